Context: an optimization exercise on an open-source flow, tuned for small area, a short achievable clock period and few clock cycles per item. The choices shown serve that exercise and are no tape-out recipe.
Function was checked by simulation only, so behaviour that the tests miss may differ from the original.
Order is by start time. A run may have started before the one above it ended, and the first run may already hold edits.
The series may have gaps, and a smaller design here may also do less where the tests do not look.
Power and IR drop assume default switching activity.

$ cat flow/run.sh
#!/bin/bash
# synth_recipe.tcl (not shown) runs the flow's synth.tcl, then flattens the netlist and writes it again
# the make line also repeats each setting of config.mk as NAME=value (left out here)
make -C /OpenROAD-flow-scripts/flow DESIGN_CONFIG=/design/flow/config.mk WORK_HOME=/design/flow/orfs CLKGATE_MAP_FILE= SYNTH_SCRIPT=/design/flow/synth_recipe.tcl finish
$ cat flow/config.mk
export PLATFORM = sky130hd
export DESIGN_NAME = fir_engine
export DESIGN_NICKNAME = fir_engine
export VERILOG_FILES = /design/flow/design.v
export SDC_FILE = /design/flow/constraint.sdc
export NUM_CORES = 4
export LEC_CHECK = 0
export CAP_MARGIN = 20
export CORE_MARGIN = 2
export CORE_UTILIZATION = 30
export PLACE_DENSITY = 0.4
export SLEW_MARGIN = 20
$ cat flow/constraint.sdc
create_clock -name core_clock -period 22.0 [get_ports {clk}]
set_input_delay 4.4000 -clock core_clock [delete_from_list [all_inputs] [get_ports {clk}]]
set_output_delay 4.4000 -clock core_clock [all_outputs]
set_load 0.01 [all_outputs]
$ cat flow/design.v
module fp32_mul (
    input  wire [31:0] a,
    input  wire [31:0] b,
    output reg  [31:0] y
);
    wire        sa = a[31], sb = b[31];
    wire [7:0]  ea = a[30:23], eb = b[30:23];
    wire [22:0] fa = a[22:0],  fb = b[22:0];
    wire        sy = sa ^ sb;
    wire a_nan  = (ea == 8'hFF) && (fa != 0);
    wire b_nan  = (eb == 8'hFF) && (fb != 0);
    wire a_inf  = (ea == 8'hFF) && (fa == 0);
    wire b_inf  = (eb == 8'hFF) && (fb == 0);
    wire a_zero = (ea == 8'h00) && (fa == 0);
    wire b_zero = (eb == 8'h00) && (fb == 0);
    wire [23:0] ma = {ea != 0, fa};
    wire [23:0] mb = {eb != 0, fb};
    wire [9:0]  xa = (ea == 0) ? 10'd1 : {2'b00, ea};
    wire [9:0]  xb = (eb == 0) ? 10'd1 : {2'b00, eb};
    wire [47:0] prod = ma * mb;
    reg [5:0] lz;
    integer i;
    always @(*) begin
        lz = 6'd47;
        for (i = 0; i < 48; i = i + 1)
            if (prod[i]) lz = 6'd47 - i[5:0];
    end
    wire [47:0] pn = prod << lz;                        
    wire signed [11:0] e = $signed({2'b00, xa}) + $signed({2'b00, xb}) - 12'sd126
                           - $signed({6'b0, lz});
    wire signed [11:0] dsh = 12'sd1 - e;
    reg  [47:0] sh;
    reg         lost;
    always @(*) begin
        if (e >= 1) begin
            sh   = pn;
            lost = 1'b0;
        end else if (dsh >= 48) begin
            sh   = 48'd0;
            lost = |pn;
        end else begin
            sh   = pn >> dsh[5:0];
            lost = |(pn & ~({48{1'b1}} << dsh[5:0]));
        end
    end
    wire [7:0]  ef    = (e >= 1) ? e[7:0] : 8'd0;
    wire [22:0] mant  = sh[46:24];
    wire        guard = sh[23];
    wire        stick = (|sh[22:0]) | lost;
    wire        inc   = guard & (stick | mant[0]);
    wire [30:0] rnd   = {ef, mant} + {30'd0, inc};
    always @(*) begin
        if (a_nan || b_nan || (a_inf && b_zero) || (b_inf && a_zero))
            y = 32'h7FC00000;
        else if (a_inf || b_inf)
            y = {sy, 8'hFF, 23'd0};
        else if (a_zero || b_zero)
            y = {sy, 31'd0};
        else if (e >= 255)
            y = {sy, 8'hFF, 23'd0};
        else
            y = {sy, rnd};
    end
endmodule
module fp32_add (
    input  wire [31:0] a,
    input  wire [31:0] b,
    output reg  [31:0] y
);
    wire a_nan = (a[30:23] == 8'hFF) && (a[22:0] != 0);
    wire b_nan = (b[30:23] == 8'hFF) && (b[22:0] != 0);
    wire a_inf = (a[30:23] == 8'hFF) && (a[22:0] == 0);
    wire b_inf = (b[30:23] == 8'hFF) && (b[22:0] == 0);
    wire        swap = b[30:0] > a[30:0];
    wire [31:0] p = swap ? b : a;
    wire [31:0] q = swap ? a : b;
    wire [7:0]  ep = (p[30:23] == 0) ? 8'd1 : p[30:23];
    wire [7:0]  eq = (q[30:23] == 0) ? 8'd1 : q[30:23];
    wire [26:0] mp = {p[30:23] != 0, p[22:0], 3'b000};
    wire [26:0] mq = {q[30:23] != 0, q[22:0], 3'b000};
    wire [7:0]  d  = ep - eq;
    wire        sub = p[31] ^ q[31];
    reg [26:0] mqa;
    always @(*) begin
        if (d >= 27)
            mqa = {26'd0, |mq};
        else
            mqa = (mq >> d[4:0]) | {26'd0, |(mq & ~({27{1'b1}} << d[4:0]))};
    end
    wire [27:0] s = sub ? ({1'b0, mp} - {1'b0, mqa}) : ({1'b0, mp} + {1'b0, mqa});
    reg [4:0] lz;
    integer i;
    always @(*) begin
        lz = 5'd27;
        for (i = 0; i < 27; i = i + 1)
            if (s[i]) lz = 5'd26 - i[4:0];
    end
    reg [26:0] n;
    reg [8:0]  en;
    always @(*) begin
        if (s[27]) begin
            n  = {s[27:2], s[1] | s[0]};
            en = {1'b0, ep} + 9'd1;
        end else if ({4'd0, lz} < ep) begin
            n  = s[26:0] << lz;
            en = {1'b0, ep} - {4'd0, lz};
        end else begin
            n  = s[26:0] << (ep - 8'd1);
            en = 9'd0;
        end
    end
    wire [22:0] mant  = n[25:3];
    wire        guard = n[2];
    wire        stick = n[1] | n[0];
    wire        inc   = guard & (stick | mant[0]);
    wire [7:0]  ef    = (en != 0 && n[26]) ? en[7:0] : 8'd0;
    wire [30:0] rnd   = {ef, mant} + {30'd0, inc};
    always @(*) begin
        if (a_nan || b_nan || (a_inf && b_inf && (a[31] != b[31])))
            y = 32'h7FC00000;
        else if (a_inf)
            y = a;
        else if (b_inf)
            y = b;
        else if (s == 0)
            y = {a[31] & b[31], 31'd0};
        else if (en >= 255)
            y = {p[31], 8'hFF, 23'd0};
        else
            y = {p[31], rnd};
    end
endmodule
module fir_engine (
    input  wire        clk,
    input  wire        rst,         
    input  wire        in_valid,
    output wire        in_ready,
    input  wire [1:0]  in_op,       
    input  wire [2:0]  in_addr,     
    input  wire [31:0] in_re,
    input  wire [31:0] in_im,
    output reg         out_valid,
    input  wire        out_ready,
    output reg  [31:0] out_re,
    output reg  [31:0] out_im
);
    localparam OP_SAMPLE = 2'd0, OP_TAP = 2'd1, OP_CFG_R = 2'd2, OP_CFG_C = 2'd3;
    localparam NT = 8;
    reg [31:0] tap_re [0:NT-1];
    reg [31:0] tap_im [0:NT-1];
    reg [31:0] dl_re  [0:NT-1];
    reg [31:0] dl_im  [0:NT-1];
    reg [2:0]  nm1;             
    reg        cplx;
    reg [2:0]  cur;             
    reg        busy;
    reg [2:0]  widx;            
    reg [2:0]  tidx;            
    reg [2:0]  step;            
    reg [31:0] t0, t1;          
    wire [31:0] hr = tap_re[tidx];
    wire [31:0] hi = tap_im[tidx];
    wire [31:0] wr = dl_re[widx];
    wire [31:0] wi = dl_im[widx];
    reg  [31:0] ma, mb;
    always @(*) begin
        case (step)
            3'd0:    begin ma = hr; mb = wr; end
            3'd1:    begin ma = hi; mb = wi; end
            3'd4:    begin ma = hr; mb = wi; end
            default: begin ma = hi; mb = wr; end
        endcase
        if (!cplx && step == 3'd2) begin ma = hr; mb = wi; end
    end
    wire [31:0] prod;
    fp32_mul u_mul (.a(ma), .b(mb), .y(prod));
    reg  [31:0] aa, ab;
    always @(*) begin
        if (cplx) begin
            case (step)
                3'd2:    begin aa = t0;     ab = {~t1[31], t1[30:0]}; end
                3'd3:    begin aa = out_re; ab = t0; end
                3'd6:    begin aa = t0;     ab = t1; end
                default: begin aa = out_im; ab = t0; end
            endcase
        end else begin
            if (step == 3'd1) begin aa = out_re; ab = t0; end
            else              begin aa = out_im; ab = t0; end
        end
    end
    wire [31:0] sum;
    fp32_add u_add (.a(aa), .b(ab), .y(sum));
    wire last_step = cplx ? (step == 3'd7) : (step == 3'd3);
    assign in_ready = !busy && !out_valid;
    wire [2:0] cur_next = (cur == nm1) ? 3'd0 : cur + 3'd1;
    integer k;
    always @(posedge clk) begin
        if (rst) begin
            busy      <= 1'b0;
            out_valid <= 1'b0;
            nm1       <= 3'd0;
            cplx      <= 1'b0;
            cur       <= 3'd0;
        end else begin
            if (out_valid && out_ready)
                out_valid <= 1'b0;
            if (in_valid && in_ready) begin
                case (in_op)
                    OP_SAMPLE: begin
                        dl_re[cur] <= in_re;
                        dl_im[cur] <= in_im;
                        cur    <= cur_next;
                        widx   <= cur_next;
                        tidx   <= nm1;
                        step   <= 3'd0;
                        out_re <= 32'h0;
                        out_im <= 32'h0;
                        busy   <= 1'b1;
                    end
                    OP_TAP: begin
                        tap_re[in_addr] <= in_re;
                        tap_im[in_addr] <= in_im;
                    end
                    default: begin
                        nm1  <= in_addr;
                        cplx <= (in_op == OP_CFG_C);
                        cur  <= 3'd0;
                        for (k = 0; k < NT; k = k + 1) begin
                            dl_re[k] <= 32'h0;
                            dl_im[k] <= 32'h0;
                        end
                    end
                endcase
            end
            if (busy) begin
                if (cplx) begin
                    case (step)
                        3'd0, 3'd4: t0 <= prod;
                        3'd1, 3'd5: t1 <= prod;
                        3'd2, 3'd6: t0 <= sum;
                        3'd3:       out_re <= sum;
                        default:    out_im <= sum;
                    endcase
                end else begin
                    case (step)
                        3'd0, 3'd2: t0 <= prod;
                        3'd1:       out_re <= sum;
                        default:    out_im <= sum;
                    endcase
                end
                if (last_step) begin
                    step <= 3'd0;
                    widx <= (widx == nm1) ? 3'd0 : widx + 3'd1;
                    tidx <= tidx - 3'd1;
                    if (tidx == 3'd0) begin
                        busy      <= 1'b0;
                        out_valid <= 1'b1;
                    end
                end else begin
                    step <= step + 3'd1;
                end
            end
        end
    end
endmodule
==> results.txt, run 1 <==
----------------------------------------------------
[Timing]
  Headroom to the max-slew limit ... 12.5%
  Maximum clock skew at final layout ... 95.2 ps
  Final Hold Slack ... 450 ps
  Endpoints failing setup ... 0
  Transition time of the tightest slew-check pin ... 1310 ps
  Hold violation count in the final report ... 0
  Max-slew violation total from the final report ... 0
  Post-layout min period ... 20,020 ps
  Peak clock frequency supported by timing ... 49.9 MHz
  Unrepaired setup endpoints after global routing ... no
  Period Utilization, post-route ... 91.0%
  Final setup TNS ... 0 ps

[Global routing]
  Global-route wire length before repair ... 601 mm
  All-Layer GR Usage ... 25.7%
  Largest net degree at the start of global routing ... 205
  Overall overflow remaining after global route ... 0
  Number of antenna violations at the first check in global routing ... 32
  Via count of the first global-routing pass ... 81,075

[Placement]
  Placer congestion estimate ... 0.955
  Detailed-placement wirelength estimate ... 302 mm
  Placement-stage cell area ... 0.0996 mm²
  Port-buffer cells ... 138

[Logic synthesis]
  Synthesis-stage register bit count ... 1,176
  Distinct cells, synth ... 135
  Number of enable flip-flop cells after synthesis ... 649
  Cell count after synthesis ... 10,070
  Most frequent cells after synthesis ... sky130_fd_sc_hd__nand2_1 (2,011), sky130_fd_sc_hd__a21oi_1 (937), sky130_fd_sc_hd__edfxtp_1 (649)
  Syn Std Cell Area ... 0.0932 mm²
  Portion of synthesized cell area occupied by the leading cell type ... 20.9%
  Fraction of registers with async set or reset after synthesis ... 0%
  Share of the yosys chip area belonging to registers ... 32.2%
  Dominant synthesized flop cell ... sky130_fd_sc_hd__edfxtp_1
  Number of synthesis warnings ... 3
  Average cell area after synthesis ... 9.25 µm²
  Most repeated cell in the gate-level netlist after synthesis ... sky130_fd_sc_hd__nand2_1
  Ranking of synthesized cells by area ... sky130_fd_sc_hd__edfxtp_1 (21%), sky130_fd_sc_hd__dfxtp_1 (11%), sky130_fd_sc_hd__fa_1 (10%)
  Cell accounting for the most synthesized area ... sky130_fd_sc_hd__edfxtp_1
  Syn nets ... 10,934

[Drt]
  Via density per instance ... 5.81
  Average wire length per cell after detail routing ... 29.3 µm
  Count of routing violations after the opening detailed-route iteration ... 8,502
  1st-pass router iterations ... 8
  Count of nets left with antenna violations after detail routing ... 0
  DRC violation count after routing ... 0
  Final wirelength ... 416 mm
  Vias after detailed routing ... 82,594

[Floorplanning]
  Core Footprint ... 0.309 mm²
  Number of rows created at floorplan ... 204
  Die outline height ... 561 µm
  Die Area ... 0.315 mm²
  Initial cell density of the core ... 30.2%
  Horizontal extent of the die ... 561 µm
  Boundary pin count ... 139

[Final layout]
  Total of fill cells in the finished design ... 31,862
  Final layout net count ... 10,830
  Area grow syn2layout ... 11.9%
  Share of final-layout standard cells stronger than drive strength 1 ... 11.7%
  Finished Cell Area ... 0.104 mm²

[CTS]
  Clk slew on worst S/H paths ... 60 ps
  Level count of the clock H-tree ... 4
  Number of buffers inserted by post-CTS setup repair ... 0
  Number of buffers inserted during clock tree synthesis ... 143
  Number of buffers between clock root and the deepest sink ... 4
  TritonCTS clock tree ... done
  Post-CTS Hold Buffers ... 0
  Clk sinks ... 1,176
  Resized Gates After CTS ... 0
  Root Buffer ... sky130_fd_sc_hd__clkbuf_16
  Clock latency on the worst-skew pair ... 870 ps

[Worst setup path]
  Slowest cell delay on critical path ... 950 ps
  WS Path Type ... register to register
  Data arrival at the endpoint of the critical path ... 20,560 ps
  Kind of end point of the critical path ... register
  Required time of the critical path ... 22,540 ps
  CP Max Fanout ... 43
  CP dominant cell by count ... sky130_fd_sc_hd__fa_1
  Worst setup SP type ... register
  Standard cell with the maximum stage delay on the critical path ... sky130_fd_sc_hd__mux4_2

[Hold path]
  Hold Crit Class ... register to register

[Status]
  Result of the run ... finished clean

[Run]
  MaxCap Viol Count ... 0

----------------------------------------------------
## cells by family (layout without fill, tap and decap cells)
group	after synthesis	count (layout)	synth area share, %
other	0	8	0
flip-flops	1176	1176	32.2
multiplexers	564	564	11.0
AND/OR/NAND/NOR	3659	3659	17.6
AO/OA/AOI/OAI	2479	2479	17.8
buffers and inverters	1280	1286	5.65
XOR/XNOR	118	118	1.15
adder cells (fa/ha/maj)	794	794	14.6
## cell type report
cell class,count,area (µm²),share of cell area [%]
antenna,8,20.0,0.0192
multi-input combinational,7614,58200,55.8
clock inverter,54,591,0.566
tap,4120,5150,4.94
sequential,1176,30100,28.8
clock buffer,201,4000,3.84
inverter,537,2020,1.94
timing repair buffer,494,4200,4.03
## layout by cell type, fill, tap and decap left out, types with 41 or more instances in the layout
cell	n
sky130_fd_sc_hd__a211oi_1	119
sky130_fd_sc_hd__a21o_1	65
sky130_fd_sc_hd__a21oi_1	935
sky130_fd_sc_hd__a221oi_1	41
sky130_fd_sc_hd__a22o_1	76
sky130_fd_sc_hd__a22oi_1	79
sky130_fd_sc_hd__a31oi_1	68
sky130_fd_sc_hd__and2_1	183
sky130_fd_sc_hd__and3_1	54
sky130_fd_sc_hd__buf_4	344
sky130_fd_sc_hd__clkbuf_16	146
sky130_fd_sc_hd__clkdlybuf4s50_1	138
sky130_fd_sc_hd__dfxtp_1	520
sky130_fd_sc_hd__edfxtp_1	649
sky130_fd_sc_hd__fa_1	487
sky130_fd_sc_hd__ha_1	298
sky130_fd_sc_hd__inv_1	522
sky130_fd_sc_hd__mux2_2	42
sky130_fd_sc_hd__mux2i_1	152
sky130_fd_sc_hd__mux4_2	361
sky130_fd_sc_hd__nand2_1	2008
sky130_fd_sc_hd__nand2b_1	60
sky130_fd_sc_hd__nand3_1	252
sky130_fd_sc_hd__nand4_1	78
sky130_fd_sc_hd__nor2_1	479
sky130_fd_sc_hd__nor3_1	203
sky130_fd_sc_hd__nor4_1	68
sky130_fd_sc_hd__o211ai_1	124
sky130_fd_sc_hd__o21a_1	45
sky130_fd_sc_hd__o21ai_0	267
sky130_fd_sc_hd__o22ai_1	65
sky130_fd_sc_hd__o31ai_1	50
sky130_fd_sc_hd__or3_1	61
sky130_fd_sc_hd__xnor2_1	74
## layer usage
metal / up-vias / global-route usage [%] / routed length (µm)
li1: 36356 / - / -
met1: 42336 / 36.7 / 189000
met2: 3348 / 41.1 / 190000
met3: 540 / 3.50 / 27600
met4: 14 / 5.82 / 9630
met5: - / 0 / 98
## final timing paths
| kind | startpoint | to | slack, ps | cells after the start |
|---|---|---|---|---|
| max | step[0] | t0[30] | 1980 | 54 |
| min | dl_im[7][9] | dl_im[7][9] | 450 | 2 |
| max reg2reg | step[0] | t0[30] | 1980 | 54 |
| min reg2reg | dl_im[7][9] | dl_im[7][9] | 450 | 2 |
## worst max-delay path, delay by kind of cell (launching register included)
family                     cells  cell delay, ps
muxes                          2            1210
adders and majority gates     12            4920
and+or+nand+nor               18            7450
xor gates and xnor gates       2             360
AOI/OAI and AO/OA             13            3750
buffers and inverters          7            1460
DFF                            1             450
## per-stage QoR
stage / setup WS, ps / std cells / utilization [%]
after floorplan: 3540 / 10070 / -
after global placement: 2290 / 13941 / 32.3
after detailed placement: 2220 / 13941 / 32.3
after CTS: 2170 / 14196 / 33.8
after global routing: 1040 / 14198 / 33.8
final: 1980 / 14204 / 33.8
## state kept, by name, indices dropped and copies added (netlist names), named ones only
| name | cells |
|---|---|
| tap_re | 256 |
| t0 | 32 |
| out_re | 32 |
| step | 3 |
| nm1 | 3 |
| cur | 3 |
| tidx | 3 |
| dl_re | 256 |
| busy | 1 |
| tap_im | 256 |
| out_valid | 1 |
| cplx | 1 |
| t1 | 32 |
| out_im | 32 |
| dl_im | 256 |
| widx | 3 |
Testbench counts, summed over its fixed seeds: cycles 57,822, items 1,536.
Power of run 1 is not shown: the default activity estimate is doubtful for this run.
==> run 2, diff against run 1 <==
==> flow/design.v (replaced) <==
module fp32_mul (
    input  wire        clk,
    input  wire [31:0] a,
    input  wire [31:0] b,
    output reg  [31:0] y
);
    wire        sa = a[31], sb = b[31];
    wire [7:0]  ea = a[30:23], eb = b[30:23];
    wire [22:0] fa = a[22:0],  fb = b[22:0];
    wire a_nan  = (ea == 8'hFF) && (fa != 0);
    wire b_nan  = (eb == 8'hFF) && (fb != 0);
    wire a_inf  = (ea == 8'hFF) && (fa == 0);
    wire b_inf  = (eb == 8'hFF) && (fb == 0);
    wire a_zero = (ea == 8'h00) && (fa == 0);
    wire b_zero = (eb == 8'h00) && (fb == 0);
    wire a_sub  = (ea == 8'h00);
    wire b_sub  = (eb == 8'h00);
    wire [23:0] ma = {~a_sub, fa};
    wire [23:0] mb = {~b_sub, fb};
    function [4:0] lzc24;
        input [23:0] v;
        begin
            casez (v)
                24'b1???????????????????????: lzc24 = 5'd0;
                24'b01??????????????????????: lzc24 = 5'd1;
                24'b001?????????????????????: lzc24 = 5'd2;
                24'b0001????????????????????: lzc24 = 5'd3;
                24'b00001???????????????????: lzc24 = 5'd4;
                24'b000001??????????????????: lzc24 = 5'd5;
                24'b0000001?????????????????: lzc24 = 5'd6;
                24'b00000001????????????????: lzc24 = 5'd7;
                24'b000000001???????????????: lzc24 = 5'd8;
                24'b0000000001??????????????: lzc24 = 5'd9;
                24'b00000000001?????????????: lzc24 = 5'd10;
                24'b000000000001????????????: lzc24 = 5'd11;
                24'b0000000000001???????????: lzc24 = 5'd12;
                24'b00000000000001??????????: lzc24 = 5'd13;
                24'b000000000000001?????????: lzc24 = 5'd14;
                24'b0000000000000001????????: lzc24 = 5'd15;
                24'b00000000000000001???????: lzc24 = 5'd16;
                24'b000000000000000001??????: lzc24 = 5'd17;
                24'b0000000000000000001?????: lzc24 = 5'd18;
                24'b00000000000000000001????: lzc24 = 5'd19;
                24'b000000000000000000001???: lzc24 = 5'd20;
                24'b0000000000000000000001??: lzc24 = 5'd21;
                24'b00000000000000000000001?: lzc24 = 5'd22;
                24'b000000000000000000000001: lzc24 = 5'd23;
                default: lzc24 = 5'd24;
            endcase
        end
    endfunction
    wire [4:0] lz_a = a_sub ? lzc24(ma) : 5'd0;
    wire [4:0] lz_b = b_sub ? lzc24(mb) : 5'd0;
    wire [1:0] spec = (a_nan || b_nan || (a_inf && b_zero) || (b_inf && a_zero)) ? 2'd1 :
                      (a_inf || b_inf)                                           ? 2'd2 :
                      (a_zero || b_zero || (a_sub && b_sub))                     ? 2'd3 : 2'd0;
    wire [9:0] xa = a_sub ? 10'd1 : {2'b00, ea};
    wire [9:0] xb = b_sub ? 10'd1 : {2'b00, eb};
    reg  [35:0] p_lo, p_hi;
    reg  [9:0]  e1;
    reg  [4:0]  lz1;
    reg  [1:0]  spec1;
    reg         s1;
    always @(posedge clk) begin
        p_lo  <= ma * mb[11:0];
        p_hi  <= ma * mb[23:12];
        e1    <= xa + xb - 10'd126;
        lz1   <= lz_a | lz_b;
        spec1 <= spec;
        s1    <= sa ^ sb;
    end
    wire [47:0] prod = {12'd0, p_lo} + {p_hi, 12'd0};
    wire [47:0] pl   = prod << lz1;
    wire [47:0] pn   = pl[47] ? pl : {pl[46:0], 1'b0};    
    wire [9:0]  e2   = e1 - {5'd0, lz1} - {9'd0, ~pl[47]};
    reg  [24:0] n2;           
    reg         st2;          
    reg  [9:0]  e2r;
    reg  [1:0]  spec2;
    reg         s2;
    always @(posedge clk) begin
        n2    <= pn[47:23];
        st2   <= |pn[22:0];
        e2r   <= e2;
        spec2 <= spec1;
        s2    <= s1;
    end
    wire        uf  = e2r[9] || (e2r == 10'd0);
    wire        ovf = !e2r[9] && (e2r >= 10'd255);
    wire [9:0]  dsh = 10'd1 - e2r;                
    reg  [24:0] sh;
    reg         lost;
    always @(*) begin
        if (!uf) begin
            sh   = n2;
            lost = 1'b0;
        end else if (dsh >= 10'd25) begin
            sh   = 25'd0;
            lost = |n2;
        end else begin
            sh   = n2 >> dsh[4:0];
            lost = |(n2 & ~({25{1'b1}} << dsh[4:0]));
        end
    end
    wire [7:0]  ef    = uf ? 8'd0 : e2r[7:0];
    wire [22:0] mant  = sh[23:1];
    wire        guard = sh[0];
    wire        stick = st2 | lost;
    wire        inc   = guard & (stick | mant[0]);
    wire [30:0] rnd   = {ef, mant} + {30'd0, inc};
    always @(posedge clk) begin
        case (spec2)
            2'd1:    y <= 32'h7FC00000;
            2'd2:    y <= {s2, 8'hFF, 23'd0};
            2'd3:    y <= {s2, 31'd0};
            default: y <= ovf ? {s2, 8'hFF, 23'd0} : {s2, rnd};
        endcase
    end
endmodule
module fp32_add (
    input  wire        clk,
    input  wire [31:0] a,
    input  wire [31:0] b,
    output reg  [31:0] y
);
    wire a_nan = (a[30:23] == 8'hFF) && (a[22:0] != 0);
    wire b_nan = (b[30:23] == 8'hFF) && (b[22:0] != 0);
    wire a_inf = (a[30:23] == 8'hFF) && (a[22:0] == 0);
    wire b_inf = (b[30:23] == 8'hFF) && (b[22:0] == 0);
    wire        swap = b[30:0] > a[30:0];
    wire [31:0] p = swap ? b : a;
    wire [31:0] q = swap ? a : b;
    wire [7:0]  ea = (a[30:23] == 0) ? 8'd1 : a[30:23];
    wire [7:0]  eb = (b[30:23] == 0) ? 8'd1 : b[30:23];
    wire [7:0]  dab = ea - eb;
    wire [7:0]  dba = eb - ea;
    wire [7:0]  ep = swap ? eb : ea;
    wire [7:0]  d  = swap ? dba : dab;
    wire [26:0] mp = {p[30:23] != 0, p[22:0], 3'b000};
    wire [26:0] mq = {q[30:23] != 0, q[22:0], 3'b000};
    wire        sub = p[31] ^ q[31];
    reg [26:0] mqa;
    always @(*) begin
        if (d >= 27)
            mqa = {26'd0, |mq};
        else
            mqa = (mq >> d[4:0]) | {26'd0, |(mq & ~({27{1'b1}} << d[4:0]))};
    end
    wire [27:0] s = sub ? ({1'b0, mp} - {1'b0, mqa}) : ({1'b0, mp} + {1'b0, mqa});
    wire [1:0] spec = (a_nan || b_nan || (a_inf && b_inf && (a[31] != b[31]))) ? 2'd1 :
                      (a_inf || b_inf) ? 2'd2 : 2'd0;
    reg  [27:0] s1;
    reg  [7:0]  ep1;
    reg  [1:0]  spec1;
    reg         sinf1, sp1, sz1;
    always @(posedge clk) begin
        s1    <= s;
        ep1   <= ep;
        spec1 <= spec;
        sinf1 <= a_inf ? a[31] : b[31];
        sp1   <= p[31];
        sz1   <= a[31] & b[31];
    end
    reg [4:0] lz;
    always @(*) begin
        casez (s1[26:0])
            27'b1??????????????????????????: lz = 5'd0;
            27'b01?????????????????????????: lz = 5'd1;
            27'b001????????????????????????: lz = 5'd2;
            27'b0001???????????????????????: lz = 5'd3;
            27'b00001??????????????????????: lz = 5'd4;
            27'b000001?????????????????????: lz = 5'd5;
            27'b0000001????????????????????: lz = 5'd6;
            27'b00000001???????????????????: lz = 5'd7;
            27'b000000001??????????????????: lz = 5'd8;
            27'b0000000001?????????????????: lz = 5'd9;
            27'b00000000001????????????????: lz = 5'd10;
            27'b000000000001???????????????: lz = 5'd11;
            27'b0000000000001??????????????: lz = 5'd12;
            27'b00000000000001?????????????: lz = 5'd13;
            27'b000000000000001????????????: lz = 5'd14;
            27'b0000000000000001???????????: lz = 5'd15;
            27'b00000000000000001??????????: lz = 5'd16;
            27'b000000000000000001?????????: lz = 5'd17;
            27'b0000000000000000001????????: lz = 5'd18;
            27'b00000000000000000001???????: lz = 5'd19;
            27'b000000000000000000001??????: lz = 5'd20;
            27'b0000000000000000000001?????: lz = 5'd21;
            27'b00000000000000000000001????: lz = 5'd22;
            27'b000000000000000000000001???: lz = 5'd23;
            27'b0000000000000000000000001??: lz = 5'd24;
            27'b00000000000000000000000001?: lz = 5'd25;
            27'b000000000000000000000000001: lz = 5'd26;
            default:                         lz = 5'd27;
        endcase
    end
    reg [26:0] n;
    reg [8:0]  en;
    always @(*) begin
        if (s1[27]) begin
            n  = {s1[27:2], s1[1] | s1[0]};
            en = {1'b0, ep1} + 9'd1;
        end else if ({4'd0, lz} < ep1) begin
            n  = s1[26:0] << lz;
            en = {1'b0, ep1} - {4'd0, lz};
        end else begin
            n  = s1[26:0] << (ep1 - 8'd1);
            en = 9'd0;
        end
    end
    wire [22:0] mant  = n[25:3];
    wire        guard = n[2];
    wire        stick = n[1] | n[0];
    wire        inc   = guard & (stick | mant[0]);
    wire [7:0]  ef    = (en != 0 && n[26]) ? en[7:0] : 8'd0;
    wire [30:0] rnd   = {ef, mant} + {30'd0, inc};
    always @(posedge clk) begin
        if (spec1 == 2'd1)
            y <= 32'h7FC00000;
        else if (spec1 == 2'd2)
            y <= {sinf1, 8'hFF, 23'd0};
        else if (s1 == 0)
            y <= {sz1, 31'd0};
        else if (en >= 255)
            y <= {sp1, 8'hFF, 23'd0};
        else
            y <= {sp1, rnd};
    end
endmodule
module fir_engine (
    input  wire        clk,
    input  wire        rst,         
    input  wire        in_valid,
    output reg         in_ready,
    input  wire [1:0]  in_op,       
    input  wire [2:0]  in_addr,     
    input  wire [31:0] in_re,
    input  wire [31:0] in_im,
    output reg         out_valid,
    input  wire        out_ready,
    output reg  [31:0] out_re,
    output reg  [31:0] out_im
);
    localparam OP_SAMPLE = 2'd0, OP_TAP = 2'd1;
    localparam NT = 8;
    localparam MLAT = 3;            
    reg [31:0] tap_re [0:NT-1];
    reg [31:0] tap_im [0:NT-1];
    reg [31:0] dl_re  [0:NT-1];
    reg [31:0] dl_im  [0:NT-1];
    reg [NT-1:0] dl_ok;             
    reg [2:0]  nm1;                 
    reg        cplx;
    reg [2:0]  cur;                 
    reg        q_valid;
    reg [1:0]  q_op;
    reg [2:0]  q_addr;
    reg [31:0] q_re, q_im;
    reg        busy;
    reg [1:0]  step;
    reg [2:0]  widx, tidx;
    reg [1:0]  pend;                
    wire last_step  = cplx ? (step == 2'd3) : (step == 2'd1);
    wire last_issue = busy && last_step && (tidx == 3'd0);
    wire free       = !busy || last_issue;
    reg  [MLAT+6:0] occ;
    wire pipe_empty = (occ == 0);
    reg  li_d;
    wire cons_sample = q_valid && (q_op == OP_SAMPLE) && free && (pend != 2'd2) &&
                       !(cplx && li_d && !busy);
    wire cons_tap    = q_valid && (q_op == OP_TAP) && free;
    wire cons_cfg    = q_valid && q_op[1] && !busy && pipe_empty;
    wire cons        = cons_sample || cons_tap || cons_cfg;
    wire [2:0] cur_next = (cur == nm1) ? 3'd0 : cur + 3'd1;
    wire a_im = cplx && step[0];
    wire b_im = cplx ? (step[0] ^ step[1]) : step[0];
    wire [31:0] h_sel = a_im ? tap_im[tidx] : tap_re[tidx];
    wire [31:0] w_sel = !dl_ok[widx] ? 32'd0 : (b_im ? dl_im[widx] : dl_re[widx]);
    reg  [31:0] ma, mb;
    reg         t_v;
    reg  [1:0]  t_k;
    reg         t_f, t_l;
    wire [31:0] prod;
    fp32_mul u_mul (.clk(clk), .a(ma), .b(mb), .y(prod));
    reg  [MLAT-1:0] mv;
    reg  [1:0]      mk [0:MLAT-1];
    reg  [MLAT-1:0] mf, ml;
    wire        p_v = mv[MLAT-1];
    wire [1:0]  p_k = mk[MLAT-1];
    wire        p_f = mf[MLAT-1];
    wire        p_l = ml[MLAT-1];
    reg  [3:0]  dv, df, dl_, dk;    
    wire        d_v = dv[3];
    wire        d_f = df[3];
    wire        d_l = dl_[3];
    wire        d_im = dk[3];
    reg  [31:0] ph;                 
    wire [31:0] r;                  
    reg  [31:0] rh1, rh2;           
    wire op_real = p_v && !cplx;
    wire op_tre  = p_v && cplx && (p_k == 2'd1);
    wire op_tim  = p_v && cplx && (p_k == 2'd3);
    wire op_acc  = d_v && cplx;
    reg  [31:0] aa, ab;
    always @(*) begin
        if (op_acc) begin
            aa = d_f ? 32'd0 : rh2;
            ab = rh1;
        end else if (cplx) begin
            aa = ph;
            ab = op_tre ? {~prod[31], prod[30:0]} : prod;
        end else begin
            aa = p_f ? 32'd0 : r;
            ab = prod;
        end
    end
    fp32_add u_add (.clk(clk), .a(aa), .b(ab), .y(r));
    wire fin_re = (op_real && !p_k[0] && p_l) || (op_acc && !d_im && d_l);
    wire fin_im = (op_real &&  p_k[0] && p_l) || (op_acc &&  d_im && d_l);
    reg  [1:0] cr, ci;              
    reg  [31:0] res_re;
    wire push = ci[1];
    reg         sp_v;
    reg  [31:0] sp_re, sp_im;
    wire        deliver = out_valid && out_ready;
    integer k;
    always @(posedge clk) begin
        ph  <= prod;
        li_d <= last_issue;
        rh1 <= r;
        rh2 <= rh1;
        if (cr[1]) res_re <= r;
        ma <= h_sel;
        mb <= w_sel;
        t_k <= step;
        t_f <= (tidx == nm1);
        t_l <= (tidx == 3'd0);
        mk[0] <= t_k;
        for (k = 1; k < MLAT; k = k + 1) mk[k] <= mk[k-1];
        mf <= {mf[MLAT-2:0], t_f};
        ml <= {ml[MLAT-2:0], t_l};
        df  <= {df[2:0], p_f};
        dl_ <= {dl_[2:0], p_l};
        dk  <= {dk[2:0], p_k[1]};
        if (in_ready) begin
            q_op   <= in_op;
            q_addr <= in_addr;
            q_re   <= in_re;
            q_im   <= in_im;
        end
        if (cons_sample) begin
            dl_re[cur] <= q_re;
            dl_im[cur] <= q_im;
        end
        if (cons_tap) begin
            tap_re[q_addr] <= q_re;
            tap_im[q_addr] <= q_im;
        end
        if (rst) begin
            q_valid   <= 1'b0;
            in_ready  <= 1'b0;
            busy      <= 1'b0;
            pend      <= 2'd0;
            t_v       <= 1'b0;
            mv        <= 0;
            dv        <= 4'd0;
            cr        <= 2'd0;
            ci        <= 2'd0;
            occ       <= 0;
            out_valid <= 1'b0;
            sp_v      <= 1'b0;
            dl_ok     <= 0;
            cur       <= 3'd0;
        end else begin
            if (in_ready)  q_valid <= in_valid;
            else if (cons) q_valid <= 1'b0;
            in_ready <= in_ready ? !in_valid : (!q_valid || cons);
            if (cons_cfg) begin
                nm1   <= q_addr;
                cplx  <= q_op[0];
                cur   <= 3'd0;
                dl_ok <= 0;
            end
            if (busy) begin
                if (last_step) begin
                    step <= 2'd0;
                    widx <= (widx == nm1) ? 3'd0 : widx + 3'd1;
                    tidx <= tidx - 3'd1;
                end else begin
                    step <= step + 2'd1;
                end
            end
            if (cons_sample) begin
                dl_ok[cur] <= 1'b1;
                cur  <= cur_next;
                widx <= cur_next;
                tidx <= nm1;
                step <= 2'd0;
            end
            if (cons_sample)     busy <= 1'b1;
            else if (last_issue) busy <= 1'b0;
            t_v <= busy;
            mv  <= {mv[MLAT-2:0], t_v};
            dv  <= {dv[2:0], p_v && cplx && !p_k[0]};
            cr  <= {cr[0], fin_re};
            ci  <= {ci[0], fin_im};
            occ <= {occ[MLAT+5:0], busy};
            pend <= pend + {1'b0, cons_sample} - {1'b0, deliver};
            if (!out_valid || deliver) begin
                if (sp_v) begin
                    out_valid <= 1'b1;
                    out_re    <= sp_re;
                    out_im    <= sp_im;
                    if (push) begin
                        sp_re <= res_re;
                        sp_im <= r;
                    end else begin
                        sp_v  <= 1'b0;
                    end
                end else begin
                    out_valid <= push;
                    out_re    <= res_re;
                    out_im    <= r;
                end
            end else if (push) begin
                sp_v  <= 1'b1;
                sp_re <= res_re;
                sp_im <= r;
            end
        end
    end
endmodule
==> results.txt, run 2 <==
----------------------------------------------------
[Status]
  Result of the run ... finished clean

[Logic synthesis]
  Syn nets ... 8,486 (-22%)
  Ranking of synthesized cells by area ... sky130_fd_sc_hd__edfxtp_1 (40%), sky130_fd_sc_hd__dfxtp_1 (9.8%), sky130_fd_sc_hd__fa_1 (9.4%)
  Fraction of registers with async set or reset after synthesis ... 0% (unchanged)
  Cell count after synthesis ... 7,649 (-24%)
  Average cell area after synthesis ... 12.5 µm² (+35%)
  Most repeated cell in the gate-level netlist after synthesis ... sky130_fd_sc_hd__edfxtp_1
  Number of synthesis warnings ... 4 (+1)
  Dominant synthesized flop cell ... sky130_fd_sc_hd__edfxtp_1
  Cell accounting for the most synthesized area ... sky130_fd_sc_hd__edfxtp_1
  Portion of synthesized cell area occupied by the leading cell type ... 39.9% (+19 points)
  Syn Std Cell Area ... 0.0952 mm² (+2.2%)
  Distinct cells, synth ... 115 (-15%)
  Share of the yosys chip area belonging to registers ... 49.7% (+17 points)
  Most frequent cells after synthesis ... sky130_fd_sc_hd__edfxtp_1 (1,265), sky130_fd_sc_hd__nand2_1 (766), sky130_fd_sc_hd__inv_1 (619)
  Synthesis-stage register bit count ... 1,730 (+47%)
  Number of enable flip-flop cells after synthesis ... 1,265 (+95%)

[CTS]
  Clock latency on the worst-skew pair ... 870 ps (about the same)
  Root Buffer ... sky130_fd_sc_hd__clkbuf_16
  TritonCTS clock tree ... done
  Clk sinks ... 1,730 (+47%)
  Number of buffers inserted during clock tree synthesis ... 202 (+41%)
  Number of buffers inserted by post-CTS setup repair ... 0 (unchanged)
  Post-CTS Hold Buffers ... 0 (unchanged)
  Number of buffers between clock root and the deepest sink ... 4 (unchanged)
  Level count of the clock H-tree ... 4 (unchanged)
  Clk slew on worst S/H paths ... 70 ps (about the same)
  Resized Gates After CTS ... 0 (unchanged)

[Final layout]
  Final layout net count ... 8,547 (-21%)
  Top library cells by usage in the layout, fill and taps aside ... sky130_fd_sc_hd__edfxtp_1 (1,265), sky130_fd_sc_hd__nand2_1 (765), sky130_fd_sc_hd__inv_1 (618)
  Share of final-layout standard cells stronger than drive strength 1 ... 13.9% (+2.2 points)
  Area grow syn2layout ... 13.6%
  Finished Cell Area ... 0.108 mm² (+3.8%)
  Cell Count, Final, Fillers Out ... 12,045 (-15%)
  Commonest non-fill, non-tap cell in the layout ... sky130_fd_sc_hd__edfxtp_1

[Timing]
  Post-layout min period ... 11,000 ps (-9020 ps)
  Max-slew violation total from the final report ... 0 (unchanged)
  Hold violation count in the final report ... 0 (unchanged)
  Period Utilization, post-route ... 50.0% (-41 points)
  Headroom to the max-slew limit ... 23.2% (+11 points)
  Peak clock frequency supported by timing ... 90.9 MHz (+82%)
  Unrepaired setup endpoints after global routing ... no
  Final worst slack ... 11,000 ps (+9020 ps)
  Maximum clock skew at final layout ... 59.6 ps (-35.5 ps)
  Endpoints failing setup ... 0 (unchanged)
  Final setup TNS ... 0 ps (unchanged)
  Transition time of the tightest slew-check pin ... 1150 ps (-165 ps)

[Worst setup path]
  WS Path Type ... register to register
  Kind of end point of the critical path ... register
  Required time of the critical path ... 22,750 ps (+210 ps)
  Standard cell with the maximum stage delay on the critical path ... sky130_fd_sc_hd__nor2_4
  Data arrival at the endpoint of the critical path ... 11,750 ps (-8810 ps)
  Reg-to-reg slack, setup ... 11,000 ps (+9020 ps)
  CP Max Fanout ... 57 (+33%)
  Slowest cell delay on critical path ... 740 ps (-210 ps)
  Worst setup SP type ... register
  CP dominant cell by count ... sky130_fd_sc_hd__a21oi_1

[Hold path]
  Hold Crit Class ... register to register

[Drt]
  Count of routing violations after the opening detailed-route iteration ... 4,611 (-46%)
  Final wirelength ... 289 mm (-31%)
  1st-pass router iterations ... 8 (unchanged)
  Count of nets left with antenna violations after detail routing ... 0 (unchanged)
  Vias after detailed routing ... 61,119 (-26%)
  Average wire length per cell after detail routing ... 24.0 µm (-18%)
  DRC violation count after routing ... 0 (unchanged)
  Via density per instance ... 5.07 (-13%)

[Power and ir drop]
  Worst vdd ir ... 0.000106 V
  Power per cell area ... 100 mW/mm²
  Leak ... 39.7 nW

[Global routing]
  Global-route wire length before repair ... 435 mm (-28%)
  Number of antenna violations at the first check in global routing ... 14 (-56%)
  All-Layer GR Usage ... 17.8% (-7.9 points)
  Via count of the first global-routing pass ... 64,650 (-20%)
  Overall overflow remaining after global route ... 0 (unchanged)
  Largest net degree at the start of global routing ... 75 (-63%)

[Floorplanning]
  Initial cell density of the core ... 30.2% (about the same)
  Horizontal extent of the die ... 567 µm (+1.1%)
  Die outline height ... 567 µm (+1.1%)
  Die Area ... 0.322 mm² (+2.2%)
  Core Footprint ... 0.315 mm² (+2.1%)
  Number of rows created at floorplan ... 206 (+0.98%)
  Boundary pin count ... 139 (unchanged)

[Placement]
  Placement-stage worst setup slack ... 11,290 ps (+9070 ps)
  Detailed-placement wirelength estimate ... 195 mm (-35%)
  Port-buffer cells ... 138 (unchanged)
  Number of instances in the placed design ... 11,666 (-16%)
  Placer congestion estimate ... 0.848 (-11%)
  Placement-stage cell area ... 0.102 mm² (+1.9%)

[Run]
  MaxCap Viol Count ... 0 (unchanged)

----------------------------------------------------
-- run 2: changes by cell type after synthesis, sizes merged, moves of 94 or more --
cell / previous run / this run
o211ai: 127 / 33
edfxtp: 649 / 1265
a21oi: 943 / 313
nand2: 2011 / 771
nand3: 255 / 122
nor2: 496 / 393
buf: 230 / 100
clkbuf: 513 / 343
-- run 2: routing by layer --
layer / routed length (µm) / up-vias / global-route usage (%)
li1: - / 27882 / -
met3: 13100 / 333 / 2.47
met4: 5830 / 2 / 3.81
met5: 13 / - / 0
met2: 138000 / 1394 / 29.9
met1: 132000 / 31508 / 24.4
-- run 2: worst max-delay path, delay by kind of cell, from the launching register on --
kind                       cells  cell delay, ps
and+or+nand+nor               11            3730
buffers and inverters          3            1430
DFF                            1             320
xor gates and xnor gates       1             150
AOI/OAI and AO/OA             18            4100
muxes                          1             280
adders and majority gates      2             810
-- run 2: cell families (layout without fill, tap and decap cells) --
logic type | after synthesis | in the layout | synth area share (%)
XOR/XNOR | 178 | 178 | 1.64
adder cells (fa/ha/maj) | 768 | 768 | 13.6
AO/OA/AOI/OAI | 1156 | 1156 | 8.09
other | 0 | 4 | 0
buffers and inverters | 1071 | 1303 | 4.33
AND/OR/NAND/NOR | 2071 | 2071 | 10.5
multiplexers | 675 | 675 | 12.2
flip-flops | 1730 | 1730 | 49.7
-- run 2: where the power goes --
group | switching (mW) | internal (mW) | total (mW)
combinational | 2.27 | 1.23 | 3.49
sequential | 0.278 | 3.71 | 3.99
clock | 1.40 | 1.99 | 3.39
total | 3.94 | 6.92 | 10.9
-- run 2: final cells by class --
class	count	area, µm²
timing repair buffer	300	2620
clock buffer	266	5580
sequential	1730	47300
antenna	4	10.0
tap	4160	5200
multi-input combinational	4848	44000
inverter	628	2360
fill	31110	207000
clock inverter	109	1120
-- run 2: worst paths after layout --
| check | from | end | cells past startpoint |
|---|---|---|---|
| setup reg to reg | cplx | u_add.s1[26] | 36 |
| setup / recovery | cplx | u_add.s1[26] | 36 |
| hold reg to reg | u_mul.s1 | u_mul.s2 | 0 |
| hold / removal | u_mul.s1 | u_mul.s2 | 0 |
-- run 2: per-stage QoR --
| step | total power [mW] | util, % | hold WS, ps |
|---|---|---|---|
| 2_1_floorplan | 6.31 | - | 310 |
| 3_3_place_gp | 7.57 | 32.2 | 312 |
| 3_5_place_dp | 7.53 | 32.2 | 312 |
| 4_1_cts | 11.0 | 34.3 | 326 |
| 5_1_grt | 11.5 | 34.3 | 325 |
| 6_report | 10.9 | 34.3 | 315 |
Testbench counts for the RTL of run 2, summed over its fixed seeds: cycles 28,068, items 1,536.
==> run 3, diff against run 2 <==
--- a/flow/design.v
+++ b/flow/design.v
@@ -299,20 +299,19 @@
     reg  [31:0] rh1, rh2;           
     wire op_real = p_v && !cplx;
-    wire op_tre  = p_v && cplx && (p_k == 2'd1);
-    wire op_tim  = p_v && cplx && (p_k == 2'd3);
     wire op_acc  = d_v && cplx;
-    reg  [31:0] aa, ab;
-    always @(*) begin
-        if (op_acc) begin
-            aa = d_f ? 32'd0 : rh2;
-            ab = rh1;
-        end else if (cplx) begin
-            aa = ph;
-            ab = op_tre ? {~prod[31], prod[30:0]} : prod;
-        end else begin
-            aa = p_f ? 32'd0 : r;
-            ab = prod;
-        end
+    wire n_p_v  = mv[MLAT-2];
+    wire [1:0] n_p_k = mk[MLAT-2];
+    wire n_p_f  = mf[MLAT-2];
+    wire n_acc  = dv[2] && cplx;
+    reg  sa_zero, sa_rh2, sa_ph, sb_rh1, sb_neg;
+    always @(posedge clk) begin
+        sa_zero <= n_acc ? df[2] : (!cplx && n_p_f);
+        sa_rh2  <= n_acc;
+        sa_ph   <= !n_acc && cplx;
+        sb_rh1  <= n_acc;
+        sb_neg  <= !n_acc && cplx && (n_p_k == 2'd1);
     end
+    wire [31:0] aa = sa_zero ? 32'd0 : sa_rh2 ? rh2 : sa_ph ? ph : r;
+    wire [31:0] ab = sb_rh1 ? rh1 : {prod[31] ^ sb_neg, prod[30:0]};
     fp32_add u_add (.clk(clk), .a(aa), .b(ab), .y(r));
     wire fin_re = (op_real && !p_k[0] && p_l) || (op_acc && !d_im && d_l);
==> flow/flow/run.sh (new file) <==
#!/bin/bash
# The standard ORFS layout (standard.sh, standard synthesis unchanged),
# with the timing repair steps aiming for setup slack well beyond the clock
# constraint so the achieved period is pushed down. The SDC is the standard flow's own.
set -euo pipefail
MARGIN=$(cat flow/margin.txt)
bash standard.sh finish SETUP_SLACK_MARGIN=$MARGIN > flow_make.log 2>&1
==> flow/flow/margin.txt (new file) <==
14
==> flow/standard.sh (new file) <==
#!/bin/bash
# synth_recipe.tcl (not shown) runs the flow's synth.tcl, then flattens the netlist and writes it again
# the make line also repeats each setting of config.mk as NAME=value (left out here)
make -C /OpenROAD-flow-scripts/flow DESIGN_CONFIG=/design/flow/config.mk WORK_HOME=/design/flow/orfs CLKGATE_MAP_FILE= SYNTH_SCRIPT=/design/flow/synth_recipe.tcl "${@:-finish}"
--- a/flow/config.mk
+++ b/flow/config.mk
@@ -8,5 +8,5 @@
 export CAP_MARGIN = 20
 export CORE_MARGIN = 2
-export CORE_UTILIZATION = 30
-export PLACE_DENSITY = 0.4
+export CORE_UTILIZATION = 40
+export PLACE_DENSITY = 0.5
 export SLEW_MARGIN = 20
removed: flow/run.sh
==> results.txt, run 3 <==
----------------------------------------------------
[Floorplanning]
  Horizontal extent of the die ... 492 µm (-13%)
  Core Footprint ... 0.237 mm² (-25%)
  Die Area ... 0.242 mm² (-25%)
  Boundary pin count ... 139 (unchanged)
  Initial cell density of the core ... 40.1% (+10 points)
  Number of rows created at floorplan ... 179 (-13%)
  Die outline height ... 492 µm (-13%)

[Hold path]
  Hold-critical path depth ... 0 (unchanged)
  Hold Crit Class ... register to register
  Hold Path End ... df[1]
  HP Start ... df[0]

[Timing]
  Post-layout min period ... 8130 ps (-2860 ps)
  Max-slew violation total from the final report ... 0 (unchanged)
  Final setup TNS ... 0 ps (unchanged)
  Period Utilization, post-route ... 37.0% (-13 points)
  Maximum clock skew at final layout ... 65.8 ps (+6.15 ps)
  Peak clock frequency supported by timing ... 123 MHz (+35%)
  Final Hold Slack ... 298 ps (-16.7 ps)
  Final worst slack ... 13,870 ps (+2860 ps)
  Unrepaired setup endpoints after global routing ... yes
  Endpoints failing setup ... 0 (unchanged)
  Headroom to the max-slew limit ... 16.0% (-7.2 points)
  Hold violation count in the final report ... 0 (unchanged)
  Transition time of the tightest slew-check pin ... 1220 ps (+76.8 ps)

[CTS]
  Level count of the clock H-tree ... 4 (unchanged)
  Post-CTS Hold Buffers ... 0 (unchanged)
  Number of buffers between clock root and the deepest sink ... 3 (-1)
  TritonCTS clock tree ... done
  Clk slew on worst S/H paths ... 60 ps (about the same)
  Clock latency on the worst-skew pair ... 870 ps (about the same)
  Clk sinks ... 1,733 (+0.17%)
  Number of buffers inserted during clock tree synthesis ... 184 (-8.9%)
  Root Buffer ... sky130_fd_sc_hd__clkbuf_16

[Worst setup path]
  Slowest cell delay on critical path ... 600 ps (-140 ps)
  Number of cells on the worst reg-to-reg path ... 38 (+5.6%)
  Number of buffer and inverter instances along the worst setup path ... 6 (+3)
  Reg-to-reg slack, setup ... 13,870 ps (+2860 ps)
  Startpoint of the worst register-to-register path ... sa_ph
  WS Path Type ... register to register
  Data arrival at the endpoint of the critical path ... 8890 ps (-2860 ps)
  Standard cell with the maximum stage delay on the critical path ... sky130_fd_sc_hd__fa_2
  Worst setup SP type ... register
  Required time of the critical path ... 22,750 ps (about the same)
  Kind of cell with the highest combined delay on the critical path ... compound AO/OA/AOI/OAI gates
  CP Max Fanout ... 5 (-91%)
  Capturing point of the worst reg2reg path ... u_add.s1[25]
  Kind of end point of the critical path ... register
  CP dominant cell by count ... sky130_fd_sc_hd__a21oi_2

[Logic synthesis]
  Distinct cells, synth ... 122 (+6.1%)
  Number of enable flip-flop cells after synthesis ... 1,265 (unchanged)
  Number of synthesis warnings ... 4 (unchanged)
  Syn nets ... 8,468 (-0.21%)
  Most frequent cells after synthesis ... sky130_fd_sc_hd__edfxtp_1 (1,265), sky130_fd_sc_hd__nand2_1 (761), sky130_fd_sc_hd__inv_1 (659)
  Syn Std Cell Area ... 0.0953 mm² (about the same)
  Fraction of registers with async set or reset after synthesis ... 0% (unchanged)
  Share of the yosys chip area belonging to registers ... 49.7% (about the same)
  Synthesis-stage register bit count ... 1,733 (+0.17%)
  Cell count after synthesis ... 7,629 (-0.26%)
  Cell accounting for the most synthesized area ... sky130_fd_sc_hd__edfxtp_1
  Average cell area after synthesis ... 12.5 µm² (+0.32%)
  Dominant synthesized flop cell ... sky130_fd_sc_hd__edfxtp_1
  Most repeated cell in the gate-level netlist after synthesis ... sky130_fd_sc_hd__edfxtp_1
  Portion of synthesized cell area occupied by the leading cell type ... 39.9% (about the same)
  Ranking of synthesized cells by area ... sky130_fd_sc_hd__edfxtp_1 (40%), sky130_fd_sc_hd__dfxtp_1 (9.8%), sky130_fd_sc_hd__fa_1 (9.4%)

[Global routing]
  Global-route wire length before repair ... 423 mm (-2.8%)
  Via count of the first global-routing pass ... 64,240 (-0.63%)
  Largest net degree at the start of global routing ... 90 (+20%)
  Overall overflow remaining after global route ... 0 (unchanged)
  All-Layer GR Usage ... 23.3% (+5.5 points)
  Number of antenna violations at the first check in global routing ... 5 (-9)

[Final layout]
  Finished Core Util ... 45.7% (+11 points)
  Final layout net count ... 8,612 (+0.76%)
  Top library cells by usage in the layout, fill and taps aside ... sky130_fd_sc_hd__edfxtp_1 (1,265), sky130_fd_sc_hd__nand2_1 (758), sky130_fd_sc_hd__inv_1 (652)
  Commonest non-fill, non-tap cell in the layout ... sky130_fd_sc_hd__edfxtp_1
  Cell Count, Final, Fillers Out ... 11,103 (-7.8%)
  Total of fill cells in the finished design ... 21,406 (-31%)
  Finished Cell Area ... 0.109 mm² (+0.30%)
  Area grow syn2layout ... 13.9%
  Share of final-layout standard cells stronger than drive strength 1 ... 16.2% (+2.3 points)

[Drt]
  Via density per instance ... 5.53 (+8.9%)
  Final wirelength ... 282 mm (-2.4%)
  1st-pass router iterations ... 6 (-2)
  Count of nets left with antenna violations after detail routing ... 0 (unchanged)
  DRC violation count after routing ... 0 (unchanged)
  Average wire length per cell after detail routing ... 25.4 µm (+5.9%)
  Vias after detailed routing ... 61,356 (+0.39%)
  Count of routing violations after the opening detailed-route iteration ... 4,401 (-4.6%)

[Placement]
  Port-buffer cells ... 138 (unchanged)
  Number of instances in the placed design ... 10,658 (-8.6%)
  Detailed-placement wirelength estimate ... 191 mm (-1.9%)
  Placement-stage worst setup slack ... 11,820 ps (+527 ps)
  Placer congestion estimate ... 0.907 (+6.9%)
  Placement-stage cell area ... 0.100 mm² (-1.2%)

[Power and ir drop]
  Power per cell area ... 107 mW/mm² (+7.0%)
  Final Total Pwr ... 11.7 mW (+7.3%)
  Worst vdd ir ... 0.000135 V (+27%)
  Leak ... 40.4 nW (+1.8%)

[Run]
  MaxCap Viol Count ... 0 (unchanged)

[Status]
  Result of the run ... finished clean

----------------------------------------------------
## run 3: cell type report
type | instances | area, µm² | share of cell area (%)
antenna | 2 | 5.00 | 0.00461
clock buffer | 265 | 5200 | 4.79
clock inverter | 82 | 1200 | 1.10
inverter | 667 | 2510 | 2.32
multi-input combinational | 4795 | 44400 | 40.9
sequential | 1733 | 47400 | 43.7
tap | 3167 | 3960 | 3.65
timing repair buffer | 392 | 3880 | 3.57
## run 3: what timing repair did
action | in CTS | in global routing
gates resized for setup | 138 | 46
cloned | 12 | 0
setup endpoints to repair | 20 | 13
setup buffers | 66 | 18
pin swaps | 46 | 34
endpoints found under the hold margin | 0 | 0
## run 3: worst reg2reg max path: cells and delay by family (launching register included)
family                     cells  cell delay (ps)
AOI/OAI and AO/OA             20             3570
adders and majority gates      3             1130
buffers and inverters          6              710
DFF                            1              390
muxes                          2              530
and+or+nand+nor                7             1740
## run 3: layer usage
layer / routed length, µm / part of all wire (%) / GRT usage (%)
met3: 12000 / 4.3 / 2.89
met1: 120000 / 42 / 30.1
met2: 140000 / 50 / 40.3
met5: 11 / 0.0039 / 0
met4: 9890 / 3.5 / 7.75
## run 3: worst max-delay path by stage
stage / startpoint / to / slack [ps] / cells after the start
4_1_cts: sa_ph / u_add.s1[25] / 13740 / 38
3_3_place_gp: sb_rh1 / u_add.s1[25] / 11740 / 39
6_report: sa_ph / u_add.s1[25] / 13870 / 38
2_1_floorplan: sa_ph / u_add.s1[25] / 14010 / 41
5_1_grt: sa_ph / u_add.s1[25] / 13610 / 38
3_5_place_dp: sb_rh1 / u_add.s1[25] / 11820 / 38
## run 3: cells by family (layout without fill, tap and decap cells)
logic type / after synthesis / in the layout / share of synthesized area, %
flip-flops: 1733 / 1733 / 49.7
AO/OA/AOI/OAI: 1109 / 1109 / 7.76
multiplexers: 718 / 718 / 12.5
XOR/XNOR: 196 / 196 / 1.81
adder cells (fa/ha/maj): 766 / 766 / 13.6
other: 0 / 2 / 0
AND/OR/NAND/NOR: 2006 / 2006 / 10.2
buffers and inverters: 1101 / 1406 / 4.50
## run 3: where the power goes
part	internal, mW	switching (mW)	total (mW)
clock	1.88	1.34	3.21
combinational	1.64	2.86	4.50
sequential	3.70	0.248	3.94
Testbench counts for the RTL of run 3, summed over its fixed seeds: cycles 28,068, items 1,536.
==> run 4, diff against run 3 <==
--- a/flow/design.v
+++ b/flow/design.v
@@ -71,7 +71,12 @@
     end
     wire [47:0] prod = {12'd0, p_lo} + {p_hi, 12'd0};
-    wire [47:0] pl   = prod << lz1;
-    wire [47:0] pn   = pl[47] ? pl : {pl[46:0], 1'b0};    
-    wire [9:0]  e2   = e1 - {5'd0, lz1} - {9'd0, ~pl[47]};
+    wire [48:0] px  = {prod, 1'b0};
+    wire [4:0]  rsh = 5'd23 - lz1;
+    wire [48:0] pw  = px >> rsh;                        
+    wire        slo = |(px & ~({49{1'b1}} << rsh));     
+    wire        top = pw[25];
+    wire [24:0] nn  = top ? pw[25:1] : pw[24:0];        
+    wire        sn  = slo | (top & pw[0]);
+    wire [9:0]  e2  = e1 - {5'd0, lz1} - {9'd0, ~top};
     reg  [24:0] n2;           
     reg         st2;          
@@ -80,6 +85,6 @@
     reg         s2;
     always @(posedge clk) begin
-        n2    <= pn[47:23];
-        st2   <= |pn[22:0];
+        n2    <= nn;
+        st2   <= sn;
         e2r   <= e2;
         spec2 <= spec1;
@@ -195,18 +200,9 @@
         endcase
     end
-    reg [26:0] n;
-    reg [8:0]  en;
-    always @(*) begin
-        if (s1[27]) begin
-            n  = {s1[27:2], s1[1] | s1[0]};
-            en = {1'b0, ep1} + 9'd1;
-        end else if ({4'd0, lz} < ep1) begin
-            n  = s1[26:0] << lz;
-            en = {1'b0, ep1} - {4'd0, lz};
-        end else begin
-            n  = s1[26:0] << (ep1 - 8'd1);
-            en = 9'd0;
-        end
-    end
+    wire       big = ({4'd0, lz} < ep1);
+    wire [4:0] nsh = big ? lz : (ep1[4:0] - 5'd1);
+    wire [26:0] nl = s1[26:0] << nsh;
+    wire [26:0] n  = s1[27] ? {s1[27:2], s1[1] | s1[0]} : nl;
+    wire [8:0]  en = s1[27] ? {1'b0, ep1} + 9'd1 : big ? {1'b0, ep1} - {4'd0, lz} : 9'd0;
     wire [22:0] mant  = n[25:3];
     wire        guard = n[2];
@@ -244,9 +240,6 @@
     localparam OP_SAMPLE = 2'd0, OP_TAP = 2'd1;
     localparam NT = 8;
-    localparam MLAT = 3;            
-    reg [31:0] tap_re [0:NT-1];
-    reg [31:0] tap_im [0:NT-1];
-    reg [31:0] dl_re  [0:NT-1];
-    reg [31:0] dl_im  [0:NT-1];
+    localparam NQ = 4;              
+    reg [32*NT-1:0] tap_re, tap_im, dl_re, dl_im;
     reg [NT-1:0] dl_ok;             
     reg [2:0]  nm1;                 
@@ -257,24 +250,148 @@
     reg [2:0]  q_addr;
     reg [31:0] q_re, q_im;
+    reg        nxt;                 
+    reg  [2:0] pend;                
+    wire [1:0] l_free, l_old, l_idle, l_push;
+    wire [31:0] l_re [0:1];
+    wire [31:0] l_im [0:1];
+    wire free_sel = nxt ? l_free[1] : l_free[0];
+    wire old_oth  = nxt ? l_old[0]  : l_old[1];
+    wire cons_sample = q_valid && (q_op == OP_SAMPLE) && free_sel && old_oth && (pend != NQ);
+    wire cons_tap    = q_valid && (q_op == OP_TAP) && (&l_free);
+    wire cons_cfg    = q_valid && q_op[1] && (&l_idle);
+    wire cons        = cons_sample || cons_tap || cons_cfg;
+    wire [2:0] cur_next = (cur == nm1) ? 3'd0 : cur + 3'd1;
+    genvar g;
+    generate
+        for (g = 0; g < 2; g = g + 1) begin : lane
+            fir_lane u_lane (
+                .clk(clk), .rst(rst),
+                .start(cons_sample && (nxt == g)), .widx0(cur_next),
+                .nm1(nm1), .cplx(cplx),
+                .tap_re(tap_re), .tap_im(tap_im), .dl_re(dl_re), .dl_im(dl_im), .dl_ok(dl_ok),
+                .free(l_free[g]), .oldest_read(l_old[g]), .idle(l_idle[g]),
+                .push(l_push[g]), .res_re(l_re[g]), .res_im(l_im[g]));
+        end
+    endgenerate
+    wire        push    = |l_push;
+    wire [31:0] push_re = l_push[1] ? l_re[1] : l_re[0];
+    wire [31:0] push_im = l_push[1] ? l_im[1] : l_im[0];
+    reg  [NQ-2:0] sp_v;             
+    reg  [31:0]   sp_re [0:NQ-2];
+    reg  [31:0]   sp_im [0:NQ-2];
+    wire          deliver = out_valid && out_ready;
+    integer k;
+    always @(posedge clk) begin
+        if (in_ready) begin
+            q_op   <= in_op;
+            q_addr <= in_addr;
+            q_re   <= in_re;
+            q_im   <= in_im;
+        end
+        for (k = 0; k < NT; k = k + 1) begin
+            if (cons_sample && cur == k) begin
+                dl_re[32*k +: 32] <= q_re;
+                dl_im[32*k +: 32] <= q_im;
+            end
+            if (cons_tap && q_addr == k) begin
+                tap_re[32*k +: 32] <= q_re;
+                tap_im[32*k +: 32] <= q_im;
+            end
+        end
+        if (rst) begin
+            q_valid   <= 1'b0;
+            in_ready  <= 1'b0;
+            pend      <= 3'd0;
+            nxt       <= 1'b0;
+            out_valid <= 1'b0;
+            sp_v      <= 0;
+            dl_ok     <= 0;
+            cur       <= 3'd0;
+        end else begin
+            if (in_ready)  q_valid <= in_valid;
+            else if (cons) q_valid <= 1'b0;
+            in_ready <= in_ready ? !in_valid : (!q_valid || cons);
+            if (cons_sample) begin
+                dl_ok[cur] <= 1'b1;
+                cur <= cur_next;
+                nxt <= !nxt;
+            end
+            if (cons_cfg) begin
+                nm1   <= q_addr;
+                cplx  <= q_op[0];
+                cur   <= 3'd0;
+                dl_ok <= 0;
+                nxt   <= 1'b0;
+            end
+            pend <= pend + {2'b0, cons_sample} - {2'b0, deliver};
+            if (!out_valid || deliver) begin
+                if (sp_v[0]) begin
+                    out_valid <= 1'b1;
+                    out_re    <= sp_re[0];
+                    out_im    <= sp_im[0];
+                    for (k = 0; k < NQ - 2; k = k + 1) begin
+                        if (sp_v[k+1]) begin
+                            sp_re[k] <= sp_re[k+1];
+                            sp_im[k] <= sp_im[k+1];
+                        end else if (push && sp_v[k]) begin
+                            sp_re[k] <= push_re;
+                            sp_im[k] <= push_im;
+                        end
+                    end
+                    if (push && sp_v[NQ-2]) begin
+                        sp_re[NQ-2] <= push_re;
+                        sp_im[NQ-2] <= push_im;
+                    end
+                    if (!push) sp_v <= {1'b0, sp_v[NQ-2:1]};
+                end else begin
+                    out_valid <= push;
+                    out_re    <= push_re;
+                    out_im    <= push_im;
+                end
+            end else if (push) begin
+                for (k = 0; k < NQ - 1; k = k + 1)
+                    if (!sp_v[k] && (k == 0 || sp_v[k-1])) begin
+                        sp_re[k] <= push_re;
+                        sp_im[k] <= push_im;
+                    end
+                sp_v <= {sp_v[NQ-3:0], 1'b1};
+            end
+        end
+    end
+endmodule
+module fir_lane (
+    input  wire           clk,
+    input  wire           rst,
+    input  wire           start,        
+    input  wire [2:0]     widx0,
+    input  wire [2:0]     nm1,
+    input  wire           cplx,
+    input  wire [255:0]   tap_re,
+    input  wire [255:0]   tap_im,
+    input  wire [255:0]   dl_re,
+    input  wire [255:0]   dl_im,
+    input  wire [7:0]     dl_ok,
+    output wire           free,         
+    output wire           oldest_read,  
+    output wire           idle,         
+    output wire           push,         
+    output reg  [31:0]    res_re,
+    output wire [31:0]    res_im
+);
+    localparam MLAT = 3;            
     reg        busy;
     reg [1:0]  step;
     reg [2:0]  widx, tidx;
-    reg [1:0]  pend;                
     wire last_step  = cplx ? (step == 2'd3) : (step == 2'd1);
     wire last_issue = busy && last_step && (tidx == 3'd0);
-    wire free       = !busy || last_issue;
-    reg  [MLAT+6:0] occ;
-    wire pipe_empty = (occ == 0);
     reg  li_d;
-    wire cons_sample = q_valid && (q_op == OP_SAMPLE) && free && (pend != 2'd2) &&
-                       !(cplx && li_d && !busy);
-    wire cons_tap    = q_valid && (q_op == OP_TAP) && free;
-    wire cons_cfg    = q_valid && q_op[1] && !busy && pipe_empty;
-    wire cons        = cons_sample || cons_tap || cons_cfg;
-    wire [2:0] cur_next = (cur == nm1) ? 3'd0 : cur + 3'd1;
+    assign free        = (!busy || last_issue) && !(cplx && li_d && !busy);
+    assign oldest_read = !busy || (tidx != nm1) || last_step;
+    reg  [MLAT+6:0] occ;
+    assign idle = !busy && (occ == 0);
     wire a_im = cplx && step[0];
     wire b_im = cplx ? (step[0] ^ step[1]) : step[0];
-    wire [31:0] h_sel = a_im ? tap_im[tidx] : tap_re[tidx];
-    wire [31:0] w_sel = !dl_ok[widx] ? 32'd0 : (b_im ? dl_im[widx] : dl_re[widx]);
+    wire [31:0] h_sel = a_im ? tap_im[32*tidx +: 32] : tap_re[32*tidx +: 32];
+    wire [31:0] w_sel = !dl_ok[widx] ? 32'd0 : (b_im ? dl_im[32*widx +: 32] : dl_re[32*widx +: 32]);
     reg  [31:0] ma, mb;
     reg         t_v;
@@ -288,14 +405,12 @@
     wire        p_v = mv[MLAT-1];
     wire [1:0]  p_k = mk[MLAT-1];
-    wire        p_f = mf[MLAT-1];
     wire        p_l = ml[MLAT-1];
-    reg  [3:0]  dv, df, dl_, dk;    
+    reg  [3:0]  dv, df, dl_, dk;
     wire        d_v = dv[3];
-    wire        d_f = df[3];
     wire        d_l = dl_[3];
     wire        d_im = dk[3];
-    reg  [31:0] ph;                 
-    wire [31:0] r;                  
-    reg  [31:0] rh1, rh2;           
+    reg  [31:0] ph;
+    wire [31:0] r;
+    reg  [31:0] rh1, rh2;
     wire op_real = p_v && !cplx;
     wire op_acc  = d_v && cplx;
@@ -317,16 +432,13 @@
     wire fin_re = (op_real && !p_k[0] && p_l) || (op_acc && !d_im && d_l);
     wire fin_im = (op_real &&  p_k[0] && p_l) || (op_acc &&  d_im && d_l);
-    reg  [1:0] cr, ci;              
-    reg  [31:0] res_re;
-    wire push = ci[1];
-    reg         sp_v;
-    reg  [31:0] sp_re, sp_im;
-    wire        deliver = out_valid && out_ready;
+    reg  [1:0] cr, ci;
+    assign push   = ci[1];
+    assign res_im = r;
     integer k;
     always @(posedge clk) begin
-        ph  <= prod;
+        ph   <= prod;
         li_d <= last_issue;
-        rh1 <= r;
-        rh2 <= rh1;
+        rh1  <= r;
+        rh2  <= rh1;
         if (cr[1]) res_re <= r;
         ma <= h_sel;
@@ -339,46 +451,16 @@
         mf <= {mf[MLAT-2:0], t_f};
         ml <= {ml[MLAT-2:0], t_l};
-        df  <= {df[2:0], p_f};
+        df  <= {df[2:0], mf[MLAT-1]};
         dl_ <= {dl_[2:0], p_l};
         dk  <= {dk[2:0], p_k[1]};
-        if (in_ready) begin
-            q_op   <= in_op;
-            q_addr <= in_addr;
-            q_re   <= in_re;
-            q_im   <= in_im;
-        end
-        if (cons_sample) begin
-            dl_re[cur] <= q_re;
-            dl_im[cur] <= q_im;
-        end
-        if (cons_tap) begin
-            tap_re[q_addr] <= q_re;
-            tap_im[q_addr] <= q_im;
-        end
         if (rst) begin
-            q_valid   <= 1'b0;
-            in_ready  <= 1'b0;
-            busy      <= 1'b0;
-            pend      <= 2'd0;
-            t_v       <= 1'b0;
-            mv        <= 0;
-            dv        <= 4'd0;
-            cr        <= 2'd0;
-            ci        <= 2'd0;
-            occ       <= 0;
-            out_valid <= 1'b0;
-            sp_v      <= 1'b0;
-            dl_ok     <= 0;
-            cur       <= 3'd0;
+            busy <= 1'b0;
+            t_v  <= 1'b0;
+            mv   <= 0;
+            dv   <= 4'd0;
+            cr   <= 2'd0;
+            ci   <= 2'd0;
+            occ  <= 0;
         end else begin
-            if (in_ready)  q_valid <= in_valid;
-            else if (cons) q_valid <= 1'b0;
-            in_ready <= in_ready ? !in_valid : (!q_valid || cons);
-            if (cons_cfg) begin
-                nm1   <= q_addr;
-                cplx  <= q_op[0];
-                cur   <= 3'd0;
-                dl_ok <= 0;
-            end
             if (busy) begin
                 if (last_step) begin
@@ -390,13 +472,12 @@
                 end
             end
-            if (cons_sample) begin
-                dl_ok[cur] <= 1'b1;
-                cur  <= cur_next;
-                widx <= cur_next;
+            if (start) begin
+                widx <= widx0;
                 tidx <= nm1;
                 step <= 2'd0;
+                busy <= 1'b1;
+            end else if (last_issue) begin
+                busy <= 1'b0;
             end
-            if (cons_sample)     busy <= 1'b1;
-            else if (last_issue) busy <= 1'b0;
             t_v <= busy;
             mv  <= {mv[MLAT-2:0], t_v};
@@ -405,26 +486,4 @@
             ci  <= {ci[0], fin_im};
             occ <= {occ[MLAT+5:0], busy};
-            pend <= pend + {1'b0, cons_sample} - {1'b0, deliver};
-            if (!out_valid || deliver) begin
-                if (sp_v) begin
-                    out_valid <= 1'b1;
-                    out_re    <= sp_re;
-                    out_im    <= sp_im;
-                    if (push) begin
-                        sp_re <= res_re;
-                        sp_im <= r;
-                    end else begin
-                        sp_v  <= 1'b0;
-                    end
-                end else begin
-                    out_valid <= push;
-                    out_re    <= res_re;
-                    out_im    <= r;
-                end
-            end else if (push) begin
-                sp_v  <= 1'b1;
-                sp_re <= res_re;
-                sp_im <= r;
-            end
         end
     end
==> flow/flow/margin.txt (replaced) <==
15.5
==> results.txt, run 4 <==
----------------------------------------------------
[Global routing]
  Via count of the first global-routing pass ... 116,906 (+82%)
  All-Layer GR Usage ... 25.4% (+2.1 points)
  Global-route wire length before repair ... 772 mm (+83%)
  Number of antenna violations at the first check in global routing ... 30 (+25)
  Largest net degree at the start of global routing ... 99 (+10%)
  Overall overflow remaining after global route ... 0 (unchanged)

[Floorplanning]
  Core Footprint ... 0.395 mm² (+67%)
  Horizontal extent of the die ... 634 µm (+29%)
  Die outline height ... 634 µm (+29%)
  Number of rows created at floorplan ... 231 (+29%)
  Boundary pin count ... 139 (unchanged)
  Die Area ... 0.402 mm² (+66%)
  Initial cell density of the core ... 40.2% (about the same)

[Hold path]
  Hold-critical path depth ... 0 (unchanged)
  Hold Crit Class ... register to register
  HP Start ... lane[1].u_lane.dk[2]
  Hold Path End ... lane[1].u_lane.dk[3]

[Worst setup path]
  Startpoint of the worst register-to-register path ... lane[1].u_lane.sa_zero
  Data arrival at the endpoint of the critical path ... 8150 ps (-740 ps)
  Number of buffer and inverter instances along the worst setup path ... 7 (+1)
  Slowest cell delay on critical path ... 640 ps (+40 ps)
  Worst setup SP type ... register
  Kind of cell with the highest combined delay on the critical path ... compound AO/OA/AOI/OAI gates
  Standard cell with the maximum stage delay on the critical path ... sky130_fd_sc_hd__fa_2
  CP Max Fanout ... 10 (+5)
  Required time of the critical path ... 22,790 ps (+40 ps)
  First element of the critical path ... lane[1].u_lane.sa_zero
  Kind of end point of the critical path ... register
  Reg-to-reg slack, setup ... 14,650 ps (+780 ps)
  Capturing point of the worst reg2reg path ... lane[1].u_lane.u_add.s1[27]
  WS Path Type ... register to register
  Number of cells on the worst reg-to-reg path ... 35 (-7.9%)
  CP dominant cell by count ... sky130_fd_sc_hd__a21oi_2

[Placement]
  Detailed-placement wirelength estimate ... 339 mm (+77%)
  Placement-stage worst setup slack ... 12,020 ps (+208 ps)
  Port-buffer cells ... 138 (unchanged)
  Placer congestion estimate ... 0.926 (+2.0%)

[Timing]
  Maximum clock skew at final layout ... 51.8 ps (-14.0 ps)
  Period Utilization, post-route ... 33.4% (-3.5 points)
  Peak clock frequency supported by timing ... 136 MHz (+11%)
  Final setup TNS ... 0 ps (unchanged)
  Headroom to the max-slew limit ... 10.7% (-5.4 points)
  Post-layout min period ... 7350 ps (-780 ps)
  Hold violation count in the final report ... 0 (unchanged)
  Max-slew violation total from the final report ... 0 (unchanged)
  Transition time of the tightest slew-check pin ... 1330 ps (+103 ps)
  Unrepaired setup endpoints after global routing ... yes
  Endpoints failing setup ... 0 (unchanged)
  Final worst slack ... 14,650 ps (+780 ps)

[Final layout]
  Area of the multi-input gates ... 0.0939 mm² (+110%)
  Share of final-layout standard cells stronger than drive strength 1 ... 21.7% (+5.6 points)
  Commonest non-fill, non-tap cell in the layout ... sky130_fd_sc_hd__nand2_1
  Sequential Area ... 0.0615 mm² (+30%)
  Top library cells by usage in the layout, fill and taps aside ... sky130_fd_sc_hd__nand2_1 (1,505), sky130_fd_sc_hd__edfxtp_1 (1,433), sky130_fd_sc_hd__inv_1 (1,272)
  Area grow syn2layout ... 18.0%
  Final layout net count ... 16,570 (+92%)
  Total of fill cells in the finished design ... 36,158 (+69%)

[Drt]
  Total met2 wirelength after detailed routing ... 246 mm (+76%)
  1st-pass router iterations ... 8 (+2)
  Count of nets left with antenna violations after detail routing ... 0 (unchanged)
  Total met3 wirelength after detailed routing ... 31.5 mm (+160%)
  DRC violation count after routing ... 0 (unchanged)
  Met1 Routed Length ... 225 mm (+88%)
  Average wire length per cell after detail routing ... 25.7 µm (+1.1%)
  Final wirelength ... 525 mm (+86%)
  Vias after detailed routing ... 117,253 (+91%)
  Count of routing violations after the opening detailed-route iteration ... 10,901 (+150%)
  Via density per instance ... 5.73 (+3.8%)
  Max Used Layer ... met5

[Logic synthesis]
  Average cell area after synthesis ... 10.9 µm² (-12%)
  Syn nets ... 16,118 (+90%)
  Syn Std Cell Area ... 0.159 mm² (+67%)
  Portion of synthesized cell area occupied by the leading cell type ... 27.1% (-13 points)
  Share of the yosys chip area belonging to registers ... 38.6% (-11 points)
  Number of synthesis warnings ... 11 (+7)
  Synthesis-stage register bit count ... 2,344 (+35%)
  Most frequent cells after synthesis ... sky130_fd_sc_hd__nand2_1 (1,536), sky130_fd_sc_hd__edfxtp_1 (1,433), sky130_fd_sc_hd__inv_1 (1,301)
  Number of enable flip-flop cells after synthesis ... 1,433 (+13%)
  Most repeated cell in the gate-level netlist after synthesis ... sky130_fd_sc_hd__nand2_1
  Cell count after synthesis ... 14,507 (+90%)
  Cell accounting for the most synthesized area ... sky130_fd_sc_hd__edfxtp_1
  Ranking of synthesized cells by area ... sky130_fd_sc_hd__edfxtp_1 (27%), sky130_fd_sc_hd__dfxtp_1 (11%), sky130_fd_sc_hd__fa_1 (11%)
  Fraction of registers with async set or reset after synthesis ... 0% (unchanged)
  Distinct cells, synth ... 127 (+4.1%)
  Dominant synthesized flop cell ... sky130_fd_sc_hd__edfxtp_1

[CTS]
  TritonCTS clock tree ... done
  Number of buffers between clock root and the deepest sink ... 4 (+1)
  Clk slew on worst S/H paths ... 60 ps (about the same)
  Clock latency on the worst-skew pair ... 960 ps (+90 ps)
  Clk sinks ... 2,344 (+35%)
  Number of buffers inserted during clock tree synthesis ... 276 (+50%)
  Level count of the clock H-tree ... 5 (+1)
  Root Buffer ... sky130_fd_sc_hd__clkbuf_16

[Run]
  MaxCap Viol Count ... 0 (unchanged)

[Power and ir drop]
  Leak ... 72.2 nW (+78%)
  Worst vdd ir ... 0.000165 V (+22%)
  Power per cell area ... 111 mW/mm² (+3.7%)

[Status]
  Result of the run ... finished clean

----------------------------------------------------
## run 4: worst reg2reg max path, delay by kind of cell (launching register included)
family                   cells  cell delay, ps
AND/OR/NAND/NOR              4             540
flip-flops                   1             400
adder cells (fa/ha/maj)      3            1020
buffers and inverters        7            1140
multiplexers                 3            1130
AO/OA/AOI/OAI               18            2980
## run 4: cell families after synthesis
group                    share of synthesized area, %
adder cells (fa/ha/maj)                          16.4
AND/OR/NAND/NOR                                  12.6
XOR/XNOR                                         2.18
multiplexers                                     15.5
buffers and inverters                            5.37
AO/OA/AOI/OAI                                    9.39
flip-flops                                       38.6
## run 4: layer usage
layer  global-route usage (%)  vias up
li1                         -    52548
met3                     2.95      960
met1                     34.9    59695
met2                     41.5     4046
met5                        0        -
met4                     9.12        4
## run 4: how the worst max path moves through the flow
| stage | cells past startpoint | endpoint | slack (ps) |
|---|---|---|---|
| after floorplan | 5 | sp_im[0][0] | 14960 |
| after global placement | 37 | lane[0].u_lane.u_add.s1[26] | 12080 |
| after detailed placement | 37 | lane[0].u_lane.u_add.s1[26] | 12020 |
| after CTS | 39 | lane[1].u_lane.u_add.s1[26] | 14800 |
| after global routing | 40 | lane[1].u_lane.u_add.s1[27] | 14300 |
| final | 35 | lane[1].u_lane.u_add.s1[27] | 14650 |
## run 4: timing repair
item	in CTS	in global routing
gates resized for setup	790	467
endpoints found under the setup margin	168	123
setup buffers	383	203
gates cloned	58	22
hold buffers	0	0
pin swaps	248	285
## run 4: stage by stage
step           std cells  cell area [µm²]  total power, mW  hold WS (ps)  util (%)
2_1_floorplan      14507           160000             11.4           310         -
3_3_place_gp       19254           166000             13.9           310      42.0
3_5_place_dp       19255           166000             13.8           312      42.0
4_1_cts            20203           183000             20.0           325      46.3
5_1_grt            20434           187000             21.8           326      47.4
6_report           20449           187000             20.9           324      47.4
## run 4: cell type report
type	instances	area share [%]
clock buffer	384	4.16
tap	5242	3.50
sequential	2344	32.8
inverter	1317	2.68
multi-input combinational	9961	50.1
clock inverter	123	0.732
timing repair buffer	1056	5.94
timing repair inverter	3	0.0134
antenna	19	0.0254
## run 4: power breakdown
group          total, mW  switching (mW)  internal, mW
registers           5.61           0.520          5.09
logic               10.6            6.35          4.26
clock network       4.65            1.96          2.69
total               20.9            8.83          12.0
Testbench counts for the RTL of run 4, summed over its fixed seeds: cycles 14,532, items 1,536.
==> run 5, diff against run 4 <==
==> flow/flow/margin.txt (replaced) <==
14
==> results.txt, run 5 <==
----------------------------------------------------
[Status]
  Result of the run ... finished clean

[CTS]
  TritonCTS clock tree ... done
  Level count of the clock H-tree ... 5 (unchanged)
  Post-CTS Hold Buffers ... 0 (unchanged)
  Number of buffers between clock root and the deepest sink ... 4 (unchanged)
  Clk slew on worst S/H paths ... 60 ps (about the same)
  Root Buffer ... sky130_fd_sc_hd__clkbuf_16
  Clk sinks ... 2,344 (unchanged)
  Number of buffers inserted during clock tree synthesis ... 273 (-1.1%)
  Clock latency on the worst-skew pair ... 930 ps (-30 ps)

[Worst setup path]
  Number of buffer and inverter instances along the worst setup path ... 6 (-1)
  Worst setup SP type ... register
  CP Max Fanout ... 47 (+37)
  WS Path Type ... register to register
  Capturing point of the worst reg2reg path ... lane[0].u_lane.u_add.s1[25]
  Standard cell with the maximum stage delay on the critical path ... sky130_fd_sc_hd__a311o_2
  Reg-to-reg slack, setup ... 14,210 ps (-430 ps)
  Kind of cell with the highest combined delay on the critical path ... compound AO/OA/AOI/OAI gates
  Kind of end point of the critical path ... register
  Slowest cell delay on critical path ... 530 ps (-110 ps)
  Required time of the critical path ... 22,810 ps (+20 ps)
  Data arrival at the endpoint of the critical path ... 8600 ps (+450 ps)
  Startpoint of the worst register-to-register path ... lane[0].u_lane.sa_rh2
  Number of cells on the worst reg-to-reg path ... 37 (+5.7%)

[Drt]
  Count of nets left with antenna violations after detail routing ... 0 (unchanged)
  Final wirelength ... 493 mm (-6.0%)
  Average wire length per cell after detail routing ... 24.8 µm (-3.4%)
  DRC violation count after routing ... 0 (unchanged)
  Vias after detailed routing ... 113,518 (-3.2%)
  1st-pass router iterations ... 7 (-1)
  Via density per instance ... 5.70 (-0.55%)
  Count of routing violations after the opening detailed-route iteration ... 9,329 (-14%)

[Hold path]
  HP Start ... lane[0].u_lane.u_mul.spec1[0]
  Hold Crit Class ... register to register
  Hold Path End ... lane[0].u_lane.u_mul.spec2[0]
  Hold-critical path depth ... 0 (unchanged)

[Floorplanning]
  Core Footprint ... 0.395 mm² (unchanged)
  Die outline height ... 634 µm (unchanged)
  Initial cell density of the core ... 40.2% (unchanged)
  Die Area ... 0.402 mm² (unchanged)
  Boundary pin count ... 139 (unchanged)
  Horizontal extent of the die ... 634 µm (unchanged)
  Number of rows created at floorplan ... 231 (unchanged)

[Timing]
  Period Utilization, post-route ... 35.4% (+2.0 points)
  Maximum clock skew at final layout ... 58.5 ps (+6.71 ps)
  Hold violation count in the final report ... 0 (unchanged)
  Endpoints failing setup ... 0 (unchanged)
  Final setup TNS ... 0 ps (unchanged)
  Peak clock frequency supported by timing ... 128 MHz (-5.5%)
  Final worst slack ... 14,210 ps (-431 ps)
  Max-slew violation total from the final report ... 0 (unchanged)
  Transition time of the tightest slew-check pin ... 1140 ps (-190 ps)
  Headroom to the max-slew limit ... 23.5% (+13 points)
  Post-layout min period ... 7790 ps (+431 ps)
  Unrepaired setup endpoints after global routing ... yes

[Global routing]
  Number of antenna violations at the first check in global routing ... 19 (-37%)
  Global-route wire length before repair ... 741 mm (-4.1%)
  Via count of the first global-routing pass ... 113,986 (-2.5%)
  All-Layer GR Usage ... 24.2% (-1.2 points)
  Overall overflow remaining after global route ... 0 (unchanged)
  Largest net degree at the start of global routing ... 103 (+4.0%)

[Power and ir drop]
  Final Total Pwr ... 19.1 mW (-8.7%)
  Worst vdd ir ... 0.000121 V (-27%)
  Leak ... 68.0 nW (-5.8%)
  Power per cell area ... 108 mW/mm² (-3.4%)

[Placement]
  Placement-stage cell area ... 0.166 mm² (-0.26%)
  Detailed-placement wirelength estimate ... 339 mm (-0.24%)
  Placement-stage worst setup slack ... 11,980 ps (-43.3 ps)
  Port-buffer cells ... 138 (unchanged)
  Placer congestion estimate ... 0.928 (+0.31%)

[Final layout]
  Final layout net count ... 16,047 (-3.2%)
  Finished Cell Area ... 0.177 mm² (-5.4%)
  Area of the multi-input gates ... 0.0904 mm² (-3.8%)
  Top library cells by usage in the layout, fill and taps aside ... sky130_fd_sc_hd__nand2_1 (1,527), sky130_fd_sc_hd__edfxtp_1 (1,433), sky130_fd_sc_hd__inv_1 (1,293)
  Share of final-layout standard cells stronger than drive strength 1 ... 15.3% (-6.4 points)
  Commonest non-fill, non-tap cell in the layout ... sky130_fd_sc_hd__nand2_1
  Sequential Area ... 0.0613 mm² (-0.28%)
  Area grow syn2layout ... 11.6%
  Total of fill cells in the finished design ... 36,952 (+2.2%)

[Logic synthesis]
  Average cell area after synthesis ... 10.9 µm² (unchanged)
  Dominant synthesized flop cell ... sky130_fd_sc_hd__edfxtp_1
  Most frequent cells after synthesis ... sky130_fd_sc_hd__nand2_1 (1,536), sky130_fd_sc_hd__edfxtp_1 (1,433), sky130_fd_sc_hd__inv_1 (1,301)
  Syn Std Cell Area ... 0.159 mm² (unchanged)
  Distinct cells, synth ... 127 (unchanged)
  Cell count after synthesis ... 14,507 (unchanged)
  Number of enable flip-flop cells after synthesis ... 1,433 (unchanged)
  Number of synthesis warnings ... 11 (unchanged)
  Portion of synthesized cell area occupied by the leading cell type ... 27.1% (unchanged)
  Synthesis-stage register bit count ... 2,344 (unchanged)
  Cell accounting for the most synthesized area ... sky130_fd_sc_hd__edfxtp_1
  Share of the yosys chip area belonging to registers ... 38.6% (unchanged)
  Syn nets ... 16,118 (unchanged)
  Most repeated cell in the gate-level netlist after synthesis ... sky130_fd_sc_hd__nand2_1
  Fraction of registers with async set or reset after synthesis ... 0% (unchanged)
  Ranking of synthesized cells by area ... sky130_fd_sc_hd__edfxtp_1 (27%), sky130_fd_sc_hd__dfxtp_1 (11%), sky130_fd_sc_hd__fa_1 (11%)

[Run]
  MaxCap Viol Count ... 0 (unchanged)

----------------------------------------------------
run 5: cell count changes in the layout (fill, tap and decap cells not counted), sizes merged, moves of 5 or more:
cell / previous run / this run
diode: 19 / 11
nand2: 1548 / 1543
clkbuf: 404 / 384
bufbuf: 29 / 7
buf: 870 / 394
clkinvlp: 15 / 10
run 5: repair_timing:
action                                  in CTS  in global routing
pin swaps                                   20                 67
gates resized for setup                    130                183
endpoints found under the setup margin      55                 43
setup buffers                               42                 73
gates cloned                                10                 11
run 5: final cells by class:
cell class | count | area share, %
repair buffers | 546 | 2.87
diodes | 11 | 0.0155
multi-input cells | 9952 | 51.0
repair inverters | 2 | 0.00847
well taps | 5242 | 3.70
inverters | 1317 | 2.81
clock inverters | 117 | 0.659
clock buffers | 376 | 4.34
flip-flops and latches | 2344 | 34.6
run 5: how the worst max path moves through the flow:
stage / startpoint / end / slack, ps / cells past startpoint
6_report: lane[0].u_lane.sa_rh2 / lane[0].u_lane.u_add.s1[25] / 14210 / 37
5_1_grt: lane[0].u_lane.sa_ph / lane[0].u_lane.u_add.s1[25] / 13810 / 40
4_1_cts: lane[0].u_lane.sa_ph / lane[0].u_lane.u_add.s1[26] / 13840 / 40
3_5_place_dp: lane[0].u_lane.sa_rh2 / lane[0].u_lane.u_add.s1[26] / 11980 / 34
3_3_place_gp: lane[0].u_lane.sa_rh2 / lane[0].u_lane.u_add.s1[26] / 11960 / 37
2_1_floorplan: lane[0].u_lane.sa_rh2 / lane[0].u_lane.u_add.s1[25] / 14020 / 40
run 5: per-layer routing:
| layer | share of wire [%] | vias up | track usage [%] |
|---|---|---|---|
| met4 | 3.6 | 4 | 7.85 |
| li1 | - | 51400 | - |
| met3 | 5.3 | 830 | 2.43 |
| met5 | 0.0055 | - | 0 |
| met2 | 47 | 3715 | 40.0 |
| met1 | 44 | 57569 | 33.5 |
run 5: where the power goes:
group | switching, mW | total [mW] | internal (mW)
combinational | 5.66 | 8.97 | 3.31
clock | 1.89 | 4.51 | 2.62
sequential | 0.493 | 5.58 | 5.09
run 5: through the flow:
stage,hold slack [ps],util (%),instances
floorplan,310,-,14507
global placement,310,41.9,19266
detailed placement,312,41.9,19267
CTS,321,44.4,19812
global route,323,44.8,19898
finish,322,44.8,19907
run 5: cells by family after synthesis:
kind of cell | synth area share, %
AND/OR/NAND/NOR | 12.6
flip-flops | 38.6
AO/OA/AOI/OAI | 9.39
buffers and inverters | 5.37
adder cells (fa/ha/maj) | 16.4
multiplexers | 15.5
XOR/XNOR | 2.18
## Run 6: large edit since run 5, in outline
flow/design.v: 490 -> 3295 lines; modules unchanged: 1
  fp32_mul: edited, 124 -> 132 lines
  mul24_csa: new, 2773 lines, shown in part
  fp32_add: edited, 101 -> 105 lines
  ks_add: new, 26 lines
  fir_lane: edited, 129 -> 123 lines
==> module fp32_mul, changes in run 6 <==
@@ -3,5 +3,6 @@
     input  wire [31:0] a,
     input  wire [31:0] b,
-    output reg  [31:0] y
+    output reg  [31:0] y,
+    output reg  [31:0] y_d          
 );
     wire        sa = a[31], sb = b[31];
@@ -57,5 +58,7 @@
     wire [9:0] xa = a_sub ? 10'd1 : {2'b00, ea};
     wire [9:0] xb = b_sub ? 10'd1 : {2'b00, eb};
-    reg  [35:0] p_lo, p_hi;
+    wire [47:0] cs_s, cs_c;
+    mul24_csa u_csa (.a(ma), .b(mb), .s(cs_s), .c(cs_c));
+    reg  [47:0] ps, pc;           
     reg  [9:0]  e1;
     reg  [4:0]  lz1;
@@ -63,6 +66,6 @@
     reg         s1;
     always @(posedge clk) begin
-        p_lo  <= ma * mb[11:0];
-        p_hi  <= ma * mb[23:12];
+        ps    <= cs_s;
+        pc    <= cs_c;
         e1    <= xa + xb - 10'd126;
         lz1   <= lz_a | lz_b;
@@ -70,5 +73,6 @@
         s1    <= sa ^ sb;
     end
-    wire [47:0] prod = {12'd0, p_lo} + {p_hi, 12'd0};
+    wire [47:0] prod;
+    ks_add #(48, 6) u_cpa (.a(ps), .b(pc), .ci(1'b0), .y(prod));
     wire [48:0] px  = {prod, 1'b0};
     wire [4:0]  rsh = 5'd23 - lz1;
@@ -78,5 +82,7 @@
     wire [24:0] nn  = top ? pw[25:1] : pw[24:0];        
     wire        sn  = slo | (top & pw[0]);
-    wire [9:0]  e2  = e1 - {5'd0, lz1} - {9'd0, ~top};
+    wire [9:0]  e2a = e1 - {5'd0, lz1};
+    wire [9:0]  e2b = e1 - {5'd0, lz1} - 10'd1;
+    wire [9:0]  e2  = top ? e2a : e2b;
     reg  [24:0] n2;           
     reg         st2;          
@@ -113,12 +119,14 @@
     wire        stick = st2 | lost;
     wire        inc   = guard & (stick | mant[0]);
-    wire [30:0] rnd   = {ef, mant} + {30'd0, inc};
-    always @(posedge clk) begin
+    wire [30:0] rnd;
+    ks_add #(31, 5) u_rnd (.a({ef, mant}), .b(31'd0), .ci(inc), .y(rnd));
+    always @(*) begin
         case (spec2)
-            2'd1:    y <= 32'h7FC00000;
-            2'd2:    y <= {s2, 8'hFF, 23'd0};
-            2'd3:    y <= {s2, 31'd0};
-            default: y <= ovf ? {s2, 8'hFF, 23'd0} : {s2, rnd};
+            2'd1:    y_d = 32'h7FC00000;
+            2'd2:    y_d = {s2, 8'hFF, 23'd0};
+            2'd3:    y_d = {s2, 31'd0};
+            default: y_d = ovf ? {s2, 8'hFF, 23'd0} : {s2, rnd};
         endcase
     end
+    always @(posedge clk) y <= y_d;
 endmodule
==> module mul24_csa as of run 6, first 107 of 2773 lines <==
module mul24_csa (
    input  wire [23:0] a,
    input  wire [23:0] b,
    output wire [47:0] s,
    output wire [47:0] c
);
    wire pp0_0;
    wire pp0_1;
    wire pp0_2;
    wire pp0_3;
    wire pp0_4;
    wire pp0_5;
    wire pp0_6;
    wire pp0_7;
    wire pp0_8;
    wire pp0_9;
    wire pp0_10;
    wire pp0_11;
    wire pp0_12;
    wire pp0_13;
    wire pp0_14;
    wire pp0_15;
    wire pp0_16;
    wire pp0_17;
    wire pp0_18;
    wire pp0_19;
    wire pp0_20;
    wire pp0_21;
    wire pp0_22;
    wire pp0_23;
    wire pp1_0;
    wire pp1_1;
    wire pp1_2;
    wire pp1_3;
    wire pp1_4;
    wire pp1_5;
    wire pp1_6;
    wire pp1_7;
    wire pp1_8;
    wire pp1_9;
    wire pp1_10;
    wire pp1_11;
    wire pp1_12;
    wire pp1_13;
    wire pp1_14;
    wire pp1_15;
    wire pp1_16;
    wire pp1_17;
    wire pp1_18;
    wire pp1_19;
    wire pp1_20;
    wire pp1_21;
    wire pp1_22;
    wire pp1_23;
    wire pp2_0;
    wire pp2_1;
    wire pp2_2;
    wire pp2_3;
    wire pp2_4;
    wire pp2_5;
    wire pp2_6;
    wire pp2_7;
    wire pp2_8;
    wire pp2_9;
    wire pp2_10;
    wire pp2_11;
    wire pp2_12;
    wire pp2_13;
    wire pp2_14;
    wire pp2_15;
    wire pp2_16;
    wire pp2_17;
    wire pp2_18;
    wire pp2_19;
    wire pp2_20;
    wire pp2_21;
    wire pp2_22;
    wire pp2_23;
    wire pp3_0;
    wire pp3_1;
    wire pp3_2;
    wire pp3_3;
    wire pp3_4;
    wire pp3_5;
    wire pp3_6;
    wire pp3_7;
    wire pp3_8;
    wire pp3_9;
    wire pp3_10;
    wire pp3_11;
    wire pp3_12;
    wire pp3_13;
    wire pp3_14;
    wire pp3_15;
    wire pp3_16;
    wire pp3_17;
    wire pp3_18;
    wire pp3_19;
    wire pp3_20;
    wire pp3_21;
    wire pp3_22;
    wire pp3_23;
    wire pp4_0;
    wire pp4_1;
    wire pp4_2;
    wire pp4_3;
    wire pp4_4;
==> module fp32_add, changes in run 6 <==
@@ -3,5 +3,6 @@
     input  wire [31:0] a,
     input  wire [31:0] b,
-    output reg  [31:0] y
+    output reg  [31:0] y,
+    output reg  [31:0] y_d          
 );
     wire a_nan = (a[30:23] == 8'hFF) && (a[22:0] != 0);
@@ -28,5 +29,6 @@
             mqa = (mq >> d[4:0]) | {26'd0, |(mq & ~({27{1'b1}} << d[4:0]))};
     end
-    wire [27:0] s = sub ? ({1'b0, mp} - {1'b0, mqa}) : ({1'b0, mp} + {1'b0, mqa});
+    wire [27:0] s;
+    ks_add #(28, 5) u_sum (.a({1'b0, mp}), .b(sub ? ~{1'b0, mqa} : {1'b0, mqa}), .ci(sub), .y(s));
     wire [1:0] spec = (a_nan || b_nan || (a_inf && b_inf && (a[31] != b[31]))) ? 2'd1 :
                       (a_inf || b_inf) ? 2'd2 : 2'd0;
@@ -43,7 +45,9 @@
         sz1   <= a[31] & b[31];
     end
+    wire [26:0] sent = (ep1 <= 8'd27) ? (27'd1 << (5'd27 - ep1[4:0])) : 27'd0;
+    wire [26:0] sv = s1[26:0] | sent;
     reg [4:0] lz;
     always @(*) begin
-        casez (s1[26:0])
+        casez (sv)
             27'b1??????????????????????????: lz = 5'd0;
             27'b01?????????????????????????: lz = 5'd1;
@@ -73,29 +77,29 @@
             27'b00000000000000000000000001?: lz = 5'd25;
             27'b000000000000000000000000001: lz = 5'd26;
-            default:                         lz = 5'd27;
+            default: lz = 5'd27;
         endcase
     end
-    wire       big = ({4'd0, lz} < ep1);
-    wire [4:0] nsh = big ? lz : (ep1[4:0] - 5'd1);
-    wire [26:0] nl = s1[26:0] << nsh;
+    wire [26:0] nl = s1[26:0] << lz;
     wire [26:0] n  = s1[27] ? {s1[27:2], s1[1] | s1[0]} : nl;
-    wire [8:0]  en = s1[27] ? {1'b0, ep1} + 9'd1 : big ? {1'b0, ep1} - {4'd0, lz} : 9'd0;
+    wire [8:0]  en = s1[27] ? {1'b0, ep1} + 9'd1 : {1'b0, ep1} - {4'd0, lz};
     wire [22:0] mant  = n[25:3];
     wire        guard = n[2];
     wire        stick = n[1] | n[0];
     wire        inc   = guard & (stick | mant[0]);
-    wire [7:0]  ef    = (en != 0 && n[26]) ? en[7:0] : 8'd0;
-    wire [30:0] rnd   = {ef, mant} + {30'd0, inc};
-    always @(posedge clk) begin
+    wire [7:0]  ef    = n[26] ? en[7:0] : 8'd0;
+    wire [30:0] rnd;
+    ks_add #(31, 5) u_rnd (.a({ef, mant}), .b(31'd0), .ci(inc), .y(rnd));
+    always @(*) begin
         if (spec1 == 2'd1)
-            y <= 32'h7FC00000;
+            y_d = 32'h7FC00000;
         else if (spec1 == 2'd2)
-            y <= {sinf1, 8'hFF, 23'd0};
+            y_d = {sinf1, 8'hFF, 23'd0};
         else if (s1 == 0)
-            y <= {sz1, 31'd0};
-        else if (en >= 255)
-            y <= {sp1, 8'hFF, 23'd0};
+            y_d = {sz1, 31'd0};
+        else if (s1[27] && ep1 == 8'd254)
+            y_d = {sp1, 8'hFF, 23'd0};
         else
-            y <= {sp1, rnd};
+            y_d = {sp1, rnd};
     end
+    always @(posedge clk) y <= y_d;
 endmodule
==> module ks_add as of run 6 <==
module ks_add #(parameter W = 32, parameter L = 6) (    
    input  wire [W-1:0] a,
    input  wire [W-1:0] b,
    input  wire         ci,
    output wire [W-1:0] y
);
    wire [W:0] g [0:L];
    wire [W:0] p [0:L];
    assign g[0] = {a & b, ci};
    assign p[0] = {a ^ b, 1'b0};
    genvar l, i;
    generate
        for (l = 0; l < L; l = l + 1) begin : lev
            for (i = 0; i <= W; i = i + 1) begin : bit_
                if (i >= (1 << l)) begin : comb
                    assign g[l+1][i] = g[l][i] | (p[l][i] & g[l][i - (1 << l)]);
                    assign p[l+1][i] = p[l][i] & p[l][i - (1 << l)];
                end else begin : pass
                    assign g[l+1][i] = g[l][i];
                    assign p[l+1][i] = p[l][i];
                end
            end
        end
    endgenerate
    assign y = (a ^ b) ^ g[L][W-1:0];
endmodule
==> module fir_lane, changes in run 6 <==
@@ -37,6 +37,6 @@
     reg  [1:0]  t_k;
     reg         t_f, t_l;
-    wire [31:0] prod;
-    fp32_mul u_mul (.clk(clk), .a(ma), .b(mb), .y(prod));
+    wire [31:0] prod, prod_d;
+    fp32_mul u_mul (.clk(clk), .a(ma), .b(mb), .y(prod), .y_d(prod_d));
     reg  [MLAT-1:0] mv;
     reg  [1:0]      mk [0:MLAT-1];
@@ -49,7 +49,6 @@
     wire        d_l = dl_[3];
     wire        d_im = dk[3];
-    reg  [31:0] ph;
-    wire [31:0] r;
-    reg  [31:0] rh1, rh2;
+    wire [31:0] r, r_d;
+    reg  [31:0] rh1;
     wire op_real = p_v && !cplx;
     wire op_acc  = d_v && cplx;
@@ -58,15 +57,12 @@
     wire n_p_f  = mf[MLAT-2];
     wire n_acc  = dv[2] && cplx;
-    reg  sa_zero, sa_rh2, sa_ph, sb_rh1, sb_neg;
+    wire n_zero = n_acc ? df[2] : (!cplx && n_p_f);
+    wire n_neg  = !n_acc && cplx && (n_p_k == 2'd1);
+    reg  [31:0] aa, ab;
     always @(posedge clk) begin
-        sa_zero <= n_acc ? df[2] : (!cplx && n_p_f);
-        sa_rh2  <= n_acc;
-        sa_ph   <= !n_acc && cplx;
-        sb_rh1  <= n_acc;
-        sb_neg  <= !n_acc && cplx && (n_p_k == 2'd1);
+        aa <= n_zero ? 32'd0 : n_acc ? rh1 : cplx ? prod : r_d;
+        ab <= n_acc ? r : {prod_d[31] ^ n_neg, prod_d[30:0]};
     end
-    wire [31:0] aa = sa_zero ? 32'd0 : sa_rh2 ? rh2 : sa_ph ? ph : r;
-    wire [31:0] ab = sb_rh1 ? rh1 : {prod[31] ^ sb_neg, prod[30:0]};
-    fp32_add u_add (.clk(clk), .a(aa), .b(ab), .y(r));
+    fp32_add u_add (.clk(clk), .a(aa), .b(ab), .y(r), .y_d(r_d));
     wire fin_re = (op_real && !p_k[0] && p_l) || (op_acc && !d_im && d_l);
     wire fin_im = (op_real &&  p_k[0] && p_l) || (op_acc &&  d_im && d_l);
@@ -76,8 +72,6 @@
     integer k;
     always @(posedge clk) begin
-        ph   <= prod;
         li_d <= last_issue;
         rh1  <= r;
-        rh2  <= rh1;
         if (cr[1]) res_re <= r;
         ma <= h_sel;
==> flow/flow/margin.txt (replaced) <==
15
--- a/flow/config.mk
+++ b/flow/config.mk
@@ -8,5 +8,6 @@
 export CAP_MARGIN = 20
 export CORE_MARGIN = 2
-export CORE_UTILIZATION = 40
-export PLACE_DENSITY = 0.5
+export CORE_UTILIZATION = 45
+export CTS_BUF_LIST = sky130_fd_sc_hd__clkbuf_8
+export PLACE_DENSITY = 0.55
 export SLEW_MARGIN = 20
==> results.txt, run 6 <==
----------------------------------------------------
[Status]
  Result of the run ... finished clean

[Timing]
  Post-layout min period ... 6850 ps (-939 ps)
  Headroom to the max-slew limit ... 11.1% (-12 points)
  Period Utilization, post-route ... 31.1% (-4.3 points)
  Endpoints failing setup ... 0 (unchanged)
  Max-slew violation total from the final report ... 0 (unchanged)
  Peak clock frequency supported by timing ... 146 MHz (+14%)
  Hold violation count in the final report ... 0 (unchanged)
  Final worst slack ... 15,150 ps (+939 ps)
  Maximum clock skew at final layout ... 98.2 ps (+39.7 ps)
  Transition time of the tightest slew-check pin ... 1320 ps (+179 ps)
  Unrepaired setup endpoints after global routing ... yes
  Final setup TNS ... 0 ps (unchanged)

[Placement]
  Port-buffer cells ... 138 (unchanged)
  Detailed-placement wirelength estimate ... 356 mm (+5.0%)
  Placement-stage cell area ... 0.163 mm² (-1.6%)
  Placer congestion estimate ... 0.929 (about the same)
  Placement-stage worst setup slack ... 13,230 ps (+1250 ps)
  Number of instances in the placed design ... 17,863 (-7.3%)

[Final layout]
  Top library cells by usage in the layout, fill and taps aside ... sky130_fd_sc_hd__edfxtp_1 (1,433), sky130_fd_sc_hd__inv_1 (1,301), sky130_fd_sc_hd__and2_1 (1,093)
  Share of final-layout standard cells stronger than drive strength 1 ... 16.3% (+1.0 points)
  Commonest non-fill, non-tap cell in the layout ... sky130_fd_sc_hd__edfxtp_1
  Area grow syn2layout ... 10.3%
  Finished Cell Area ... 0.173 mm² (-2.2%)
  Final layout net count ... 15,219 (-5.2%)
  Cell Count, Final, Fillers Out ... 18,724 (-5.9%)

[Global routing]
  Global-route wire length before repair ... 764 mm (+3.1%)
  All-Layer GR Usage ... 28.7% (+4.4 points)
  Via count of the first global-routing pass ... 115,833 (+1.6%)
  Number of antenna violations at the first check in global routing ... 34 (+15)
  Largest net degree at the start of global routing ... 121 (+17%)
  Overall overflow remaining after global route ... 0 (unchanged)

[Worst setup path]
  Data arrival at the endpoint of the critical path ... 7680 ps (-920 ps)
  Capturing point of the worst reg2reg path ... lane[0].u_lane.aa[6]
  Required time of the critical path ... 22,840 ps (+30 ps)
  Chain of cells forming the critical path ... buf_8, ha_1, and2_1, a2111oi_4, buf_4, buf_4, a21boi_0, o21ai_0, a21oi_1, o221a_4, nand2_1, a211oi_1, nor2_1, o221ai_1, nand4_1, o21a_1, nor3_1, nor2_1, a211oi_1
  Slowest cell delay on critical path ... 960 ps (+430 ps)
  Number of buffer and inverter instances along the worst setup path ... 3 (-3)
  Kind of end point of the critical path ... register
  Number of cells on the worst reg-to-reg path ... 19 (-49%)
  Standard cell with the maximum stage delay on the critical path ... sky130_fd_sc_hd__a211oi_1
  WS Path Type ... register to register
  Reg-to-reg slack, setup ... 15,150 ps (+940 ps)
  CP Max Fanout ... 30 (-36%)
  Worst setup SP type ... register
  Kind of cell with the highest combined delay on the critical path ... compound AO/OA/AOI/OAI gates
  Startpoint of the worst register-to-register path ... lane[0].u_lane.u_add.ep1[2]

[Logic synthesis]
  Most repeated cell in the gate-level netlist after synthesis ... sky130_fd_sc_hd__edfxtp_1
  Share of the yosys chip area belonging to registers ... 39.4% (+0.86 points)
  Most frequent cells after synthesis ... sky130_fd_sc_hd__edfxtp_1 (1,433), sky130_fd_sc_hd__inv_1 (1,179), sky130_fd_sc_hd__and2_1 (1,100)
  Dominant synthesized flop cell ... sky130_fd_sc_hd__edfxtp_1
  Cell count after synthesis ... 13,806 (-4.8%)
  Syn Std Cell Area ... 0.157 mm² (-1.1%)
  Syn nets ... 15,237 (-5.5%)
  Cell accounting for the most synthesized area ... sky130_fd_sc_hd__edfxtp_1
  Distinct cells, synth ... 131 (+3.1%)
  Ranking of synthesized cells by area ... sky130_fd_sc_hd__edfxtp_1 (27%), sky130_fd_sc_hd__fa_1 (12%), sky130_fd_sc_hd__dfxtp_1 (12%)
  Main combinational cell family by area after synthesis ... adder cells
  Number of enable flip-flop cells after synthesis ... 1,433 (unchanged)
  Fraction of registers with async set or reset after synthesis ... 0% (unchanged)
  Number of synthesis warnings ... 14 (+3)
  Simple-gate share of the synthesized area ... 12.9% (+0.36 points)
  Fraction of the mapped netlist area in adder cells ... 15.5% (-0.88 points)
  Portion of synthesized cell area occupied by the leading cell type ... 27.4% (+0.30 points)
  Fraction of synthesized cell area in xor and xnor cells ... 1.98% (-0.20 points)
  Average cell area after synthesis ... 11.4 µm² (+3.9%)
  Share of synthesized area spent on multiplexers ... 15.4% (-0.11 points)
  Fraction of the mapped netlist area in compound gates ... 9.62% (+0.23 points)
  Synthesis-stage register bit count ... 2,378 (+1.5%)

[Power and ir drop]
  Worst vdd ir ... 0.0000782 V (-36%)
  Internal power ... 9.56 mW (-13%)
  Switching power share of the total ... 40.2% (-2.0 points)
  Leak ... 62.9 nW (-7.5%)
  Power per cell area ... 92.3 mW/mm² (-14%)
  Combinational power share ... 38.2% (-8.9 points)
  Final Total Pwr ... 16.0 mW (-16%)
  Psw ... 6.43 mW (-20%)
  Part of the power in the clock network ... 26.0% (+2.3 points)
  Share of power burned in registers ... 35.8% (+6.5 points)

[Floorplanning]
  Number of rows created at floorplan ... 216 (-6.5%)
  Horizontal extent of the die ... 595 µm (-6.2%)
  Initial cell density of the core ... 45.3% (+5.1 points)
  Core Footprint ... 0.347 mm² (-12%)
  Die outline height ... 595 µm (-6.2%)
  Die Area ... 0.354 mm² (-12%)
  Boundary pin count ... 139 (unchanged)

[CTS]
  Clk slew on worst S/H paths ... 60 ps (about the same)
  TritonCTS clock tree ... done
  Clock latency on the worst-skew pair ... 1100 ps (+170 ps)
  Post-CTS Hold Buffers ... 0 (unchanged)
  Number of buffers inserted during clock tree synthesis ... 402 (+47%)
  Root Buffer ... sky130_fd_sc_hd__clkbuf_8
  Level count of the clock H-tree ... 5 (unchanged)
  Clk sinks ... 2,378 (+1.5%)
  Number of buffers between clock root and the deepest sink ... 4 (unchanged)

[Drt]
  Via density per instance ... 6.04 (+5.9%)
  Vias after detailed routing ... 113,117 (-0.35%)
  Final wirelength ... 516 mm (+4.5%)
  Max Used Layer ... met5
  1st-pass router iterations ... 6 (-1)
  Total met3 wirelength after detailed routing ... 35.4 mm (+36%)
  DRC violation count after routing ... 0 (unchanged)
  Average wire length per cell after detail routing ... 27.5 µm (+11%)
  Met1 Routed Length ... 218 mm (+0.38%)
  Count of routing violations after the opening detailed-route iteration ... 11,083 (+19%)
  Count of nets left with antenna violations after detail routing ... 0 (unchanged)
  Total met2 wirelength after detailed routing ... 241 mm (+3.7%)

[Hold path]
  Hold Crit Class ... register to register
  Hold-critical path depth ... 0 (unchanged)
  Hold Path End ... lane[1].u_lane.dk[3]
  HP Start ... lane[1].u_lane.dk[2]

[Run]
  MaxCap Viol Count ... 0 (unchanged)

----------------------------------------------------
[run 6: changes by cell type after synthesis, moves of 37 or more]
| cell | previous run | this run |
|---|---|---|
| sky130_fd_sc_hd__nand2_1 | 1536 | 839 |
| sky130_fd_sc_hd__and2_1 | 408 | 1100 |
| sky130_fd_sc_hd__ha_1 | 641 | 379 |
| sky130_fd_sc_hd__inv_1 | 1301 | 1179 |
| sky130_fd_sc_hd__nand3_1 | 296 | 192 |
| sky130_fd_sc_hd__fa_1 | 897 | 979 |
| sky130_fd_sc_hd__a21oi_1 | 682 | 601 |
| sky130_fd_sc_hd__o21ai_0 | 511 | 431 |
| sky130_fd_sc_hd__nor2_1 | 891 | 814 |
| sky130_fd_sc_hd__a21o_1 | 93 | 144 |
| sky130_fd_sc_hd__clkbuf_1 | 686 | 735 |
| sky130_fd_sc_hd__nand2b_1 | 119 | 74 |
| sky130_fd_sc_hd__nor3_1 | 233 | 196 |
[run 6: timing repair]
action / 4_1_cts / 5_1_grt
hold endpoints to repair: 0 / 0
pin swaps: 13 / 40
gates resized for setup: 87 / 134
setup buffers: 22 / 68
gates cloned: 6 / 3
setup endpoints to repair: 124 / 107
[run 6: area by class of cell]
type                            instances  area, µm²
Tap cell                             4578       5730
Clock buffer                          489       6730
Timing Repair Buffer                  471       4130
Multi-Input combinational cell       9337      88300
Clock inverter                        257       1790
Fill cell                           30971     173000
Antenna cell                           16       40.0
Sequential cell                      2378      62000
Inverter                             1198       4520
[run 6: worst max path at each step]
stage	from	end	slack [ps]	depth (start not counted)
after global routing	lane[1].u_lane.ab[27]	lane[1].u_lane.u_add.s1[25]	14940	36
after CTS	lane[1].u_lane.u_add.ep1[2]	lane[1].u_lane.aa[25]	15000	20
after floorplan	out_ready	sp_im[0][0]	14980	5
after detailed placement	lane[1].u_lane.aa[24]	lane[1].u_lane.u_add.s1[26]	13230	32
after global placement	lane[1].u_lane.aa[24]	lane[1].u_lane.u_add.s1[26]	13270	31
final	lane[0].u_lane.u_add.ep1[2]	lane[0].u_lane.aa[6]	15150	19
[run 6: stage by stage]
| step | util, % | hold slack [ps] |
|---|---|---|
| 2_1_floorplan | - | 310 |
| 3_3_place_gp | 47.0 | 311 |
| 3_5_place_dp | 47.0 | 312 |
| 4_1_cts | 49.6 | 309 |
| 5_1_grt | 50.0 | 329 |
| 6_report | 50.0 | 315 |
[run 6: kinds of logic after synthesis]
kind of cell | Yosys count
AOI/OAI and AO/OA | 2264
xor gates and xnor gates | 354
adders and majority gates | 1364
buffers and inverters | 2097
DFF | 2378
muxes | 1456
and+or+nand+nor | 3893
[run 6: power groups by stage]
stage	Clock [mW]	Sequential, mW	Combinational [mW]
after floorplan	0	5.42	3.95
after global placement	0	5.80	5.57
after detailed placement	0	5.81	5.56
after CTS	4.25	5.72	5.73
after global routing	4.43	5.75	6.55
final	4.15	5.73	6.11
[run 6: routing by layer]
| metal | vias to the layer above | global-route usage, % |
|---|---|---|
| li1 | 49447 | - |
| met1 | 57779 | 39.3 |
| met2 | 4873 | 46.3 |
| met3 | 1002 | 4.02 |
| met4 | 16 | 10.9 |
| met5 | - | 0 |
Testbench counts for the RTL of run 6, summed over its fixed seeds: cycles 14,532, items 1,536.
==> run 7, diff against run 6 <==
==> flow/design.v (replaced) <==
module fp32_mul (
    input  wire        clk,
    input  wire [31:0] a,
    input  wire [31:0] b,
    output reg  [31:0] y,
    output reg  [31:0] y_d          
);
    wire        sa = a[31], sb = b[31];
    wire [7:0]  ea = a[30:23], eb = b[30:23];
    wire [22:0] fa = a[22:0],  fb = b[22:0];
    wire a_nan  = (ea == 8'hFF) && (fa != 0);
    wire b_nan  = (eb == 8'hFF) && (fb != 0);
    wire a_inf  = (ea == 8'hFF) && (fa == 0);
    wire b_inf  = (eb == 8'hFF) && (fb == 0);
    wire a_zero = (ea == 8'h00) && (fa == 0);
    wire b_zero = (eb == 8'h00) && (fb == 0);
    wire a_sub  = (ea == 8'h00);
    wire b_sub  = (eb == 8'h00);
    wire [23:0] ma = {~a_sub, fa};
    wire [23:0] mb = {~b_sub, fb};
    function [4:0] lzc24;
        input [23:0] v;
        begin
            casez (v)
                24'b1???????????????????????: lzc24 = 5'd0;
                24'b01??????????????????????: lzc24 = 5'd1;
                24'b001?????????????????????: lzc24 = 5'd2;
                24'b0001????????????????????: lzc24 = 5'd3;
                24'b00001???????????????????: lzc24 = 5'd4;
                24'b000001??????????????????: lzc24 = 5'd5;
                24'b0000001?????????????????: lzc24 = 5'd6;
                24'b00000001????????????????: lzc24 = 5'd7;
                24'b000000001???????????????: lzc24 = 5'd8;
                24'b0000000001??????????????: lzc24 = 5'd9;
                24'b00000000001?????????????: lzc24 = 5'd10;
                24'b000000000001????????????: lzc24 = 5'd11;
                24'b0000000000001???????????: lzc24 = 5'd12;
                24'b00000000000001??????????: lzc24 = 5'd13;
                24'b000000000000001?????????: lzc24 = 5'd14;
                24'b0000000000000001????????: lzc24 = 5'd15;
                24'b00000000000000001???????: lzc24 = 5'd16;
                24'b000000000000000001??????: lzc24 = 5'd17;
                24'b0000000000000000001?????: lzc24 = 5'd18;
                24'b00000000000000000001????: lzc24 = 5'd19;
                24'b000000000000000000001???: lzc24 = 5'd20;
                24'b0000000000000000000001??: lzc24 = 5'd21;
                24'b00000000000000000000001?: lzc24 = 5'd22;
                24'b000000000000000000000001: lzc24 = 5'd23;
                default: lzc24 = 5'd24;
            endcase
        end
    endfunction
    wire [4:0] lz_a = a_sub ? lzc24(ma) : 5'd0;
    wire [4:0] lz_b = b_sub ? lzc24(mb) : 5'd0;
    wire [1:0] spec = (a_nan || b_nan || (a_inf && b_zero) || (b_inf && a_zero)) ? 2'd1 :
                      (a_inf || b_inf)                                           ? 2'd2 :
                      (a_zero || b_zero || (a_sub && b_sub))                     ? 2'd3 : 2'd0;
    wire [9:0] xa = a_sub ? 10'd1 : {2'b00, ea};
    wire [9:0] xb = b_sub ? 10'd1 : {2'b00, eb};
    wire [47:0] cs_s, cs_c;
    mul24_csa u_csa (.a(ma), .b(mb), .s(cs_s), .c(cs_c));
    reg  [47:0] ps, pc;           
    reg  [9:0]  e1;
    reg  [4:0]  lz1;
    reg  [1:0]  spec1;
    reg         s1;
    always @(posedge clk) begin
        ps    <= cs_s;
        pc    <= cs_c;
        e1    <= xa + xb - 10'd126;
        lz1   <= lz_a | lz_b;
        spec1 <= spec;
        s1    <= sa ^ sb;
    end
    wire [47:0] prod;
    ks_add #(48, 6) u_cpa (.a(ps), .b(pc), .ci(1'b0), .y(prod));
    wire [48:0] px  = {prod, 1'b0};
    wire [4:0]  rsh = 5'd23 - lz1;
    wire [48:0] pw  = px >> rsh;                        
    wire        slo = |(px & ~({49{1'b1}} << rsh));     
    wire        top = pw[25];
    wire [24:0] nn  = top ? pw[25:1] : pw[24:0];        
    wire        sn  = slo | (top & pw[0]);
    wire [9:0]  e2a = e1 - {5'd0, lz1};
    wire [9:0]  e2b = e1 - {5'd0, lz1} - 10'd1;
    wire [9:0]  e2  = top ? e2a : e2b;
    reg  [24:0] n2;           
    reg         st2;          
    reg  [9:0]  e2r;
    reg  [1:0]  spec2;
    reg         s2;
    always @(posedge clk) begin
        n2    <= nn;
        st2   <= sn;
        e2r   <= e2;
        spec2 <= spec1;
        s2    <= s1;
    end
    wire        uf  = e2r[9] || (e2r == 10'd0);
    wire        ovf = !e2r[9] && (e2r >= 10'd255);
    wire [9:0]  dsh = 10'd1 - e2r;                
    reg  [24:0] sh;
    reg         lost;
    always @(*) begin
        if (!uf) begin
            sh   = n2;
            lost = 1'b0;
        end else if (dsh >= 10'd25) begin
            sh   = 25'd0;
            lost = |n2;
        end else begin
            sh   = n2 >> dsh[4:0];
            lost = |(n2 & ~({25{1'b1}} << dsh[4:0]));
        end
    end
    wire [7:0]  ef    = uf ? 8'd0 : e2r[7:0];
    wire [22:0] mant  = sh[23:1];
    wire        guard = sh[0];
    wire        stick = st2 | lost;
    wire        inc   = guard & (stick | mant[0]);
    wire [30:0] rnd;
    ks_add #(31, 5) u_rnd (.a({ef, mant}), .b(31'd0), .ci(inc), .y(rnd));
    always @(*) begin
        case (spec2)
            2'd1:    y_d = 32'h7FC00000;
            2'd2:    y_d = {s2, 8'hFF, 23'd0};
            2'd3:    y_d = {s2, 31'd0};
            default: y_d = ovf ? {s2, 8'hFF, 23'd0} : {s2, rnd};
        endcase
    end
    always @(posedge clk) y <= y_d;
endmodule
module mul24_csa (
    input  wire [23:0] a,
    input  wire [23:0] b,
    output wire [47:0] s,
    output wire [47:0] c
);
    wire x0_0;
    wire x0_1;
    wire x0_2;
    wire x0_3;
    wire x0_4;
    wire x0_5;
    wire x0_6;
    wire x0_7;
    wire x0_8;
    wire x0_9;
    wire x0_10;
    wire x0_11;
    wire x0_12;
    wire x0_13;
    wire x0_14;
    wire x0_15;
    wire x0_16;
    wire x0_17;
    wire x0_18;
    wire x0_19;
    wire x0_20;
    wire x0_21;
    wire x0_22;
    wire x0_23;
    wire x0_24;
    wire nn0;
    wire x1_0;
    wire x1_1;
    wire x1_2;
    wire x1_3;
    wire x1_4;
    wire x1_5;
    wire x1_6;
    wire x1_7;
    wire x1_8;
    wire x1_9;
    wire x1_10;
    wire x1_11;
    wire x1_12;
    wire x1_13;
    wire x1_14;
    wire x1_15;
    wire x1_16;
    wire x1_17;
    wire x1_18;
    wire x1_19;
    wire x1_20;
    wire x1_21;
    wire x1_22;
    wire x1_23;
    wire x1_24;
    wire nn1;
    wire x2_0;
    wire x2_1;
    wire x2_2;
    wire x2_3;
    wire x2_4;
    wire x2_5;
    wire x2_6;
    wire x2_7;
    wire x2_8;
    wire x2_9;
    wire x2_10;
    wire x2_11;
    wire x2_12;
    wire x2_13;
    wire x2_14;
    wire x2_15;
    wire x2_16;
    wire x2_17;
    wire x2_18;
    wire x2_19;
    wire x2_20;
    wire x2_21;
    wire x2_22;
    wire x2_23;
    wire x2_24;
    wire nn2;
    wire x3_0;
    wire x3_1;
    wire x3_2;
    wire x3_3;
    wire x3_4;
    wire x3_5;
    wire x3_6;
    wire x3_7;
    wire x3_8;
    wire x3_9;
    wire x3_10;
    wire x3_11;
    wire x3_12;
    wire x3_13;
    wire x3_14;
    wire x3_15;
    wire x3_16;
    wire x3_17;
    wire x3_18;
    wire x3_19;
    wire x3_20;
    wire x3_21;
    wire x3_22;
    wire x3_23;
    wire x3_24;
    wire nn3;
    wire x4_0;
    wire x4_1;
    wire x4_2;
    wire x4_3;
    wire x4_4;
    wire x4_5;
    wire x4_6;
    wire x4_7;
    wire x4_8;
    wire x4_9;
    wire x4_10;
    wire x4_11;
    wire x4_12;
    wire x4_13;
    wire x4_14;
    wire x4_15;
    wire x4_16;
    wire x4_17;
    wire x4_18;
    wire x4_19;
    wire x4_20;
    wire x4_21;
    wire x4_22;
    wire x4_23;
    wire x4_24;
    wire nn4;
    wire x5_0;
    wire x5_1;
    wire x5_2;
    wire x5_3;
    wire x5_4;
    wire x5_5;
    wire x5_6;
    wire x5_7;
    wire x5_8;
    wire x5_9;
    wire x5_10;
    wire x5_11;
    wire x5_12;
    wire x5_13;
    wire x5_14;
    wire x5_15;
    wire x5_16;
    wire x5_17;
    wire x5_18;
    wire x5_19;
    wire x5_20;
    wire x5_21;
    wire x5_22;
    wire x5_23;
    wire x5_24;
    wire nn5;
    wire x6_0;
    wire x6_1;
    wire x6_2;
    wire x6_3;
    wire x6_4;
    wire x6_5;
    wire x6_6;
    wire x6_7;
    wire x6_8;
    wire x6_9;
    wire x6_10;
    wire x6_11;
    wire x6_12;
    wire x6_13;
    wire x6_14;
    wire x6_15;
    wire x6_16;
    wire x6_17;
    wire x6_18;
    wire x6_19;
    wire x6_20;
    wire x6_21;
    wire x6_22;
    wire x6_23;
    wire x6_24;
    wire nn6;
    wire x7_0;
    wire x7_1;
    wire x7_2;
    wire x7_3;
    wire x7_4;
    wire x7_5;
    wire x7_6;
    wire x7_7;
    wire x7_8;
    wire x7_9;
    wire x7_10;
    wire x7_11;
    wire x7_12;
    wire x7_13;
    wire x7_14;
    wire x7_15;
    wire x7_16;
    wire x7_17;
    wire x7_18;
    wire x7_19;
    wire x7_20;
    wire x7_21;
    wire x7_22;
    wire x7_23;
    wire x7_24;
    wire nn7;
    wire x8_0;
    wire x8_1;
    wire x8_2;
    wire x8_3;
    wire x8_4;
    wire x8_5;
    wire x8_6;
    wire x8_7;
    wire x8_8;
    wire x8_9;
    wire x8_10;
    wire x8_11;
    wire x8_12;
    wire x8_13;
    wire x8_14;
    wire x8_15;
    wire x8_16;
    wire x8_17;
    wire x8_18;
    wire x8_19;
    wire x8_20;
    wire x8_21;
    wire x8_22;
    wire x8_23;
    wire x8_24;
    wire nn8;
    wire x9_0;
    wire x9_1;
    wire x9_2;
    wire x9_3;
    wire x9_4;
    wire x9_5;
    wire x9_6;
    wire x9_7;
    wire x9_8;
    wire x9_9;
    wire x9_10;
    wire x9_11;
    wire x9_12;
    wire x9_13;
    wire x9_14;
    wire x9_15;
    wire x9_16;
    wire x9_17;
    wire x9_18;
    wire x9_19;
    wire x9_20;
    wire x9_21;
    wire x9_22;
    wire x9_23;
    wire x9_24;
    wire nn9;
    wire x10_0;
    wire x10_1;
    wire x10_2;
    wire x10_3;
    wire x10_4;
    wire x10_5;
    wire x10_6;
    wire x10_7;
    wire x10_8;
    wire x10_9;
    wire x10_10;
    wire x10_11;
    wire x10_12;
    wire x10_13;
    wire x10_14;
    wire x10_15;
    wire x10_16;
    wire x10_17;
    wire x10_18;
    wire x10_19;
    wire x10_20;
    wire x10_21;
    wire x10_22;
    wire x10_23;
    wire x10_24;
    wire nn10;
    wire x11_0;
    wire x11_1;
    wire x11_2;
    wire x11_3;
    wire x11_4;
    wire x11_5;
    wire x11_6;
    wire x11_7;
    wire x11_8;
    wire x11_9;
    wire x11_10;
    wire x11_11;
    wire x11_12;
    wire x11_13;
    wire x11_14;
    wire x11_15;
    wire x11_16;
    wire x11_17;
    wire x11_18;
    wire x11_19;
    wire x11_20;
    wire x11_21;
    wire x11_22;
    wire x11_23;
    wire x11_24;
    wire nn11;
    wire x12_0;
    wire x12_1;
    wire x12_2;
    wire x12_3;
    wire x12_4;
    wire x12_5;
    wire x12_6;
    wire x12_7;
    wire x12_8;
    wire x12_9;
    wire x12_10;
    wire x12_11;
    wire x12_12;
    wire x12_13;
    wire x12_14;
    wire x12_15;
    wire x12_16;
    wire x12_17;
    wire x12_18;
    wire x12_19;
    wire x12_20;
    wire x12_21;
    wire x12_22;
    wire x12_23;
    wire hs0;
    wire hc0;
    wire fs0;
    wire fc0;
    wire hs1;
    wire hc1;
    wire hs2;
    wire hc2;
    wire hs3;
    wire hc3;
    wire fs1;
    wire fc1;
    wire hs4;
    wire hc4;
    wire fs2;
    wire fc2;
    wire hs5;
    wire hc5;
    wire fs3;
    wire fc3;
    wire fs4;
    wire fc4;
    wire hs6;
    wire hc6;
    wire fs5;
    wire fc5;
    wire fs6;
    wire fc6;
    wire hs7;
    wire hc7;
    wire fs7;
    wire fc7;
    wire fs8;
    wire fc8;
    wire fs9;
    wire fc9;
    wire hs8;
    wire hc8;
    wire fs10;
    wire fc10;
    wire fs11;
    wire fc11;
    wire fs12;
    wire fc12;
    wire hs9;
    wire hc9;
    wire fs13;
    wire fc13;
    wire fs14;
    wire fc14;
    wire fs15;
    wire fc15;
    wire fs16;
    wire fc16;
    wire fs17;
    wire fc17;
    wire fs18;
    wire fc18;
    wire fs19;
    wire fc19;
    wire fs20;
    wire fc20;
    wire fs21;
    wire fc21;
    wire fs22;
    wire fc22;
    wire fs23;
    wire fc23;
    wire fs24;
    wire fc24;
    wire fs25;
    wire fc25;
    wire fs26;
    wire fc26;
    wire fs27;
    wire fc27;
    wire fs28;
    wire fc28;
    wire fs29;
    wire fc29;
    wire fs30;
    wire fc30;
    wire fs31;
    wire fc31;
    wire hs10;
    wire hc10;
    wire fs32;
    wire fc32;
    wire fs33;
    wire fc33;
    wire fs34;
    wire fc34;
    wire fs35;
    wire fc35;
    wire fs36;
    wire fc36;
    wire hs11;
    wire hc11;
    wire fs37;
    wire fc37;
    wire fs38;
    wire fc38;
    wire fs39;
    wire fc39;
    wire hs12;
    wire hc12;
    wire fs40;
    wire fc40;
    wire hs13;
    wire hc13;
    wire hs14;
    wire hc14;
    wire hs15;
    wire hc15;
    wire fs41;
    wire fc41;
    wire hs16;
    wire hc16;
    wire fs42;
    wire fc42;
    wire hs17;
    wire hc17;
    wire fs43;
    wire fc43;
    wire fs44;
    wire fc44;
    wire hs18;
    wire hc18;
    wire fs45;
    wire fc45;
    wire fs46;
    wire fc46;
    wire hs19;
    wire hc19;
    wire fs47;
    wire fc47;
    wire fs48;
    wire fc48;
    wire fs49;
    wire fc49;
    wire fs50;
    wire fc50;
    wire fs51;
    wire fc51;
    wire fs52;
    wire fc52;
    wire fs53;
    wire fc53;
    wire fs54;
    wire fc54;
    wire fs55;
    wire fc55;
    wire fs56;
    wire fc56;
    wire fs57;
    wire fc57;
    wire fs58;
    wire fc58;
    wire fs59;
    wire fc59;
    wire fs60;
    wire fc60;
    wire fs61;
    wire fc61;
    wire fs62;
    wire fc62;
    wire fs63;
    wire fc63;
    wire fs64;
    wire fc64;
    wire fs65;
    wire fc65;
    wire fs66;
    wire fc66;
    wire fs67;
    wire fc67;
    wire fs68;
    wire fc68;
    wire fs69;
    wire fc69;
    wire fs70;
    wire fc70;
    wire fs71;
    wire fc71;
    wire fs72;
    wire fc72;
    wire fs73;
    wire fc73;
    wire fs74;
    wire fc74;
    wire fs75;
    wire fc75;
    wire fs76;
    wire fc76;
    wire fs77;
    wire fc77;
    wire fs78;
    wire fc78;
    wire fs79;
    wire fc79;
    wire fs80;
    wire fc80;
    wire fs81;
    wire fc81;
    wire fs82;
    wire fc82;
    wire fs83;
    wire fc83;
    wire fs84;
    wire fc84;
    wire fs85;
    wire fc85;
    wire fs86;
    wire fc86;
    wire fs87;
    wire fc87;
    wire fs88;
    wire fc88;
    wire fs89;
    wire fc89;
    wire fs90;
    wire fc90;
    wire fs91;
    wire fc91;
    wire fs92;
    wire fc92;
    wire fs93;
    wire fc93;
    wire fs94;
    wire fc94;
    wire fs95;
    wire fc95;
    wire fs96;
    wire fc96;
    wire fs97;
    wire fc97;
    wire fs98;
    wire fc98;
    wire fs99;
    wire fc99;
    wire fs100;
    wire fc100;
    wire fs101;
    wire fc101;
    wire fs102;
    wire fc102;
    wire fs103;
    wire fc103;
    wire fs104;
    wire fc104;
    wire fs105;
    wire fc105;
    wire fs106;
    wire fc106;
    wire fs107;
    wire fc107;
    wire fs108;
    wire fc108;
    wire hs20;
    wire hc20;
    wire fs109;
    wire fc109;
    wire fs110;
    wire fc110;
    wire fs111;
    wire fc111;
    wire hs21;
    wire hc21;
    wire fs112;
    wire fc112;
    wire hs22;
    wire hc22;
    wire hs23;
    wire hc23;
    wire hs24;
    wire hc24;
    wire fs113;
    wire fc113;
    wire hs25;
    wire hc25;
    wire fs114;
    wire fc114;
    wire hs26;
    wire hc26;
    wire fs115;
    wire fc115;
    wire fs116;
    wire fc116;
    wire fs117;
    wire fc117;
    wire fs118;
    wire fc118;
    wire fs119;
    wire fc119;
    wire fs120;
    wire fc120;
    wire fs121;
    wire fc121;
    wire fs122;
    wire fc122;
    wire fs123;
    wire fc123;
    wire fs124;
    wire fc124;
    wire fs125;
    wire fc125;
    wire fs126;
    wire fc126;
    wire fs127;
    wire fc127;
    wire fs128;
    wire fc128;
    wire fs129;
    wire fc129;
    wire fs130;
    wire fc130;
    wire fs131;
    wire fc131;
    wire fs132;
    wire fc132;
    wire fs133;
    wire fc133;
    wire fs134;
    wire fc134;
    wire fs135;
    wire fc135;
    wire fs136;
    wire fc136;
    wire fs137;
    wire fc137;
    wire fs138;
    wire fc138;
    wire fs139;
    wire fc139;
    wire fs140;
    wire fc140;
    wire fs141;
    wire fc141;
    wire fs142;
    wire fc142;
    wire fs143;
    wire fc143;
    wire fs144;
    wire fc144;
    wire fs145;
    wire fc145;
    wire fs146;
    wire fc146;
    wire fs147;
    wire fc147;
    wire fs148;
    wire fc148;
    wire fs149;
    wire fc149;
    wire fs150;
    wire fc150;
    wire fs151;
    wire fc151;
    wire fs152;
    wire fc152;
    wire fs153;
    wire fc153;
    wire fs154;
    wire fc154;
    wire fs155;
    wire fc155;
    wire fs156;
    wire fc156;
    wire fs157;
    wire fc157;
    wire fs158;
    wire fc158;
    wire fs159;
    wire fc159;
    wire fs160;
    wire fc160;
    wire fs161;
    wire fc161;
    wire fs162;
    wire fc162;
    wire fs163;
    wire fc163;
    wire fs164;
    wire fc164;
    wire fs165;
    wire fc165;
    wire fs166;
    wire fc166;
    wire fs167;
    wire fc167;
    wire fs168;
    wire fc168;
    wire fs169;
    wire fc169;
    wire fs170;
    wire fc170;
    wire fs171;
    wire fc171;
    wire fs172;
    wire fc172;
    wire fs173;
    wire fc173;
    wire fs174;
    wire fc174;
    wire fs175;
    wire fc175;
    wire fs176;
    wire fc176;
    wire fs177;
    wire fc177;
    wire fs178;
    wire fc178;
    wire fs179;
    wire fc179;
    wire hs27;
    wire hc27;
    wire fs180;
    wire fc180;
    wire hs28;
    wire hc28;
    wire hs29;
    wire hc29;
    wire hs30;
    wire hc30;
    wire fs181;
    wire fc181;
    wire fs182;
    wire fc182;
    wire fs183;
    wire fc183;
    wire fs184;
    wire fc184;
    wire fs185;
    wire fc185;
    wire fs186;
    wire fc186;
    wire fs187;
    wire fc187;
    wire fs188;
    wire fc188;
    wire fs189;
    wire fc189;
    wire fs190;
    wire fc190;
    wire fs191;
    wire fc191;
    wire fs192;
    wire fc192;
    wire fs193;
    wire fc193;
    wire fs194;
    wire fc194;
    wire fs195;
    wire fc195;
    wire fs196;
    wire fc196;
    wire fs197;
    wire fc197;
    wire fs198;
    wire fc198;
    wire fs199;
    wire fc199;
    wire fs200;
    wire fc200;
    wire fs201;
    wire fc201;
    wire fs202;
    wire fc202;
    wire fs203;
    wire fc203;
    wire fs204;
    wire fc204;
    wire fs205;
    wire fc205;
    wire fs206;
    wire fc206;
    wire fs207;
    wire fc207;
    wire fs208;
    wire fc208;
    wire fs209;
    wire fc209;
    wire fs210;
    wire fc210;
    wire fs211;
    wire fc211;
    wire fs212;
    wire fc212;
    wire fs213;
    wire fc213;
    wire fs214;
    wire fc214;
    wire fs215;
    wire fc215;
    wire fs216;
    wire fc216;
    wire fs217;
    wire fc217;
    wire fs218;
    wire fc218;
    wire fs219;
    wire fc219;
    wire fs220;
    wire fc220;
    wire hs31;
    wire hc31;
    wire hs32;
    wire hc32;
    wire hs33;
    wire hc33;
    wire fs221;
    wire fc221;
    wire fs222;
    wire fc222;
    wire fs223;
    wire fc223;
    wire fs224;
    wire fc224;
    wire fs225;
    wire fc225;
    wire fs226;
    wire fc226;
    wire fs227;
    wire fc227;
    wire fs228;
    wire fc228;
    wire fs229;
    wire fc229;
    wire fs230;
    wire fc230;
    wire fs231;
    wire fc231;
    wire fs232;
    wire fc232;
    wire fs233;
    wire fc233;
    wire fs234;
    wire fc234;
    wire fs235;
    wire fc235;
    wire fs236;
    wire fc236;
    wire fs237;
    wire fc237;
    wire fs238;
    wire fc238;
    wire fs239;
    wire fc239;
    wire fs240;
    wire fc240;
    wire fs241;
    wire fc241;
    wire fs242;
    wire fc242;
    wire fs243;
    wire fc243;
    wire fs244;
    wire fc244;
    wire fs245;
    wire fc245;
    wire fs246;
    wire fc246;
    wire fs247;
    wire fc247;
    wire fs248;
    wire fc248;
    wire fs249;
    wire fc249;
    wire fs250;
    wire fc250;
    wire fs251;
    wire fc251;
    wire fs252;
    wire fc252;
    wire fs253;
    wire fc253;
    wire fs254;
    wire fc254;
    wire fs255;
    wire fc255;
    wire fs256;
    wire fc256;
    wire fs257;
    wire fc257;
    wire fs258;
    wire fc258;
    wire fs259;
    wire fc259;
    wire fs260;
    wire fc260;
    wire fs261;
    wire fc261;
    wire fs262;
    wire fc262;
    wire fs263;
    wire fc263;
    wire fs264;
    wire fc264;
    wire one0 = b[0] ^ 1'b0;
    wire two0 = (b[1] & ~b[0] & ~1'b0) | (~b[1] & b[0] & 1'b0);
    wire neg0 = b[1];
    assign x0_0 = ((one0 & a[0]) | (two0 & 1'b0)) ^ neg0;
    assign x0_1 = ((one0 & a[1]) | (two0 & a[0])) ^ neg0;
    assign x0_2 = ((one0 & a[2]) | (two0 & a[1])) ^ neg0;
    assign x0_3 = ((one0 & a[3]) | (two0 & a[2])) ^ neg0;
    assign x0_4 = ((one0 & a[4]) | (two0 & a[3])) ^ neg0;
    assign x0_5 = ((one0 & a[5]) | (two0 & a[4])) ^ neg0;
    assign x0_6 = ((one0 & a[6]) | (two0 & a[5])) ^ neg0;
    assign x0_7 = ((one0 & a[7]) | (two0 & a[6])) ^ neg0;
    assign x0_8 = ((one0 & a[8]) | (two0 & a[7])) ^ neg0;
    assign x0_9 = ((one0 & a[9]) | (two0 & a[8])) ^ neg0;
    assign x0_10 = ((one0 & a[10]) | (two0 & a[9])) ^ neg0;
    assign x0_11 = ((one0 & a[11]) | (two0 & a[10])) ^ neg0;
    assign x0_12 = ((one0 & a[12]) | (two0 & a[11])) ^ neg0;
    assign x0_13 = ((one0 & a[13]) | (two0 & a[12])) ^ neg0;
    assign x0_14 = ((one0 & a[14]) | (two0 & a[13])) ^ neg0;
    assign x0_15 = ((one0 & a[15]) | (two0 & a[14])) ^ neg0;
    assign x0_16 = ((one0 & a[16]) | (two0 & a[15])) ^ neg0;
    assign x0_17 = ((one0 & a[17]) | (two0 & a[16])) ^ neg0;
    assign x0_18 = ((one0 & a[18]) | (two0 & a[17])) ^ neg0;
    assign x0_19 = ((one0 & a[19]) | (two0 & a[18])) ^ neg0;
    assign x0_20 = ((one0 & a[20]) | (two0 & a[19])) ^ neg0;
    assign x0_21 = ((one0 & a[21]) | (two0 & a[20])) ^ neg0;
    assign x0_22 = ((one0 & a[22]) | (two0 & a[21])) ^ neg0;
    assign x0_23 = ((one0 & a[23]) | (two0 & a[22])) ^ neg0;
    assign x0_24 = ((one0 & 1'b0) | (two0 & a[23])) ^ neg0;
    assign nn0 = ~neg0;
    wire one1 = b[2] ^ b[1];
    wire two1 = (b[3] & ~b[2] & ~b[1]) | (~b[3] & b[2] & b[1]);
    wire neg1 = b[3];
    assign x1_0 = ((one1 & a[0]) | (two1 & 1'b0)) ^ neg1;
    assign x1_1 = ((one1 & a[1]) | (two1 & a[0])) ^ neg1;
    assign x1_2 = ((one1 & a[2]) | (two1 & a[1])) ^ neg1;
    assign x1_3 = ((one1 & a[3]) | (two1 & a[2])) ^ neg1;
    assign x1_4 = ((one1 & a[4]) | (two1 & a[3])) ^ neg1;
    assign x1_5 = ((one1 & a[5]) | (two1 & a[4])) ^ neg1;
    assign x1_6 = ((one1 & a[6]) | (two1 & a[5])) ^ neg1;
    assign x1_7 = ((one1 & a[7]) | (two1 & a[6])) ^ neg1;
    assign x1_8 = ((one1 & a[8]) | (two1 & a[7])) ^ neg1;
    assign x1_9 = ((one1 & a[9]) | (two1 & a[8])) ^ neg1;
    assign x1_10 = ((one1 & a[10]) | (two1 & a[9])) ^ neg1;
    assign x1_11 = ((one1 & a[11]) | (two1 & a[10])) ^ neg1;
    assign x1_12 = ((one1 & a[12]) | (two1 & a[11])) ^ neg1;
    assign x1_13 = ((one1 & a[13]) | (two1 & a[12])) ^ neg1;
    assign x1_14 = ((one1 & a[14]) | (two1 & a[13])) ^ neg1;
    assign x1_15 = ((one1 & a[15]) | (two1 & a[14])) ^ neg1;
    assign x1_16 = ((one1 & a[16]) | (two1 & a[15])) ^ neg1;
    assign x1_17 = ((one1 & a[17]) | (two1 & a[16])) ^ neg1;
    assign x1_18 = ((one1 & a[18]) | (two1 & a[17])) ^ neg1;
    assign x1_19 = ((one1 & a[19]) | (two1 & a[18])) ^ neg1;
    assign x1_20 = ((one1 & a[20]) | (two1 & a[19])) ^ neg1;
    assign x1_21 = ((one1 & a[21]) | (two1 & a[20])) ^ neg1;
    assign x1_22 = ((one1 & a[22]) | (two1 & a[21])) ^ neg1;
    assign x1_23 = ((one1 & a[23]) | (two1 & a[22])) ^ neg1;
    assign x1_24 = ((one1 & 1'b0) | (two1 & a[23])) ^ neg1;
    assign nn1 = ~neg1;
    wire one2 = b[4] ^ b[3];
    wire two2 = (b[5] & ~b[4] & ~b[3]) | (~b[5] & b[4] & b[3]);
    wire neg2 = b[5];
    assign x2_0 = ((one2 & a[0]) | (two2 & 1'b0)) ^ neg2;
    assign x2_1 = ((one2 & a[1]) | (two2 & a[0])) ^ neg2;
    assign x2_2 = ((one2 & a[2]) | (two2 & a[1])) ^ neg2;
    assign x2_3 = ((one2 & a[3]) | (two2 & a[2])) ^ neg2;
    assign x2_4 = ((one2 & a[4]) | (two2 & a[3])) ^ neg2;
    assign x2_5 = ((one2 & a[5]) | (two2 & a[4])) ^ neg2;
    assign x2_6 = ((one2 & a[6]) | (two2 & a[5])) ^ neg2;
    assign x2_7 = ((one2 & a[7]) | (two2 & a[6])) ^ neg2;
    assign x2_8 = ((one2 & a[8]) | (two2 & a[7])) ^ neg2;
    assign x2_9 = ((one2 & a[9]) | (two2 & a[8])) ^ neg2;
    assign x2_10 = ((one2 & a[10]) | (two2 & a[9])) ^ neg2;
    assign x2_11 = ((one2 & a[11]) | (two2 & a[10])) ^ neg2;
    assign x2_12 = ((one2 & a[12]) | (two2 & a[11])) ^ neg2;
    assign x2_13 = ((one2 & a[13]) | (two2 & a[12])) ^ neg2;
    assign x2_14 = ((one2 & a[14]) | (two2 & a[13])) ^ neg2;
    assign x2_15 = ((one2 & a[15]) | (two2 & a[14])) ^ neg2;
    assign x2_16 = ((one2 & a[16]) | (two2 & a[15])) ^ neg2;
    assign x2_17 = ((one2 & a[17]) | (two2 & a[16])) ^ neg2;
    assign x2_18 = ((one2 & a[18]) | (two2 & a[17])) ^ neg2;
    assign x2_19 = ((one2 & a[19]) | (two2 & a[18])) ^ neg2;
    assign x2_20 = ((one2 & a[20]) | (two2 & a[19])) ^ neg2;
    assign x2_21 = ((one2 & a[21]) | (two2 & a[20])) ^ neg2;
    assign x2_22 = ((one2 & a[22]) | (two2 & a[21])) ^ neg2;
    assign x2_23 = ((one2 & a[23]) | (two2 & a[22])) ^ neg2;
    assign x2_24 = ((one2 & 1'b0) | (two2 & a[23])) ^ neg2;
    assign nn2 = ~neg2;
    wire one3 = b[6] ^ b[5];
    wire two3 = (b[7] & ~b[6] & ~b[5]) | (~b[7] & b[6] & b[5]);
    wire neg3 = b[7];
    assign x3_0 = ((one3 & a[0]) | (two3 & 1'b0)) ^ neg3;
    assign x3_1 = ((one3 & a[1]) | (two3 & a[0])) ^ neg3;
    assign x3_2 = ((one3 & a[2]) | (two3 & a[1])) ^ neg3;
    assign x3_3 = ((one3 & a[3]) | (two3 & a[2])) ^ neg3;
    assign x3_4 = ((one3 & a[4]) | (two3 & a[3])) ^ neg3;
    assign x3_5 = ((one3 & a[5]) | (two3 & a[4])) ^ neg3;
    assign x3_6 = ((one3 & a[6]) | (two3 & a[5])) ^ neg3;
    assign x3_7 = ((one3 & a[7]) | (two3 & a[6])) ^ neg3;
    assign x3_8 = ((one3 & a[8]) | (two3 & a[7])) ^ neg3;
    assign x3_9 = ((one3 & a[9]) | (two3 & a[8])) ^ neg3;
    assign x3_10 = ((one3 & a[10]) | (two3 & a[9])) ^ neg3;
    assign x3_11 = ((one3 & a[11]) | (two3 & a[10])) ^ neg3;
    assign x3_12 = ((one3 & a[12]) | (two3 & a[11])) ^ neg3;
    assign x3_13 = ((one3 & a[13]) | (two3 & a[12])) ^ neg3;
    assign x3_14 = ((one3 & a[14]) | (two3 & a[13])) ^ neg3;
    assign x3_15 = ((one3 & a[15]) | (two3 & a[14])) ^ neg3;
    assign x3_16 = ((one3 & a[16]) | (two3 & a[15])) ^ neg3;
    assign x3_17 = ((one3 & a[17]) | (two3 & a[16])) ^ neg3;
    assign x3_18 = ((one3 & a[18]) | (two3 & a[17])) ^ neg3;
    assign x3_19 = ((one3 & a[19]) | (two3 & a[18])) ^ neg3;
    assign x3_20 = ((one3 & a[20]) | (two3 & a[19])) ^ neg3;
    assign x3_21 = ((one3 & a[21]) | (two3 & a[20])) ^ neg3;
    assign x3_22 = ((one3 & a[22]) | (two3 & a[21])) ^ neg3;
    assign x3_23 = ((one3 & a[23]) | (two3 & a[22])) ^ neg3;
    assign x3_24 = ((one3 & 1'b0) | (two3 & a[23])) ^ neg3;
    assign nn3 = ~neg3;
    wire one4 = b[8] ^ b[7];
    wire two4 = (b[9] & ~b[8] & ~b[7]) | (~b[9] & b[8] & b[7]);
    wire neg4 = b[9];
    assign x4_0 = ((one4 & a[0]) | (two4 & 1'b0)) ^ neg4;
    assign x4_1 = ((one4 & a[1]) | (two4 & a[0])) ^ neg4;
    assign x4_2 = ((one4 & a[2]) | (two4 & a[1])) ^ neg4;
    assign x4_3 = ((one4 & a[3]) | (two4 & a[2])) ^ neg4;
    assign x4_4 = ((one4 & a[4]) | (two4 & a[3])) ^ neg4;
    assign x4_5 = ((one4 & a[5]) | (two4 & a[4])) ^ neg4;
    assign x4_6 = ((one4 & a[6]) | (two4 & a[5])) ^ neg4;
    assign x4_7 = ((one4 & a[7]) | (two4 & a[6])) ^ neg4;
    assign x4_8 = ((one4 & a[8]) | (two4 & a[7])) ^ neg4;
    assign x4_9 = ((one4 & a[9]) | (two4 & a[8])) ^ neg4;
    assign x4_10 = ((one4 & a[10]) | (two4 & a[9])) ^ neg4;
    assign x4_11 = ((one4 & a[11]) | (two4 & a[10])) ^ neg4;
    assign x4_12 = ((one4 & a[12]) | (two4 & a[11])) ^ neg4;
    assign x4_13 = ((one4 & a[13]) | (two4 & a[12])) ^ neg4;
    assign x4_14 = ((one4 & a[14]) | (two4 & a[13])) ^ neg4;
    assign x4_15 = ((one4 & a[15]) | (two4 & a[14])) ^ neg4;
    assign x4_16 = ((one4 & a[16]) | (two4 & a[15])) ^ neg4;
    assign x4_17 = ((one4 & a[17]) | (two4 & a[16])) ^ neg4;
    assign x4_18 = ((one4 & a[18]) | (two4 & a[17])) ^ neg4;
    assign x4_19 = ((one4 & a[19]) | (two4 & a[18])) ^ neg4;
    assign x4_20 = ((one4 & a[20]) | (two4 & a[19])) ^ neg4;
    assign x4_21 = ((one4 & a[21]) | (two4 & a[20])) ^ neg4;
    assign x4_22 = ((one4 & a[22]) | (two4 & a[21])) ^ neg4;
    assign x4_23 = ((one4 & a[23]) | (two4 & a[22])) ^ neg4;
    assign x4_24 = ((one4 & 1'b0) | (two4 & a[23])) ^ neg4;
    assign nn4 = ~neg4;
    wire one5 = b[10] ^ b[9];
    wire two5 = (b[11] & ~b[10] & ~b[9]) | (~b[11] & b[10] & b[9]);
    wire neg5 = b[11];
    assign x5_0 = ((one5 & a[0]) | (two5 & 1'b0)) ^ neg5;
    assign x5_1 = ((one5 & a[1]) | (two5 & a[0])) ^ neg5;
    assign x5_2 = ((one5 & a[2]) | (two5 & a[1])) ^ neg5;
    assign x5_3 = ((one5 & a[3]) | (two5 & a[2])) ^ neg5;
    assign x5_4 = ((one5 & a[4]) | (two5 & a[3])) ^ neg5;
    assign x5_5 = ((one5 & a[5]) | (two5 & a[4])) ^ neg5;
    assign x5_6 = ((one5 & a[6]) | (two5 & a[5])) ^ neg5;
    assign x5_7 = ((one5 & a[7]) | (two5 & a[6])) ^ neg5;
    assign x5_8 = ((one5 & a[8]) | (two5 & a[7])) ^ neg5;
    assign x5_9 = ((one5 & a[9]) | (two5 & a[8])) ^ neg5;
    assign x5_10 = ((one5 & a[10]) | (two5 & a[9])) ^ neg5;
    assign x5_11 = ((one5 & a[11]) | (two5 & a[10])) ^ neg5;
    assign x5_12 = ((one5 & a[12]) | (two5 & a[11])) ^ neg5;
    assign x5_13 = ((one5 & a[13]) | (two5 & a[12])) ^ neg5;
    assign x5_14 = ((one5 & a[14]) | (two5 & a[13])) ^ neg5;
    assign x5_15 = ((one5 & a[15]) | (two5 & a[14])) ^ neg5;
    assign x5_16 = ((one5 & a[16]) | (two5 & a[15])) ^ neg5;
    assign x5_17 = ((one5 & a[17]) | (two5 & a[16])) ^ neg5;
    assign x5_18 = ((one5 & a[18]) | (two5 & a[17])) ^ neg5;
    assign x5_19 = ((one5 & a[19]) | (two5 & a[18])) ^ neg5;
    assign x5_20 = ((one5 & a[20]) | (two5 & a[19])) ^ neg5;
    assign x5_21 = ((one5 & a[21]) | (two5 & a[20])) ^ neg5;
    assign x5_22 = ((one5 & a[22]) | (two5 & a[21])) ^ neg5;
    assign x5_23 = ((one5 & a[23]) | (two5 & a[22])) ^ neg5;
    assign x5_24 = ((one5 & 1'b0) | (two5 & a[23])) ^ neg5;
    assign nn5 = ~neg5;
    wire one6 = b[12] ^ b[11];
    wire two6 = (b[13] & ~b[12] & ~b[11]) | (~b[13] & b[12] & b[11]);
    wire neg6 = b[13];
    assign x6_0 = ((one6 & a[0]) | (two6 & 1'b0)) ^ neg6;
    assign x6_1 = ((one6 & a[1]) | (two6 & a[0])) ^ neg6;
    assign x6_2 = ((one6 & a[2]) | (two6 & a[1])) ^ neg6;
    assign x6_3 = ((one6 & a[3]) | (two6 & a[2])) ^ neg6;
    assign x6_4 = ((one6 & a[4]) | (two6 & a[3])) ^ neg6;
    assign x6_5 = ((one6 & a[5]) | (two6 & a[4])) ^ neg6;
    assign x6_6 = ((one6 & a[6]) | (two6 & a[5])) ^ neg6;
    assign x6_7 = ((one6 & a[7]) | (two6 & a[6])) ^ neg6;
    assign x6_8 = ((one6 & a[8]) | (two6 & a[7])) ^ neg6;
    assign x6_9 = ((one6 & a[9]) | (two6 & a[8])) ^ neg6;
    assign x6_10 = ((one6 & a[10]) | (two6 & a[9])) ^ neg6;
    assign x6_11 = ((one6 & a[11]) | (two6 & a[10])) ^ neg6;
    assign x6_12 = ((one6 & a[12]) | (two6 & a[11])) ^ neg6;
    assign x6_13 = ((one6 & a[13]) | (two6 & a[12])) ^ neg6;
    assign x6_14 = ((one6 & a[14]) | (two6 & a[13])) ^ neg6;
    assign x6_15 = ((one6 & a[15]) | (two6 & a[14])) ^ neg6;
    assign x6_16 = ((one6 & a[16]) | (two6 & a[15])) ^ neg6;
    assign x6_17 = ((one6 & a[17]) | (two6 & a[16])) ^ neg6;
    assign x6_18 = ((one6 & a[18]) | (two6 & a[17])) ^ neg6;
    assign x6_19 = ((one6 & a[19]) | (two6 & a[18])) ^ neg6;
    assign x6_20 = ((one6 & a[20]) | (two6 & a[19])) ^ neg6;
    assign x6_21 = ((one6 & a[21]) | (two6 & a[20])) ^ neg6;
    assign x6_22 = ((one6 & a[22]) | (two6 & a[21])) ^ neg6;
    assign x6_23 = ((one6 & a[23]) | (two6 & a[22])) ^ neg6;
    assign x6_24 = ((one6 & 1'b0) | (two6 & a[23])) ^ neg6;
    assign nn6 = ~neg6;
    wire one7 = b[14] ^ b[13];
    wire two7 = (b[15] & ~b[14] & ~b[13]) | (~b[15] & b[14] & b[13]);
    wire neg7 = b[15];
    assign x7_0 = ((one7 & a[0]) | (two7 & 1'b0)) ^ neg7;
    assign x7_1 = ((one7 & a[1]) | (two7 & a[0])) ^ neg7;
    assign x7_2 = ((one7 & a[2]) | (two7 & a[1])) ^ neg7;
    assign x7_3 = ((one7 & a[3]) | (two7 & a[2])) ^ neg7;
    assign x7_4 = ((one7 & a[4]) | (two7 & a[3])) ^ neg7;
    assign x7_5 = ((one7 & a[5]) | (two7 & a[4])) ^ neg7;
    assign x7_6 = ((one7 & a[6]) | (two7 & a[5])) ^ neg7;
    assign x7_7 = ((one7 & a[7]) | (two7 & a[6])) ^ neg7;
    assign x7_8 = ((one7 & a[8]) | (two7 & a[7])) ^ neg7;
    assign x7_9 = ((one7 & a[9]) | (two7 & a[8])) ^ neg7;
    assign x7_10 = ((one7 & a[10]) | (two7 & a[9])) ^ neg7;
    assign x7_11 = ((one7 & a[11]) | (two7 & a[10])) ^ neg7;
    assign x7_12 = ((one7 & a[12]) | (two7 & a[11])) ^ neg7;
    assign x7_13 = ((one7 & a[13]) | (two7 & a[12])) ^ neg7;
    assign x7_14 = ((one7 & a[14]) | (two7 & a[13])) ^ neg7;
    assign x7_15 = ((one7 & a[15]) | (two7 & a[14])) ^ neg7;
    assign x7_16 = ((one7 & a[16]) | (two7 & a[15])) ^ neg7;
    assign x7_17 = ((one7 & a[17]) | (two7 & a[16])) ^ neg7;
    assign x7_18 = ((one7 & a[18]) | (two7 & a[17])) ^ neg7;
    assign x7_19 = ((one7 & a[19]) | (two7 & a[18])) ^ neg7;
    assign x7_20 = ((one7 & a[20]) | (two7 & a[19])) ^ neg7;
    assign x7_21 = ((one7 & a[21]) | (two7 & a[20])) ^ neg7;
    assign x7_22 = ((one7 & a[22]) | (two7 & a[21])) ^ neg7;
    assign x7_23 = ((one7 & a[23]) | (two7 & a[22])) ^ neg7;
    assign x7_24 = ((one7 & 1'b0) | (two7 & a[23])) ^ neg7;
    assign nn7 = ~neg7;
    wire one8 = b[16] ^ b[15];
    wire two8 = (b[17] & ~b[16] & ~b[15]) | (~b[17] & b[16] & b[15]);
    wire neg8 = b[17];
    assign x8_0 = ((one8 & a[0]) | (two8 & 1'b0)) ^ neg8;
    assign x8_1 = ((one8 & a[1]) | (two8 & a[0])) ^ neg8;
    assign x8_2 = ((one8 & a[2]) | (two8 & a[1])) ^ neg8;
    assign x8_3 = ((one8 & a[3]) | (two8 & a[2])) ^ neg8;
    assign x8_4 = ((one8 & a[4]) | (two8 & a[3])) ^ neg8;
    assign x8_5 = ((one8 & a[5]) | (two8 & a[4])) ^ neg8;
    assign x8_6 = ((one8 & a[6]) | (two8 & a[5])) ^ neg8;
    assign x8_7 = ((one8 & a[7]) | (two8 & a[6])) ^ neg8;
    assign x8_8 = ((one8 & a[8]) | (two8 & a[7])) ^ neg8;
    assign x8_9 = ((one8 & a[9]) | (two8 & a[8])) ^ neg8;
    assign x8_10 = ((one8 & a[10]) | (two8 & a[9])) ^ neg8;
    assign x8_11 = ((one8 & a[11]) | (two8 & a[10])) ^ neg8;
    assign x8_12 = ((one8 & a[12]) | (two8 & a[11])) ^ neg8;
    assign x8_13 = ((one8 & a[13]) | (two8 & a[12])) ^ neg8;
    assign x8_14 = ((one8 & a[14]) | (two8 & a[13])) ^ neg8;
    assign x8_15 = ((one8 & a[15]) | (two8 & a[14])) ^ neg8;
    assign x8_16 = ((one8 & a[16]) | (two8 & a[15])) ^ neg8;
    assign x8_17 = ((one8 & a[17]) | (two8 & a[16])) ^ neg8;
    assign x8_18 = ((one8 & a[18]) | (two8 & a[17])) ^ neg8;
    assign x8_19 = ((one8 & a[19]) | (two8 & a[18])) ^ neg8;
    assign x8_20 = ((one8 & a[20]) | (two8 & a[19])) ^ neg8;
    assign x8_21 = ((one8 & a[21]) | (two8 & a[20])) ^ neg8;
    assign x8_22 = ((one8 & a[22]) | (two8 & a[21])) ^ neg8;
    assign x8_23 = ((one8 & a[23]) | (two8 & a[22])) ^ neg8;
    assign x8_24 = ((one8 & 1'b0) | (two8 & a[23])) ^ neg8;
    assign nn8 = ~neg8;
    wire one9 = b[18] ^ b[17];
    wire two9 = (b[19] & ~b[18] & ~b[17]) | (~b[19] & b[18] & b[17]);
    wire neg9 = b[19];
    assign x9_0 = ((one9 & a[0]) | (two9 & 1'b0)) ^ neg9;
    assign x9_1 = ((one9 & a[1]) | (two9 & a[0])) ^ neg9;
    assign x9_2 = ((one9 & a[2]) | (two9 & a[1])) ^ neg9;
    assign x9_3 = ((one9 & a[3]) | (two9 & a[2])) ^ neg9;
    assign x9_4 = ((one9 & a[4]) | (two9 & a[3])) ^ neg9;
    assign x9_5 = ((one9 & a[5]) | (two9 & a[4])) ^ neg9;
    assign x9_6 = ((one9 & a[6]) | (two9 & a[5])) ^ neg9;
    assign x9_7 = ((one9 & a[7]) | (two9 & a[6])) ^ neg9;
    assign x9_8 = ((one9 & a[8]) | (two9 & a[7])) ^ neg9;
    assign x9_9 = ((one9 & a[9]) | (two9 & a[8])) ^ neg9;
    assign x9_10 = ((one9 & a[10]) | (two9 & a[9])) ^ neg9;
    assign x9_11 = ((one9 & a[11]) | (two9 & a[10])) ^ neg9;
    assign x9_12 = ((one9 & a[12]) | (two9 & a[11])) ^ neg9;
    assign x9_13 = ((one9 & a[13]) | (two9 & a[12])) ^ neg9;
    assign x9_14 = ((one9 & a[14]) | (two9 & a[13])) ^ neg9;
    assign x9_15 = ((one9 & a[15]) | (two9 & a[14])) ^ neg9;
    assign x9_16 = ((one9 & a[16]) | (two9 & a[15])) ^ neg9;
    assign x9_17 = ((one9 & a[17]) | (two9 & a[16])) ^ neg9;
    assign x9_18 = ((one9 & a[18]) | (two9 & a[17])) ^ neg9;
    assign x9_19 = ((one9 & a[19]) | (two9 & a[18])) ^ neg9;
    assign x9_20 = ((one9 & a[20]) | (two9 & a[19])) ^ neg9;
    assign x9_21 = ((one9 & a[21]) | (two9 & a[20])) ^ neg9;
    assign x9_22 = ((one9 & a[22]) | (two9 & a[21])) ^ neg9;
    assign x9_23 = ((one9 & a[23]) | (two9 & a[22])) ^ neg9;
    assign x9_24 = ((one9 & 1'b0) | (two9 & a[23])) ^ neg9;
    assign nn9 = ~neg9;
    wire one10 = b[20] ^ b[19];
    wire two10 = (b[21] & ~b[20] & ~b[19]) | (~b[21] & b[20] & b[19]);
    wire neg10 = b[21];
    assign x10_0 = ((one10 & a[0]) | (two10 & 1'b0)) ^ neg10;
    assign x10_1 = ((one10 & a[1]) | (two10 & a[0])) ^ neg10;
    assign x10_2 = ((one10 & a[2]) | (two10 & a[1])) ^ neg10;
    assign x10_3 = ((one10 & a[3]) | (two10 & a[2])) ^ neg10;
    assign x10_4 = ((one10 & a[4]) | (two10 & a[3])) ^ neg10;
    assign x10_5 = ((one10 & a[5]) | (two10 & a[4])) ^ neg10;
    assign x10_6 = ((one10 & a[6]) | (two10 & a[5])) ^ neg10;
    assign x10_7 = ((one10 & a[7]) | (two10 & a[6])) ^ neg10;
    assign x10_8 = ((one10 & a[8]) | (two10 & a[7])) ^ neg10;
    assign x10_9 = ((one10 & a[9]) | (two10 & a[8])) ^ neg10;
    assign x10_10 = ((one10 & a[10]) | (two10 & a[9])) ^ neg10;
    assign x10_11 = ((one10 & a[11]) | (two10 & a[10])) ^ neg10;
    assign x10_12 = ((one10 & a[12]) | (two10 & a[11])) ^ neg10;
    assign x10_13 = ((one10 & a[13]) | (two10 & a[12])) ^ neg10;
    assign x10_14 = ((one10 & a[14]) | (two10 & a[13])) ^ neg10;
    assign x10_15 = ((one10 & a[15]) | (two10 & a[14])) ^ neg10;
    assign x10_16 = ((one10 & a[16]) | (two10 & a[15])) ^ neg10;
    assign x10_17 = ((one10 & a[17]) | (two10 & a[16])) ^ neg10;
    assign x10_18 = ((one10 & a[18]) | (two10 & a[17])) ^ neg10;
    assign x10_19 = ((one10 & a[19]) | (two10 & a[18])) ^ neg10;
    assign x10_20 = ((one10 & a[20]) | (two10 & a[19])) ^ neg10;
    assign x10_21 = ((one10 & a[21]) | (two10 & a[20])) ^ neg10;
    assign x10_22 = ((one10 & a[22]) | (two10 & a[21])) ^ neg10;
    assign x10_23 = ((one10 & a[23]) | (two10 & a[22])) ^ neg10;
    assign x10_24 = ((one10 & 1'b0) | (two10 & a[23])) ^ neg10;
    assign nn10 = ~neg10;
    wire one11 = b[22] ^ b[21];
    wire two11 = (b[23] & ~b[22] & ~b[21]) | (~b[23] & b[22] & b[21]);
    wire neg11 = b[23];
    assign x11_0 = ((one11 & a[0]) | (two11 & 1'b0)) ^ neg11;
    assign x11_1 = ((one11 & a[1]) | (two11 & a[0])) ^ neg11;
    assign x11_2 = ((one11 & a[2]) | (two11 & a[1])) ^ neg11;
    assign x11_3 = ((one11 & a[3]) | (two11 & a[2])) ^ neg11;
    assign x11_4 = ((one11 & a[4]) | (two11 & a[3])) ^ neg11;
    assign x11_5 = ((one11 & a[5]) | (two11 & a[4])) ^ neg11;
    assign x11_6 = ((one11 & a[6]) | (two11 & a[5])) ^ neg11;
    assign x11_7 = ((one11 & a[7]) | (two11 & a[6])) ^ neg11;
    assign x11_8 = ((one11 & a[8]) | (two11 & a[7])) ^ neg11;
    assign x11_9 = ((one11 & a[9]) | (two11 & a[8])) ^ neg11;
    assign x11_10 = ((one11 & a[10]) | (two11 & a[9])) ^ neg11;
    assign x11_11 = ((one11 & a[11]) | (two11 & a[10])) ^ neg11;
    assign x11_12 = ((one11 & a[12]) | (two11 & a[11])) ^ neg11;
    assign x11_13 = ((one11 & a[13]) | (two11 & a[12])) ^ neg11;
    assign x11_14 = ((one11 & a[14]) | (two11 & a[13])) ^ neg11;
    assign x11_15 = ((one11 & a[15]) | (two11 & a[14])) ^ neg11;
    assign x11_16 = ((one11 & a[16]) | (two11 & a[15])) ^ neg11;
    assign x11_17 = ((one11 & a[17]) | (two11 & a[16])) ^ neg11;
    assign x11_18 = ((one11 & a[18]) | (two11 & a[17])) ^ neg11;
    assign x11_19 = ((one11 & a[19]) | (two11 & a[18])) ^ neg11;
    assign x11_20 = ((one11 & a[20]) | (two11 & a[19])) ^ neg11;
    assign x11_21 = ((one11 & a[21]) | (two11 & a[20])) ^ neg11;
    assign x11_22 = ((one11 & a[22]) | (two11 & a[21])) ^ neg11;
    assign x11_23 = ((one11 & a[23]) | (two11 & a[22])) ^ neg11;
    assign x11_24 = ((one11 & 1'b0) | (two11 & a[23])) ^ neg11;
    assign nn11 = ~neg11;
    wire one12 = 1'b0 ^ b[23];
    wire two12 = (1'b0 & ~1'b0 & ~b[23]) | (~1'b0 & 1'b0 & b[23]);
    wire neg12 = 1'b0;
    assign x12_0 = ((one12 & a[0]) | (two12 & 1'b0)) ^ neg12;
    assign x12_1 = ((one12 & a[1]) | (two12 & a[0])) ^ neg12;
    assign x12_2 = ((one12 & a[2]) | (two12 & a[1])) ^ neg12;
    assign x12_3 = ((one12 & a[3]) | (two12 & a[2])) ^ neg12;
    assign x12_4 = ((one12 & a[4]) | (two12 & a[3])) ^ neg12;
    assign x12_5 = ((one12 & a[5]) | (two12 & a[4])) ^ neg12;
    assign x12_6 = ((one12 & a[6]) | (two12 & a[5])) ^ neg12;
    assign x12_7 = ((one12 & a[7]) | (two12 & a[6])) ^ neg12;
    assign x12_8 = ((one12 & a[8]) | (two12 & a[7])) ^ neg12;
    assign x12_9 = ((one12 & a[9]) | (two12 & a[8])) ^ neg12;
    assign x12_10 = ((one12 & a[10]) | (two12 & a[9])) ^ neg12;
    assign x12_11 = ((one12 & a[11]) | (two12 & a[10])) ^ neg12;
    assign x12_12 = ((one12 & a[12]) | (two12 & a[11])) ^ neg12;
    assign x12_13 = ((one12 & a[13]) | (two12 & a[12])) ^ neg12;
    assign x12_14 = ((one12 & a[14]) | (two12 & a[13])) ^ neg12;
    assign x12_15 = ((one12 & a[15]) | (two12 & a[14])) ^ neg12;
    assign x12_16 = ((one12 & a[16]) | (two12 & a[15])) ^ neg12;
    assign x12_17 = ((one12 & a[17]) | (two12 & a[16])) ^ neg12;
    assign x12_18 = ((one12 & a[18]) | (two12 & a[17])) ^ neg12;
    assign x12_19 = ((one12 & a[19]) | (two12 & a[18])) ^ neg12;
    assign x12_20 = ((one12 & a[20]) | (two12 & a[19])) ^ neg12;
    assign x12_21 = ((one12 & a[21]) | (two12 & a[20])) ^ neg12;
    assign x12_22 = ((one12 & a[22]) | (two12 & a[21])) ^ neg12;
    assign x12_23 = ((one12 & a[23]) | (two12 & a[22])) ^ neg12;
    assign {hc0, hs0} = x0_24 + x1_22;
    assign {fc0, fs0} = nn0 + x1_23 + x2_21;
    assign {hc1, hs1} = x1_24 + x2_22;
    assign {hc2, hs2} = x0_16 + x1_14;
    assign {hc3, hs3} = x0_17 + x1_15;
    assign {fc1, fs1} = x0_18 + x1_16 + x2_14;
    assign {hc4, hs4} = x3_12 + x4_10;
    assign {fc2, fs2} = x0_19 + x1_17 + x2_15;
    assign {hc5, hs5} = x3_13 + x4_11;
    assign {fc3, fs3} = x0_20 + x1_18 + x2_16;
    assign {fc4, fs4} = x3_14 + x4_12 + x5_10;
    assign {hc6, hs6} = x6_8 + x7_6;
    assign {fc5, fs5} = x0_21 + x1_19 + x2_17;
    assign {fc6, fs6} = x3_15 + x4_13 + x5_11;
    assign {hc7, hs7} = x6_9 + x7_7;
    assign {fc7, fs7} = x0_22 + x1_20 + x2_18;
    assign {fc8, fs8} = x3_16 + x4_14 + x5_12;
    assign {fc9, fs9} = x6_10 + x7_8 + x8_6;
    assign {hc8, hs8} = x9_4 + x10_2;
    assign {fc10, fs10} = x0_23 + x1_21 + x2_19;
    assign {fc11, fs11} = x3_17 + x4_15 + x5_13;
    assign {fc12, fs12} = x6_11 + x7_9 + x8_7;
    assign {hc9, hs9} = x9_5 + x10_3;
    assign {fc13, fs13} = x2_20 + x3_18 + x4_16;
    assign {fc14, fs14} = x5_14 + x6_12 + x7_10;
    assign {fc15, fs15} = x8_8 + x9_6 + x10_4;
    assign {fc16, fs16} = x11_2 + x12_0 + neg12;
    assign {fc17, fs17} = x3_19 + x4_17 + x5_15;
    assign {fc18, fs18} = x6_13 + x7_11 + x8_9;
    assign {fc19, fs19} = x9_7 + x10_5 + x11_3;
    assign {fc20, fs20} = x12_1 + 1'b1 + hc0;
    assign {fc21, fs21} = x3_20 + x4_18 + x5_16;
    assign {fc22, fs22} = x6_14 + x7_12 + x8_10;
    assign {fc23, fs23} = x9_8 + x10_6 + x11_4;
    assign {fc24, fs24} = x12_2 + 1'b1 + fc0;
    assign {fc25, fs25} = nn1 + x2_23 + x3_21;
    assign {fc26, fs26} = x4_19 + x5_17 + x6_15;
    assign {fc27, fs27} = x7_13 + x8_11 + x9_9;
    assign {fc28, fs28} = x10_7 + x11_5 + x12_3;
    assign {fc29, fs29} = x2_24 + x3_22 + x4_20;
    assign {fc30, fs30} = x5_18 + x6_16 + x7_14;
    assign {fc31, fs31} = x8_12 + x9_10 + x10_8;
    assign {hc10, hs10} = x11_6 + x12_4;
    assign {fc32, fs32} = nn2 + x3_23 + x4_21;
    assign {fc33, fs33} = x5_19 + x6_17 + x7_15;
    assign {fc34, fs34} = x8_13 + x9_11 + x10_9;
    assign {fc35, fs35} = x3_24 + x4_22 + x5_20;
    assign {fc36, fs36} = x6_18 + x7_16 + x8_14;
    assign {hc11, hs11} = x9_12 + x10_10;
    assign {fc37, fs37} = nn3 + x4_23 + x5_21;
    assign {fc38, fs38} = x6_19 + x7_17 + x8_15;
    assign {fc39, fs39} = x4_24 + x5_22 + x6_20;
    assign {hc12, hs12} = x7_18 + x8_16;
    assign {fc40, fs40} = nn4 + x5_23 + x6_21;
    assign {hc13, hs13} = x5_24 + x6_22;
    assign {hc14, hs14} = x0_10 + x1_8;
    assign {hc15, hs15} = x0_11 + x1_9;
    assign {fc41, fs41} = x0_12 + x1_10 + x2_8;
    assign {hc16, hs16} = x3_6 + x4_4;
    assign {fc42, fs42} = x0_13 + x1_11 + x2_9;
    assign {hc17, hs17} = x3_7 + x4_5;
    assign {fc43, fs43} = x0_14 + x1_12 + x2_10;
    assign {fc44, fs44} = x3_8 + x4_6 + x5_4;
    assign {hc18, hs18} = x6_2 + x7_0;
    assign {fc45, fs45} = x0_15 + x1_13 + x2_11;
    assign {fc46, fs46} = x3_9 + x4_7 + x5_5;
    assign {hc19, hs19} = x6_3 + x7_1;
    assign {fc47, fs47} = x2_12 + x3_10 + x4_8;
    assign {fc48, fs48} = x5_6 + x6_4 + x7_2;
    assign {fc49, fs49} = x8_0 + neg8 + hs2;
    assign {fc50, fs50} = x2_13 + x3_11 + x4_9;
    assign {fc51, fs51} = x5_7 + x6_5 + x7_3;
    assign {fc52, fs52} = x8_1 + hc2 + hs3;
    assign {fc53, fs53} = x5_8 + x6_6 + x7_4;
    assign {fc54, fs54} = x8_2 + x9_0 + neg9;
    assign {fc55, fs55} = hc3 + fs1 + hs4;
    assign {fc56, fs56} = x5_9 + x6_7 + x7_5;
    assign {fc57, fs57} = x8_3 + x9_1 + fc1;
    assign {fc58, fs58} = hc4 + fs2 + hs5;
    assign {fc59, fs59} = x8_4 + x9_2 + x10_0;
    assign {fc60, fs60} = neg10 + fc2 + hc5;
    assign {fc61, fs61} = fs3 + fs4 + hs6;
    assign {fc62, fs62} = x8_5 + x9_3 + x10_1;
    assign {fc63, fs63} = fc3 + fc4 + hc6;
    assign {fc64, fs64} = fs5 + fs6 + hs7;
    assign {fc65, fs65} = x11_0 + neg11 + fc5;
    assign {fc66, fs66} = fc6 + hc7 + fs7;
    assign {fc67, fs67} = fs8 + fs9 + hs8;
    assign {fc68, fs68} = x11_1 + fc7 + fc8;
    assign {fc69, fs69} = fc9 + hc8 + fs10;
    assign {fc70, fs70} = fs11 + fs12 + hs9;
    assign {fc71, fs71} = hs0 + fc10 + fc11;
    assign {fc72, fs72} = fc12 + hc9 + fs13;
    assign {fc73, fs73} = fs14 + fs15 + fs16;
    assign {fc74, fs74} = fs0 + fc13 + fc14;
    assign {fc75, fs75} = fc15 + fc16 + fs17;
    assign {fc76, fs76} = fs18 + fs19 + fs20;
    assign {fc77, fs77} = hs1 + fc17 + fc18;
    assign {fc78, fs78} = fc19 + fc20 + fs21;
    assign {fc79, fs79} = fs22 + fs23 + fs24;
    assign {fc80, fs80} = hc1 + fc21 + fc22;
    assign {fc81, fs81} = fc23 + fc24 + fs25;
    assign {fc82, fs82} = fs26 + fs27 + fs28;
    assign {fc83, fs83} = 1'b1 + fc25 + fc26;
    assign {fc84, fs84} = fc27 + fc28 + fs29;
    assign {fc85, fs85} = fs30 + fs31 + hs10;
    assign {fc86, fs86} = x11_7 + x12_5 + fc29;
    assign {fc87, fs87} = fc30 + fc31 + hc10;
    assign {fc88, fs88} = fs32 + fs33 + fs34;
    assign {fc89, fs89} = x11_8 + x12_6 + 1'b1;
    assign {fc90, fs90} = fc32 + fc33 + fc34;
    assign {fc91, fs91} = fs35 + fs36 + hs11;
    assign {fc92, fs92} = x9_13 + x10_11 + x11_9;
    assign {fc93, fs93} = x12_7 + fc35 + fc36;
    assign {fc94, fs94} = hc11 + fs37 + fs38;
    assign {fc95, fs95} = x9_14 + x10_12 + x11_10;
    assign {fc96, fs96} = x12_8 + 1'b1 + fc37;
    assign {fc97, fs97} = fc38 + fs39 + hs12;
    assign {fc98, fs98} = x7_19 + x8_17 + x9_15;
    assign {fc99, fs99} = x10_13 + x11_11 + x12_9;
    assign {fc100, fs100} = fc39 + hc12 + fs40;
    assign {fc101, fs101} = x7_20 + x8_18 + x9_16;
    assign {fc102, fs102} = x10_14 + x11_12 + x12_10;
    assign {fc103, fs103} = 1'b1 + fc40 + hs13;
    assign {fc104, fs104} = nn5 + x6_23 + x7_21;
    assign {fc105, fs105} = x8_19 + x9_17 + x10_15;
    assign {fc106, fs106} = x11_13 + x12_11 + hc13;
    assign {fc107, fs107} = x6_24 + x7_22 + x8_20;
    assign {fc108, fs108} = x9_18 + x10_16 + x11_14;
    assign {hc20, hs20} = x12_12 + 1'b1;
    assign {fc109, fs109} = nn6 + x7_23 + x8_21;
    assign {fc110, fs110} = x9_19 + x10_17 + x11_15;
    assign {fc111, fs111} = x7_24 + x8_22 + x9_20;
    assign {hc21, hs21} = x10_18 + x11_16;
    assign {fc112, fs112} = nn7 + x8_23 + x9_21;
    assign {hc22, hs22} = x8_24 + x9_22;
    assign {hc23, hs23} = x0_6 + x1_4;
    assign {hc24, hs24} = x0_7 + x1_5;
    assign {fc113, fs113} = x0_8 + x1_6 + x2_4;
    assign {hc25, hs25} = x3_2 + x4_0;
    assign {fc114, fs114} = x0_9 + x1_7 + x2_5;
    assign {hc26, hs26} = x3_3 + x4_1;
    assign {fc115, fs115} = x2_6 + x3_4 + x4_2;
    assign {fc116, fs116} = x5_0 + neg5 + hs14;
    assign {fc117, fs117} = x2_7 + x3_5 + x4_3;
    assign {fc118, fs118} = x5_1 + hc14 + hs15;
    assign {fc119, fs119} = x5_2 + x6_0 + neg6;
    assign {fc120, fs120} = hc15 + fs41 + hs16;
    assign {fc121, fs121} = x5_3 + x6_1 + fc41;
    assign {fc122, fs122} = hc16 + fs42 + hs17;
    assign {fc123, fs123} = neg7 + fc42 + hc17;
    assign {fc124, fs124} = fs43 + fs44 + hs18;
    assign {fc125, fs125} = fc43 + fc44 + hc18;
    assign {fc126, fs126} = fs45 + fs46 + hs19;
    assign {fc127, fs127} = fc45 + fc46 + hc19;
    assign {fc128, fs128} = fs47 + fs48 + fs49;
    assign {fc129, fs129} = fc47 + fc48 + fc49;
    assign {fc130, fs130} = fs50 + fs51 + fs52;
    assign {fc131, fs131} = fc50 + fc51 + fc52;
    assign {fc132, fs132} = fs53 + fs54 + fs55;
    assign {fc133, fs133} = fc53 + fc54 + fc55;
    assign {fc134, fs134} = fs56 + fs57 + fs58;
    assign {fc135, fs135} = fc56 + fc57 + fc58;
    assign {fc136, fs136} = fs59 + fs60 + fs61;
    assign {fc137, fs137} = fc59 + fc60 + fc61;
    assign {fc138, fs138} = fs62 + fs63 + fs64;
    assign {fc139, fs139} = fc62 + fc63 + fc64;
    assign {fc140, fs140} = fs65 + fs66 + fs67;
    assign {fc141, fs141} = fc65 + fc66 + fc67;
    assign {fc142, fs142} = fs68 + fs69 + fs70;
    assign {fc143, fs143} = fc68 + fc69 + fc70;
    assign {fc144, fs144} = fs71 + fs72 + fs73;
    assign {fc145, fs145} = fc71 + fc72 + fc73;
    assign {fc146, fs146} = fs74 + fs75 + fs76;
    assign {fc147, fs147} = fc74 + fc75 + fc76;
    assign {fc148, fs148} = fs77 + fs78 + fs79;
    assign {fc149, fs149} = fc77 + fc78 + fc79;
    assign {fc150, fs150} = fs80 + fs81 + fs82;
    assign {fc151, fs151} = fc80 + fc81 + fc82;
    assign {fc152, fs152} = fs83 + fs84 + fs85;
    assign {fc153, fs153} = fc83 + fc84 + fc85;
    assign {fc154, fs154} = fs86 + fs87 + fs88;
    assign {fc155, fs155} = fc86 + fc87 + fc88;
    assign {fc156, fs156} = fs89 + fs90 + fs91;
    assign {fc157, fs157} = fc89 + fc90 + fc91;
    assign {fc158, fs158} = fs92 + fs93 + fs94;
    assign {fc159, fs159} = fc92 + fc93 + fc94;
    assign {fc160, fs160} = fs95 + fs96 + fs97;
    assign {fc161, fs161} = fc95 + fc96 + fc97;
    assign {fc162, fs162} = fs98 + fs99 + fs100;
    assign {fc163, fs163} = fc98 + fc99 + fc100;
    assign {fc164, fs164} = fs101 + fs102 + fs103;
    assign {fc165, fs165} = fc101 + fc102 + fc103;
    assign {fc166, fs166} = fs104 + fs105 + fs106;
    assign {fc167, fs167} = fc104 + fc105 + fc106;
    assign {fc168, fs168} = fs107 + fs108 + hs20;
    assign {fc169, fs169} = x12_13 + fc107 + fc108;
    assign {fc170, fs170} = hc20 + fs109 + fs110;
    assign {fc171, fs171} = x12_14 + 1'b1 + fc109;
    assign {fc172, fs172} = fc110 + fs111 + hs21;
    assign {fc173, fs173} = x10_19 + x11_17 + x12_15;
    assign {fc174, fs174} = fc111 + hc21 + fs112;
    assign {fc175, fs175} = x10_20 + x11_18 + x12_16;
    assign {fc176, fs176} = 1'b1 + fc112 + hs22;
    assign {fc177, fs177} = nn8 + x9_23 + x10_21;
    assign {fc178, fs178} = x11_19 + x12_17 + hc22;
    assign {fc179, fs179} = x9_24 + x10_22 + x11_20;
    assign {hc27, hs27} = x12_18 + 1'b1;
    assign {fc180, fs180} = nn9 + x10_23 + x11_21;
    assign {hc28, hs28} = x10_24 + x11_22;
    assign {hc29, hs29} = x0_4 + x1_2;
    assign {hc30, hs30} = x0_5 + x1_3;
    assign {fc181, fs181} = x2_2 + x3_0 + neg3;
    assign {fc182, fs182} = x2_3 + x3_1 + hc23;
    assign {fc183, fs183} = neg4 + hc24 + fs113;
    assign {fc184, fs184} = fc113 + hc25 + fs114;
    assign {fc185, fs185} = fc114 + hc26 + fs115;
    assign {fc186, fs186} = fc115 + fc116 + fs117;
    assign {fc187, fs187} = fc117 + fc118 + fs119;
    assign {fc188, fs188} = fc119 + fc120 + fs121;
    assign {fc189, fs189} = fc121 + fc122 + fs123;
    assign {fc190, fs190} = fc123 + fc124 + fs125;
    assign {fc191, fs191} = fc125 + fc126 + fs127;
    assign {fc192, fs192} = fc127 + fc128 + fs129;
    assign {fc193, fs193} = fc129 + fc130 + fs131;
    assign {fc194, fs194} = fc131 + fc132 + fs133;
    assign {fc195, fs195} = fc133 + fc134 + fs135;
    assign {fc196, fs196} = fc135 + fc136 + fs137;
    assign {fc197, fs197} = fc137 + fc138 + fs139;
    assign {fc198, fs198} = fc139 + fc140 + fs141;
    assign {fc199, fs199} = fc141 + fc142 + fs143;
    assign {fc200, fs200} = fc143 + fc144 + fs145;
    assign {fc201, fs201} = fc145 + fc146 + fs147;
    assign {fc202, fs202} = fc147 + fc148 + fs149;
    assign {fc203, fs203} = fc149 + fc150 + fs151;
    assign {fc204, fs204} = fc151 + fc152 + fs153;
    assign {fc205, fs205} = fc153 + fc154 + fs155;
    assign {fc206, fs206} = fc155 + fc156 + fs157;
    assign {fc207, fs207} = fc157 + fc158 + fs159;
    assign {fc208, fs208} = fc159 + fc160 + fs161;
    assign {fc209, fs209} = fc161 + fc162 + fs163;
    assign {fc210, fs210} = fc163 + fc164 + fs165;
    assign {fc211, fs211} = fc165 + fc166 + fs167;
    assign {fc212, fs212} = fc167 + fc168 + fs169;
    assign {fc213, fs213} = fc169 + fc170 + fs171;
    assign {fc214, fs214} = fc171 + fc172 + fs173;
    assign {fc215, fs215} = fc173 + fc174 + fs175;
    assign {fc216, fs216} = fc175 + fc176 + fs177;
    assign {fc217, fs217} = fc177 + fc178 + fs179;
    assign {fc218, fs218} = x12_19 + fc179 + hc27;
    assign {fc219, fs219} = x12_20 + 1'b1 + fc180;
    assign {fc220, fs220} = nn10 + x11_23 + x12_21;
    assign {hc31, hs31} = x11_24 + x12_22;
    assign {hc32, hs32} = x0_2 + x1_0;
    assign {hc33, hs33} = x0_3 + x1_1;
    assign {fc221, fs221} = x2_0 + neg2 + hs29;
    assign {fc222, fs222} = x2_1 + hc29 + hs30;
    assign {fc223, fs223} = hs23 + hc30 + fs181;
    assign {fc224, fs224} = hs24 + fc181 + fs182;
    assign {fc225, fs225} = hs25 + fc182 + fs183;
    assign {fc226, fs226} = hs26 + fc183 + fs184;
    assign {fc227, fs227} = fs116 + fc184 + fs185;
    assign {fc228, fs228} = fs118 + fc185 + fs186;
    assign {fc229, fs229} = fs120 + fc186 + fs187;
    assign {fc230, fs230} = fs122 + fc187 + fs188;
    assign {fc231, fs231} = fs124 + fc188 + fs189;
    assign {fc232, fs232} = fs126 + fc189 + fs190;
    assign {fc233, fs233} = fs128 + fc190 + fs191;
    assign {fc234, fs234} = fs130 + fc191 + fs192;
    assign {fc235, fs235} = fs132 + fc192 + fs193;
    assign {fc236, fs236} = fs134 + fc193 + fs194;
    assign {fc237, fs237} = fs136 + fc194 + fs195;
    assign {fc238, fs238} = fs138 + fc195 + fs196;
    assign {fc239, fs239} = fs140 + fc196 + fs197;
    assign {fc240, fs240} = fs142 + fc197 + fs198;
    assign {fc241, fs241} = fs144 + fc198 + fs199;
    assign {fc242, fs242} = fs146 + fc199 + fs200;
    assign {fc243, fs243} = fs148 + fc200 + fs201;
    assign {fc244, fs244} = fs150 + fc201 + fs202;
    assign {fc245, fs245} = fs152 + fc202 + fs203;
    assign {fc246, fs246} = fs154 + fc203 + fs204;
    assign {fc247, fs247} = fs156 + fc204 + fs205;
    assign {fc248, fs248} = fs158 + fc205 + fs206;
    assign {fc249, fs249} = fs160 + fc206 + fs207;
    assign {fc250, fs250} = fs162 + fc207 + fs208;
    assign {fc251, fs251} = fs164 + fc208 + fs209;
    assign {fc252, fs252} = fs166 + fc209 + fs210;
    assign {fc253, fs253} = fs168 + fc210 + fs211;
    assign {fc254, fs254} = fs170 + fc211 + fs212;
    assign {fc255, fs255} = fs172 + fc212 + fs213;
    assign {fc256, fs256} = fs174 + fc213 + fs214;
    assign {fc257, fs257} = fs176 + fc214 + fs215;
    assign {fc258, fs258} = fs178 + fc215 + fs216;
    assign {fc259, fs259} = hs27 + fc216 + fs217;
    assign {fc260, fs260} = fs180 + fc217 + fs218;
    assign {fc261, fs261} = hs28 + fc218 + fs219;
    assign {fc262, fs262} = hc28 + fc219 + fs220;
    assign {fc263, fs263} = 1'b1 + fc220 + hs31;
    assign {fc264, fs264} = nn11 + x12_23 + hc31;
    assign s[0] = x0_0;
    assign c[0] = neg0;
    assign s[1] = x0_1;
    assign c[1] = 1'b0;
    assign s[2] = neg1;
    assign c[2] = hs32;
    assign s[3] = hc32;
    assign c[3] = hs33;
    assign s[4] = hc33;
    assign c[4] = fs221;
    assign s[5] = fc221;
    assign c[5] = fs222;
    assign s[6] = fc222;
    assign c[6] = fs223;
    assign s[7] = fc223;
    assign c[7] = fs224;
    assign s[8] = fc224;
    assign c[8] = fs225;
    assign s[9] = fc225;
    assign c[9] = fs226;
    assign s[10] = fc226;
    assign c[10] = fs227;
    assign s[11] = fc227;
    assign c[11] = fs228;
    assign s[12] = fc228;
    assign c[12] = fs229;
    assign s[13] = fc229;
    assign c[13] = fs230;
    assign s[14] = fc230;
    assign c[14] = fs231;
    assign s[15] = fc231;
    assign c[15] = fs232;
    assign s[16] = fc232;
    assign c[16] = fs233;
    assign s[17] = fc233;
    assign c[17] = fs234;
    assign s[18] = fc234;
    assign c[18] = fs235;
    assign s[19] = fc235;
    assign c[19] = fs236;
    assign s[20] = fc236;
    assign c[20] = fs237;
    assign s[21] = fc237;
    assign c[21] = fs238;
    assign s[22] = fc238;
    assign c[22] = fs239;
    assign s[23] = fc239;
    assign c[23] = fs240;
    assign s[24] = fc240;
    assign c[24] = fs241;
    assign s[25] = fc241;
    assign c[25] = fs242;
    assign s[26] = fc242;
    assign c[26] = fs243;
    assign s[27] = fc243;
    assign c[27] = fs244;
    assign s[28] = fc244;
    assign c[28] = fs245;
    assign s[29] = fc245;
    assign c[29] = fs246;
    assign s[30] = fc246;
    assign c[30] = fs247;
    assign s[31] = fc247;
    assign c[31] = fs248;
    assign s[32] = fc248;
    assign c[32] = fs249;
    assign s[33] = fc249;
    assign c[33] = fs250;
    assign s[34] = fc250;
    assign c[34] = fs251;
    assign s[35] = fc251;
    assign c[35] = fs252;
    assign s[36] = fc252;
    assign c[36] = fs253;
    assign s[37] = fc253;
    assign c[37] = fs254;
    assign s[38] = fc254;
    assign c[38] = fs255;
    assign s[39] = fc255;
    assign c[39] = fs256;
    assign s[40] = fc256;
    assign c[40] = fs257;
    assign s[41] = fc257;
    assign c[41] = fs258;
    assign s[42] = fc258;
    assign c[42] = fs259;
    assign s[43] = fc259;
    assign c[43] = fs260;
    assign s[44] = fc260;
    assign c[44] = fs261;
    assign s[45] = fc261;
    assign c[45] = fs262;
    assign s[46] = fc262;
    assign c[46] = fs263;
    assign s[47] = fc263;
    assign c[47] = fs264;
endmodule
module fp32_add (
    input  wire        clk,
    input  wire [31:0] a,
    input  wire [31:0] b,
    output reg  [31:0] y,
    output reg  [31:0] y_d          
);
    wire a_nan = (a[30:23] == 8'hFF) && (a[22:0] != 0);
    wire b_nan = (b[30:23] == 8'hFF) && (b[22:0] != 0);
    wire a_inf = (a[30:23] == 8'hFF) && (a[22:0] == 0);
    wire b_inf = (b[30:23] == 8'hFF) && (b[22:0] == 0);
    wire        swap = b[30:0] > a[30:0];
    wire [31:0] p = swap ? b : a;
    wire [31:0] q = swap ? a : b;
    wire [7:0]  ea = (a[30:23] == 0) ? 8'd1 : a[30:23];
    wire [7:0]  eb = (b[30:23] == 0) ? 8'd1 : b[30:23];
    wire [7:0]  dab = ea - eb;
    wire [7:0]  dba = eb - ea;
    wire [7:0]  ep = swap ? eb : ea;
    wire [7:0]  d  = swap ? dba : dab;
    wire [26:0] mp = {p[30:23] != 0, p[22:0], 3'b000};
    wire [26:0] mq = {q[30:23] != 0, q[22:0], 3'b000};
    wire        sub = p[31] ^ q[31];
    reg [26:0] mqa;
    always @(*) begin
        if (d >= 27)
            mqa = {26'd0, |mq};
        else
            mqa = (mq >> d[4:0]) | {26'd0, |(mq & ~({27{1'b1}} << d[4:0]))};
    end
    wire [27:0] s;
    ks_add #(28, 5) u_sum (.a({1'b0, mp}), .b(sub ? ~{1'b0, mqa} : {1'b0, mqa}), .ci(sub), .y(s));
    wire [1:0] spec = (a_nan || b_nan || (a_inf && b_inf && (a[31] != b[31]))) ? 2'd1 :
                      (a_inf || b_inf) ? 2'd2 : 2'd0;
    reg  [27:0] s1;
    reg  [7:0]  ep1;
    reg  [1:0]  spec1;
    reg         sinf1, sp1, sz1;
    always @(posedge clk) begin
        s1    <= s;
        ep1   <= ep;
        spec1 <= spec;
        sinf1 <= a_inf ? a[31] : b[31];
        sp1   <= p[31];
        sz1   <= a[31] & b[31];
    end
    wire [26:0] sent = (ep1 <= 8'd27) ? (27'd1 << (5'd27 - ep1[4:0])) : 27'd0;
    wire [26:0] sv = s1[26:0] | sent;
    reg [4:0] lz;
    always @(*) begin
        casez (sv)
            27'b1??????????????????????????: lz = 5'd0;
            27'b01?????????????????????????: lz = 5'd1;
            27'b001????????????????????????: lz = 5'd2;
            27'b0001???????????????????????: lz = 5'd3;
            27'b00001??????????????????????: lz = 5'd4;
            27'b000001?????????????????????: lz = 5'd5;
            27'b0000001????????????????????: lz = 5'd6;
            27'b00000001???????????????????: lz = 5'd7;
            27'b000000001??????????????????: lz = 5'd8;
            27'b0000000001?????????????????: lz = 5'd9;
            27'b00000000001????????????????: lz = 5'd10;
            27'b000000000001???????????????: lz = 5'd11;
            27'b0000000000001??????????????: lz = 5'd12;
            27'b00000000000001?????????????: lz = 5'd13;
            27'b000000000000001????????????: lz = 5'd14;
            27'b0000000000000001???????????: lz = 5'd15;
            27'b00000000000000001??????????: lz = 5'd16;
            27'b000000000000000001?????????: lz = 5'd17;
            27'b0000000000000000001????????: lz = 5'd18;
            27'b00000000000000000001???????: lz = 5'd19;
            27'b000000000000000000001??????: lz = 5'd20;
            27'b0000000000000000000001?????: lz = 5'd21;
            27'b00000000000000000000001????: lz = 5'd22;
            27'b000000000000000000000001???: lz = 5'd23;
            27'b0000000000000000000000001??: lz = 5'd24;
            27'b00000000000000000000000001?: lz = 5'd25;
            27'b000000000000000000000000001: lz = 5'd26;
            default: lz = 5'd27;
        endcase
    end
    wire [26:0] nl = s1[26:0] << lz;
    wire [26:0] n  = s1[27] ? {s1[27:2], s1[1] | s1[0]} : nl;
    wire [8:0]  en = s1[27] ? {1'b0, ep1} + 9'd1 : {1'b0, ep1} - {4'd0, lz};
    wire [22:0] mant  = n[25:3];
    wire        guard = n[2];
    wire        stick = n[1] | n[0];
    wire        inc   = guard & (stick | mant[0]);
    wire [7:0]  ef    = n[26] ? en[7:0] : 8'd0;
    wire [30:0] rnd;
    ks_add #(31, 5) u_rnd (.a({ef, mant}), .b(31'd0), .ci(inc), .y(rnd));
    always @(*) begin
        if (spec1 == 2'd1)
            y_d = 32'h7FC00000;
        else if (spec1 == 2'd2)
            y_d = {sinf1, 8'hFF, 23'd0};
        else if (s1 == 0)
            y_d = {sz1, 31'd0};
        else if (s1[27] && ep1 == 8'd254)
            y_d = {sp1, 8'hFF, 23'd0};
        else
            y_d = {sp1, rnd};
    end
    always @(posedge clk) y <= y_d;
endmodule
module ks_add #(parameter W = 32, parameter L = 6) (    
    input  wire [W-1:0] a,
    input  wire [W-1:0] b,
    input  wire         ci,
    output wire [W-1:0] y
);
    wire [W:0] g [0:L];
    wire [W:0] p [0:L];
    assign g[0] = {a & b, ci};
    assign p[0] = {a ^ b, 1'b0};
    genvar l, i;
    generate
        for (l = 0; l < L; l = l + 1) begin : lev
            for (i = 0; i <= W; i = i + 1) begin : bit_
                if (i >= (1 << l)) begin : comb
                    assign g[l+1][i] = g[l][i] | (p[l][i] & g[l][i - (1 << l)]);
                    assign p[l+1][i] = p[l][i] & p[l][i - (1 << l)];
                end else begin : pass
                    assign g[l+1][i] = g[l][i];
                    assign p[l+1][i] = p[l][i];
                end
            end
        end
    endgenerate
    assign y = (a ^ b) ^ g[L][W-1:0];
endmodule
module fir_engine (
    input  wire        clk,
    input  wire        rst,         
    input  wire        in_valid,
    output reg         in_ready,
    input  wire [1:0]  in_op,       
    input  wire [2:0]  in_addr,     
    input  wire [31:0] in_re,
    input  wire [31:0] in_im,
    output reg         out_valid,
    input  wire        out_ready,
    output reg  [31:0] out_re,
    output reg  [31:0] out_im
);
    localparam OP_SAMPLE = 2'd0, OP_TAP = 2'd1;
    localparam NT = 8;
    localparam NQ = 4;              
    reg [32*NT-1:0] tap_re, tap_im, dl_re, dl_im;
    reg [NT-1:0] dl_ok;             
    reg [2:0]  nm1;                 
    reg        cplx;
    reg [2:0]  cur;                 
    reg        q_valid;
    reg [1:0]  q_op;
    reg [2:0]  q_addr;
    reg [31:0] q_re, q_im;
    reg        nxt;                 
    reg  [2:0] pend;                
    wire [1:0] l_free, l_old, l_idle, l_push;
    wire [31:0] l_re [0:1];
    wire [31:0] l_im [0:1];
    wire free_sel = nxt ? l_free[1] : l_free[0];
    wire old_oth  = nxt ? l_old[0]  : l_old[1];
    wire cons_sample = q_valid && (q_op == OP_SAMPLE) && free_sel && old_oth && (pend != NQ);
    wire cons_tap    = q_valid && (q_op == OP_TAP) && (&l_free);
    wire cons_cfg    = q_valid && q_op[1] && (&l_idle);
    wire cons        = cons_sample || cons_tap || cons_cfg;
    wire [2:0] cur_next = (cur == nm1) ? 3'd0 : cur + 3'd1;
    genvar g;
    generate
        for (g = 0; g < 2; g = g + 1) begin : lane
            fir_lane u_lane (
                .clk(clk), .rst(rst),
                .start(cons_sample && (nxt == g)), .widx0(cur_next),
                .nm1(nm1), .cplx(cplx),
                .tap_re(tap_re), .tap_im(tap_im), .dl_re(dl_re), .dl_im(dl_im), .dl_ok(dl_ok),
                .free(l_free[g]), .oldest_read(l_old[g]), .idle(l_idle[g]),
                .push(l_push[g]), .res_re(l_re[g]), .res_im(l_im[g]));
        end
    endgenerate
    wire        push    = |l_push;
    wire [31:0] push_re = l_push[1] ? l_re[1] : l_re[0];
    wire [31:0] push_im = l_push[1] ? l_im[1] : l_im[0];
    reg  [NQ-2:0] sp_v;             
    reg  [31:0]   sp_re [0:NQ-2];
    reg  [31:0]   sp_im [0:NQ-2];
    wire          deliver = out_valid && out_ready;
    integer k;
    always @(posedge clk) begin
        if (in_ready) begin
            q_op   <= in_op;
            q_addr <= in_addr;
            q_re   <= in_re;
            q_im   <= in_im;
        end
        for (k = 0; k < NT; k = k + 1) begin
            if (cons_sample && cur == k) begin
                dl_re[32*k +: 32] <= q_re;
                dl_im[32*k +: 32] <= q_im;
            end
            if (cons_tap && q_addr == k) begin
                tap_re[32*k +: 32] <= q_re;
                tap_im[32*k +: 32] <= q_im;
            end
        end
        if (rst) begin
            q_valid   <= 1'b0;
            in_ready  <= 1'b0;
            pend      <= 3'd0;
            nxt       <= 1'b0;
            out_valid <= 1'b0;
            sp_v      <= 0;
            dl_ok     <= 0;
            cur       <= 3'd0;
        end else begin
            if (in_ready)  q_valid <= in_valid;
            else if (cons) q_valid <= 1'b0;
            in_ready <= in_ready ? !in_valid : (!q_valid || cons);
            if (cons_sample) begin
                dl_ok[cur] <= 1'b1;
                cur <= cur_next;
                nxt <= !nxt;
            end
            if (cons_cfg) begin
                nm1   <= q_addr;
                cplx  <= q_op[0];
                cur   <= 3'd0;
                dl_ok <= 0;
                nxt   <= 1'b0;
            end
            pend <= pend + {2'b0, cons_sample} - {2'b0, deliver};
            if (!out_valid || deliver) begin
                if (sp_v[0]) begin
                    out_valid <= 1'b1;
                    out_re    <= sp_re[0];
                    out_im    <= sp_im[0];
                    for (k = 0; k < NQ - 2; k = k + 1) begin
                        if (sp_v[k+1]) begin
                            sp_re[k] <= sp_re[k+1];
                            sp_im[k] <= sp_im[k+1];
                        end else if (push && sp_v[k]) begin
                            sp_re[k] <= push_re;
                            sp_im[k] <= push_im;
                        end
                    end
                    if (push && sp_v[NQ-2]) begin
                        sp_re[NQ-2] <= push_re;
                        sp_im[NQ-2] <= push_im;
                    end
                    if (!push) sp_v <= {1'b0, sp_v[NQ-2:1]};
                end else begin
                    out_valid <= push;
                    out_re    <= push_re;
                    out_im    <= push_im;
                end
            end else if (push) begin
                for (k = 0; k < NQ - 1; k = k + 1)
                    if (!sp_v[k] && (k == 0 || sp_v[k-1])) begin
                        sp_re[k] <= push_re;
                        sp_im[k] <= push_im;
                    end
                sp_v <= {sp_v[NQ-3:0], 1'b1};
            end
        end
    end
endmodule
module fir_lane (
    input  wire           clk,
    input  wire           rst,
    input  wire           start,        
    input  wire [2:0]     widx0,
    input  wire [2:0]     nm1,
    input  wire           cplx,
    input  wire [255:0]   tap_re,
    input  wire [255:0]   tap_im,
    input  wire [255:0]   dl_re,
    input  wire [255:0]   dl_im,
    input  wire [7:0]     dl_ok,
    output wire           free,         
    output wire           oldest_read,  
    output wire           idle,         
    output wire           push,         
    output reg  [31:0]    res_re,
    output wire [31:0]    res_im
);
    localparam MLAT = 3;            
    reg        busy;
    reg [1:0]  step;
    reg [2:0]  widx, tidx;
    wire last_step  = cplx ? (step == 2'd3) : (step == 2'd1);
    wire last_issue = busy && last_step && (tidx == 3'd0);
    reg  li_d;
    assign free        = (!busy || last_issue) && !(cplx && li_d && !busy);
    assign oldest_read = !busy || (tidx != nm1) || last_step;
    reg  [MLAT+6:0] occ;
    assign idle = !busy && (occ == 0);
    wire a_im = cplx && step[0];
    wire b_im = cplx ? (step[0] ^ step[1]) : step[0];
    wire [31:0] h_sel = a_im ? tap_im[32*tidx +: 32] : tap_re[32*tidx +: 32];
    wire [31:0] w_sel = !dl_ok[widx] ? 32'd0 : (b_im ? dl_im[32*widx +: 32] : dl_re[32*widx +: 32]);
    reg  [31:0] ma, mb;
    reg         t_v;
    reg  [1:0]  t_k;
    reg         t_f, t_l;
    wire [31:0] prod, prod_d;
    fp32_mul u_mul (.clk(clk), .a(ma), .b(mb), .y(prod), .y_d(prod_d));
    reg  [MLAT-1:0] mv;
    reg  [1:0]      mk [0:MLAT-1];
    reg  [MLAT-1:0] mf, ml;
    wire        p_v = mv[MLAT-1];
    wire [1:0]  p_k = mk[MLAT-1];
    wire        p_l = ml[MLAT-1];
    reg  [3:0]  dv, df, dl_, dk;
    wire        d_v = dv[3];
    wire        d_l = dl_[3];
    wire        d_im = dk[3];
    wire [31:0] r, r_d;
    reg  [31:0] rh1;
    wire op_real = p_v && !cplx;
    wire op_acc  = d_v && cplx;
    wire n_p_v  = mv[MLAT-2];
    wire [1:0] n_p_k = mk[MLAT-2];
    wire n_p_f  = mf[MLAT-2];
    wire n_acc  = dv[2] && cplx;
    wire n_zero = n_acc ? df[2] : (!cplx && n_p_f);
    wire n_neg  = !n_acc && cplx && (n_p_k == 2'd1);
    reg  [31:0] aa, ab;
    always @(posedge clk) begin
        aa <= n_zero ? 32'd0 : n_acc ? rh1 : cplx ? prod : r_d;
        ab <= n_acc ? r : {prod_d[31] ^ n_neg, prod_d[30:0]};
    end
    fp32_add u_add (.clk(clk), .a(aa), .b(ab), .y(r), .y_d(r_d));
    wire fin_re = (op_real && !p_k[0] && p_l) || (op_acc && !d_im && d_l);
    wire fin_im = (op_real &&  p_k[0] && p_l) || (op_acc &&  d_im && d_l);
    reg  [1:0] cr, ci;
    assign push   = ci[1];
    assign res_im = r;
    integer k;
    always @(posedge clk) begin
        li_d <= last_issue;
        rh1  <= r;
        if (cr[1]) res_re <= r;
        ma <= h_sel;
        mb <= w_sel;
        t_k <= step;
        t_f <= (tidx == nm1);
        t_l <= (tidx == 3'd0);
        mk[0] <= t_k;
        for (k = 1; k < MLAT; k = k + 1) mk[k] <= mk[k-1];
        mf <= {mf[MLAT-2:0], t_f};
        ml <= {ml[MLAT-2:0], t_l};
        df  <= {df[2:0], mf[MLAT-1]};
        dl_ <= {dl_[2:0], p_l};
        dk  <= {dk[2:0], p_k[1]};
        if (rst) begin
            busy <= 1'b0;
            t_v  <= 1'b0;
            mv   <= 0;
            dv   <= 4'd0;
            cr   <= 2'd0;
            ci   <= 2'd0;
            occ  <= 0;
        end else begin
            if (busy) begin
                if (last_step) begin
                    step <= 2'd0;
                    widx <= (widx == nm1) ? 3'd0 : widx + 3'd1;
                    tidx <= tidx - 3'd1;
                end else begin
                    step <= step + 2'd1;
                end
            end
            if (start) begin
                widx <= widx0;
                tidx <= nm1;
                step <= 2'd0;
                busy <= 1'b1;
            end else if (last_issue) begin
                busy <= 1'b0;
            end
            t_v <= busy;
            mv  <= {mv[MLAT-2:0], t_v};
            dv  <= {dv[2:0], p_v && cplx && !p_k[0]};
            cr  <= {cr[0], fin_re};
            ci  <= {ci[0], fin_im};
            occ <= {occ[MLAT+5:0], busy};
        end
    end
endmodule
==> results.txt, run 7 <==
----------------------------------------------------
[Logic synthesis]
  Cell count after synthesis ... 13,280 (-3.8%)
  Syn Std Cell Area ... 0.151 mm² (-4.0%)
  Most frequent cells after synthesis ... sky130_fd_sc_hd__edfxtp_1 (1,433), sky130_fd_sc_hd__dfxtp_1 (949), sky130_fd_sc_hd__nand2_1 (852)
  Cell accounting for the most synthesized area ... sky130_fd_sc_hd__edfxtp_1
  Syn nets ... 14,318 (-6.0%)
  Most repeated cell in the gate-level netlist after synthesis ... sky130_fd_sc_hd__edfxtp_1
  Distinct cells, synth ... 129 (-1.5%)
  Dominant synthesized flop cell ... sky130_fd_sc_hd__edfxtp_1
  Number of synthesis warnings ... 14 (unchanged)
  Number of enable flip-flop cells after synthesis ... 1,433 (unchanged)
  Portion of synthesized cell area occupied by the leading cell type ... 28.6% (+1.2 points)
  Average cell area after synthesis ... 11.3 µm² (-0.24%)
  Share of the yosys chip area belonging to registers ... 41.2% (+1.7 points)
  Fraction of registers with async set or reset after synthesis ... 0% (unchanged)
  Ranking of synthesized cells by area ... sky130_fd_sc_hd__edfxtp_1 (29%), sky130_fd_sc_hd__dfxtp_1 (13%), sky130_fd_sc_hd__mux4_2 (11%)
  Synthesis-stage register bit count ... 2,382 (+0.17%)

[CTS]
  TritonCTS clock tree ... done
  Number of buffers inserted during clock tree synthesis ... 399 (-0.75%)
  Clk sinks ... 2,382 (+0.17%)
  Clock latency on the worst-skew pair ... 1110 ps (about the same)
  Level count of the clock H-tree ... 5 (unchanged)
  Number of buffers between clock root and the deepest sink ... 4 (unchanged)
  Root Buffer ... sky130_fd_sc_hd__clkbuf_8
  Clk slew on worst S/H paths ... 60 ps (about the same)

[Global routing]
  Overall overflow remaining after global route ... 0 (unchanged)
  Via count of the first global-routing pass ... 111,991 (-3.3%)
  Global-route wire length before repair ... 755 mm (-1.1%)
  Number of antenna violations at the first check in global routing ... 30 (-12%)
  Largest net degree at the start of global routing ... 134 (+11%)
  All-Layer GR Usage ... 29.7% (+1.0 points)

[Drt]
  1st-pass router iterations ... 6 (unchanged)
  Via density per instance ... 6.25 (+3.4%)
  Vias after detailed routing ... 112,153 (-0.85%)
  Final wirelength ... 516 mm (about the same)
  Count of nets left with antenna violations after detail routing ... 0 (unchanged)
  Count of routing violations after the opening detailed-route iteration ... 11,691 (+5.5%)
  Average wire length per cell after detail routing ... 28.7 µm (+4.3%)
  DRC violation count after routing ... 0 (unchanged)

[Timing]
  Unrepaired setup endpoints after global routing ... yes
  Hold violation count in the final report ... 0 (unchanged)
  Endpoints failing setup ... 0 (unchanged)
  Final Hold Slack ... 290 ps (-25.3 ps)
  Post-layout min period ... 6830 ps (-16.4 ps)
  Final worst slack ... 15,170 ps (+16.4 ps)
  Period Utilization, post-route ... 31.0% (-0.075 points)
  Transition time of the tightest slew-check pin ... 1230 ps (-83.7 ps)
  Maximum clock skew at final layout ... 96.8 ps (-1.43 ps)
  Max-slew violation total from the final report ... 0 (unchanged)
  Peak clock frequency supported by timing ... 146 MHz (+0.24%)
  Headroom to the max-slew limit ... 17.8% (+6.7 points)
  Final setup TNS ... 0 ps (unchanged)

[Final layout]
  Total of fill cells in the finished design ... 29,645 (-4.3%)
  Final layout net count ... 14,245 (-6.4%)
  Cell Count, Final, Fillers Out ... 17,947 (-4.1%)
  Finished Core Util ... 49.8% (-0.14 points)
  Area grow syn2layout ... 10.2% (about the same)
  Top library cells by usage in the layout, fill and taps aside ... sky130_fd_sc_hd__edfxtp_1 (1,433), sky130_fd_sc_hd__dfxtp_1 (911), sky130_fd_sc_hd__nand2_1 (843)
  Commonest non-fill, non-tap cell in the layout ... sky130_fd_sc_hd__edfxtp_1
  Share of final-layout standard cells stronger than drive strength 1 ... 17.0% (+0.65 points)

[Floorplanning]
  Die Area ... 0.340 mm² (-4.0%)
  Die outline height ... 583 µm (-2.0%)
  Horizontal extent of the die ... 583 µm (-2.0%)
  Initial cell density of the core ... 45.2% (-0.095 points)
  Number of rows created at floorplan ... 212 (-1.9%)
  Core Footprint ... 0.333 mm² (-3.8%)
  Boundary pin count ... 139 (unchanged)

[Worst setup path]
  Slowest cell delay on critical path ... 730 ps (-230 ps)
  Kind of end point of the critical path ... register
  WS Path Type ... register to register
  Required time of the critical path ... 22,880 ps (+40 ps)
  CP Max Fanout ... 18 (-40%)
  Chain of cells forming the critical path ... ha_2, xnor2_1, nand2_1, o31ai_1, nor4_1, nand2_1, a311o_1, nand2_1, o2111ai_1, nand3_1, a221oi_1, a211oi_1, nor4_1, nand4_2, or2_1, nor3_2, mux2i_1, a221oi_2
  CP dominant cell by count ... sky130_fd_sc_hd__nand2_1
  Worst setup SP type ... register
  Standard cell with the maximum stage delay on the critical path ... sky130_fd_sc_hd__a311o_1
  Data arrival at the endpoint of the critical path ... 7710 ps (+30 ps)

[Power and ir drop]
  Power per cell area ... 101 mW/mm² (+9.9%)
  Worst vdd ir ... 0.0000823 V (+5.3%)
  Leak ... 59.1 nW (-6.0%)

[Placement]
  Placer congestion estimate ... 0.948 (+2.1%)
  Port-buffer cells ... 138 (unchanged)
  Detailed-placement wirelength estimate ... 357 mm (+0.26%)
  Number of instances in the placed design ... 17,141 (-4.0%)
  Placement-stage worst setup slack ... 13,440 ps (+213 ps)

[Hold path]
  Hold Crit Class ... register to register

[Status]
  Result of the run ... finished clean

[Run]
  MaxCap Viol Count ... 0 (unchanged)

----------------------------------------------------
-- run 7: cell types whose count changed after synthesis, moves of 29 or more --
| cell | delta |
|---|---|
| sky130_fd_sc_hd__and2_1 | -994 |
| sky130_fd_sc_hd__a21oi_1 | +143 |
| sky130_fd_sc_hd__nor2_1 | -77 |
| sky130_fd_sc_hd__o21ai_1 | +29 |
| sky130_fd_sc_hd__fa_1 | -476 |
| sky130_fd_sc_hd__a22oi_1 | +445 |
| sky130_fd_sc_hd__xor2_1 | +63 |
| sky130_fd_sc_hd__xnor2_1 | +523 |
| sky130_fd_sc_hd__mux2i_1 | +62 |
| sky130_fd_sc_hd__inv_1 | -437 |
| sky130_fd_sc_hd__buf_1 | +76 |
| sky130_fd_sc_hd__o21ai_0 | +37 |
| sky130_fd_sc_hd__ha_1 | +83 |
-- run 7: critical path, delay by kind of cell (launching register included) --
| kind | cells | cell delay [ps] |
|---|---|---|
| compound gates | 6 | 2580 |
| simple gates | 9 | 2430 |
| mux | 1 | 500 |
| xor+xnor | 1 | 470 |
| flops | 1 | 390 |
| fa+ha+maj | 1 | 270 |
-- run 7: path summary, 6_finish.rpt --
path | from | end | slack (ps) | depth (start not counted)
max | lane[1].u_lane.u_add.ep1[3] | lane[1].u_lane.aa[24] | 15170 | 18
max reg2reg | lane[1].u_lane.u_add.ep1[3] | lane[1].u_lane.aa[24] | 15170 | 18
min | lane[1].u_lane.dk[1] | lane[1].u_lane.dk[2] | 290 | 0
min reg2reg | lane[1].u_lane.dk[1] | lane[1].u_lane.dk[2] | 290 | 0
-- run 7: timing repair --
item                       4_1_cts  5_1_grt
pin swaps                       12       15
setup buffers                   13       30
gates cloned                     3        2
hold buffers                     0        0
setup endpoints to repair      112       80
gates resized for setup         60      103
-- run 7: metal layers --
| layer | share of wire, % | wire [µm] | up-vias | track usage, % |
|---|---|---|---|---|
| met5 | 0.012 | 63 | - | 0 |
| met4 | 4.6 | 23500 | 10 | 12.5 |
| met3 | 7.4 | 38000 | 1102 | 4.39 |
| met2 | 46 | 238000 | 5110 | 47.1 |
| met1 | 42 | 216000 | 56775 | 40.7 |
| li1 | - | - | 49156 | - |
-- run 7: area by class of cell --
type | count | area (µm²) | area share, %
Multi-Input combinational cell | 9178 | 83000 | 50.0
Sequential cell | 2382 | 62100 | 37.4
Clock buffer | 462 | 6360 | 3.83
Tap cell | 4387 | 5490 | 3.30
Timing Repair Buffer | 474 | 4170 | 2.51
Inverter | 772 | 2920 | 1.76
Clock inverter | 276 | 2040 | 1.23
Antenna cell | 16 | 40.0 | 0.0241
-- run 7: per-stage QoR --
stage               total power [mW]  area, µm²
finish                          16.9     166000
CTS                             16.6     165000
global placement                12.4     156000
detailed placement              12.4     156000
global route                    17.7     166000
floorplan                       10.1     151000
-- run 7: cell families (layout without fill, tap and decap cells) --
family,count (synthesis),after routing,share of synthesized area [%]
compound gates,2818,2819,12.4
buf+inv,1723,1984,4.41
xor+xnor,940,940,5.47
simple gates,2904,2906,9.41
mux,1543,1543,16.6
fa+ha+maj,970,970,10.6
flops,2382,2382,41.2
other cells,0,16,0
-- run 7: where the power goes --
part           switching [mW]  total (mW)  internal [mW]
logic                    4.33        6.84           2.51
clock network            1.93        4.13           2.21
registers               0.714        5.88           5.17
Testbench counts for the RTL of run 7, summed over its fixed seeds: cycles 14,532, items 1,536.
==> run 8, diff against run 7 <==
==> flow/flow/run.sh (replaced) <==
#!/bin/bash
# The standard ORFS layout (standard.sh, standard synthesis unchanged),
# with the timing repair steps aiming for setup slack well beyond the clock
# constraint so the achieved period is pushed down, and clock tree synthesis
# without dummy loads. The SDC is the standard flow's own.
set -euo pipefail
MARGIN=$(cat flow/margin.txt)
CTS="-sink_clustering_enable -repair_clock_nets -dont_use_dummy_load -buf_list sky130_fd_sc_hd__clkbuf_8"
bash standard.sh finish "SETUP_SLACK_MARGIN=$MARGIN" "CTS_ARGS=$CTS" > flow_make.log 2>&1
==> flow/flow/margin.txt (replaced) <==
15.5
==> results.txt, run 8 <==
----------------------------------------------------
[Worst setup path]
  WS Path Type ... register to output pin
  Worst setup SP type ... register
  Capturing point of the worst reg2reg path ... lane[1].u_lane.u_mul.pc[32]
  Slowest cell delay on critical path ... 540 ps (-190 ps)
  Kind of cell with the highest combined delay on the critical path ... buffers and inverters
  Kind of end point of the critical path ... output pin
  Reg-to-reg slack, setup ... 15,630 ps (+460 ps)
  Required time of the critical path ... 17,600 ps (-5280 ps)
  Startpoint of the worst register-to-register path ... lane[1].u_lane.mb[15]
  Chain of cells forming the critical path ... clkdlybuf4s50_1
  CP Max Fanout ... 1 (-17)
  Number of buffer and inverter instances along the worst setup path ... 1 (+1)
  Number of cells on the worst reg-to-reg path ... 13 (-5)
  Data arrival at the endpoint of the critical path ... 1980 ps (-5730 ps)
  Standard cell with the maximum stage delay on the critical path ... sky130_fd_sc_hd__clkdlybuf4s50_1

[Hold path]
  Hold-critical path depth ... 0 (unchanged)
  Hold Path End ... lane[1].u_lane.ml[2]
  Hold Crit Class ... register to register
  HP Start ... lane[1].u_lane.ml[1]

[Drt]
  DRC violation count after routing ... 0 (unchanged)
  Count of nets left with antenna violations after detail routing ... 0 (unchanged)
  Via density per instance ... 6.35 (+1.5%)
  Average wire length per cell after detail routing ... 29.0 µm (+0.92%)
  1st-pass router iterations ... 7 (+1)
  Vias after detailed routing ... 112,307 (+0.14%)
  Final wirelength ... 513 mm (-0.48%)
  Count of routing violations after the opening detailed-route iteration ... 12,035 (+2.9%)

[Logic synthesis]
  Syn Std Cell Area ... 0.151 mm² (unchanged)
  Number of synthesis warnings ... 14 (unchanged)
  Dominant synthesized flop cell ... sky130_fd_sc_hd__edfxtp_1
  Most repeated cell in the gate-level netlist after synthesis ... sky130_fd_sc_hd__edfxtp_1
  Most frequent cells after synthesis ... sky130_fd_sc_hd__edfxtp_1 (1,433), sky130_fd_sc_hd__dfxtp_1 (949), sky130_fd_sc_hd__nand2_1 (852)
  Ranking of synthesized cells by area ... sky130_fd_sc_hd__edfxtp_1 (29%), sky130_fd_sc_hd__dfxtp_1 (13%), sky130_fd_sc_hd__mux4_2 (11%)
  Number of enable flip-flop cells after synthesis ... 1,433 (unchanged)
  Synthesis-stage register bit count ... 2,382 (unchanged)
  Share of the yosys chip area belonging to registers ... 41.2% (unchanged)
  Fraction of registers with async set or reset after synthesis ... 0% (unchanged)
  Cell accounting for the most synthesized area ... sky130_fd_sc_hd__edfxtp_1
  Average cell area after synthesis ... 11.3 µm² (unchanged)
  Distinct cells, synth ... 129 (unchanged)
  Cell count after synthesis ... 13,280 (unchanged)
  Syn nets ... 14,318 (unchanged)
  Portion of synthesized cell area occupied by the leading cell type ... 28.6% (unchanged)

[Timing]
  Final setup TNS ... 0 ps (unchanged)
  Headroom to the max-slew limit ... 17.1% (-0.63 points)
  Post-layout min period ... 6380 ps (-450 ps)
  Endpoints failing setup ... 0 (unchanged)
  Final Hold Slack ... 279 ps (-10.3 ps)
  Maximum clock skew at final layout ... 136 ps (+38.8 ps)
  Transition time of the tightest slew-check pin ... 1240 ps (+9.50 ps)
  Peak clock frequency supported by timing ... 157 MHz (+7.1%)
  Hold violation count in the final report ... 0 (unchanged)
  Unrepaired setup endpoints after global routing ... yes
  Period Utilization, post-route ... 29.0% (-2.0 points)
  Max-slew violation total from the final report ... 0 (unchanged)
  Final worst slack ... 15,620 ps (+450 ps)

[Floorplanning]
  Horizontal extent of the die ... 583 µm (unchanged)
  Core Footprint ... 0.333 mm² (unchanged)
  Initial cell density of the core ... 45.2% (unchanged)
  Boundary pin count ... 139 (unchanged)
  Die outline height ... 583 µm (unchanged)
  Die Area ... 0.340 mm² (unchanged)
  Number of rows created at floorplan ... 212 (unchanged)

[Placement]
  Port-buffer cells ... 138 (unchanged)
  Detailed-placement wirelength estimate ... 350 mm (-1.7%)
  Placement-stage worst setup slack ... 13,560 ps (+120 ps)
  Placer congestion estimate ... 0.946 (-0.21%)
  Number of instances in the placed design ... 17,138 (-0.018%)

[Power and ir drop]
  Power per cell area ... 98.4 mW/mm² (-3.0%)
  Worst vdd ir ... 0.0000953 V (+16%)
  Leak ... 58.0 nW (-2.0%)

[Status]
  Result of the run ... finished clean

[Run]
  MaxCap Viol Count ... 0 (unchanged)

[Global routing]
  Number of antenna violations at the first check in global routing ... 33 (+10%)
  Via count of the first global-routing pass ... 112,807 (+0.73%)
  All-Layer GR Usage ... 29.4% (-0.24 points)
  Overall overflow remaining after global route ... 0 (unchanged)
  Global-route wire length before repair ... 752 mm (-0.51%)
  Largest net degree at the start of global routing ... 132 (-1.5%)

[CTS]
  TritonCTS clock tree ... done
  Level count of the clock H-tree ... 5 (unchanged)
  Clk sinks ... 2,382 (unchanged)
  Number of buffers inserted during clock tree synthesis ... 406 (+1.8%)
  Clock latency on the worst-skew pair ... 1080 ps (-30 ps)
  Clk slew on worst S/H paths ... 70 ps (about the same)
  Root Buffer ... sky130_fd_sc_hd__clkbuf_8
  Number of buffers between clock root and the deepest sink ... 4 (unchanged)
  Post-CTS Hold Buffers ... 0 (unchanged)

[Final layout]
  Area grow syn2layout ... 9.44%
  Final layout net count ... 14,331 (+0.60%)
  Total of fill cells in the finished design ... 29,632 (-0.044%)
  Cell Count, Final, Fillers Out ... 17,698 (-1.4%)
  Top library cells by usage in the layout, fill and taps aside ... sky130_fd_sc_hd__edfxtp_1 (1,433), sky130_fd_sc_hd__dfxtp_1 (895), sky130_fd_sc_hd__nand2_1 (840)
  Share of final-layout standard cells stronger than drive strength 1 ... 17.5% (+0.58 points)
  Commonest non-fill, non-tap cell in the layout ... sky130_fd_sc_hd__edfxtp_1

----------------------------------------------------
==> run 8: final cells by class <==
class	count	area, µm²	share of cell area (%)
inverter	772	2950	1.79
timing repair inverter	1	5.00	0.00303
tap	4387	5490	3.33
timing repair buffer	544	4820	2.92
sequential	2382	62100	37.7
clock buffer	406	5590	3.39
multi-input combinational	9186	83900	50.9
antenna	20	50.0	0.0303
==> run 8: cell families after synthesis <==
group                    count (synthesis)  share of synthesized area, %
AO/OA/AOI/OAI                         2818                          12.4
XOR/XNOR                               940                          5.47
adder cells (fa/ha/maj)                970                          10.6
buffers and inverters                 1723                          4.41
flip-flops                            2382                          41.2
multiplexers                          1543                          16.6
AND/OR/NAND/NOR                       2904                          9.41
==> run 8: worst max path at each step <==
stage / start / end / depth (start not counted)
6_report: out_re[29] / out_re[29] / 1
5_1_grt: lane[0].u_lane.ab[28] / lane[0].u_lane.u_add.s1[26] / 30
4_1_cts: lane[0].u_lane.ab[27] / lane[0].u_lane.u_add.s1[26] / 29
3_5_place_dp: lane[0].u_lane.aa[2] / lane[0].u_lane.u_add.s1[26] / 28
3_3_place_gp: lane[0].u_lane.aa[2] / lane[0].u_lane.u_add.s1[26] / 28
2_1_floorplan: out_ready / sp_im[0][0] / 5
==> run 8: what timing repair did <==
item                                    in CTS  in global routing
setup buffers                               33                 79
pin swaps                                   20                 67
gates cloned                                 8                 14
hold endpoints to repair                     0                  0
gates resized for setup                    162                235
endpoints found under the setup margin     184                112
==> run 8: stage by stage <==
step / instance area, µm² / utilization [%] / total power, mW
2_1_floorplan: 151000 / - / 10.1
3_3_place_gp: 156000 / 46.9 / 12.3
3_5_place_dp: 156000 / 46.9 / 12.3
4_1_cts: 163000 / 48.9 / 15.8
5_1_grt: 165000 / 49.5 / 17.0
6_report: 165000 / 49.5 / 16.2
==> run 8: power by group <==
part | total [mW] | leakage [nW] | switching [mW] | internal (mW)
Clock | 3.24 | 2.92 | 1.63 | 1.61
Sequential | 5.86 | 20.8 | 0.686 | 5.18
Combinational | 7.13 | 34.2 | 4.44 | 2.69
Total | 16.2 | 58.0 | 6.75 | 9.48
==> run 8: layer usage <==
metal / up-vias / global-route usage [%] / share of wire (%)
met1: 56564 / 40.1 / 41
met3: 1205 / 4.52 / 8.1
met5: - / 0 / 0.0097
met4: 10 / 12.1 / 4.6
met2: 5493 / 47.0 / 46
li1: 49035 / - / -
==> run 9, diff against run 8 <==
==> flow/flow/margin.txt (replaced) <==
16
==> results.txt, run 9 <==
----------------------------------------------------
[Placement]
  Detailed-placement wirelength estimate ... 354 mm (+0.92%)
  Port-buffer cells ... 138 (unchanged)
  Placer congestion estimate ... 0.950 (+0.36%)
  Placement-stage cell area ... 0.156 mm² (about the same)
  Placement-stage worst setup slack ... 13,570 ps (+8.40 ps)

[Worst setup path]
  CP Max Fanout ... 2 (+1)
  Kind of end point of the critical path ... output pin
  Kind of cell with the highest combined delay on the critical path ... flip-flops
  WS Path Type ... register to output pin
  Required time of the critical path ... 17,600 ps (about the same)
  Data arrival at the endpoint of the critical path ... 1690 ps (-290 ps)
  Worst setup SP type ... register
  Standard cell with the maximum stage delay on the critical path ... sky130_fd_sc_hd__dfxtp_4
  Chain of cells forming the critical path ... buf_6
  Number of buffer and inverter instances along the worst setup path ... 1 (unchanged)
  Slowest cell delay on critical path ... 460 ps (-80 ps)

[Drt]
  Average wire length per cell after detail routing ... 29.2 µm (+0.62%)
  DRC violation count after routing ... 0 (unchanged)
  1st-pass router iterations ... 9 (+2)
  Via density per instance ... 6.33 (-0.28%)
  Vias after detailed routing ... 113,572 (+1.1%)
  Count of nets left with antenna violations after detail routing ... 0 (unchanged)
  Count of routing violations after the opening detailed-route iteration ... 11,741 (-2.4%)
  Final wirelength ... 524 mm (+2.0%)

[Power and ir drop]
  Leak ... 59.6 nW (+2.8%)
  Power per cell area ... 102 mW/mm² (+3.5%)
  Worst vdd ir ... 0.000103 V (+8.5%)
  Final Total Pwr ... 17.2 mW (+5.9%)

[Final layout]
  Commonest non-fill, non-tap cell in the layout ... sky130_fd_sc_hd__edfxtp_1
  Final layout net count ... 14,569 (+1.7%)
  Top library cells by usage in the layout, fill and taps aside ... sky130_fd_sc_hd__edfxtp_1 (1,433), sky130_fd_sc_hd__dfxtp_1 (861), sky130_fd_sc_hd__nand2_1 (831)
  Finished Cell Area ... 0.169 mm² (+2.3%)
  Area grow syn2layout ... 11.9%
  Share of final-layout standard cells stronger than drive strength 1 ... 21.6% (+4.0 points)

[CTS]
  TritonCTS clock tree ... done
  Clock latency on the worst-skew pair ... 1090 ps (about the same)
  Number of buffers inserted during clock tree synthesis ... 396 (-2.5%)
  Root Buffer ... sky130_fd_sc_hd__clkbuf_8
  Clk sinks ... 2,382 (unchanged)
  Number of buffers between clock root and the deepest sink ... 4 (unchanged)
  Clk slew on worst S/H paths ... 60 ps (about the same)
  Level count of the clock H-tree ... 5 (unchanged)

[Logic synthesis]
  Most repeated cell in the gate-level netlist after synthesis ... sky130_fd_sc_hd__edfxtp_1
  Cell count after synthesis ... 13,280 (unchanged)
  Number of enable flip-flop cells after synthesis ... 1,433 (unchanged)
  Synthesis-stage register bit count ... 2,382 (unchanged)
  Dominant synthesized flop cell ... sky130_fd_sc_hd__edfxtp_1
  Ranking of synthesized cells by area ... sky130_fd_sc_hd__edfxtp_1 (29%), sky130_fd_sc_hd__dfxtp_1 (13%), sky130_fd_sc_hd__mux4_2 (11%)
  Cell accounting for the most synthesized area ... sky130_fd_sc_hd__edfxtp_1
  Syn nets ... 14,318 (unchanged)
  Syn Std Cell Area ... 0.151 mm² (unchanged)
  Portion of synthesized cell area occupied by the leading cell type ... 28.6% (unchanged)
  Most frequent cells after synthesis ... sky130_fd_sc_hd__edfxtp_1 (1,433), sky130_fd_sc_hd__dfxtp_1 (949), sky130_fd_sc_hd__nand2_1 (852)
  Average cell area after synthesis ... 11.3 µm² (unchanged)
  Share of the yosys chip area belonging to registers ... 41.2% (unchanged)
  Distinct cells, synth ... 129 (unchanged)
  Fraction of registers with async set or reset after synthesis ... 0% (unchanged)
  Number of synthesis warnings ... 14 (unchanged)

[Timing]
  Maximum clock skew at final layout ... 122 ps (-13.0 ps)
  Final Hold Slack ... 246 ps (-33.0 ps)
  Endpoints failing setup ... 0 (unchanged)
  Unrepaired setup endpoints after global routing ... yes
  Final worst slack ... 15,910 ps (+290 ps)
  Max-slew violation total from the final report ... 0 (unchanged)
  Period Utilization, post-route ... 27.7% (-1.3 points)
  Peak clock frequency supported by timing ... 164 MHz (+4.8%)
  Headroom to the max-slew limit ... 16.5% (-0.60 points)
  Post-layout min period ... 6090 ps (-290 ps)
  Hold violation count in the final report ... 0 (unchanged)
  Transition time of the tightest slew-check pin ... 1250 ps (+8.93 ps)
  Final setup TNS ... 0 ps (unchanged)

[Global routing]
  Global-route wire length before repair ... 765 mm (+1.8%)
  Largest net degree at the start of global routing ... 134 (+1.5%)
  All-Layer GR Usage ... 30.0% (+0.57 points)
  Via count of the first global-routing pass ... 114,438 (+1.4%)
  Number of antenna violations at the first check in global routing ... 39 (+18%)
  Overall overflow remaining after global route ... 0 (unchanged)

[Floorplanning]
  Die outline height ... 583 µm (unchanged)
  Core Footprint ... 0.333 mm² (unchanged)
  Initial cell density of the core ... 45.2% (unchanged)
  Boundary pin count ... 139 (unchanged)
  Horizontal extent of the die ... 583 µm (unchanged)
  Number of rows created at floorplan ... 212 (unchanged)
  Die Area ... 0.340 mm² (unchanged)

[Run]
  MaxCap Viol Count ... 0 (unchanged)

[Hold path]
  Hold Crit Class ... register to register

[Status]
  Result of the run ... finished clean

----------------------------------------------------
run 9: path summary, 6_finish.rpt:
| check | startpoint | to | slack, ps | depth (start not counted) |
|---|---|---|---|---|
| worst max-delay path | in_ready | in_ready | 15910 | 1 |
| worst min-delay path | lane[1].u_lane.df[0] | lane[1].u_lane.df[1] | 250 | 0 |
| worst max register to register | lane[0].u_lane.aa[30] | lane[0].u_lane.u_add.s1[26] | 16010 | 28 |
| worst min register to register | lane[1].u_lane.df[0] | lane[1].u_lane.df[1] | 250 | 0 |
run 9: layout make-up:
| cell class | instances | area, µm² |
|---|---|---|
| Clock buffer | 396 | 5450 |
| Inverter | 772 | 2980 |
| Sequential cell | 2382 | 62200 |
| Timing Repair inverter | 2 | 13.8 |
| Timing Repair Buffer | 786 | 6820 |
| Antenna cell | 31 | 77.6 |
| Multi-Input combinational cell | 9191 | 85600 |
| Tap cell | 4387 | 5490 |
| Fill cell | 29389 | 165000 |
run 9: per-stage QoR:
stage               util, %  cells
floorplan                 -  13280
global placement       46.9  17128
detailed placement     46.9  17129
CTS                    49.6  17725
global route           50.6  17936
finish                 50.6  17947
run 9: repair_timing:
| action | in CTS | in global routing |
|---|---|---|
| setup buffers | 179 | 174 |
| endpoints found under the setup margin | 420 | 431 |
| gates cloned | 21 | 15 |
| hold buffers | 0 | 0 |
| resized for setup | 725 | 387 |
| pin swaps | 129 | 149 |
run 9: cell families (layout without fill, tap and decap cells):
logic type / Yosys count / after routing / synth area share, %
simple gates: 2904 / 2915 / 9.41
compound gates: 2818 / 2823 / 12.4
flops: 2382 / 2382 / 41.2
buf+inv: 1723 / 1956 / 4.41
mux: 1543 / 1543 / 16.6
fa+ha+maj: 970 / 970 / 10.6
xor+xnor: 940 / 940 / 5.47
other cells: 0 / 31 / 0
run 9: power breakdown:
part | switching [mW] | internal [mW] | total (mW) | leakage (nW)
Clock | 1.62 | 1.57 | 3.19 | 2.85
Combinational | 4.85 | 3.24 | 8.09 | 35.9
Sequential | 0.717 | 5.18 | 5.90 | 20.8
run 9: layer usage:
layer | wire [µm] | vias to the layer above | GRT usage (%)
met3 | 40300 | 1253 | 4.55
met4 | 23700 | 14 | 12.7
met5 | 122 | - | 0
met2 | 244000 | 5490 | 48.0
met1 | 216000 | 57334 | 40.6
li1 | - | 49481 | -
==> run 10, diff against run 9 <==
==> flow/flow/margin.txt (replaced) <==
15.5
--- a/flow/config.mk
+++ b/flow/config.mk
@@ -8,6 +8,6 @@
 export CAP_MARGIN = 20
 export CORE_MARGIN = 2
-export CORE_UTILIZATION = 45
+export CORE_UTILIZATION = 55
 export CTS_BUF_LIST = sky130_fd_sc_hd__clkbuf_8
-export PLACE_DENSITY = 0.55
+export PLACE_DENSITY = 0.65
 export SLEW_MARGIN = 20
==> results.txt, run 10 <==
----------------------------------------------------
[Worst setup path]
  Reg-to-reg slack, setup ... 15,620 ps (-390 ps)
  Chain of cells forming the critical path ... clkinvlp_4, ha_4, or4_4, a2111oi_4, buf_4, a211o_1, or3_1, a21oi_1, o311a_4, or4_4, buf_4, nand4_1, a21boi_1, a211oi_1, a211o_1, nor3_2, and4_1, and4b_4, nand3_2, mux2_4, a221oi_2
  Slowest cell delay on critical path ... 670 ps (+210 ps)
  Kind of cell with the highest combined delay on the critical path ... simple AND/OR/NAND/NOR gates
  Kind of end point of the critical path ... register
  CP Max Fanout ... 8 (+6)
  Capturing point of the worst reg2reg path ... lane[0].u_lane.aa[26]
  Worst setup SP type ... register
  WS Path Type ... register to register
  Data arrival at the endpoint of the critical path ... 7320 ps (+5630 ps)
  Required time of the critical path ... 22,940 ps (+5340 ps)
  Number of buffer and inverter instances along the worst setup path ... 3 (+2)
  Startpoint of the worst register-to-register path ... lane[0].u_lane.u_add.ep1[2]
  Standard cell with the maximum stage delay on the critical path ... sky130_fd_sc_hd__or4_4
  Number of cells on the worst reg-to-reg path ... 21 (-25%)

[Logic synthesis]
  Most repeated cell in the gate-level netlist after synthesis ... sky130_fd_sc_hd__edfxtp_1
  Most frequent cells after synthesis ... sky130_fd_sc_hd__edfxtp_1 (1,433), sky130_fd_sc_hd__dfxtp_1 (949), sky130_fd_sc_hd__nand2_1 (852)
  Simple-gate share of the synthesized area ... 9.41% (unchanged)
  Number of enable flip-flop cells after synthesis ... 1,433 (unchanged)
  Ranking of synthesized cells by area ... sky130_fd_sc_hd__edfxtp_1 (29%), sky130_fd_sc_hd__dfxtp_1 (13%), sky130_fd_sc_hd__mux4_2 (11%)
  Syn Std Cell Area ... 0.151 mm² (unchanged)
  Number of synthesis warnings ... 14 (unchanged)
  Fraction of the mapped netlist area in adder cells ... 10.6% (unchanged)
  Fraction of the mapped netlist area in compound gates ... 12.4% (unchanged)
  Fraction of synthesized cell area in xor and xnor cells ... 5.47% (unchanged)
  Distinct cells, synth ... 129 (unchanged)
  Average cell area after synthesis ... 11.3 µm² (unchanged)
  Dominant synthesized flop cell ... sky130_fd_sc_hd__edfxtp_1
  Cell accounting for the most synthesized area ... sky130_fd_sc_hd__edfxtp_1
  Share of the yosys chip area belonging to registers ... 41.2% (unchanged)
  Synthesis-stage register bit count ... 2,382 (unchanged)
  Cell count after synthesis ... 13,280 (unchanged)
  Share of synthesized area spent on multiplexers ... 16.6% (unchanged)
  Fraction of registers with async set or reset after synthesis ... 0% (unchanged)
  Main combinational cell family by area after synthesis ... multiplexers
  Portion of synthesized cell area occupied by the leading cell type ... 28.6% (unchanged)
  Syn nets ... 14,318 (unchanged)

[Final layout]
  Final layout net count ... 14,306 (-1.8%)
  Share of final-layout standard cells stronger than drive strength 1 ... 17.3% (-4.2 points)
  Top library cells by usage in the layout, fill and taps aside ... sky130_fd_sc_hd__edfxtp_1 (1,433), sky130_fd_sc_hd__dfxtp_1 (900), sky130_fd_sc_hd__nand2_1 (839)
  Cell Count, Final, Fillers Out ... 16,866 (-6.0%)
  Area of the multi-input gates ... 0.0838 mm² (-2.1%)
  Area grow syn2layout ... 8.46%
  Sequential Area ... 0.0621 mm² (-0.13%)
  Total of fill cells in the finished design ... 22,148 (-25%)
  Commonest non-fill, non-tap cell in the layout ... sky130_fd_sc_hd__edfxtp_1

[Status]
  Result of the run ... finished clean

[Global routing]
  All-Layer GR Usage ... 35.2% (+5.3 points)
  Met3 Track Usage GR ... 6.69% (+2.1 points)
  Largest net degree at the start of global routing ... 134 (unchanged)
  Number of antenna violations at the first check in global routing ... 25 (-36%)
  Via count of the first global-routing pass ... 113,847 (-0.52%)
  Met1 GRT Util ... 47.9% (+7.3 points)
  Global-route wire length before repair ... 739 mm (-3.4%)
  Met2 GRT Util ... 54.7% (+6.7 points)
  Overall overflow remaining after global route ... 0 (unchanged)
  Global-route layer with the greatest usage ... met2

[Drt]
  1st-pass router iterations ... 13 (+4)
  DRC violation count after routing ... 0 (unchanged)
  Count of nets left with antenna violations after detail routing ... 0 (unchanged)
  Via density per instance ... 6.75 (+6.7%)
  Count of routing violations after the opening detailed-route iteration ... 13,672 (+16%)
  Vias after detailed routing ... 113,846 (+0.24%)
  Average wire length per cell after detail routing ... 29.7 µm (+1.9%)
  Final wirelength ... 502 mm (-4.2%)

[CTS]
  TritonCTS clock tree ... done
  Root Buffer ... sky130_fd_sc_hd__clkbuf_8
  Level count of the clock H-tree ... 5 (unchanged)
  Clk sinks ... 2,382 (unchanged)
  Clk slew on worst S/H paths ... 60 ps (about the same)
  Clock latency on the worst-skew pair ... 1060 ps (-30 ps)
  Number of buffers inserted during clock tree synthesis ... 388 (-2.0%)
  Number of buffers between clock root and the deepest sink ... 4 (unchanged)

[Timing]
  Maximum clock skew at final layout ... 141 ps (+18.2 ps)
  Transition time of the tightest slew-check pin ... 1240 ps (-10.4 ps)
  Headroom to the max-slew limit ... 17.2% (+0.69 points)
  Period Utilization, post-route ... 29.0% (+1.3 points)
  Unrepaired setup endpoints after global routing ... yes
  Max-slew violation total from the final report ... 0 (unchanged)
  Post-layout min period ... 6380 ps (+289 ps)
  Peak clock frequency supported by timing ... 157 MHz (-4.5%)
  Final setup TNS ... 0 ps (unchanged)
  Final Hold Slack ... 269 ps (+22.6 ps)
  Endpoints failing setup ... 0 (unchanged)
  Final worst slack ... 15,620 ps (-289 ps)
  Hold violation count in the final report ... 0 (unchanged)

[Floorplanning]
  Horizontal extent of the die ... 527 µm (-9.5%)
  Core Footprint ... 0.273 mm² (-18%)
  Die outline height ... 527 µm (-9.5%)
  Die Area ... 0.278 mm² (-18%)
  Number of rows created at floorplan ... 192 (-9.4%)
  Initial cell density of the core ... 55.2% (+10 points)
  Boundary pin count ... 139 (unchanged)

[Hold path]
  Hold-critical path depth ... 0 (unchanged)
  HP Start ... lane[0].u_lane.df[1]
  Hold Crit Class ... register to register
  Hold Path End ... lane[0].u_lane.df[2]

[Power and ir drop]
  Final Total Pwr ... 16.1 mW (-6.1%)
  Power per cell area ... 98.7 mW/mm² (-3.1%)
  Worst vdd ir ... 0.0000793 V (-23%)
  Leak ... 57.7 nW (-3.2%)

[Placement]
  Detailed-placement wirelength estimate ... 344 mm (-2.7%)
  Placer congestion estimate ... 0.981 (+3.3%)
  Placement-stage worst setup slack ... 13,640 ps (+73.0 ps)
  Number of instances in the placed design ... 16,337 (-4.6%)
  Port-buffer cells ... 138 (unchanged)

[Run]
  MaxCap Viol Count ... 0 (unchanged)

----------------------------------------------------
-- run 10: what timing repair did --
action | CTS | global route
setup buffers | 33 | 85
hold buffers | 0 | 0
pin swaps | 19 | 65
endpoints found under the hold margin | 0 | 0
setup endpoints to repair | 175 | 115
gates cloned | 2 | 10
gates resized for setup | 141 | 210
-- run 10: metal layers --
layer	wire length, µm	vias to the layer above
met5	96	-
met4	26600	14
met3	49300	1458
met2	227000	6652
met1	198000	56766
li1	-	48956
-- run 10: layout make-up --
class                   count  area share, %
well taps                3589           2.75
diodes                     11         0.0168
multi-input cells        9181           51.3
flip-flops and latches   2382           38.0
clock buffers             388           3.27
repair buffers            543           2.90
inverters                 772           1.80
-- run 10: how the worst max path moves through the flow --
| stage | from | to | slack [ps] | cells past startpoint |
|---|---|---|---|---|
| 2_1_floorplan | out_ready | sp_im[0][0] | 14950 | 5 |
| 3_3_place_gp | lane[0].u_lane.aa[2] | lane[0].u_lane.u_add.s1[26] | 13480 | 28 |
| 3_5_place_dp | lane[0].u_lane.u_add.ep1[2] | lane[0].u_lane.aa[30] | 13640 | 25 |
| 4_1_cts | lane[0].u_lane.aa[28] | lane[0].u_lane.u_add.s1[26] | 15340 | 32 |
| 5_1_grt | lane[1].u_lane.aa[24] | lane[1].u_lane.u_add.s1[27] | 15390 | 29 |
| 6_report | lane[0].u_lane.u_add.ep1[2] | lane[0].u_lane.aa[26] | 15620 | 21 |
-- run 10: cells by family (layout without fill, tap and decap cells) --
logic type,after synthesis,in the layout
and+or+nand+nor,2904,2909
AOI/OAI and AO/OA,2818,2819
DFF,2382,2382
buffers and inverters,1723,1703
muxes,1543,1543
adders and majority gates,970,970
xor gates and xnor gates,940,940
other,0,11
-- run 10: metrics by stage --
stage / util [%] / cell area, µm²
2_1_floorplan: - / 151000
3_3_place_gp: 56.9 / 155000
3_5_place_dp: 56.9 / 155000
4_1_cts: 59.2 / 162000
5_1_grt: 59.8 / 163000
6_report: 59.8 / 163000
-- run 10: power breakdown --
group	switching (mW)	leakage, nW	internal [mW]
Sequential	0.708	20.8	5.18
Clock	1.59	2.79	1.54
Combinational	4.46	34.1	2.66
Total	6.76	57.7	9.38

## static timing again, ports no longer ideal
The flow's constraints put no driver on any port. The routed layouts listed below were extracted and timed again, unchanged, in two steps. Step 1 (the two cells are an assumption about what drives the block):
set clk [get_ports {clk}]
set_driving_cell -lib_cell sky130_fd_sc_hd__clkbuf_16 $clk
set_driving_cell -lib_cell sky130_fd_sc_hd__buf_2 [delete_from_list [all_inputs] $clk]
Step 2 adds t to the input delays and takes it off the output delays; t is the mean of the earliest and latest rising clock arrival at the registers after step 1. Input paths then give back, and output paths get back, about the clock's delay inside the block. Slacks: no drivers / after step 1 / after step 2; pairs: no drivers / after step 1.
run | shift t [ns] | slack for setup (ns) | latest minus earliest clock arrival (ns) | slew at the worst register clock pin (ns)
run 1 | 0.914 | 1.979 / 1.979 / 1.979 | 0.106 / 0.107 | 0.06 / 0.06
run 2 | 0.941 | 11.004 / 11.004 / 11.004 | 0.062 / 0.062 | 0.07 / 0.07
run 3 | 0.916 | 13.866 / 13.866 / 13.866 | 0.080 / 0.080 | 0.06 / 0.06
run 4 | 1.024 | 14.646 / 14.646 / 14.646 | 0.079 / 0.080 | 0.07 / 0.07
run 5 | 1.000 | 14.215 / 14.215 / 14.069 | 0.059 / 0.060 | 0.06 / 0.06
run 6 | 1.151 | 15.154 / 15.154 / 14.754 | 0.102 / 0.103 | 0.08 / 0.08
run 7 | 1.163 | 15.170 / 15.170 / 14.137 | 0.097 / 0.097 | 0.09 / 0.09
run 8 | 1.114 | 15.621 / 15.526 / 15.039 | 0.143 / 0.143 | 0.07 / 0.07
run 9 | 1.135 | 15.911 / 15.810 / 14.950 | 0.130 / 0.131 | 0.06 / 0.06
run 10 | 1.075 | 15.621 / 15.543 / 14.710 | 0.142 / 0.142 | 0.07 / 0.07
After both steps every run listed still meets setup and hold. The setup slack of run 7, which loses most, moves by 0.000 ns with the drivers and by -1.033 ns with both steps.
